This design comes from an exercise in tuning for small area on the open sky130 flow, not from production work.
Only simulation tests tie the RTL to the original design; equivalence was not proved.
Runs are listed by start time; runs that overlapped did not see each other's results, and the first one shown may already differ from the original design.
Not every run is shown, and edits may drop behaviour that the tests do not exercise.

[flow/config.mk]
export PLATFORM = sky130hd
export DESIGN_NAME = kisc_fb_framer
export DESIGN_NICKNAME = kisc_fb_framer
export VERILOG_FILES = /design/flow/design.v
export SDC_FILE = /design/flow/constraint.sdc
export NUM_CORES = 4
export LEC_CHECK = 0
export CAP_MARGIN = 20
export CORE_MARGIN = 2
export CORE_UTILIZATION = 40
export SLEW_MARGIN = 20
[flow/constraint.sdc]
create_clock -name core_clock -period 10.0 [get_ports {clk}]
set_input_delay 2.0000 -clock core_clock [delete_from_list [all_inputs] [get_ports {clk}]]
set_output_delay 2.0000 -clock core_clock [all_outputs]
set_load 0.01 [all_outputs]
[flow/design.v]
module kisc_fb_validator (
    input  wire [455:0] frame,
    output reg  [2:0]   kind,         
    output reg          link_reset    
);
    localparam [15:0] VALID_HEADER   = 16'hAAAA;
    localparam [15:0] INVALID_HEADER = 16'hFFFF;
    function [15:0] rd16(input [455:0] f, input integer o);
        rd16 = {f[8*(o+1) +: 8], f[8*o +: 8]};
    endfunction
    function [15:0] rd8(input [455:0] f, input integer o);
        rd8 = {8'h00, f[8*o +: 8]};
    endfunction
    function [15:0] cs_mf(input [455:0] f, input integer o);
        cs_mf = rd16(f, o + 0)       
              ^ rd16(f, o + 2)       
              ^ rd8 (f, o + 4)       
              ^ rd16(f, o + 5)       
              ^ rd16(f, o + 7)       
              ^ rd16(f, o + 9)       
              ^ rd16(f, o + 11)      
              ^ rd16(f, o + 13)      
              ^ rd8 (f, o + 19)      
              ^ rd8 (f, o + 20)      
              ^ rd8 (f, o + 21);     
    endfunction
    wire [15:0] start    = rd16(frame, 0);
    wire [15:0] stored   = rd16(frame, 55);
    wire [15:0] computed = start
                         ^ cs_mf(frame, 2)       
                         ^ cs_mf(frame, 24)      
                         ^ rd16(frame, 46)       
                         ^ rd16(frame, 48)       
                         ^ rd16(frame, 50)       
                         ^ rd8 (frame, 52)       
                         ^ rd8 (frame, 53)       
                         ^ rd8 (frame, 54);      
    always @* begin
        kind       = 3'd0;
        link_reset = 1'b0;
        if (start != VALID_HEADER) begin
            kind       = 3'd1;
            link_reset = (start == INVALID_HEADER);
        end else if (stored != computed) begin
            kind       = 3'd2;
        end
    end
endmodule
module kisc_fb_framer (
    input  wire         clk,
    input  wire         rst,
    input  wire [15:0]  stall_limit,    
    input  wire         in_valid,
    input  wire [7:0]   in_byte,
    output reg          in_ready,
    output reg          out_valid,
    output wire [455:0] out_frame,
    output reg          err_valid,
    output reg  [2:0]   err_kind,
    output reg          err_corrupt,
    output reg          err_link_reset,
    output wire [2:0]   state
);
    localparam integer L = 57;
    localparam [2:0] SEEK = 3'd0;
    localparam [2:0] ACC  = 3'd1;
    localparam [2:0] VAL  = 3'd2;
    localparam [2:0] DLV  = 3'd3;
    localparam [2:0] REJ  = 3'd4;
    localparam [7:0] SENTINEL = 8'hAA;
    reg [2:0]  st;
    reg [7:0]  buf_q [0:L-1];      
    reg [5:0]  cnt;                
    reg [7:0]  rq    [0:L-2];      
    reg [5:0]  rq_len;             
    reg [15:0] age;                
    reg [2:0]  vk;                 
    reg        vlr;                
    genvar g;
    generate
        for (g = 0; g < L; g = g + 1) begin : g_frame
            assign out_frame[8*g +: 8] = buf_q[g];
        end
    endgenerate
    assign state = st;
    wire [2:0] v_kind;
    wire       v_link_reset;
    kisc_fb_validator u_val (
        .frame      (out_frame),
        .kind       (v_kind),
        .link_reset (v_link_reset)
    );
    wire       seek_or_acc = (st == SEEK) || (st == ACC);
    wire       rq_empty    = (rq_len == 6'd0);
    wire       replay      = seek_or_acc && !rq_empty;
    wire       take        = seek_or_acc && rq_empty && in_valid;
    wire       have        = replay || take;
    wire [7:0] b           = replay ? rq[0] : in_byte;
    wire [15:0] age1 = (age == 16'hFFFF) ? age : age + 16'd1;
    always @* begin
        in_ready       = 1'b0;
        out_valid      = 1'b0;
        err_valid      = 1'b0;
        err_kind       = 3'd0;
        err_corrupt    = 1'b0;
        err_link_reset = 1'b0;
        if (!rst) begin
            in_ready = seek_or_acc && rq_empty;
            case (st)
                ACC: begin
                    if (!have && (stall_limit != 16'd0) && (age1 >= stall_limit)) begin
                        err_valid = 1'b1;
                        err_kind  = 3'd3;    
                    end
                end
                DLV: begin
                    out_valid = 1'b1;
                end
                REJ: begin
                    err_valid      = 1'b1;
                    err_kind       = vk;
                    err_corrupt    = !vlr;
                    err_link_reset = vlr;
                end
                default: ;
            endcase
        end
    end
    integer i;
    always @(posedge clk) begin
        if (rst) begin
            st     <= SEEK;
            cnt    <= 6'd0;
            rq_len <= 6'd0;
            age    <= 16'd0;
            vk     <= 3'd0;
            vlr    <= 1'b0;
        end else begin
            if (replay) begin
                for (i = 0; i < L - 2; i = i + 1)
                    rq[i] <= rq[i+1];
                rq_len <= rq_len - 6'd1;
            end
            case (st)
                SEEK: begin
                    if (have) begin
                        if (cnt == 6'd0) begin
                            if (b == SENTINEL) begin
                                buf_q[0] <= b;
                                cnt      <= 6'd1;
                            end
                        end else begin
                            if (b == SENTINEL) begin
                                buf_q[1] <= b;
                                cnt      <= 6'd2;
                                age      <= 16'd0;
                                st       <= ACC;
                            end else begin
                                cnt      <= 6'd0;
                            end
                        end
                    end
                end
                ACC: begin
                    if (have) begin
                        buf_q[cnt] <= b;
                        cnt        <= cnt + 6'd1;
                    end
                    if (have && (cnt == L - 1)) begin
                        st  <= VAL;
                        age <= 16'd0;
                    end else if (!have && (stall_limit != 16'd0) && (age1 >= stall_limit)) begin
                        st  <= SEEK;
                        cnt <= 6'd0;
                        age <= 16'd0;
                    end else begin
                        age <= age1;
                    end
                end
                VAL: begin
                    if (v_kind == 3'd0) begin
                        st <= DLV;
                    end else begin
                        st  <= REJ;
                        vk  <= v_kind;
                        vlr <= v_link_reset;
                    end
                end
                DLV: begin
                    cnt <= 6'd0;
                    st  <= SEEK;
                end
                REJ: begin
                    for (i = 0; i < L - 1; i = i + 1)
                        rq[i] <= buf_q[i+1];
                    rq_len <= L - 1;
                    cnt    <= 6'd0;
                    st     <= SEEK;
                end
                default: begin
                    st <= SEEK;
                end
            endcase
        end
    end
endmodule
[flow/run.sh]
#!/bin/bash
# synth_recipe.tcl (not shown) runs the flow's synth.tcl, then flattens the netlist and writes it again
# the make line also repeats each setting of config.mk as NAME=value (left out here)
make -C /OpenROAD-flow-scripts/flow DESIGN_CONFIG=/design/flow/config.mk WORK_HOME=/design/flow/orfs CLKGATE_MAP_FILE= SYNTH_SCRIPT=/design/flow/synth_recipe.tcl finish
==> flow_summary_export.csv, run 1 <==
group,metric,value,unit
routing,drt_iter0_drc,3064,
floorplan,rows,114,
critical_path,start_kind,"primary input",
job,maxCapViolCount,0,
floorplan,die_w,316,um
critical_path,endpoint_kind,"primary output",
yosys,synth.top_cell.area_share,69.5,%
clock_network,clock_latency,0.67,ns
clock_network,htreeDepth,3,
routing,met3_length,9530,um
clock_network,cts_tree,"done",
routing,drt_wl_total,130000,um
routing,routedWlPerCell,26.1,um
yosys,ys_seq_elements,938,
critical_path,criticalPathCategory,"in -> out",
critical_path,path_max_fanout,3,
timing,fin_tns_setup,0,ns
timing,fmax,0.149,GHz
clock_network,numCtsBuffers,100,
timing,setup_viol,0,
final_layout,finalNetCount,3654,
place,port-buffer-count,492,
timing,slew_violations,0,
critical_path,timing.rr.start,"st[0]$_SDFFE_PP0P_",
timing,hold_viol_final,0,
min_path,hp-start,"rq[44][2]$_DFFE_PP_",
final_layout,syn_to_final_growth,24.8,%
floorplan,io_pins,494,
timing,rsz0062_at_grt,"no",
clock_network,cts_setup_buffers,0,
yosys,synthArstFlopShare,0,%
timing,period_share,67.2,%
critical_path,worstPathRequired,8.00,ns
floorplan,fp.dieArea,100000,um^2
yosys,syn_area,39000,um^2
floorplan,die_y,316,um
routing,via_per_inst,5.12,
routing,final_antenna_net_count,0,
yosys,ys_seq_area_share,71.3,%
routing,dr.max_layer_used,"met4",
place,gp_congestion,0.838,
critical_path,endpoint,"err_kind[0]",
final_layout,drive_gt1_share,5.88,%
global_route,antenna_found_initial,2,
timing,min_period,6.72,ns
critical_path,critical_path_arrival,4.72,ns
place,dp_hpwl,88900,um
critical_path,reg2reg_slack,5.72,ns
yosys,synth.largest_area_cell,"edfxtp_1",
routing,drc,0,
global_route,grt_use_total,25.4,%
clock_network,cts_resized,0,
floorplan,initial_core_util,40.4,%
clock_network,clk_pin_slew,0.06,ns
clock_network,cts_root_buf,"clkbuf_16",
yosys,syn_avg_cell_area,12.6,um^2
min_path,hold_path.class,"reg -> reg",
yosys,synth_top_cells_by_count,"nand2_1 (1351), edfxtp_1 (904), xnor2_1 (297)",
routing,met2_wirelength,62100,um
critical_path,r2r_end,"rq[19][7]$_DFFE_PP_",
routing,vias,25424,
yosys,ys_top_cells_by_area,"edfxtp_1 (70%), nand2_1 (13%), xnor2_1 (6.7%), dfxtp_1 (1.7%), xnor3_1 (1.4%)",
global_route,grt_pass1_vias,24068,
yosys,yosysWarnings,3,
yosys,syn_inst,3107,
yosys,ys_types,56,
critical_path,r2r_cells,7,
timing,fin_skew,0.0164,ns
global_route,grt_pass1_wl,179000,um
timing,tightest_slew,1.16,ns
critical_path,crit_start,"stall_limit[4]",
clock_network,hold_buffers,0,
global_route,grt_start_max_net_pins,195,
clock_network,cts_sinks,938,
yosys,ys.flop_type,"edfxtp_1",
yosys,synth-edff-count,904,
floorplan,core,96700,um^2
routing,drt_pass1_iterations,6,
clock_network,cts_max_path_buffers,3,
routing,drt-met1-wl,54900,um
final_layout,antenna_cells,0,
yosys,yosysMostFrequentCell,"nand2_1",
run_status,outcome,"complete, no violations",
global_route,grt-ovfl-total,0,
timing,max_slew_margin,22.9,%
[logic make-up after synthesis]
group           count (synthesis)  synth area share (%)
other cells                     1               0.00961
compound gates                 70                  1.27
xor+xnor                      362                  9.30
flops                         938                  71.3
fa+ha+maj                      21                 0.673
mux                            12                 0.343
buf+inv                       149                  1.45
simple gates                 1554                  15.7
[worst min-delay path by stage]
| stage | depth (start not counted) | slack (ns) | end |
|---|---|---|---|
| floorplan | 1 | 0.44 | vk[1]$_SDFFE_PP0P_ |
| global placement | 2 | 0.49 | rq[49][1]$_DFFE_PP_ |
| detailed placement | 2 | 0.50 | rq[50][2]$_DFFE_PP_ |
| CTS | 2 | 0.50 | rq[43][7]$_DFFE_PP_ |
| global route | 2 | 0.52 | rq[43][1]$_DFFE_PP_ |
| finish | 2 | 0.51 | rq[43][2]$_DFFE_PP_ |
[metrics by stage]
step,instance area (um^2),worst slack (ns),hold slack [ns],utilization (%),cells
CTS,48700,3.26,0.498,50.4,4969
global route,48700,2.93,0.516,50.4,4969
floorplan,39000,0.00616,0.441,-,3107
finish,48700,3.28,0.509,50.4,4969
global placement,45400,3.33,0.493,46.9,4780
detailed placement,45400,3.28,0.498,46.9,4780
[cell usage in the layout (no fill, tap or decap), types with 11 or more instances in the layout]
master / count
nor3_1: 22
ha_1: 21
a21oi_1: 17
mux2_2: 11
nand4_1: 14
nand2_1: 1351
nor2_1: 93
dfxtp_1: 34
a32oi_1: 11
nand3_1: 23
clkbuf_1: 12
inv_1: 27
xnor2_1: 297
clkinv_2: 22
bufinv_16: 12
edfxtp_1: 904
xnor3_1: 25
clkdlybuf4s50_1: 492
nor4_1: 11
buf_4: 22
clkinv_1: 22
xor2_1: 32
clkbuf_16: 102
[layer usage]
metal  track usage, %  vias up
met5                0        -
met2             41.1     1020
met4             6.09        0
li1                 -    11538
met3             5.36      151
met1             35.3    12715
[worst max-delay path, cell delays in order]
cell and delay [ns]:
clkdlybuf4s50_1 0.48, inv_1 0.05, ha_1 0.30, a21o_1 0.16, a2111oi_0 0.37, o21ai_0 0.18, a21oi_1 0.29, nor3_1 0.16
a21oi_1 0.18, nor3_1 0.06, clkdlybuf4s50_1 0.49
[registers in the layout, indices dropped and copies added (netlist names)]
signal and cells:
st 3, rq 448, age 16, vlr 1, buf_q 456, rq_len 6
vk 2, cnt 6
[layout make-up]
cell class / count / area [um^2]
fillers: 8552 / 48000
multi-input cells: 2020 / 10700
well taps: 1276 / 1600
flip-flops and latches: 938 / 27800
repair buffers: 519 / 5190
clock inverters: 75 / 718
clock buffers: 114 / 2600
inverters: 27 / 101
Power of run 1 is not shown: the default activity estimate is doubtful for this run.
==> run 2: changes to the inputs <==
==> flow/design.v (replaced) <==
module kisc_fb_validator (
    input  wire       clk,
    input  wire       clr,         
    input  wire       en,          
    input  wire [5:0] pos,
    input  wire [7:0] b,
    output wire       ok           
);
    reg lo, hi;
    always @* begin
        lo = 1'b0;
        hi = 1'b0;
        case (pos)
            6'd2,  6'd4,  6'd6,  6'd7,  6'd9,  6'd11, 6'd13, 6'd15,
            6'd21, 6'd22, 6'd23, 6'd24, 6'd26, 6'd28, 6'd29, 6'd31,
            6'd33, 6'd35, 6'd37, 6'd43, 6'd44, 6'd45, 6'd46, 6'd48,
            6'd50, 6'd52, 6'd53, 6'd54, 6'd55:                     lo = 1'b1;
            6'd3,  6'd5,  6'd8,  6'd10, 6'd12, 6'd14, 6'd16, 6'd25,
            6'd27, 6'd30, 6'd32, 6'd34, 6'd36, 6'd38, 6'd47, 6'd49,
            6'd51, 6'd56:                                          hi = 1'b1;
            default: ;
        endcase
    end
    reg [7:0] acc_lo, acc_hi;
    always @(posedge clk) begin
        if (clr) begin
            acc_lo <= 8'd0;
            acc_hi <= 8'd0;
        end else if (en) begin
            if (lo) acc_lo <= acc_lo ^ b;
            if (hi) acc_hi <= acc_hi ^ b;
        end
    end
    assign ok = ({acc_hi, acc_lo} == 16'hAAAA);
endmodule
module kisc_fb_framer (
    input  wire         clk,
    input  wire         rst,
    input  wire [15:0]  stall_limit,    
    input  wire         in_valid,
    input  wire [7:0]   in_byte,
    output reg          in_ready,
    output reg          out_valid,
    output wire [455:0] out_frame,
    output reg          err_valid,
    output reg  [2:0]   err_kind,
    output reg          err_corrupt,
    output reg          err_link_reset,
    output wire [2:0]   state
);
    localparam integer L = 57;
    localparam [2:0] SEEK = 3'd0;
    localparam [2:0] ACC  = 3'd1;
    localparam [2:0] VAL  = 3'd2;
    localparam [2:0] DLV  = 3'd3;
    localparam [2:0] REJ  = 3'd4;
    localparam [7:0] SENTINEL = 8'hAA;
    reg [2:0]   st;
    reg [439:0] s;                  
    reg [5:0]   cnt;                
    reg [5:0]   rq_len;             
    reg [15:0]  rem;                
    assign out_frame = {s, SENTINEL, SENTINEL};
    assign state     = st;
    wire       seek_or_acc = (st == SEEK) || (st == ACC);
    wire       rq_empty    = (rq_len == 6'd0);
    wire       rq_first    = (rq_len == 6'd56);     
    wire       replay      = seek_or_acc && !rq_empty;
    wire       take        = seek_or_acc && rq_empty && in_valid;
    wire       have        = replay || take;
    wire [7:0] b           = replay ? (rq_first ? SENTINEL : s[7:0]) : in_byte;
    wire       is_aa       = (b == SENTINEL);
    wire       rem_low     = (rem[15:1] == 15'd0);
    wire       stall       = (st == ACC) && !have && rem_low && rem[0];
    wire acc_clr = (st == SEEK) && have && is_aa && cnt[0];
    wire acc_en  = (st == ACC) && have;
    wire cs_ok;
    kisc_fb_validator u_val (
        .clk (clk),
        .clr (acc_clr),
        .en  (acc_en),
        .pos (cnt),
        .b   (b),
        .ok  (cs_ok)
    );
    always @* begin
        in_ready       = 1'b0;
        out_valid      = 1'b0;
        err_valid      = 1'b0;
        err_kind       = 3'd0;
        err_corrupt    = 1'b0;
        err_link_reset = 1'b0;
        if (!rst) begin
            in_ready = seek_or_acc && rq_empty;
            if (stall) begin
                err_valid = 1'b1;
                err_kind  = 3'd3;    
            end
            if (st == DLV)
                out_valid = 1'b1;
            if (st == REJ) begin
                err_valid   = 1'b1;
                err_kind    = 3'd2;  
                err_corrupt = 1'b1;
            end
        end
    end
    always @(posedge clk) begin
        if (have && !rq_first)
            s <= {b, s[439:8]};
    end
    always @(posedge clk) begin
        if (rst) begin
            st     <= SEEK;
            cnt    <= 6'd0;
            rq_len <= 6'd0;
            rem    <= 16'd0;
        end else begin
            if (replay)
                rq_len <= rq_len - 6'd1;
            case (st)
                SEEK: begin
                    if (have) begin
                        if (!is_aa)
                            cnt <= 6'd0;
                        else if (!cnt[0])
                            cnt <= 6'd1;
                        else begin
                            cnt <= 6'd2;
                            rem <= stall_limit;
                            st  <= ACC;
                        end
                    end
                end
                ACC: begin
                    if (have) begin
                        cnt <= cnt + 6'd1;
                        if (cnt == L - 1)
                            st <= VAL;
                    end else if (stall) begin
                        st  <= SEEK;
                        cnt <= 6'd0;
                    end
                    if (!rem_low)
                        rem <= rem - 16'd1;
                end
                VAL: begin
                    st <= cs_ok ? DLV : REJ;
                end
                DLV: begin
                    cnt <= 6'd0;
                    st  <= SEEK;
                end
                REJ: begin
                    rq_len <= 6'd56;
                    cnt    <= 6'd0;
                    st     <= SEEK;
                end
                default: begin
                    st <= SEEK;
                end
            endcase
        end
    end
endmodule
==> run 2 against run 1 <==
Compared with the run above:
- still clean
- clock-buffer cell count shrank 56
- utilization grew 7.3 points
- wire length shrank 67%
- synthesized area shrank 58%
- non-clock buffer count shrank 37
- hold slack lost 0.067 ns
- flip-flop and latch count shrank 449
- sequential share of layout area grew 3.3 points
- clock skew grew 0.0094 ns
- largest cell class unchanged
==> flow_summary_export.csv, run 2 <==
group,metric,value,unit
critical_path,endpoint_kind,"primary output",
routing,drt_pass1_iterations,4,
yosys,ys_seq_elements,489,
final_layout,final_cell_mix,"clkdlybuf4s50_1 (475), edfxtp_1 (440), clkbuf_16 (52)",
clock_network,cts_root_buf,"clkbuf_16",
routing,drc,0,
clock_network,htreeDepth,2,
timing,fin_skew,0.0258,ns
routing,vias,9754,
clock_network,cts_max_path_buffers,3,
critical_path,worstPathRequired,8.00,ns
timing,period_share,58.7,%
critical_path,start_kind,"primary input",
yosys,syn_area,16500,um^2
floorplan,rows,74,
job,maxCapViolCount,0,
run_status,outcome,"complete, no violations",
clock_network,clk_pin_slew,0.06,ns
yosys,synth.largest_area_cell,"edfxtp_1",
yosys,ys_top_cells_by_area,"edfxtp_1 (80%), dfxtp_1 (5.9%), a21oi_1 (1.5%), o21ai_0 (1.3%), nand2_1 (1.1%)",
global_route,grt_pass1_wl,61800,um
global_route,grt-ovfl-total,0,
critical_path,path_max_fanout,4,
global_route,grt_pass1_vias,9720,
timing,setup_viol,0,
yosys,synthArstFlopShare,0,%
floorplan,io_pins,494,
final_layout,largest_reg_flops,440,
clock_network,hold_buffers,0,
timing,hold_viol_final,0,
yosys,synth-edff-count,440,
clock_network,clock_latency,0.58,ns
global_route,grt_use_total,19.0,%
final_layout,regMostFlops,"s",
timing,max_slew_margin,26.9,%
routing,routedWlPerCell,21.5,um
final_layout,drive_gt1_share,7.31,%
clock_network,cts_tree,"done",
place,dp_hpwl,29300,um
global_route,antenna_found_initial,0,
final_layout,seq_area,14200,um^2
timing,slew_violations,0,
routing,drt_wl_total,42400,um
yosys,synth_top_cells_by_count,"edfxtp_1 (440), a21oi_1 (50), dfxtp_1 (49), nand2_1 (49), o21ai_0 (44)",
min_path,hold_path.class,"reg -> reg",
final_layout,mostFrequentLayoutCell,"clkdlybuf4s50_1",
timing,fmax,0.170,GHz
yosys,ys.flop_type,"edfxtp_1",
final_layout,multi_input_area,2060,um^2
yosys,yosysWarnings,2,
yosys,syn_inst,886,
yosys,ys_seq_area_share,86.0,%
floorplan,initial_core_util,40.5,%
routing,via_per_inst,4.95,
timing,tightest_slew,1.10,ns
floorplan,die_w,207,um
place,port-buffer-count,475,
clock_network,cts_setup_buffers,0,
critical_path,critical_path_arrival,3.87,ns
yosys,syn_avg_cell_area,18.6,um^2
yosys,ys_types,66,
global_route,grt_start_max_net_pins,185,
yosys,yosysMostFrequentCell,"edfxtp_1",
timing,rsz0062_at_grt,"no",
final_layout,syn_to_final_growth,42.3,%
critical_path,criticalPathCategory,"in -> out",
final_layout,finalNetCount,1429,
yosys,synth.top_cell.area_share,80.0,%
routing,drt_iter0_drc,678,
final_layout,antenna_cells,0,
final_layout,fin_util,57.6,%
timing,min_period,5.87,ns
floorplan,die_y,207,um
clock_network,numCtsBuffers,51,
clock_network,cts_resized,0,
routing,final_antenna_net_count,0,
final_layout,top_regs,"s (440), rem (16)",
critical_path,reg2reg_slack,6.45,ns
floorplan,fp.dieArea,42900,um^2
final_layout,nFillCells,3254,
clock_network,cts_sinks,489,
floorplan,core,40700,um^2
place,gp_congestion,0.792,
==> run 2: layout make-up <==
| class | instances | area share [%] |
|---|---|---|
| clock buffers | 58 | 5.64 |
| clock inverters | 34 | 1.34 |
| inverters | 23 | 0.389 |
| multi-input cells | 351 | 8.78 |
| flip-flops and latches | 489 | 60.4 |
| well taps | 532 | 2.83 |
| repair buffers | 482 | 20.6 |
==> run 2: worst max-delay path: stages <==
cell             delay [ns]
clkdlybuf4s50_1        0.42
or2_2                  0.31
nor2_2                 0.22
nand3_1                0.19
a21oi_1                0.18
clkdlybuf4s50_1        0.55
==> run 2: logic make-up (layout without fill, tap and decap cells) <==
kind of cell,Yosys count,after routing,synth area share (%)
flops,489,489,86.0
other cells,2,18,0.0455
buf+inv,62,597,1.98
simple gates,179,179,5.81
compound gates,142,142,5.43
xor+xnor,6,6,0.318
fa+ha+maj,4,4,0.303
mux,2,2,0.129
==> run 2: final timing paths <==
path	start	end	cells past startpoint
setup / recovery	in_valid	err_valid	6
hold / removal	s[423]$_DFFE_PP_	s[415]$_DFFE_PP_	0
setup reg to reg	rq_len[0]$_SDFFE_PP0N_	rem[14]$_SDFFE_PP0P_	10
hold reg to reg	s[423]$_DFFE_PP_	s[415]$_DFFE_PP_	0
==> run 2: stage by stage <==
step / area (um^2) / setup WS, ns / setup TNS [ns] / cells / hold WS, ns
2_1_floorplan: 16600 / -3.01 / -1323.57 / 902 / 0.453
3_3_place_gp: 21800 / 4.19 / 0 / 1877 / 0.430
3_5_place_dp: 21800 / 4.16 / 0 / 1877 / 0.431
4_1_cts: 23500 / 4.13 / 0 / 1969 / 0.442
5_1_grt: 23500 / 4.00 / 0 / 1969 / 0.451
6_report: 23500 / 4.13 / 0 / 1969 / 0.442
==> run 2: routing by layer <==
| layer | track usage [%] | share of wire (%) |
|---|---|---|
| met1 | 24.0 | 40 |
| met2 | 28.6 | 45 |
| met3 | 9.76 | 12 |
| met4 | 5.71 | 2.1 |
| met5 | 0 | 0 |
Power of run 2 is not shown: the default activity estimate is doubtful for this run.
==> run 3: changes to the inputs <==
==> flow/flow/run.sh (new file) <==
#!/bin/bash
# The standard layout, with the port buffers made of the smallest buffer
# cell (every input and output port still gets its own buffer).
set -euo pipefail
bash standard.sh BUFFER_PORTS_ARGS="-buffer_cell sky130_fd_sc_hd__buf_1" finish > flow_make.log 2>&1
==> flow/standard.sh (new file) <==
#!/bin/bash
# synth_recipe.tcl (not shown) runs the flow's synth.tcl, then flattens the netlist and writes it again
# the make line also repeats each setting of config.mk as NAME=value (left out here)
make -C /OpenROAD-flow-scripts/flow DESIGN_CONFIG=/design/flow/config.mk WORK_HOME=/design/flow/orfs CLKGATE_MAP_FILE= SYNTH_SCRIPT=/design/flow/synth_recipe.tcl "${@:-finish}"
removed: flow/run.sh
==> run 3 against run 2 <==
Compared with the run above:
- still clean
- sequential share of layout area rose by 9.5 points
- synthesized area did not move
- via count fell by 0.23%
- global-route usage fell by 1.7 points
- register-to-register slack got worse by 0.14 ns
- non-clock buffer count did not move
- setup slack improved by 0.75 ns
- clock-buffer cell count rose by 4
- utilization fell by 7.8 points
- hold slack got worse by 0.00063 ns
- wire length fell by 8.6%
- flip-flop and latch count did not move
- critical path type unchanged
- largest cell class unchanged
- highest routed layer unchanged
==> flow_summary_export.csv, run 3 <==
group,metric,value,unit
run_status,outcome,"complete, no violations",
floorplan,initial_core_util,40.5,%
timing,fin_skew,0.0177,ns
clock_network,cts_tree,"done",
place,gp_congestion,0.835,
floorplan,fp.dieArea,42900,um^2
global_route,grt_start_max_net_pins,197,
yosys,yosysMostFrequentCell,"edfxtp_1",
critical_path,r2r_cells,10,
clock_network,cts_root_buf,"clkbuf_16",
clock_network,cts_setup_buffers,0,
final_layout,antenna_cells,0,
global_route,grt_pass1_wl,57300,um
final_layout,finalNetCount,1427,
routing,drt_iter0_drc,777,
clock_network,clk_pin_slew,0.06,ns
routing,final_antenna_net_count,0,
critical_path,reg2reg_slack,6.31,ns
critical_path,worstPathRequired,8.00,ns
timing,fmax,0.195,GHz
place,dp_hpwl,26800,um
critical_path,endpoint,"err_kind[0]",
clock_network,hold_buffers,0,
routing,drt_pass1_iterations,5,
critical_path,start_kind,"primary input",
routing,vias,9732,
timing,tightest_slew,1.27,ns
critical_path,path_max_fanout,4,
final_layout,multi_input_area,2060,um^2
floorplan,io_pins,494,
final_layout,regMostFlops,"s",
yosys,syn_area,16500,um^2
critical_path,critical_path_arrival,3.12,ns
global_route,grt-ovfl-total,0,
final_layout,mostFrequentLayoutCell,"buf_1",
clock_network,cts_max_path_buffers,3,
timing,rsz0062_at_grt,"no",
routing,drc,0,
global_route,antenna_found_initial,0,
yosys,syn_avg_cell_area,18.6,um^2
timing,period_share,51.2,%
timing,slew_violations,0,
final_layout,syn_to_final_growth,22.9,%
final_layout,drive_gt1_share,6.59,%
place,post-place-ws,4.89,ns
critical_path,crit_start,"in_valid",
yosys,ys_types,66,
yosys,yosysWarnings,2,
clock_network,clock_latency,0.58,ns
yosys,ys_seq_area_share,86.0,%
final_layout,final_cell_mix,"buf_1 (475), edfxtp_1 (440), a21oi_1 (50), clkbuf_16 (50)",
final_layout,seq_area,14200,um^2
yosys,synth.largest_area_cell,"edfxtp_1",
timing,setup_viol,0,
yosys,synthArstFlopShare,0,%
clock_network,cts_resized,0,
timing,min_period,5.12,ns
place,port-buffer-count,475,
yosys,synth_top_cells_by_count,"edfxtp_1 (440), a21oi_1 (50), dfxtp_1 (49), nand2_1 (49), o21ai_0 (44)",
final_layout,largest_reg_flops,440,
clock_network,cts_sinks,489,
yosys,ys_seq_elements,489,
floorplan,core,40700,um^2
critical_path,timing.rr.start,"rq_len[0]$_SDFFE_PP0N_",
critical_path,r2r_end,"rem[14]$_SDFFE_PP0P_",
routing,via_per_inst,4.97,
routing,drt_wl_total,38700,um
yosys,synth.top_cell.area_share,80.0,%
floorplan,die_y,207,um
yosys,synth-edff-count,440,
job,maxCapViolCount,0,
critical_path,criticalPathCategory,"in -> out",
clock_network,numCtsBuffers,49,
min_path,hold_path.class,"reg -> reg",
yosys,syn_inst,886,
final_layout,nFillCells,3488,
floorplan,die_w,207,um
yosys,ys_top_cells_by_area,"edfxtp_1 (80%), dfxtp_1 (5.9%), a21oi_1 (1.5%), o21ai_0 (1.3%), nand2_1 (1.1%)",
yosys,ys.flop_type,"edfxtp_1",
timing,max_slew_margin,15.4,%
timing,finalWorstSetupSlack,4.88,ns
floorplan,rows,74,
clock_network,htreeDepth,2,
routing,routedWlPerCell,19.8,um
critical_path,endpoint_kind,"primary output",
final_layout,top_regs,"s (440), rem (16)",
global_route,grt_use_total,17.3,%
timing,hold_viol_final,0,
global_route,grt_pass1_vias,9431,
-- run 3: cell count changes in the layout (fill, tap and decap cells not counted), sizes merged --
cell,previous run,this run
clkinv,27,19
clkdlybuf4s50,475,0
clkbuf,58,62
inv,22,23
clkinvlp,3,0
buf,7,482
bufinv,5,1
-- run 3: metal layers --
layer / vias up / global-route usage, % / share of wire, % / wire [um]
met5: - / 0 / 0 / 0
met4: 0 / 5.76 / 2.2 / 854
met3: 53 / 6.37 / 11 / 4080
met2: 494 / 26.1 / 46 / 17700
met1: 4776 / 23.2 / 42 / 16100
li1: 4409 / - / - / -
-- run 3: logic make-up after synthesis --
| group | count (synthesis) | share of synthesized area, % |
|---|---|---|
| mux | 2 | 0.129 |
| xor+xnor | 6 | 0.318 |
| flops | 489 | 86.0 |
| simple gates | 179 | 5.81 |
| other cells | 2 | 0.0455 |
| fa+ha+maj | 4 | 0.303 |
| buf+inv | 62 | 1.98 |
| compound gates | 142 | 5.43 |
-- run 3: per-stage QoR --
stage | utilization, % | area (um^2) | std cells | TNS [ns] | hold WS (ns)
2_1_floorplan | - | 16600 | 902 | -1323.57 | 0.453
3_3_place_gp | 46.3 | 18900 | 1877 | 0 | 0.428
3_5_place_dp | 46.3 | 18900 | 1877 | 0 | 0.429
4_1_cts | 49.8 | 20300 | 1959 | 0 | 0.442
5_1_grt | 49.8 | 20300 | 1959 | 0 | 0.453
6_report | 49.8 | 20300 | 1959 | 0 | 0.441
-- run 3: worst min path at each step --
stage / start / end / cells after the start
finish: s[359]$_DFFE_PP_ / s[351]$_DFFE_PP_ / 0
floorplan: u_val.acc_hi[1]$_SDFFE_PP0P_ / u_val.acc_hi[1]$_SDFFE_PP0P_ / 2
global route: s[313]$_DFFE_PP_ / s[305]$_DFFE_PP_ / 0
detailed placement: s[302]$_DFFE_PP_ / s[294]$_DFFE_PP_ / 0
CTS: s[359]$_DFFE_PP_ / s[351]$_DFFE_PP_ / 0
global placement: s[226]$_DFFE_PP_ / s[218]$_DFFE_PP_ / 0
-- run 3: worst max-delay path, cell delays in order --
cell	delay (ns)
buf_1	0.09
or2_2	0.29
nor2_2	0.20
nand3_1	0.18
nor3_1	0.18
buf_1	0.17
-- run 3: cell type report --
class                   instances  share of cell area [%]
clock inverters                20                   0.654
inverters                      23                   0.450
well taps                     532                    3.28
repair buffers                482                    9.11
multi-input cells             351                    10.2
clock buffers                  62                    6.41
flip-flops and latches        489                    69.9
Power of run 3 is not shown: the default activity estimate is doubtful for this run.
==> run 4: changes to the inputs <==
--- a/flow/design.v
+++ b/flow/design.v
@@ -1,5 +1,5 @@
 module kisc_fb_validator (
     input  wire       clk,
-    input  wire       clr,         
+    input  wire       run,         
     input  wire       en,          
     input  wire [5:0] pos,
@@ -24,11 +24,6 @@
     reg [7:0] acc_lo, acc_hi;
     always @(posedge clk) begin
-        if (clr) begin
-            acc_lo <= 8'd0;
-            acc_hi <= 8'd0;
-        end else if (en) begin
-            if (lo) acc_lo <= acc_lo ^ b;
-            if (hi) acc_hi <= acc_hi ^ b;
-        end
+        acc_lo <= run ? acc_lo ^ (b & {8{en & lo}}) : 8'd0;
+        acc_hi <= run ? acc_hi ^ (b & {8{en & hi}}) : 8'd0;
     end
     assign ok = ({acc_hi, acc_lo} == 16'hAAAA);
@@ -63,5 +58,6 @@
     assign out_frame = {s, SENTINEL, SENTINEL};
     assign state     = st;
-    wire       seek_or_acc = (st == SEEK) || (st == ACC);
+    wire       in_acc      = (st == ACC);
+    wire       seek_or_acc = (st == SEEK) || in_acc;
     wire       rq_empty    = (rq_len == 6'd0);
     wire       rq_first    = (rq_len == 6'd56);     
@@ -69,15 +65,14 @@
     wire       take        = seek_or_acc && rq_empty && in_valid;
     wire       have        = replay || take;
-    wire [7:0] b           = replay ? (rq_first ? SENTINEL : s[7:0]) : in_byte;
+    wire       use_b       = have && !rq_first;     
+    wire [7:0] b           = replay ? s[7:0] : in_byte;
     wire       is_aa       = (b == SENTINEL);
     wire       rem_low     = (rem[15:1] == 15'd0);
-    wire       stall       = (st == ACC) && !have && rem_low && rem[0];
-    wire acc_clr = (st == SEEK) && have && is_aa && cnt[0];
-    wire acc_en  = (st == ACC) && have;
+    wire       stall       = in_acc && !have && rem_low && rem[0];
     wire cs_ok;
     kisc_fb_validator u_val (
         .clk (clk),
-        .clr (acc_clr),
-        .en  (acc_en),
+        .run (in_acc),
+        .en  (have),
         .pos (cnt),
         .b   (b),
@@ -107,6 +102,9 @@
     end
     always @(posedge clk) begin
-        if (have && !rq_first)
+        if (use_b)
             s <= {b, s[439:8]};
+    end
+    always @(posedge clk) begin
+        rem <= in_acc ? rem - {15'd0, !rem_low} : stall_limit;
     end
     always @(posedge clk) begin
@@ -115,5 +113,4 @@
             cnt    <= 6'd0;
             rq_len <= 6'd0;
-            rem    <= 16'd0;
         end else begin
             if (replay)
@@ -121,5 +118,7 @@
             case (st)
                 SEEK: begin
-                    if (have) begin
+                    if (rq_first)
+                        cnt <= 6'd1;
+                    else if (have) begin
                         if (!is_aa)
                             cnt <= 6'd0;
@@ -128,5 +127,4 @@
                         else begin
                             cnt <= 6'd2;
-                            rem <= stall_limit;
                             st  <= ACC;
                         end
@@ -142,6 +140,4 @@
                         cnt <= 6'd0;
                     end
-                    if (!rem_low)
-                        rem <= rem - 16'd1;
                 end
                 VAL: begin
==> flow/flow/run.sh (replaced) <==
#!/bin/bash
# The standard layout with two changes:
#  - the port buffers use the smallest buffer cell (every input and output
#    port still gets its own buffer);
#  - clock tree synthesis uses clkbuf_4 leaf buffers with sink clusters of
#    at most 8 flip-flops within 40 um, and no dummy loads, instead of
#    clkbuf_16 everywhere.
set -euo pipefail
bash standard.sh \
  BUFFER_PORTS_ARGS="-buffer_cell sky130_fd_sc_hd__buf_1" \
  CTS_ARGS="-sink_clustering_enable -repair_clock_nets -dont_use_dummy_load -buf_list sky130_fd_sc_hd__clkbuf_4 -sink_clustering_size 8 -sink_clustering_max_diameter 40" \
  finish > flow_make.log 2>&1
--- a/flow/config.mk
+++ b/flow/config.mk
@@ -8,4 +8,4 @@
 export CAP_MARGIN = 20
 export CORE_MARGIN = 2
-export CORE_UTILIZATION = 40
+export CORE_UTILIZATION = 70
 export SLEW_MARGIN = 20
==> run 4 against run 3 <==
Compared with the run above:
- critical path type unchanged
- clock-buffer cell count grew 9
- synthesized cell count shrank 8.9%
- non-clock buffer count shrank 3
- highest routed layer unchanged
==> flow_summary_export.csv, run 4 <==
group,metric,value,unit
critical_path,path_common_cell,"buf_1",
clock_network,htreeDepth,3,
place,dp.cells,1552,
floorplan,core,22600,um^2
critical_path,path_cells,"buf_1, or3_1, or3_2, a21oi_1, buf_1",
yosys,ys_top_cells_by_area,"edfxtp_1 (82%), dfxtp_1 (6.1%), o21ai_0 (1.2%), buf_4 (0.93%), nand2_1 (0.86%)",
final_layout,final_area,18700,um^2
timing,max_slew_margin,31.3,%
timing,fin_skew,0.0665,ns
clock_network,cts_max_path_buffers,3,
place,place_area,18200,um^2
final_layout,finalNetCount,1372,
place,gp_congestion,0.898,
yosys,synthArstFlopShare,0,%
yosys,syn_area,16200,um^2
timing,fin_tns_setup,0,ns
critical_path,crit_family,"simple AND/OR/NAND/NOR gates",
global_route,antenna_found_initial,2,
timing,fmax,0.187,GHz
yosys,syn_avg_cell_area,20.0,um^2
yosys,ys_types,60,
timing,setup_viol,0,
final_layout,top_regs,"s (440), rem (16)",
min_path,hold_path.class,"reg -> reg",
yosys,synth_top_cells_by_count,"edfxtp_1 (440), dfxtp_1 (49), o21ai_0 (39)",
timing,hold_viol_final,0,
critical_path,crit_buf_inv,2,
routing,drt_pass1_iterations,6,
timing,slew_violations,0,
floorplan,die_w,156,um
final_layout,syn_to_final_growth,16.0,%
yosys,syn_inst,807,
global_route,grt_start_max_net_pins,143,
clock_network,cts_tree,"done",
routing,drc,0,
routing,drt_wl_total,38200,um
routing,vias,9417,
timing,rsz0062_at_grt,"no",
floorplan,die_y,156,um
yosys,synth.top_cell.area_share,81.8,%
clock_network,hold_buffers,0,
critical_path,critical_path_arrival,3.36,ns
floorplan,io_pins,494,
timing,min_period,5.36,ns
critical_path,critPathSlowestCell,"or3_2",
clock_network,cts_sinks,489,
place,dp_hpwl,27400,um
critical_path,endpoint_kind,"primary output",
final_layout,mostFrequentLayoutCell,"buf_1",
yosys,synth.largest_area_cell,"edfxtp_1",
routing,final_antenna_net_count,0,
routing,drt_iter0_drc,956,
timing,tightest_slew,1.03,ns
critical_path,r2r_cells,11,
floorplan,initial_core_util,71.4,%
clock_network,cts_setup_buffers,0,
min_path,holdPathStages,0,
critical_path,path_max_fanout,4,
yosys,ys_seq_elements,489,
final_layout,final_cell_mix,"buf_1 (475), edfxtp_1 (440), clkbuf_4 (71)",
clock_network,numCtsBuffers,71,
critical_path,cp.depth,5,
floorplan,fp.dieArea,24300,um^2
global_route,grt_pass1_vias,9142,
floorplan,rows,55,
global_route,grt_use_total,31.1,%
routing,routedWlPerCell,23.5,um
global_route,grt_pass1_wl,54500,um
yosys,yosysWarnings,2,
final_layout,fin_cells,1625,
clock_network,cts_resized,0,
yosys,synth-edff-count,440,
job,maxCapViolCount,0,
run_status,outcome,"complete, no violations",
yosys,yosysMostFrequentCell,"edfxtp_1",
routing,via_per_inst,5.80,
critical_path,worstPathRequired,8.00,ns
final_layout,drive_gt1_share,7.03,%
yosys,ys_seq_area_share,87.8,%
critical_path,criticalPathCategory,"in -> out",
global_route,grt-ovfl-total,0,
clock_network,cts_root_buf,"clkbuf_4",
clock_network,clock_latency,0.69,ns
yosys,ys.flop_type,"edfxtp_1",
clock_network,clk_pin_slew,0.08,ns
critical_path,start_kind,"primary input",
final_layout,largest_reg_flops,440,
critical_path,critPathMaxStageDelay,0.46,ns
timing,period_share,53.6,%
final_layout,regMostFlops,"s",
place,port-buffer-count,475,
-- run 4: changes by cell type in the layout (fill, tap and decap cells not counted), moves of 10 or more --
cell / previous run / this run
clkbuf_16: 50 / 0
a21oi_1: 50 / 27
xnor2_1: 4 / 14
clkinv_2: 11 / 0
nor2_1: 33 / 22
clkbuf_1: 11 / 0
clkbuf_4: 1 / 71
nand2_1: 49 / 37
-- run 4: worst register-to-register path: cells and delay by family, from the launching register on --
family	cells	cell delay, ns
simple gates	2	0.66
fa+ha+maj	1	0.20
flops	1	0.32
compound gates	5	1.50
mux	2	0.78
buf+inv	1	0.09
-- run 4: final cells by class --
type                            instances  area [um^2]
Fill cell                            1211         3890
Antenna cell                            2         5.00
Inverter                               19         71.3
Multi-Input combinational cell        280         1750
Tap cell                              285          357
Timing Repair Buffer                  479         1840
Clock buffer                           71          533
Sequential cell                       489        14200
-- run 4: metrics by stage --
step           setup slack, ns  hold slack (ns)  utilization, %
2_1_floorplan             2.10            0.453               -
3_3_place_gp              4.67            0.428            80.4
3_5_place_dp              4.65            0.429            80.4
4_1_cts                   4.64            0.422            82.8
5_1_grt                   4.52            0.421            82.8
6_report                  4.64            0.421            82.8
-- run 4: worst paths after layout --
kind	start	endpoint	slack [ns]
setup / recovery	in_valid	err_kind[1]	4.64
hold / removal	s[19]$_DFFE_PP_	s[11]$_DFFE_PP_	0.42
setup reg to reg	rq_len[0]$_SDFFE_PP0N_	u_val.lo$_DFF_P_	6.33
hold reg to reg	s[19]$_DFFE_PP_	s[11]$_DFFE_PP_	0.42
-- run 4: per-layer routing --
layer	track usage, %	share of wire [%]
met2	50.5	49
met3	9.64	10
met1	38.7	35
met4	15.0	4.9
met5	0	0
-- run 4: cells by family (layout without fill, tap and decap cells) --
family	after synthesis	in the layout	synth area share (%)
DFF	489	489	87.8
buffers and inverters	54	569	1.73
muxes	11	11	0.767
and+or+nand+nor	137	137	4.79
AOI/OAI and AO/OA	91	91	3.47
other	2	20	0.0465
xor gates and xnor gates	18	18	0.976
adders and majority gates	5	5	0.387
Power of run 4 is not shown: the default activity estimate is doubtful for this run.
==> run 5: changes to the inputs <==
==> flow/flow/run.sh (replaced) <==
#!/bin/bash
# The standard layout with three changes:
#  - the port buffers use the smallest buffer cell (every input and output
#    port still gets its own buffer);
#  - clock tree synthesis uses clkbuf_4 leaf buffers with sink clusters of
#    at most 10 flip-flops within 35 um, and no dummy loads, instead of
#    clkbuf_16 everywhere;
#  - after global routing, cells with timing slack are downsized
#    (RECOVER_POWER).
set -euo pipefail
bash standard.sh \
  BUFFER_PORTS_ARGS="-buffer_cell sky130_fd_sc_hd__buf_1" \
  CTS_ARGS="-sink_clustering_enable -repair_clock_nets -dont_use_dummy_load -buf_list sky130_fd_sc_hd__clkbuf_4 -sink_clustering_size 10 -sink_clustering_max_diameter 35" \
  RECOVER_POWER=100 \
  finish > flow_make.log 2>&1
==> run 5 against run 4 <==
Compared with the run above:
- now fails the layout checks on capacitance limit, slew limit
- register-to-register slack worse by 1.5 ns
- critical path type is now in -> reg
- clock skew down 0.0032 ns
- synthesized cell count unchanged
- non-clock buffer count unchanged
- synthesized area unchanged
- utilization down 0.64 points
- wire length down 0.21%
- clock-buffer cell count down 13
- die area unchanged
==> flow_summary_export.csv, run 5 <==
group,metric,value,unit
run_status,outcome,"finished with violations",
run_status,check-failures,"capacitance limit, slew limit",
routing,drt_iter0_drc,947,
timing,fin_tns_setup,0,ns
routing,vias,9342,
critical_path,endpoint_kind,"flop",
yosys,synth.top_cell.area_share,81.8,%
timing,setup_viol,0,
critical_path,critical_path_arrival,6.10,ns
final_layout,fin_cells,1612,
final_layout,mostFrequentLayoutCell,"buf_1",
critical_path,critPathMaxStageDelay,2.50,ns
floorplan,io_pins,494,
timing,min_period,5.77,ns
timing,max_slew_margin,-129,%
clock_network,clk_pin_slew,0.11,ns
critical_path,crit_family,"simple AND/OR/NAND/NOR gates",
global_route,grt_start_max_net_pins,143,
yosys,synth_top_cells_by_count,"edfxtp_1 (440), dfxtp_1 (49), o21ai_0 (39)",
critical_path,start_kind,"primary input",
yosys,syn_avg_cell_area,20.0,um^2
final_layout,drive_gt1_share,5.36,%
yosys,yosysMostFrequentCell,"edfxtp_1",
timing,rsz0062_at_grt,"no",
place,dp.cells,1552,
critical_path,r2r_end,"s[260]$_DFFE_PP_",
place,gp_congestion,0.898,
min_path,hp-start,"s[61]$_DFFE_PP_",
clock_network,cts_resized,0,
clock_network,htreeDepth,2,
critical_path,path_max_fanout,85,
min_path,hold_path.class,"reg -> reg",
yosys,ys_seq_elements,489,
critical_path,worstPathRequired,10.32,ns
min_path,hold-path-endpoint,"s[53]$_DFFE_PP_",
clock_network,hold_buffers,0,
global_route,grt_pass1_wl,54400,um
final_layout,nFillCells,1223,
timing,hold_viol_final,0,
yosys,synth.largest_area_cell,"edfxtp_1",
timing,slew_violations,93,
job,maxCapViolCount,2,
floorplan,rows,55,
clock_network,numCtsBuffers,58,
critical_path,criticalPathCategory,"in -> reg",
critical_path,path_cells,"buf_1, or3_1, and3_1, buf_4",
final_layout,largest_reg_flops,440,
clock_network,cts_tree,"done",
floorplan,die_w,156,um
routing,routedWlPerCell,23.7,um
critical_path,critPathSlowestCell,"and3_1",
clock_network,cts_max_path_buffers,3,
clock_network,clock_latency,0.71,ns
yosys,ys_seq_area_share,87.8,%
final_layout,syn_to_final_growth,15.1,%
yosys,ys_types,60,
routing,final_antenna_net_count,0,
global_route,antenna_found_initial,2,
global_route,grt-ovfl-total,0,
final_layout,finalNetCount,1359,
place,dp_hpwl,27400,um
critical_path,reg2reg_slack,4.82,ns
timing,fin_skew,0.0633,ns
routing,drc,0,
critical_path,crit_buf_inv,2,
final_layout,final_cell_mix,"buf_1 (472), edfxtp_1 (440), clkbuf_4 (58)",
global_route,grt_use_total,30.8,%
floorplan,core,22600,um^2
min_path,holdPathStages,0,
timing,period_share,57.7,%
floorplan,die_y,156,um
yosys,ys.flop_type,"edfxtp_1",
yosys,synthArstFlopShare,0,%
clock_network,cts_setup_buffers,0,
yosys,syn_inst,807,
clock_network,cts_sinks,489,
yosys,syn_area,16200,um^2
final_layout,regMostFlops,"s",
floorplan,fp.dieArea,24300,um^2
timing,fmax,0.173,GHz
critical_path,r2r_cells,6,
floorplan,initial_core_util,71.4,%
global_route,grt_pass1_vias,9069,
yosys,yosysWarnings,2,
final_layout,top_regs,"s (440), rem (16)",
place,port-buffer-count,475,
yosys,ys_top_cells_by_area,"edfxtp_1 (82%), dfxtp_1 (6.1%), o21ai_0 (1.2%), buf_4 (0.93%), nand2_1 (0.86%)",
routing,drt_wl_total,38200,um
routing,via_per_inst,5.80,
timing,tightest_slew,3.44,ns
clock_network,cts_root_buf,"clkbuf_4",
yosys,synth-edff-count,440,
critical_path,timing.rr.start,"rq_len[0]$_SDFFE_PP0N_",
routing,drt_pass1_iterations,6,
-- run 5: cell families (layout without fill, tap and decap cells) --
group                      after synthesis  count (layout)  synth area share (%)
and+or+nand+nor                        137             137                  4.79
other                                    2              20                0.0465
muxes                                   11              11                 0.767
DFF                                    489             489                  87.8
buffers and inverters                   54             556                  1.73
AOI/OAI and AO/OA                       91              91                  3.47
adders and majority gates                5               5                 0.387
xor gates and xnor gates                18              18                 0.976
-- run 5: layout make-up --
| cell class | instances | area, um^2 | area share, % |
|---|---|---|---|
| diodes | 2 | 5.00 | 0.0269 |
| clock buffers | 58 | 435 | 2.34 |
| inverters | 19 | 71.3 | 0.383 |
| multi-input cells | 280 | 1700 | 9.16 |
| flip-flops and latches | 489 | 14200 | 76.3 |
| well taps | 285 | 357 | 1.92 |
| repair buffers | 479 | 1840 | 9.88 |
-- run 5: through the flow --
stage | util, % | hold slack, ns | cell area (um^2) | setup slack (ns)
global placement | 80.4 | 0.428 | 18200 | 4.67
finish | 82.2 | 0.423 | 18600 | 4.23
floorplan | - | 0.453 | 16200 | 2.10
detailed placement | 80.4 | 0.429 | 18200 | 4.65
CTS | 82.4 | 0.426 | 18600 | 4.64
global route | 82.2 | 0.430 | 18600 | 3.88
-- run 5: layer usage --
metal	wire (um)	GRT usage (%)	part of all wire, %
met5	0	0	0
met1	13600	38.2	36
met4	1690	13.5	4.4
met3	3970	10.0	10
met2	18900	50.5	50
-- run 5: worst max-delay path by stage --
| stage | startpoint | endpoint | slack, ns | depth (start not counted) |
|---|---|---|---|---|
| after global placement | in_valid | err_kind[1] | 4.67 | 5 |
| after CTS | in_valid | err_kind[1] | 4.64 | 5 |
| final | in_valid | s[260]$_DFFE_PP_ | 4.23 | 4 |
| after detailed placement | in_valid | err_kind[1] | 4.65 | 5 |
| after floorplan | in_valid | s[0]$_DFFE_PP_ | 2.10 | 2 |
| after global routing | in_valid | s[199]$_DFFE_PP_ | 3.88 | 4 |
-- run 5: worst reg2reg max path, cell delays in order (launching register included) --
cell and delay (ns):
dfxtp_1 0.34, inv_1 0.07, ha_1 0.22, or4b_1 0.30, or3_1 0.19, and3_1 2.50
buf_4 1.16
Power of run 5 is not shown: the default activity estimate is doubtful for this run.
==> run 6: changes to the inputs <==
==> flow/flow/run.sh (replaced) <==
#!/bin/bash
# The standard layout with four changes:
#  - after the floorplan, OpenROAD's restructure re-maps the combinational
#    logic for area (flow/restructure.tcl); registers are untouched;
#  - the port buffers use the smallest buffer cell (every input and output
#    port still gets its own buffer);
#  - clock tree synthesis uses clkbuf_4 leaf buffers with sink clusters of
#    at most 10 flip-flops within 35 um, and no dummy loads, instead of
#    clkbuf_16 everywhere;
#  - after global routing, cells with timing slack are downsized
#    (RECOVER_POWER).
set -euo pipefail
KNOBS=(
  BUFFER_PORTS_ARGS="-buffer_cell sky130_fd_sc_hd__buf_1"
  CTS_ARGS="-sink_clustering_enable -repair_clock_nets -dont_use_dummy_load -buf_list sky130_fd_sc_hd__clkbuf_4 -sink_clustering_size 10 -sink_clustering_max_diameter 35"
  RECOVER_POWER=100
)
bash standard.sh "${KNOBS[@]}" floorplan > flow_floorplan.log 2>&1
mkdir -p rs_work
RES_DIR=$PWD/orfs/results/$FLOW_PLATFORM/kisc_fb_framer/base RS_WORK=$PWD/rs_work \
  openroad -no_init -exit flow/restructure.tcl > restructure.log 2>&1
bash standard.sh "${KNOBS[@]}" finish > flow_make.log 2>&1
==> flow/flow/restructure.tcl (new file) <==
# Area recovery on the floorplanned netlist: OpenROAD's restructure re-maps
# the combinational logic between the registers and ports with ABC for area.
# Registers, ports and the floorplan are left as they are.
set res $::env(RES_DIR)
set lib $::env(FLOW_HOME)/platforms/sky130hd/lib/sky130_fd_sc_hd__tt_025C_1v80.lib
read_liberty $lib
read_db $res/2_floorplan.odb
read_sdc $res/2_floorplan.sdc
source $::env(FLOW_HOME)/platforms/sky130hd/setRC.tcl
report_design_area
restructure -target area -liberty_file $lib \
  -tielo_port sky130_fd_sc_hd__conb_1/LO -tiehi_port sky130_fd_sc_hd__conb_1/HI \
  -work_dir $::env(RS_WORK) -abc_logfile $::env(RS_WORK)/abc.log
report_design_area
write_db $res/2_floorplan.odb
==> run 6 against run 5 <==
Compared with the run above:
- the layout still fails its checks (capacitance limit, slew limit)
- wire length fell by 6.6%
- utilization decreased by 0.38 points
- critical path depth up 1
- flip-flop and latch count is the same
- design area decreased by 0.46%
- critical endpoint is now s[354]$_DFFE_PP_
- largest cell class unchanged
==> flow_summary_export.csv, run 6 <==
group,metric,value,unit
run_status,outcome,"finished with violations",
run_status,check-failures,"capacitance limit, slew limit",
clock_network,clock_latency,0.74,ns
critical_path,critPathSlowestCell,"clkbuf_2",
global_route,grt_pass1_wl,50300,um
critical_path,r2r_cells,5,
timing,fin_skew,0.106,ns
routing,vias,9209,
timing,rsz0062_at_grt,"no",
routing,drt_wl_total,35700,um
yosys,ys_top_cells_by_area,"edfxtp_1 (82%), dfxtp_1 (6.1%), o21ai_0 (1.2%), buf_4 (0.93%), nand2_1 (0.86%)",
yosys,synth-edff-count,440,
floorplan,core,22600,um^2
clock_network,cts_setup_buffers,0,
critical_path,path_max_fanout,198,
final_layout,finalNetCount,1384,
routing,drt_pass1_iterations,7,
routing,final_antenna_net_count,0,
clock_network,numCtsBuffers,58,
floorplan,rows,55,
floorplan,die_w,156,um
global_route,antenna_found_initial,1,
floorplan,io_pins,494,
clock_network,cts_root_buf,"clkbuf_4",
critical_path,reg2reg_slack,4.82,ns
job,maxCapViolCount,2,
floorplan,initial_core_util,71.4,%
timing,slew_violations,235,
final_layout,regMostFlops,"s",
clock_network,clk_pin_slew,0.10,ns
timing,max_slew_margin,-211,%
critical_path,endpoint_kind,"flop",
yosys,synth.largest_area_cell,"edfxtp_1",
critical_path,timing.rr.start,"rq_len[0]$_SDFFE_PP0N_",
final_layout,syn_to_final_growth,14.6,%
timing,tightest_slew,4.67,ns
yosys,yosysWarnings,2,
final_layout,mostFrequentLayoutCell,"buf_1",
timing,setup_viol,0,
floorplan,fp.dieArea,24300,um^2
place,place_area,18100,um^2
timing,hold_viol_final,0,
place,dp.cells,1582,
final_layout,largest_reg_flops,440,
critical_path,criticalPathCategory,"in -> reg",
global_route,grt_pass1_vias,8459,
yosys,ys.flop_type,"edfxtp_1",
final_layout,drive_gt1_share,4.50,%
global_route,grt-ovfl-total,0,
critical_path,r2r_end,"s[354]$_DFFE_PP_",
yosys,synth_top_cells_by_count,"edfxtp_1 (440), dfxtp_1 (49), o21ai_0 (39)",
final_layout,final_cell_mix,"buf_1 (473), edfxtp_1 (440), clkinv_1 (66)",
yosys,synth.top_cell.area_share,81.8,%
timing,fmax,0.171,GHz
min_path,hold-path-endpoint,"s[370]$_DFFE_PP_",
clock_network,hold_buffers,0,
min_path,hp-start,"s[378]$_DFFE_PP_",
place,dp_hpwl,25700,um
yosys,ys_seq_area_share,87.8,%
clock_network,cts_max_path_buffers,3,
clock_network,htreeDepth,2,
final_layout,top_regs,"s (440), rem (16)",
clock_network,cts_resized,0,
yosys,syn_area,16200,um^2
critical_path,path_cells,"buf_1, nand2b_1, nor2_1, nor3_1, clkbuf_2",
critical_path,start_kind,"primary input",
yosys,synthArstFlopShare,0,%
yosys,ys_seq_elements,489,
timing,fin_tns_setup,0,ns
clock_network,cts_sinks,489,
yosys,syn_inst,807,
routing,routedWlPerCell,21.7,um
min_path,holdPathStages,0,
final_layout,seq_area,14200,um^2
critical_path,critical_path_arrival,6.05,ns
timing,period_share,58.6,%
critical_path,worstPathRequired,10.19,ns
yosys,yosysMostFrequentCell,"edfxtp_1",
floorplan,die_y,156,um
timing,min_period,5.86,ns
yosys,syn_avg_cell_area,20.0,um^2
routing,drc,0,
clock_network,cts_tree,"done",
critical_path,critPathMaxStageDelay,3.14,ns
global_route,grt_use_total,28.3,%
final_layout,final_area,18500,um^2
critical_path,crit_start,"in_valid",
timing,hold-worst-slack,0.414,ns
final_layout,nFillCells,1181,
final_layout,fin_cells,1641,
yosys,ys_types,60,
routing,via_per_inst,5.61,
place,gp_congestion,0.911,
final_layout,multi_input_area,1460,um^2
global_route,grt_start_max_net_pins,208,
place,port-buffer-count,475,
routing,drt_iter0_drc,954,
min_path,hold_path.class,"reg -> reg",
[run 6: per-layer routing]
metal | vias up | GRT usage (%) | wire (um)
met4 | 0 | 10.8 | 1250
met1 | 4462 | 37.1 | 13200
met5 | - | 0 | 0
li1 | 4117 | - | -
met2 | 538 | 45.7 | 17500
met3 | 92 | 8.56 | 3700
[run 6: logic make-up after synthesis]
group                      after synthesis  synth area share [%]
AOI/OAI and AO/OA                       91                  3.47
xor gates and xnor gates                18                 0.976
adders and majority gates                5                 0.387
buffers and inverters                   54                  1.73
DFF                                    489                  87.8
muxes                                   11                 0.767
other                                    2                0.0465
and+or+nand+nor                        137                  4.79
[run 6: how the worst max path moves through the flow]
stage / slack (ns) / endpoint / cells after the start
after floorplan: 2.10 / s[0]$_DFFE_PP_ / 2
after global placement: 4.69 / err_kind[1] / 8
after detailed placement: 4.64 / err_kind[1] / 8
after CTS: 4.63 / err_kind[1] / 8
after global routing: 3.88 / s[330]$_DFFE_PP_ / 5
final: 4.14 / s[354]$_DFFE_PP_ / 5
[run 6: stage by stage]
stage | setup slack, ns | utilization [%]
final | 4.14 | 81.8
after floorplan | 2.10 | -
after detailed placement | 4.64 | 80.0
after global routing | 3.88 | 81.8
after global placement | 4.69 | 80.0
after CTS | 4.63 | 81.9
[run 6: critical path: cells and delay by family]
family / cells / cell delay (ns)
and+or+nand+nor: 3 / 0.54
buffers and inverters: 2 / 3.21
[run 6: area by class of cell]
class	count	area share, %
Multi-Input combinational cell	263	7.90
Clock buffer	58	2.35
Inverter	66	1.34
Timing Repair Buffer	479	9.82
Sequential cell	489	76.6
Tap cell	285	1.93
Antenna cell	1	0.0135
Power of run 6 is not shown: the default activity estimate is doubtful for this run.
==> run 7: changes to the inputs <==
--- a/flow/flow/run.sh
+++ b/flow/flow/run.sh
@@ -1,4 +1,4 @@
 #!/bin/bash
-# The standard layout with four changes:
+# The standard layout with three changes:
 #  - after the floorplan, OpenROAD's restructure re-maps the combinational
 #    logic for area (flow/restructure.tcl); registers are untouched;
@@ -7,12 +7,9 @@
 #  - clock tree synthesis uses clkbuf_4 leaf buffers with sink clusters of
 #    at most 10 flip-flops within 35 um, and no dummy loads, instead of
-#    clkbuf_16 everywhere;
-#  - after global routing, cells with timing slack are downsized
-#    (RECOVER_POWER).
+#    clkbuf_16 everywhere.
 set -euo pipefail
 KNOBS=(
   BUFFER_PORTS_ARGS="-buffer_cell sky130_fd_sc_hd__buf_1"
   CTS_ARGS="-sink_clustering_enable -repair_clock_nets -dont_use_dummy_load -buf_list sky130_fd_sc_hd__clkbuf_4 -sink_clustering_size 10 -sink_clustering_max_diameter 35"
-  RECOVER_POWER=100
 )
 bash standard.sh "${KNOBS[@]}" floorplan > flow_floorplan.log 2>&1
==> run 7 against run 6 <==
Compared with the run above:
- now clean on timing, DRC and antenna
- synthesized area unchanged
- first-iteration DRC count decreased by 0.31%
- utilization increased by 0.10 points
- largest cell class unchanged
- wire length increased by 0.15%
- die area unchanged
- register-to-register slack improved by 0.92 ns
- non-clock buffer count unchanged
- critical endpoint is now err_kind[1]
- synthesized cell count unchanged
- sequential share of layout area decreased by 0.098 points
==> flow_summary_export.csv, run 7 <==
group,metric,value,unit
run_status,outcome,"complete, no violations",
routing,final_antenna_net_count,0,
critical_path,start_kind,"primary input",
routing,drt_pass1_iterations,8,
critical_path,worstPathRequired,8.00,ns
routing,via_per_inst,5.60,
timing,hold_viol_final,0,
clock_network,cts_resized,0,
yosys,synthArstFlopShare,0,%
global_route,grt_start_max_net_pins,208,
global_route,grt_pass1_vias,8459,
floorplan,fp.dieArea,24300,um^2
final_layout,finalNetCount,1384,
yosys,ys_seq_area_share,87.8,%
min_path,hold_path.class,"reg -> reg",
routing,drt_wl_total,35700,um
yosys,synth.largest_area_cell,"edfxtp_1",
final_layout,nFillCells,1179,
clock_network,cts_root_buf,"clkbuf_4",
clock_network,cts_max_path_buffers,3,
final_layout,drive_gt1_share,4.65,%
routing,drt_iter0_drc,951,
clock_network,cts_setup_buffers,0,
yosys,synth_top_cells_by_count,"edfxtp_1 (440), dfxtp_1 (49), o21ai_0 (39)",
final_layout,largest_reg_flops,440,
floorplan,rows,55,
yosys,yosysMostFrequentCell,"edfxtp_1",
global_route,grt-ovfl-total,0,
floorplan,core,22600,um^2
place,port-buffer-count,475,
yosys,synth-edff-count,440,
global_route,grt_use_total,28.3,%
timing,min_period,5.42,ns
clock_network,clk_pin_slew,0.10,ns
final_layout,top_regs,"s (440), rem (16)",
routing,drc,0,
place,dp_hpwl,25700,um
yosys,yosysWarnings,2,
yosys,synth.top_cell.area_share,81.8,%
yosys,ys_types,60,
yosys,ys.flop_type,"edfxtp_1",
yosys,syn_avg_cell_area,20.0,um^2
floorplan,io_pins,494,
timing,setup_viol,0,
clock_network,numCtsBuffers,58,
clock_network,hold_buffers,0,
yosys,ys_top_cells_by_area,"edfxtp_1 (82%), dfxtp_1 (6.1%), o21ai_0 (1.2%), buf_4 (0.93%), nand2_1 (0.86%)",
final_layout,syn_to_final_growth,14.8,%
timing,tightest_slew,1.10,ns
timing,max_slew_margin,26.6,%
floorplan,initial_core_util,71.4,%
yosys,ys_seq_elements,489,
final_layout,regMostFlops,"s",
final_layout,multi_input_area,1470,um^2
floorplan,die_y,156,um
critical_path,r2r_cells,12,
timing,slew_violations,0,
timing,fin_tns_setup,0,ns
clock_network,clock_latency,0.74,ns
routing,vias,9187,
timing,period_share,54.2,%
timing,fmax,0.184,GHz
timing,fin_skew,0.108,ns
critical_path,path_max_fanout,5,
min_path,holdPathStages,0,
clock_network,cts_tree,"done",
final_layout,final_cell_mix,"buf_1 (475), edfxtp_1 (440), clkinv_1 (66)",
final_layout,seq_area,14200,um^2
clock_network,htreeDepth,2,
final_layout,mostFrequentLayoutCell,"buf_1",
yosys,syn_area,16200,um^2
timing,rsz0062_at_grt,"no",
global_route,grt_pass1_wl,50300,um
job,maxCapViolCount,0,
critical_path,endpoint_kind,"primary output",
place,gp_congestion,0.911,
critical_path,critical_path_arrival,3.42,ns
global_route,antenna_found_initial,1,
floorplan,die_w,156,um
critical_path,criticalPathCategory,"in -> out",
routing,routedWlPerCell,21.8,um
yosys,syn_inst,807,
clock_network,cts_sinks,489,
[run 7: cells by family after synthesis]
group | share of synthesized area (%)
muxes | 0.767
DFF | 87.8
AOI/OAI and AO/OA | 3.47
other | 0.0465
buffers and inverters | 1.73
and+or+nand+nor | 4.79
xor gates and xnor gates | 0.976
adders and majority gates | 0.387
[run 7: per-stage QoR]
step           hold WS (ns)  utilization (%)  instance area [um^2]  setup WS [ns]  instances
5_1_grt               0.433             81.9                 18500           4.40       1641
3_3_place_gp          0.428             80.0                 18100           4.69       1582
3_5_place_dp          0.429             80.0                 18100           4.64       1582
6_report              0.404             81.9                 18500           4.58       1641
2_1_floorplan         0.453                -                 16200           2.10        823
4_1_cts               0.407             81.9                 18500           4.63       1640
[run 7: critical path: stages]
cell	delay [ns]
buf_1	0.07
nand2b_1	0.16
nor2_1	0.32
clkinv_1	0.21
nor2_1	0.15
nand2_1	0.11
a21oi_1	0.21
buf_1	0.18
[run 7: per-layer routing]
metal  share of wire, %  up-vias  global-route usage, %
met1                 37     4439                   37.1
met3                 10       96                   8.56
li1                   -     4125                      -
met2                 49      527                   45.7
met4                3.6        0                   10.8
met5                  0        -                      0
[run 7: path summary, 6_finish.rpt]
kind	from	end	slack [ns]
max reg2reg	rem[11]$_DFF_P_	u_val.hi$_DFF_P_	5.74
min	s[378]$_DFFE_PP_	s[370]$_DFFE_PP_	0.40
max	in_valid	err_kind[1]	4.58
min reg2reg	s[378]$_DFFE_PP_	s[370]$_DFFE_PP_	0.40
[run 7: final cells by class]
| class | count | share of cell area (%) |
|---|---|---|
| flip-flops and latches | 489 | 76.5 |
| inverters | 66 | 1.34 |
| diodes | 1 | 0.0135 |
| repair buffers | 479 | 9.91 |
| multi-input cells | 263 | 7.92 |
| well taps | 285 | 1.92 |
| clock buffers | 58 | 2.35 |
Power of run 7 is not shown: the default activity estimate is doubtful for this run.
==> run 8: changes to the inputs <==
==> flow/flow/run.sh (replaced) <==
#!/bin/bash
# The standard layout with two changes:
#  - the port buffers use the smallest buffer cell (every input and output
#    port still gets its own buffer);
#  - clock tree synthesis uses clkbuf_4 leaf buffers with sink clusters of
#    at most 10 flip-flops within 35 um, and no dummy loads, instead of
#    clkbuf_16 everywhere.
set -euo pipefail
bash standard.sh \
  BUFFER_PORTS_ARGS="-buffer_cell sky130_fd_sc_hd__buf_1" \
  CTS_ARGS="-sink_clustering_enable -repair_clock_nets -dont_use_dummy_load -buf_list sky130_fd_sc_hd__clkbuf_4 -sink_clustering_size 10 -sink_clustering_max_diameter 35" \
  finish > flow_make.log 2>&1
removed: flow/flow/restructure.tcl
==> run 8 against run 7 <==
Compared with the run above:
- still clean on timing, DRC and antenna
- fmax is 1.1% higher
- clock skew is 0.041 ns lower
- setup slack better by 0.057 ns
- largest cell class unchanged
==> flow_summary_export.csv, run 8 <==
group,metric,value,unit
critical_path,crit_family,"simple AND/OR/NAND/NOR gates",
yosys,syn_area,16200,um^2
yosys,yosysMostFrequentCell,"edfxtp_1",
yosys,synth_top_cells_by_count,"edfxtp_1 (440), dfxtp_1 (49), o21ai_0 (39)",
critical_path,worstPathRequired,8.00,ns
final_layout,finalNetCount,1359,
routing,vias,9308,
floorplan,rows,55,
timing,min_period,5.37,ns
global_route,grt-ovfl-total,0,
global_route,grt_start_max_net_pins,143,
final_layout,drive_gt1_share,6.11,%
final_layout,nFillCells,1218,
yosys,syn_avg_cell_area,20.0,um^2
place,gp_congestion,0.898,
floorplan,core,22600,um^2
timing,rsz0062_at_grt,"no",
routing,via_per_inst,5.77,
clock_network,cts_sinks,489,
timing,max_slew_margin,31.2,%
floorplan,die_y,156,um
clock_network,numCtsBuffers,58,
critical_path,endpoint_kind,"primary output",
timing,tightest_slew,1.03,ns
yosys,ys_top_cells_by_area,"edfxtp_1 (82%), dfxtp_1 (6.1%), o21ai_0 (1.2%), buf_4 (0.93%), nand2_1 (0.86%)",
global_route,grt_pass1_wl,54400,um
critical_path,criticalPathCategory,"in -> out",
routing,drc,0,
critical_path,path_common_cell,"buf_1",
yosys,syn_inst,807,
final_layout,regMostFlops,"s",
floorplan,initial_core_util,71.4,%
clock_network,clock_latency,0.71,ns
clock_network,clk_pin_slew,0.09,ns
min_path,hold_path.class,"reg -> reg",
yosys,synth.largest_area_cell,"edfxtp_1",
clock_network,cts_root_buf,"clkbuf_4",
place,port-buffer-count,475,
timing,hold_viol_final,0,
routing,drt_wl_total,38100,um
yosys,synth-edff-count,440,
routing,final_antenna_net_count,0,
critical_path,critPathSlowestCell,"or3_2",
floorplan,die_w,156,um
timing,fmax,0.186,GHz
yosys,synthArstFlopShare,0,%
timing,period_share,53.7,%
critical_path,crit_buf_inv,2,
place,dp_hpwl,27400,um
global_route,grt_use_total,30.8,%
timing,fin_skew,0.0669,ns
clock_network,cts_max_path_buffers,3,
critical_path,critPathMaxStageDelay,0.46,ns
final_layout,final_cell_mix,"buf_1 (475), edfxtp_1 (440), clkbuf_4 (58)",
critical_path,path_cells,"buf_1, or3_1, or3_2, a21oi_1, buf_1",
final_layout,top_regs,"s (440), rem (16)",
yosys,synth.top_cell.area_share,81.8,%
yosys,ys_types,60,
global_route,grt_pass1_vias,9069,
critical_path,critical_path_arrival,3.37,ns
clock_network,cts_resized,0,
final_layout,mostFrequentLayoutCell,"buf_1",
timing,fin_tns_setup,0,ns
critical_path,start_kind,"primary input",
yosys,ys_seq_area_share,87.8,%
routing,drt_pass1_iterations,5,
critical_path,path_max_fanout,4,
clock_network,hold_buffers,0,
clock_network,htreeDepth,2,
place,post-place-ws,4.65,ns
yosys,ys.flop_type,"edfxtp_1",
timing,setup_viol,0,
routing,drt_iter0_drc,930,
job,maxCapViolCount,0,
timing,slew_violations,0,
floorplan,fp.dieArea,24300,um^2
clock_network,cts_setup_buffers,0,
yosys,yosysWarnings,2,
clock_network,cts_tree,"done",
final_layout,syn_to_final_growth,15.4,%
yosys,ys_seq_elements,489,
timing,finalWorstSetupSlack,4.63,ns
routing,routedWlPerCell,23.7,um
global_route,antenna_found_initial,2,
run_status,outcome,"complete, no violations",
final_layout,largest_reg_flops,440,
floorplan,io_pins,494,
[run 8: cell count changes in the layout (fill, tap and decap cells not counted), moves of 5 or more]
cell      delta
a21oi_1     +12
a22oi_1      -8
clkinv_1    -66
conb_1      -18
ha_1         +5
inv_1       +17
mux2i_1      +9
nand2_1     +13
nor2_1      -20
o311a_1     -17
or3_1       +18
xnor2_1     +13
[run 8: routing by layer]
layer | global-route usage (%) | up-vias | wire [um]
met1 | 38.2 | 4548 | 13600
met5 | 0 | - | 0
met4 | 13.5 | 0 | 1700
met3 | 10.0 | 102 | 3970
met2 | 50.5 | 549 | 18900
li1 | - | 4109 | -
[run 8: kinds of logic (layout without fill, tap and decap cells)]
logic type	after synthesis	after routing	share of synthesized area, %
flops	489	489	87.8
simple gates	137	137	4.79
compound gates	91	91	3.47
buf+inv	54	556	1.73
xor+xnor	18	18	0.976
mux	11	11	0.767
fa+ha+maj	5	5	0.387
other cells	2	20	0.0465
[run 8: cell type report]
cell class	count	area, um^2	area share (%)
Clock buffer	58	435	2.33
Inverter	19	71.3	0.382
Tap cell	285	357	1.91
Timing Repair Buffer	479	1840	9.85
Sequential cell	489	14200	76.1
Multi-Input combinational cell	280	1750	9.39
Antenna cell	2	5.00	0.0268
[run 8: worst paths after layout]
kind,from,end,slack [ns],depth (start not counted)
worst max-delay path,in_valid,err_kind[1],4.63,5
worst min-delay path,s[37]$_DFFE_PP_,s[29]$_DFFE_PP_,0.42,0
worst max register to register,rq_len[0]$_SDFFE_PP0N_,u_val.lo$_DFF_P_,6.36,11
worst min register to register,s[37]$_DFFE_PP_,s[29]$_DFFE_PP_,0.42,0
[run 8: metrics by stage]
stage	hold WS (ns)	util [%]	instance area, um^2	std cells
6_report	0.422	82.4	18700	1612
4_1_cts	0.426	82.4	18600	1610
3_5_place_dp	0.429	80.4	18200	1552
5_1_grt	0.430	82.4	18700	1612
2_1_floorplan	0.453	-	16200	823
3_3_place_gp	0.428	80.4	18200	1552
Power of run 8 is not shown: the default activity estimate is doubtful for this run.
==> run 9: changes to the inputs <==
--- a/flow/flow/run.sh
+++ b/flow/flow/run.sh
@@ -1,4 +1,7 @@
 #!/bin/bash
-# The standard layout with two changes:
+# The standard layout with three changes:
+#  - synthesis is the standard synthesis except that ABC maps the
+#    combinational logic for area (flow/my_synth.tcl, flow/area.abc); the
+#    registers are exactly the standard synthesis's;
 #  - the port buffers use the smallest buffer cell (every input and output
 #    port still gets its own buffer);
@@ -8,4 +11,6 @@
 set -euo pipefail
 bash standard.sh \
+  SYNTH_SCRIPT="$PWD/flow/my_synth.tcl" \
+  AREA_ABC_SCRIPT="$PWD/flow/area.abc" \
   BUFFER_PORTS_ARGS="-buffer_cell sky130_fd_sc_hd__buf_1" \
   CTS_ARGS="-sink_clustering_enable -repair_clock_nets -dont_use_dummy_load -buf_list sky130_fd_sc_hd__clkbuf_4 -sink_clustering_size 10 -sink_clustering_max_diameter 35" \
==> flow/flow/area.abc (new file) <==
&get -n
&st
&dch
&nf -R 1000
&put
==> flow/flow/my_synth.tcl (new file) <==
# The standard synthesis (synth_recipe.tcl) with one change: ABC maps the
# combinational logic with flow/area.abc instead of ORFS's speed script.
# Everything before and after ABC, and so every register, is unchanged.
proc synth {args} { yosys synth -nofsm -noshare {*}$args }
set f [open $::env(SCRIPTS_DIR)/synth.tcl]
set body [read $f]
close $f
set old {log_cmd abc {*}$abc_args}
if {[string first $old $body] < 0} { error "my_synth.tcl: the abc call was not found in synth.tcl" }
set body [string map [list $old {log_cmd abc {*}[lreplace $abc_args 1 1 $::env(AREA_ABC_SCRIPT)]}] $body]
eval $body
# left out here: clear keep_hierarchy, flatten, clean up, hide names made inside functions, write 1_2_yosys.v
==> run 9 against run 8 <==
Compared with the run above:
- critical path depth down 1
- via count decreased by 2.1%
- synthesized area shrank 1.6%
- design area down 1.1%
- fmax grew 5.7%
- non-clock buffer count grew 1
- sequential share of layout area increased by 0.83 points
- clock skew increased by 0.0060 ns
- register-to-register slack worse by 0.92 ns
- final cell count is 0.25% higher
- critical endpoint is now err_kind[0]
- largest cell class unchanged
==> flow_summary_export.csv, run 9 <==
group,metric,value,unit
critical_path,path_max_fanout,17,
timing,tightest_slew,1.15,ns
routing,final_antenna_net_count,0,
clock_network,cts_tree,"done",
clock_network,clk_pin_slew,0.08,ns
yosys,syn_avg_cell_area,20.0,um^2
yosys,ys_types,40,
final_layout,regMostFlops,"s",
floorplan,initial_core_util,70.8,%
floorplan,fp.dieArea,23900,um^2
critical_path,criticalPathCategory,"in -> out",
global_route,grt_start_max_net_pins,219,
final_layout,top_regs,"s (440), rem (16)",
final_layout,drive_gt1_share,4.89,%
global_route,grt_pass1_vias,8506,
clock_network,cts_setup_buffers,0,
run_status,outcome,"complete, no violations",
routing,drc,0,
yosys,synth.largest_area_cell,"edfxtp_1",
timing,max_slew_margin,23.5,%
clock_network,cts_sinks,489,
clock_network,numCtsBuffers,58,
critical_path,worstPathRequired,8.00,ns
final_layout,syn_to_final_growth,16.1,%
routing,routedWlPerCell,21.8,um
place,place_area,18000,um^2
timing,rsz0062_at_grt,"no",
yosys,ys_top_cells_by_area,"edfxtp_1 (83%), dfxtp_1 (6.2%), nor2_1 (1.4%), a21oi_1 (1.2%), o21ai_0 (0.98%)",
global_route,grt_pass1_wl,50500,um
floorplan,io_pins,494,
timing,fmax,0.197,GHz
routing,drt_iter0_drc,924,
final_layout,final_area,18500,um^2
yosys,syn_area,15900,um^2
floorplan,die_w,155,um
global_route,antenna_found_initial,1,
place,gp_congestion,0.849,
yosys,ys_seq_area_share,89.3,%
yosys,yosysMostFrequentCell,"edfxtp_1",
floorplan,rows,55,
final_layout,finalNetCount,1364,
timing,slew_violations,0,
critical_path,critical_path_arrival,3.08,ns
yosys,synth-edff-count,440,
timing,hold_viol_final,0,
global_route,grt_use_total,28.6,%
place,dp_hpwl,24900,um
yosys,ys_seq_elements,489,
timing,fin_skew,0.0729,ns
min_path,hold_path.class,"reg -> reg",
yosys,synth_top_cells_by_count,"edfxtp_1 (440), nor2_1 (58), dfxtp_1 (49)",
clock_network,cts_resized,0,
clock_network,cts_max_path_buffers,3,
yosys,synthArstFlopShare,0,%
final_layout,mostFrequentLayoutCell,"buf_1",
place,port-buffer-count,475,
yosys,syn_inst,795,
routing,via_per_inst,5.64,
job,maxCapViolCount,0,
yosys,ys.flop_type,"edfxtp_1",
yosys,yosysWarnings,2,
routing,vias,9112,
floorplan,core,22400,um^2
timing,setup_viol,0,
critical_path,endpoint_kind,"primary output",
routing,drt_pass1_iterations,5,
clock_network,clock_latency,0.71,ns
clock_network,cts_root_buf,"clkbuf_4",
final_layout,final_cell_mix,"buf_1 (475), edfxtp_1 (440), clkbuf_4 (58)",
timing,fin_tns_setup,0,ns
clock_network,hold_buffers,0,
routing,drt_wl_total,35200,um
timing,period_share,50.8,%
global_route,grt-ovfl-total,0,
timing,min_period,5.08,ns
clock_network,htreeDepth,2,
critical_path,start_kind,"primary input",
floorplan,die_y,155,um
yosys,synth.top_cell.area_share,83.1,%
final_layout,largest_reg_flops,440,
## run 9: cell types whose count changed after synthesis, sizes merged, moves of 5 or more
cell | before | now
nor2 | 22 | 58
inv | 19 | 0
clkinv | 0 | 18
or3 | 23 | 6
clkbuf | 13 | 0
a21oi | 27 | 39
o21ai | 41 | 31
nand3 | 3 | 10
nand2 | 37 | 32
## run 9: worst paths after layout
check	startpoint	to	slack [ns]	cells after the start
max	rst	err_kind[0]	4.92	4
min	s[77]$_DFFE_PP_	s[69]$_DFFE_PP_	0.44	0
max reg2reg	rq_len[0]$_SDFFE_PP0N_	u_val.hi$_DFF_P_	5.44	17
min reg2reg	s[77]$_DFFE_PP_	s[69]$_DFFE_PP_	0.44	0
## run 9: worst max-delay path, stage by stage
cell	delay [ns]
buf_1	0.60
nand2b_1	0.26
nor2_1	0.07
buf_1	0.14
## run 9: logic make-up after synthesis
logic type               Yosys count  synth area share, %
buffers and inverters             37                 1.32
multiplexers                       9                0.567
AND/OR/NAND/NOR                  147                 4.35
other                              2               0.0473
AO/OA/AOI/OAI                     91                 3.19
adder cells (fa/ha/maj)            5                0.394
flip-flops                       489                 89.3
XOR/XNOR                          15                0.827
## run 9: stage by stage
| stage | setup WS (ns) | util [%] | hold WS [ns] | std cells |
|---|---|---|---|---|
| 2_1_floorplan | 0.823 | - | 0.417 | 811 |
| 3_3_place_gp | 4.94 | 80.3 | 0.426 | 1557 |
| 3_5_place_dp | 4.91 | 80.3 | 0.430 | 1557 |
| 4_1_cts | 4.91 | 82.2 | 0.434 | 1615 |
| 5_1_grt | 4.85 | 82.2 | 0.453 | 1616 |
| 6_report | 4.92 | 82.2 | 0.441 | 1616 |
## run 9: final cells by class
class | instances | area [um^2]
Antenna cell | 1 | 2.50
Tap cell | 285 | 357
Clock buffer | 58 | 435
Sequential cell | 489 | 14200
Multi-Input combinational cell | 285 | 1560
Inverter | 18 | 67.6
Fill cell | 1214 | 3980
Timing Repair Buffer | 480 | 1840
## run 9: metal layers
layer / GRT usage [%] / vias to the layer above / part of all wire, %
met3: 8.13 / 81 / 9.3
met1: 37.9 / 4464 / 38
met2: 46.2 / 493 / 49
met4: 10.9 / 0 / 3.5
li1: - / 4074 / -
met5: 0 / - / 0
Power of run 9 is not shown: the default activity estimate is doubtful for this run.
==> run 10: changes to the inputs <==
==> flow/flow/run.sh (replaced) <==
#!/bin/bash
# The standard layout with four changes:
#  - synthesis is the standard synthesis except that ABC maps the
#    combinational logic for area (flow/my_synth.tcl, flow/area.abc); the
#    registers are exactly the standard synthesis's;
#  - after the floorplan, OpenROAD's restructure re-maps the combinational
#    logic for area once more, without don't-use cells, and cells left
#    driving nothing are removed (flow/restructure.tcl); registers untouched;
#  - the port buffers use the smallest buffer cell (every input and output
#    port still gets its own buffer);
#  - clock tree synthesis uses clkbuf_4 leaf buffers with sink clusters of
#    at most 10 flip-flops within 35 um, and no dummy loads, instead of
#    clkbuf_16 everywhere.
set -euo pipefail
KNOBS=(
  SYNTH_SCRIPT="$PWD/flow/my_synth.tcl"
  AREA_ABC_SCRIPT="$PWD/flow/area.abc"
  BUFFER_PORTS_ARGS="-buffer_cell sky130_fd_sc_hd__buf_1"
  CTS_ARGS="-sink_clustering_enable -repair_clock_nets -dont_use_dummy_load -buf_list sky130_fd_sc_hd__clkbuf_4 -sink_clustering_size 10 -sink_clustering_max_diameter 35"
)
bash standard.sh "${KNOBS[@]}" floorplan > flow_floorplan.log 2>&1
mkdir -p rs_work
# the platform's don't-use cells (sky130hd's config.mk lists probe and lpflow cells)
DONT_USE="sky130_fd_sc_hd__probe* sky130_fd_sc_hd__lpflow_*"
python3 flow/filter_lib.py "$FLOW_HOME/platforms/$FLOW_PLATFORM/lib/sky130_fd_sc_hd__tt_025C_1v80.lib" rs_work/restructure.lib "$DONT_USE" > filter_lib.log 2>&1
RES_DIR=$PWD/orfs/results/$FLOW_PLATFORM/kisc_fb_framer/base RS_WORK=$PWD/rs_work RS_LIB=$PWD/rs_work/restructure.lib DONT_USE_CELLS="$DONT_USE" \
  openroad -no_init -exit flow/restructure.tcl > restructure.log 2>&1
bash standard.sh "${KNOBS[@]}" finish > flow_make.log 2>&1
==> flow/flow/filter_lib.py (new file) <==
#!/usr/bin/env python3
# Writes a copy of a liberty file without the cells that the platform marks
# don't-use (the DONT_USE_CELLS names, which may contain * wildcards), so that
# restructure's ABC cannot map logic onto them.
# usage: filter_lib.py IN OUT "DONT_USE_CELLS"
import fnmatch, re, sys
src, dst, pats = sys.argv[1], sys.argv[2], sys.argv[3].split()
text = open(src).read()
out = []
i = 0
cell = re.compile(r'^\s*cell\s*\(\s*"?([\w$]+)"?\s*\)\s*\{', re.M)
dropped = 0
while True:
    m = cell.search(text, i)
    if not m:
        out.append(text[i:])
        break
    # find the end of this cell group by brace counting
    depth, j = 0, m.end() - 1
    while True:
        c = text[j]
        if c == '{':
            depth += 1
        elif c == '}':
            depth -= 1
            if depth == 0:
                break
        j += 1
    name = m.group(1)
    if any(fnmatch.fnmatchcase(name, p) for p in pats):
        out.append(text[i:m.start()])
        dropped += 1
    else:
        out.append(text[i:j + 1])
    i = j + 1
open(dst, 'w').write(''.join(out))
print(f"filter_lib: dropped {dropped} cells")
==> flow/flow/restructure.tcl (new file) <==
# Area recovery on the floorplanned netlist: OpenROAD's restructure re-maps
# the combinational logic between the registers and ports with ABC for area,
# using a liberty file without the platform's don't-use cells. Then cells
# whose outputs drive nothing (tie cells restructure leaves unused) are
# removed. Registers, ports and the floorplan are left as they are.
set res $::env(RES_DIR)
set lib $::env(FLOW_HOME)/platforms/sky130hd/lib/sky130_fd_sc_hd__tt_025C_1v80.lib
read_liberty $lib
read_db $res/2_floorplan.odb
read_sdc $res/2_floorplan.sdc
source $::env(FLOW_HOME)/platforms/sky130hd/setRC.tcl
set_dont_use $::env(DONT_USE_CELLS)
report_design_area
restructure -target area -liberty_file $::env(RS_LIB) \
  -tielo_port sky130_fd_sc_hd__conb_1/LO -tiehi_port sky130_fd_sc_hd__conb_1/HI \
  -work_dir $::env(RS_WORK) -abc_logfile $::env(RS_WORK)/abc.log
report_design_area

proc remove_dead_cells {} {
  set block [ord::get_db_block]
  set removed 0
  set again 1
  while {$again} {
    set again 0
    foreach inst [$block getInsts] {
      set master [$inst getMaster]
      if {[$master isBlock] || [$inst isFixed]} { continue }
      if {[string match "*df*" [$master getName]]} { continue }
      set nout 0
      set used 0
      foreach it [$inst getITerms] {
        if {![$it isOutputSignal]} { continue }
        incr nout
        set net [$it getNet]
        if {$net eq "NULL"} { continue }
        if {[llength [$net getITerms]] > 1 || [llength [$net getBTerms]] > 0} { set used 1 }
      }
      if {$nout == 0 || $used} { continue }
      foreach it [$inst getITerms] {
        if {[$it isOutputSignal]} {
          set net [$it getNet]
          if {$net ne "NULL"} { $it disconnect; odb::dbNet_destroy $net }
        }
      }
      odb::dbInst_destroy $inst
      incr removed
      set again 1
    }
  }
  puts "removed $removed cells that drive nothing"
}
remove_dead_cells
report_design_area
foreach inst [[ord::get_db_block] getInsts] {
  set m [[$inst getMaster] getName]
  foreach p $::env(DONT_USE_CELLS) {
    if {[string match $p $m]} { error "restructure used the don't-use cell $m" }
  }
}
write_db $res/2_floorplan.odb
==> run 10 against run 9 <==
Compared with the run above:
- utilization down 0.18 points
- fmax down 0.24%
- still clean on timing, DRC and antenna
- highest routed layer unchanged
- non-clock buffer count unchanged
- die area unchanged
- design area down 0.22%
- sequential share of layout area up 0.17 points
- clock-buffer cell count up 2
==> flow_summary_export.csv, run 10 <==
group,metric,value,unit
yosys,ys_top_cells_by_area,"edfxtp_1 (83%), dfxtp_1 (6.2%), nor2_1 (1.4%), a21oi_1 (1.2%), o21ai_0 (0.98%)",
final_layout,largest_reg_flops,440,
place,port-buffer-count,475,
critical_path,criticalPathCategory,"in -> out",
global_route,grt_pass1_vias,8338,
place,post-place-ws,4.92,ns
timing,period_share,50.9,%
yosys,syn_inst,795,
critical_path,crit_family,"buffers and inverters",
final_layout,drive_gt1_share,5.00,%
timing,setup_viol,0,
routing,routedWlPerCell,22.4,um
clock_network,clock_latency,0.70,ns
critical_path,r2r_cells,18,
critical_path,r2r_end,"u_val.lo$_DFF_P_",
clock_network,cts_resized,0,
floorplan,core,22400,um^2
yosys,syn_area,15900,um^2
clock_network,cts_sinks,489,
critical_path,path_cells,"buf_1, nor2_1, clkinv_1, nor2_1, buf_1",
routing,drt_pass1_iterations,5,
critical_path,critPathSlowestCell,"buf_1",
clock_network,cts_setup_buffers,0,
yosys,synthArstFlopShare,0,%
floorplan,fp.dieArea,23900,um^2
yosys,ys.flop_type,"edfxtp_1",
timing,fin_skew,0.0641,ns
clock_network,clk_pin_slew,0.10,ns
job,maxCapViolCount,0,
final_layout,regMostFlops,"s",
min_path,hold_path.class,"reg -> reg",
min_path,hold-path-endpoint,"s[133]$_DFFE_PP_",
yosys,synth-edff-count,440,
critical_path,critPathMaxStageDelay,0.32,ns
clock_network,htreeDepth,2,
routing,drt_wl_total,35900,um
routing,final_antenna_net_count,0,
critical_path,crit_buf_inv,3,
yosys,ys_seq_area_share,89.3,%
timing,slew_violations,0,
min_path,holdPathStages,0,
timing,max_slew_margin,49.6,%
yosys,synth_top_cells_by_count,"edfxtp_1 (440), nor2_1 (58), dfxtp_1 (49)",
yosys,synth.top_cell.area_share,83.1,%
final_layout,mostFrequentLayoutCell,"buf_1",
global_route,grt_use_total,28.8,%
final_layout,final_cell_mix,"buf_1 (475), edfxtp_1 (440), clkbuf_4 (60)",
yosys,ys_types,40,
run_status,outcome,"complete, no violations",
min_path,hp-start,"s[141]$_DFFE_PP_",
yosys,ys_seq_elements,489,
critical_path,path_max_fanout,14,
yosys,yosysMostFrequentCell,"edfxtp_1",
clock_network,cts_max_path_buffers,3,
critical_path,reg2reg_slack,5.26,ns
critical_path,worstPathRequired,8.00,ns
place,dp_hpwl,25800,um
routing,drt_iter0_drc,839,
place,gp_congestion,0.874,
yosys,yosysWarnings,2,
routing,vias,9063,
clock_network,cts_tree,"done",
final_layout,syn_to_final_growth,15.8,%
floorplan,initial_core_util,70.8,%
critical_path,timing.rr.start,"st[1]$_SDFFE_PP0P_",
yosys,synth.largest_area_cell,"edfxtp_1",
critical_path,critical_path_arrival,3.09,ns
timing,fmax,0.196,GHz
clock_network,hold_buffers,0,
floorplan,io_pins,494,
routing,drc,0,
clock_network,cts_root_buf,"clkbuf_4",
critical_path,start_kind,"primary input",
floorplan,die_y,155,um
global_route,antenna_found_initial,1,
routing,via_per_inst,5.64,
final_layout,finalNetCount,1348,
global_route,grt_start_max_net_pins,225,
final_layout,top_regs,"s (440), rem (16)",
critical_path,endpoint_kind,"primary output",
timing,min_period,5.09,ns
clock_network,numCtsBuffers,60,
timing,fin_tns_setup,0,ns
timing,tightest_slew,0.755,ns
timing,finalWorstSetupSlack,4.91,ns
yosys,syn_avg_cell_area,20.0,um^2
global_route,grt-ovfl-total,0,
global_route,grt_pass1_wl,50500,um
floorplan,rows,55,
timing,hold_viol_final,0,
floorplan,die_w,155,um
timing,rsz0062_at_grt,"no",
==> run 10: kinds of logic (layout without fill, tap and decap cells) <==
kind of cell	count (synthesis)	after routing	synth area share (%)
adder cells (fa/ha/maj)	5	0	0.394
XOR/XNOR	15	1	0.827
AO/OA/AOI/OAI	91	109	3.19
multiplexers	9	0	0.567
other	2	20	0.0473
AND/OR/NAND/NOR	147	110	4.35
buffers and inverters	37	592	1.32
flip-flops	489	489	89.3
==> run 10: how the worst max path moves through the flow <==
stage	cells after the start	slack [ns]	endpoint	from
2_1_floorplan	2	0.82	s[0]$_DFFE_PP_	in_valid
3_3_place_gp	5	4.98	err_kind[0]	rst
3_5_place_dp	5	4.92	err_kind[0]	rst
4_1_cts	5	4.92	err_kind[0]	rst
5_1_grt	7	4.80	err_kind[1]	rq_len[0]$_SDFFE_PP0N_
6_report	5	4.91	err_kind[0]	rst
==> run 10: area by class of cell <==
type	instances	area [um^2]
antenna	2	5.00
clock buffer	60	450
fill	1202	4020
inverter	52	195
multi-input combinational	238	1330
sequential	489	14200
tap	285	357
timing repair buffer	480	1890
==> run 10: worst register-to-register path, delay by kind of cell, from the launching register on <==
family | cells | cell delay [ns]
buffers and inverters | 3 | 0.74
DFF | 1 | 0.37
AOI/OAI and AO/OA | 6 | 1.51
and+or+nand+nor | 9 | 2.00
==> run 10: layer usage <==
metal	vias up	GRT usage (%)	share of wire (%)
met1	4421	37.4	37
met5	-	0	0
met3	67	8.29	9.4
li1	4051	-	-
met4	0	9.79	3.2
met2	524	47.8	51
==> run 10: per-stage QoR <==
step                instances  area (um^2)  hold WS, ns  util [%]
floorplan                 811        16000        0.417         -
global placement         1542        17900        0.427      79.8
detailed placement       1542        17900        0.429      79.8
CTS                      1602        18400        0.413      81.8
global route             1606        18400        0.416      82.1
finish                   1606        18400        0.408      82.1
Power of run 10 is not shown: the default activity estimate is doubtful for this run.
==> run 11: changes to the inputs <==
--- a/flow/flow/run.sh
+++ b/flow/flow/run.sh
@@ -5,6 +5,8 @@
 #    registers are exactly the standard synthesis's;
 #  - after the floorplan, OpenROAD's restructure re-maps the combinational
-#    logic for area once more, without don't-use cells, and cells left
-#    driving nothing are removed (flow/restructure.tcl); registers untouched;
+#    logic for area once more, without don't-use cells, cells left
+#    driving nothing are removed, and tie cells that drive constant ports
+#    are paired to use both outputs (flow/restructure.tcl); registers
+#    untouched;
 #  - the port buffers use the smallest buffer cell (every input and output
 #    port still gets its own buffer);
==> flow/flow/area.abc (replaced) <==
&get -n
&st
&dch
&nf -R 1000
&st
&dch
&nf -R 1000
&st
&dch
&nf -R 1000
&put
--- a/flow/flow/restructure.tcl
+++ b/flow/flow/restructure.tcl
@@ -51,4 +51,31 @@
 }
 remove_dead_cells
+
+# A tie cell (conb_1) has a HI and a LO output, and repair_tie_fanout gives
+# each constant port a tie cell of its own, using one output. Pair them up:
+# a cell that drives a port from HI also drives one from LO.
+proc pair_tie_cells {} {
+  set his {}
+  set los {}
+  foreach inst [[ord::get_db_block] getInsts] {
+    if {[[$inst getMaster] getName] ne "sky130_fd_sc_hd__conb_1"} { continue }
+    set hn [[$inst findITerm HI] getNet]
+    set ln [[$inst findITerm LO] getNet]
+    if {$hn ne "NULL" && $ln eq "NULL"} { lappend his $inst }
+    if {$ln ne "NULL" && $hn eq "NULL"} { lappend los $inst }
+  }
+  set merged 0
+  foreach h $his l $los {
+    if {$h eq "" || $l eq ""} { break }
+    set lt [$l findITerm LO]
+    set net [$lt getNet]
+    $lt disconnect
+    odb::dbInst_destroy $l
+    [$h findITerm LO] connect $net
+    incr merged
+  }
+  puts "paired $merged tie cells"
+}
+pair_tie_cells
 report_design_area
 foreach inst [[ord::get_db_block] getInsts] {
==> run 11 against run 10 <==
Compared with the run above:
- flip-flop and latch count unchanged
- non-clock buffer count down 1
- die area is 0.18% lower
- critical path type unchanged
- register-to-register slack worse by 0.15 ns
- synthesized cell count shrank 0.25%
- still clean on timing, DRC and antenna
- hold slack gained 0.018 ns
- via count fell by 1.0%
==> flow_summary_export.csv, run 11 <==
group,metric,value,unit
routing,drc,0,
critical_path,path_max_fanout,16,
global_route,antenna_found_initial,2,
clock_network,cts_sinks,489,
critical_path,crit_buf_inv,2,
clock_network,clock_latency,0.70,ns
critical_path,start_kind,"primary input",
final_layout,fin_util,81.9,%
routing,drt_wl_total,34300,um
critical_path,critPathSlowestCell,"buf_1",
routing,drt_iter0_drc,798,
yosys,ys_top_cells_by_area,"edfxtp_1 (83%), dfxtp_1 (6.2%), nor2_1 (1.3%), a21oi_1 (1.2%), buf_4 (0.90%)",
floorplan,initial_core_util,70.7,%
yosys,synthArstFlopShare,0,%
critical_path,path_cells,"buf_1, nor4_1, or2_0, buf_1",
yosys,synth_top_cells_by_count,"edfxtp_1 (440), nor2_1 (57), dfxtp_1 (49)",
routing,vias,8970,
global_route,grt-ovfl-total,0,
yosys,ys_seq_elements,489,
yosys,synth.area.mux_share,0.379,%
timing,fmax,0.194,GHz
clock_network,htreeDepth,2,
global_route,grt_pass1_vias,8246,
run_status,outcome,"complete, no violations",
critical_path,cp.depth,4,
clock_network,cts_root_buf,"clkbuf_4",
routing,final_antenna_net_count,0,
timing,period_share,51.6,%
clock_network,cts_setup_buffers,0,
yosys,synth-compound-area-share,2.98,%
clock_network,clk_pin_slew,0.10,ns
clock_network,hold_buffers,0,
yosys,synthAdderAreaFrac,0.394,%
timing,min_period,5.16,ns
final_layout,drive_gt1_share,4.81,%
critical_path,criticalPathCategory,"in -> out",
place,port-buffer-count,475,
timing,tightest_slew,1.04,ns
yosys,ys_seq_area_share,89.5,%
yosys,synth_xor_area_share,0.773,%
place,dp_hpwl,24200,um
clock_network,numCtsBuffers,58,
critical_path,crit_family,"buffers and inverters",
floorplan,core,22400,um^2
place,gp_congestion,0.886,
floorplan,die_w,155,um
final_layout,final_cell_mix,"buf_1 (475), edfxtp_1 (440), clkinv_1 (62)",
place,place_area,17900,um^2
floorplan,rows,55,
floorplan,fp.dieArea,23900,um^2
global_route,grt_pass1_wl,49200,um
final_layout,syn_to_final_growth,15.8,%
routing,drt_pass1_iterations,6,
yosys,ys_types,39,
clock_network,cts_max_path_buffers,3,
min_path,hold_path.class,"reg -> reg",
timing,rsz0062_at_grt,"no",
yosys,synth-edff-count,440,
timing,fin_tns_setup,0,ns
critical_path,timing.rr.start,"st[2]$_SDFFE_PP0P_",
routing,routedWlPerCell,21.5,um
critical_path,critical_path_arrival,3.16,ns
yosys,syn_inst,793,
yosys,synth.largest_area_cell,"edfxtp_1",
critical_path,path_common_cell,"buf_1",
timing,hold_viol_final,0,
timing,slew_violations,0,
routing,via_per_inst,5.62,
critical_path,worstPathRequired,8.00,ns
yosys,synth_comb_area_leader,"simple AND/OR/NAND/NOR gates",
yosys,syn_area,15900,um^2
timing,fin_skew,0.0614,ns
clock_network,cts_tree,"done",
min_path,holdPathStages,0,
critical_path,critPathMaxStageDelay,0.60,ns
min_path,hp-start,"s[36]$_DFFE_PP_",
critical_path,r2r_cells,15,
floorplan,die_y,155,um
final_layout,top_regs,"s (440), rem (16)",
final_layout,finalNetCount,1346,
global_route,grt_use_total,27.8,%
final_layout,final_area,18400,um^2
yosys,yosysMostFrequentCell,"edfxtp_1",
yosys,synth.top_cell.area_share,83.3,%
yosys,syn_avg_cell_area,20.0,um^2
timing,setup_viol,0,
global_route,grt_start_max_net_pins,229,
job,maxCapViolCount,0,
timing,max_slew_margin,30.7,%
final_layout,largest_reg_flops,440,
yosys,yosysWarnings,2,
final_layout,mostFrequentLayoutCell,"buf_1",
yosys,synth_simple_gate_area_share,4.61,%
floorplan,io_pins,494,
yosys,ys.flop_type,"edfxtp_1",
timing,hold-worst-slack,0.426,ns
critical_path,crit_start,"rst",
clock_network,cts_resized,0,
final_layout,regMostFlops,"s",
critical_path,endpoint_kind,"primary output",
## run 11: layout make-up
cell class | count | area, um^2
timing repair buffer | 479 | 1860
multi-input combinational | 221 | 1290
clock buffer | 58 | 435
tap | 285 | 357
antenna | 1 | 2.50
fill | 1181 | 4060
sequential | 489 | 14200
inverter | 62 | 233
## run 11: cell families after synthesis
logic type,count (synthesis)
DFF,489
AOI/OAI and AO/OA,85
muxes,6
other,2
adders and majority gates,5
buffers and inverters,38
and+or+nand+nor,154
xor gates and xnor gates,14
## run 11: metal layers
metal | track usage [%] | vias to the layer above | share of wire (%)
met5 | 0 | - | 0.038
met4 | 10.4 | 2 | 3.2
met3 | 8.52 | 70 | 9.9
met2 | 43.6 | 495 | 49
met1 | 38.0 | 4348 | 38
li1 | - | 4055 | -
## run 11: worst reg2reg max path, delay by kind of cell, from the launching register on
family | cells | cell delay [ns]
AO/OA/AOI/OAI | 6 | 1.92
buffers and inverters | 3 | 0.87
AND/OR/NAND/NOR | 6 | 1.74
flip-flops | 1 | 0.38
## run 11: final timing paths
path,end,slack (ns)
worst min register to register,s[28]$_DFFE_PP_,0.43
worst max register to register,u_val.lo$_DFF_P_,5.11
worst min-delay path,s[28]$_DFFE_PP_,0.43
worst max-delay path,err_kind[1],4.84
## run 11: per-stage QoR
| stage | setup slack (ns) | cells |
|---|---|---|
| floorplan | 1.66 | 809 |
| global placement | 4.90 | 1535 |
| detailed placement | 4.87 | 1535 |
| CTS | 4.87 | 1593 |
| global route | 4.66 | 1595 |
| finish | 4.84 | 1595 |
Power of run 11 is not shown: the default activity estimate is doubtful for this run.
==> run 12: changes to the inputs <==
--- a/flow/flow/run.sh
+++ b/flow/flow/run.sh
@@ -12,5 +12,5 @@
 #    port still gets its own buffer);
 #  - clock tree synthesis uses clkbuf_4 leaf buffers with sink clusters of
-#    at most 10 flip-flops within 35 um, and no dummy loads, instead of
+#    at most 11 flip-flops within 35 um, and no dummy loads, instead of
 #    clkbuf_16 everywhere.
 set -euo pipefail
@@ -19,5 +19,5 @@
   AREA_ABC_SCRIPT="$PWD/flow/area.abc"
   BUFFER_PORTS_ARGS="-buffer_cell sky130_fd_sc_hd__buf_1"
-  CTS_ARGS="-sink_clustering_enable -repair_clock_nets -dont_use_dummy_load -buf_list sky130_fd_sc_hd__clkbuf_4 -sink_clustering_size 10 -sink_clustering_max_diameter 35"
+  CTS_ARGS="-sink_clustering_enable -repair_clock_nets -dont_use_dummy_load -buf_list sky130_fd_sc_hd__clkbuf_4 -sink_clustering_size 11 -sink_clustering_max_diameter 35"
 )
 bash standard.sh "${KNOBS[@]}" floorplan > flow_floorplan.log 2>&1
==> run 12 against run 11 <==
Compared with the run above:
- final cell count is 0.13% lower
- wire length increased by 0.36%
- utilization is 0.067 points lower
==> flow_summary_export.csv, run 12 <==
group,metric,value,unit
clock_network,cts_max_path_buffers,3,
routing,drt_wl_total,34500,um
yosys,yosysMostFrequentCell,"edfxtp_1",
routing,vias,9001,
place,place_area,17900,um^2
routing,drt_iter0_drc,784,
clock_network,numCtsBuffers,56,
clock_network,hold_buffers,0,
timing,tightest_slew,1.09,ns
critical_path,critical_path_arrival,3.17,ns
routing,drc,0,
timing,slew_violations,0,
routing,routedWlPerCell,21.6,um
yosys,ys_types,39,
routing,met3_length,3370,um
final_layout,final_cell_mix,"buf_1 (475), edfxtp_1 (440), clkinv_1 (62)",
clock_network,clk_pin_slew,0.10,ns
timing,rsz0062_at_grt,"no",
final_layout,nFillCells,1184,
critical_path,r2r_end,"u_val.lo$_DFF_P_",
clock_network,cts_root_buf,"clkbuf_4",
timing,setup_viol,0,
routing,final_antenna_net_count,0,
clock_network,cts_sinks,489,
job,maxCapViolCount,0,
yosys,synthArstFlopShare,0,%
critical_path,path_cells,"buf_1, nor2_1, or2_0, buf_1",
timing,fmax,0.193,GHz
clock_network,cts_setup_buffers,0,
floorplan,rows,55,
routing,drt_pass1_iterations,5,
yosys,synth_top_cells_by_count,"edfxtp_1 (440), nor2_1 (57), dfxtp_1 (49)",
final_layout,largest_reg_flops,440,
critical_path,endpoint,"err_kind[1]",
global_route,grt_start_max_net_pins,229,
yosys,syn_avg_cell_area,20.0,um^2
critical_path,r2r_cells,15,
yosys,synth-edff-count,440,
yosys,syn_area,15900,um^2
yosys,synth.top_cell.area_share,83.3,%
global_route,grt_pass1_vias,8317,
critical_path,crit_start,"rst",
final_layout,seq_area,14200,um^2
critical_path,path_max_fanout,16,
floorplan,die_w,155,um
timing,period_share,51.7,%
timing,hold_viol_final,0,
min_path,hold_path.class,"reg -> reg",
timing,fin_skew,0.0831,ns
clock_network,cts_tree,"done",
clock_network,htreeDepth,2,
place,gp_congestion,0.886,
run_status,outcome,"complete, no violations",
global_route,grt_pass1_wl,49200,um
place,dp_hpwl,24200,um
critical_path,reg2reg_slack,5.16,ns
floorplan,core,22400,um^2
final_layout,drive_gt1_share,4.67,%
critical_path,timing.rr.start,"st[2]$_SDFFE_PP0P_",
final_layout,syn_to_final_growth,15.7,%
final_layout,top_regs,"s (440), rem (16)",
floorplan,fp.dieArea,23900,um^2
routing,via_per_inst,5.65,
floorplan,initial_core_util,70.7,%
yosys,ys.flop_type,"edfxtp_1",
critical_path,path_common_cell,"buf_1",
final_layout,multi_input_area,1290,um^2
critical_path,critPathMaxStageDelay,0.61,ns
routing,drt-met1-wl,13000,um
global_route,grt_use_total,27.9,%
timing,fin_tns_setup,0,ns
clock_network,clock_latency,0.71,ns
critical_path,critPathSlowestCell,"buf_1",
timing,max_slew_margin,27.6,%
floorplan,die_y,155,um
timing,min_period,5.17,ns
yosys,synth.largest_area_cell,"edfxtp_1",
global_route,antenna_found_initial,1,
final_layout,finalNetCount,1344,
critical_path,start_kind,"primary input",
global_route,grt-ovfl-total,0,
clock_network,cts_resized,0,
critical_path,criticalPathCategory,"in -> out",
yosys,syn_inst,793,
yosys,ys_seq_elements,489,
routing,dr.max_layer_used,"met4",
floorplan,io_pins,494,
yosys,ys_top_cells_by_area,"edfxtp_1 (83%), dfxtp_1 (6.2%), nor2_1 (1.3%), a21oi_1 (1.2%), buf_4 (0.90%)",
yosys,yosysWarnings,2,
place,port-buffer-count,475,
yosys,ys_seq_area_share,89.5,%
routing,met2_wirelength,16900,um
final_layout,mostFrequentLayoutCell,"buf_1",
final_layout,final_area,18400,um^2
critical_path,endpoint_kind,"primary output",
final_layout,regMostFlops,"s",
critical_path,worstPathRequired,8.00,ns
[run 12: changes by cell type in the layout (fill, tap and decap cells not counted)]
cell      before  now
clkbuf_4      58   56
[run 12: worst max-delay path: cells and delay by family]
family                 cells  cell delay, ns
AND/OR/NAND/NOR            2            0.42
buffers and inverters      2            0.74
[run 12: layer usage]
| layer | GRT usage [%] | up-vias |
|---|---|---|
| met1 | 37.9 | 4347 |
| met4 | 10.8 | 0 |
| met3 | 7.99 | 84 |
| met5 | 0 | - |
| met2 | 44.1 | 518 |
| li1 | - | 4052 |
[run 12: stage by stage]
step           cells  hold WS (ns)  util (%)  setup WS, ns
2_1_floorplan    809         0.417         -          1.66
3_3_place_gp    1535         0.428      79.8          4.90
3_5_place_dp    1535         0.430      79.8          4.87
4_1_cts         1591         0.413      81.7          4.87
5_1_grt         1593         0.425      81.8          4.64
6_report        1593         0.412      81.8          4.83
[run 12: cell type report]
| type | count | area share [%] |
|---|---|---|
| Inverter | 62 | 1.27 |
| Antenna cell | 1 | 0.0136 |
| Multi-Input combinational cell | 221 | 7.03 |
| Tap cell | 285 | 1.94 |
| Sequential cell | 489 | 77.3 |
| Clock buffer | 56 | 2.29 |
| Timing Repair Buffer | 479 | 10.1 |
[run 12: worst min-delay path by stage]
stage / startpoint / endpoint / slack (ns) / depth (start not counted)
3_3_place_gp: s[263]$_DFFE_PP_ / s[255]$_DFFE_PP_ / 0.43 / 0
5_1_grt: s[16]$_DFFE_PP_ / s[8]$_DFFE_PP_ / 0.43 / 0
2_1_floorplan: u_val.acc_hi[0]$_SDFF_PP0_ / u_val.acc_hi[0]$_SDFF_PP0_ / 0.42 / 1
6_report: s[16]$_DFFE_PP_ / s[8]$_DFFE_PP_ / 0.41 / 0
3_5_place_dp: s[356]$_DFFE_PP_ / s[348]$_DFFE_PP_ / 0.43 / 0
4_1_cts: s[16]$_DFFE_PP_ / s[8]$_DFFE_PP_ / 0.41 / 0
[run 12: cell families after synthesis]
group,Yosys count,share of synthesized area [%]
flops,489,89.5
simple gates,154,4.61
compound gates,85,2.98
buf+inv,38,1.35
xor+xnor,14,0.773
mux,6,0.379
fa+ha+maj,5,0.394
other cells,2,0.0473
Power of run 12 is not shown: the default activity estimate is doubtful for this run.
==> run 13: changes to the inputs <==
--- a/flow/flow/run.sh
+++ b/flow/flow/run.sh
@@ -12,5 +12,5 @@
 #    port still gets its own buffer);
 #  - clock tree synthesis uses clkbuf_4 leaf buffers with sink clusters of
-#    at most 11 flip-flops within 35 um, and no dummy loads, instead of
+#    at most 10 flip-flops within 35 um, and no dummy loads, instead of
 #    clkbuf_16 everywhere.
 set -euo pipefail
@@ -19,5 +19,5 @@
   AREA_ABC_SCRIPT="$PWD/flow/area.abc"
   BUFFER_PORTS_ARGS="-buffer_cell sky130_fd_sc_hd__buf_1"
-  CTS_ARGS="-sink_clustering_enable -repair_clock_nets -dont_use_dummy_load -buf_list sky130_fd_sc_hd__clkbuf_4 -sink_clustering_size 11 -sink_clustering_max_diameter 35"
+  CTS_ARGS="-sink_clustering_enable -repair_clock_nets -dont_use_dummy_load -buf_list sky130_fd_sc_hd__clkbuf_4 -sink_clustering_size 10 -sink_clustering_max_diameter 35"
 )
 bash standard.sh "${KNOBS[@]}" floorplan > flow_floorplan.log 2>&1
--- a/flow/config.mk
+++ b/flow/config.mk
@@ -8,4 +8,4 @@
 export CAP_MARGIN = 20
 export CORE_MARGIN = 2
-export CORE_UTILIZATION = 70
+export CORE_UTILIZATION = 75
 export SLEW_MARGIN = 20
==> run 13 against run 12 <==
Compared with the run above:
- critical path depth rose by 11
- hold slack better by 0.017 ns
- flip-flop and latch count stayed put
- die area is 6.5% lower
==> flow_summary_export.csv, run 13 <==
group,metric,value,unit
floorplan,core,20900,um^2
floorplan,io_pins,494,
routing,drt_wl_total,38200,um
critical_path,start_kind,"flop",
job,maxCapViolCount,0,
timing,fmax,0.184,GHz
routing,drc,0,
routing,drt_pass1_iterations,5,
yosys,syn_area,15900,um^2
floorplan,die_w,149,um
critical_path,crit_family,"compound AO/OA/AOI/OAI gates",
timing,max_slew_margin,30.5,%
routing,final_antenna_net_count,0,
global_route,antenna_found_initial,2,
clock_network,clk_pin_slew,0.11,ns
place,dp_hpwl,27400,um
place,gp_congestion,0.837,
floorplan,initial_core_util,75.9,%
place,port-buffer-count,475,
clock_network,cts_setup_buffers,0,
yosys,synth.largest_area_cell,"edfxtp_1",
final_layout,mostFrequentLayoutCell,"buf_1",
yosys,yosysMostFrequentCell,"edfxtp_1",
clock_network,cts_resized,0,
min_path,holdPathStages,0,
clock_network,cts_tree,"done",
timing,slew_violations,0,
min_path,hp-start,"s[251]$_DFFE_PP_",
clock_network,numCtsBuffers,58,
yosys,synth_xor_area_share,0.773,%
final_layout,final_cell_mix,"buf_1 (475), edfxtp_1 (440), clkinv_1 (62)",
critical_path,path_max_fanout,11,
yosys,synth.top_cell.area_share,83.3,%
timing,min_period,5.44,ns
run_status,outcome,"complete, no violations",
floorplan,fp.dieArea,22300,um^2
yosys,synth_comb_area_leader,"simple AND/OR/NAND/NOR gates",
yosys,ys_seq_elements,489,
final_layout,drive_gt1_share,4.89,%
critical_path,criticalPathCategory,"reg -> reg",
yosys,synth-edff-count,440,
yosys,yosysWarnings,2,
final_layout,nFillCells,881,
clock_network,clock_latency,0.72,ns
floorplan,rows,53,
timing,fin_tns_setup,0,ns
yosys,synth-compound-area-share,2.98,%
final_layout,top_regs,"s (440), rem (16)",
critical_path,reg2reg_slack,4.56,ns
min_path,hold-path-endpoint,"s[243]$_DFFE_PP_",
global_route,grt_pass1_vias,8794,
yosys,ys_seq_area_share,89.5,%
global_route,grt_pass1_wl,53200,um
critical_path,r2r_end,"u_val.lo$_DFF_P_",
routing,routedWlPerCell,24.0,um
critical_path,crit_buf_inv,3,
min_path,hold_path.class,"reg -> reg",
global_route,grt-ovfl-total,0,
floorplan,die_y,149,um
routing,vias,9558,
clock_network,hold_buffers,0,
critical_path,critical_path_arrival,6.10,ns
clock_network,cts_max_path_buffers,3,
final_layout,syn_to_final_growth,15.6,%
yosys,ys_types,39,
clock_network,cts_sinks,489,
final_layout,finalNetCount,1347,
timing,fin_skew,0.0695,ns
timing,tightest_slew,1.04,ns
timing,period_share,54.4,%
yosys,syn_inst,793,
routing,drt_iter0_drc,961,
timing,hold_viol_final,0,
timing,setup_viol,0,
yosys,synth_simple_gate_area_share,4.61,%
critical_path,r2r_cells,15,
yosys,synthArstFlopShare,0,%
clock_network,htreeDepth,2,
yosys,synth.area.mux_share,0.379,%
final_layout,regMostFlops,"s",
yosys,synthAdderAreaFrac,0.394,%
yosys,ys.flop_type,"edfxtp_1",
yosys,synth_top_cells_by_count,"edfxtp_1 (440), nor2_1 (57), dfxtp_1 (49)",
global_route,grt_use_total,32.9,%
critical_path,critPathSlowestCell,"nor2_1",
critical_path,timing.rr.start,"st[2]$_SDFFE_PP0P_",
routing,via_per_inst,6.02,
critical_path,critPathMaxStageDelay,0.72,ns
yosys,ys_top_cells_by_area,"edfxtp_1 (83%), dfxtp_1 (6.2%), nor2_1 (1.3%), a21oi_1 (1.2%), buf_4 (0.90%)",
global_route,grt_start_max_net_pins,197,
critical_path,worstPathRequired,10.67,ns
final_layout,largest_reg_flops,440,
critical_path,path_cells,"nor2_1, clkinv_1, nor2_1, clkinv_1, a22oi_1, nand4_1, or3_1, nor3_1, o21ai_0, o22ai_1, clkinv_1, nor2_1, a21oi_1, o311ai_0, a31o_1",
critical_path,endpoint_kind,"flop",
clock_network,cts_root_buf,"clkbuf_4",
timing,rsz0062_at_grt,"no",
yosys,syn_avg_cell_area,20.0,um^2
==> run 13: logic make-up after synthesis <==
family / Yosys count
DFF: 489
and+or+nand+nor: 154
AOI/OAI and AO/OA: 85
buffers and inverters: 38
xor gates and xnor gates: 14
muxes: 6
adders and majority gates: 5
other: 2
==> run 13: routing by layer <==
layer / vias up / global-route usage (%) / wire, um
li1: 4067 / - / -
met1: 4659 / 42.8 / 13200
met2: 705 / 54.7 / 19400
met3: 127 / 8.14 / 4050
met4: 0 / 12.8 / 1580
met5: - / 0 / 0
==> run 13: layout make-up <==
cell class	instances	area [um^2]	area share (%)
Timing Repair Buffer	480	1830	9.99
Multi-Input combinational cell	221	1290	7.04
Sequential cell	489	14200	77.4
Tap cell	275	344	1.88
Antenna cell	4	10.0	0.0546
Clock buffer	58	435	2.37
Inverter	62	233	1.27
==> run 13: through the flow <==
stage / area (um^2) / std cells / utilization, % / hold slack [ns] / worst slack [ns]
final: 18300 / 1589 / 87.8 / 0.429 / 4.56
after floorplan: 15900 / 809 / - / 0.417 / 1.66
after global placement: 17900 / 1527 / 85.7 / 0.429 / 4.61
after detailed placement: 17900 / 1527 / 85.7 / 0.429 / 4.68
after global routing: 18300 / 1587 / 87.8 / 0.421 / 4.34
after CTS: 18300 / 1585 / 87.8 / 0.391 / 4.65
==> run 13: worst max path at each step <==
| stage | cells after the start | slack [ns] | end | start |
|---|---|---|---|---|
| 2_1_floorplan | 3 | 1.66 | s[0]$_DFFE_PP_ | in_valid |
| 3_3_place_gp | 4 | 4.61 | err_kind[1] | rst |
| 3_5_place_dp | 4 | 4.68 | err_valid | rst |
| 4_1_cts | 4 | 4.65 | err_valid | rst |
| 5_1_grt | 15 | 4.34 | u_val.lo$_DFF_P_ | st[2]$_SDFFE_PP0P_ |
| 6_report | 15 | 4.56 | u_val.lo$_DFF_P_ | st[2]$_SDFFE_PP0P_ |
==> run 13: worst register-to-register path, delay by kind of cell, from the launching register on <==
kind                   cells  cell delay, ns
AOI/OAI and AO/OA          6            2.04
buffers and inverters      3            1.04
DFF                        1            0.40
and+or+nand+nor            6            1.95
Power of run 13 is not shown: the default activity estimate is doubtful for this run.
==> run 14: changes to the inputs <==
==> flow/flow/run.sh (replaced) <==
#!/bin/bash
# The standard layout with three changes:
#  - synthesis is the standard synthesis except that ABC maps the
#    combinational logic for area (flow/my_synth.tcl, flow/area.abc); the
#    registers are exactly the standard synthesis's;
#  - the port buffers use the smallest buffer cell (every input and output
#    port still gets its own buffer);
#  - clock tree synthesis uses clkbuf_4 leaf buffers with sink clusters of
#    at most 10 flip-flops within 35 um, and no dummy loads, instead of
#    clkbuf_16 everywhere.
set -euo pipefail
bash standard.sh \
  SYNTH_SCRIPT="$PWD/flow/my_synth.tcl" \
  AREA_ABC_SCRIPT="$PWD/flow/area.abc" \
  BUFFER_PORTS_ARGS="-buffer_cell sky130_fd_sc_hd__buf_1" \
  CTS_ARGS="-sink_clustering_enable -repair_clock_nets -dont_use_dummy_load -buf_list sky130_fd_sc_hd__clkbuf_4 -sink_clustering_size 10 -sink_clustering_max_diameter 35" \
  finish > flow_make.log 2>&1
==> flow/flow/area.abc (replaced) <==
&get -n
&st
&deepsyn -T 30
&dch
&nf -R 1000
&put
removed: flow/flow/filter_lib.py
removed: flow/flow/restructure.tcl
==> run 14 against run 13 <==
Compared with the run above:
- non-clock buffer count unchanged
- synthesized cell count down 3.4%
- clock-buffer cell count unchanged
- utilization increased by 0.25 points
- fmax is 4.5% higher
==> flow_summary_export.csv, run 14 <==
group,metric,value,unit
final_layout,syn_to_final_growth,16.3,%
routing,vias,9283,
final_layout,drive_gt1_share,5.00,%
timing,min_period,5.20,ns
timing,setup_viol,0,
global_route,antenna_found_initial,1,
routing,drc,0,
final_layout,finalNetCount,1335,
yosys,synth_top_cells_by_count,"edfxtp_1 (440), nor2_1 (52), dfxtp_1 (49)",
place,port-buffer-count,475,
global_route,grt-ovfl-total,0,
critical_path,timing.rr.start,"rq_len[0]$_SDFFE_PP0N_",
timing,fmax,0.192,GHz
yosys,synth.largest_area_cell,"edfxtp_1",
routing,drt_wl_total,37700,um
critical_path,reg2reg_slack,5.64,ns
yosys,yosysWarnings,2,
global_route,grt_use_total,32.7,%
global_route,grt_pass1_wl,52100,um
place,dp_hpwl,27300,um
min_path,hp-start,"s[109]$_DFFE_PP_",
yosys,synthArstFlopShare,0,%
timing,rsz0062_at_grt,"no",
timing,period_share,52.0,%
clock_network,htreeDepth,2,
final_layout,top_regs,"s (440), rem (16)",
critical_path,r2r_end,"u_val.hi$_DFF_P_",
yosys,ys_seq_area_share,90.0,%
run_status,outcome,"complete, no violations",
min_path,hold_path.class,"reg -> reg",
timing,tightest_slew,1.09,ns
clock_network,cts_resized,0,
clock_network,cts_sinks,489,
clock_network,cts_root_buf,"clkbuf_4",
routing,drt_iter0_drc,748,
floorplan,io_pins,494,
place,gp_congestion,0.870,
job,maxCapViolCount,0,
final_layout,regMostFlops,"s",
critical_path,path_max_fanout,4,
final_layout,mostFrequentLayoutCell,"buf_1",
final_layout,nFillCells,875,
floorplan,rows,53,
final_layout,final_cell_mix,"buf_1 (475), edfxtp_1 (440), clkbuf_4 (58)",
routing,routedWlPerCell,23.9,um
timing,fin_skew,0.0589,ns
final_layout,fin_util,88.0,%
critical_path,critical_path_arrival,3.20,ns
min_path,holdPathStages,0,
floorplan,initial_core_util,75.7,%
critical_path,worstPathRequired,8.00,ns
clock_network,clk_pin_slew,0.10,ns
global_route,grt_start_max_net_pins,224,
floorplan,fp.dieArea,22200,um^2
routing,drt_pass1_iterations,6,
yosys,syn_area,15800,um^2
clock_network,cts_tree,"done",
routing,final_antenna_net_count,0,
critical_path,r2r_cells,17,
critical_path,criticalPathCategory,"reg -> out",
global_route,grt_pass1_vias,8671,
yosys,ys.flop_type,"edfxtp_1",
yosys,synth.top_cell.area_share,83.8,%
yosys,yosysMostFrequentCell,"edfxtp_1",
critical_path,endpoint_kind,"primary output",
yosys,ys_seq_elements,489,
timing,max_slew_margin,27.1,%
floorplan,core,20800,um^2
floorplan,die_w,149,um
routing,via_per_inst,5.89,
clock_network,hold_buffers,0,
clock_network,clock_latency,0.72,ns
yosys,ys_top_cells_by_area,"edfxtp_1 (84%), dfxtp_1 (6.2%), a21oi_1 (1.5%), nor2_1 (1.2%), buf_4 (0.90%)",
timing,fin_tns_setup,0,ns
clock_network,cts_max_path_buffers,3,
critical_path,start_kind,"flop",
yosys,syn_avg_cell_area,20.6,um^2
min_path,hold-path-endpoint,"s[101]$_DFFE_PP_",
clock_network,numCtsBuffers,58,
floorplan,die_y,149,um
final_layout,largest_reg_flops,440,
yosys,ys_types,37,
timing,hold_viol_final,0,
yosys,syn_inst,766,
timing,slew_violations,0,
yosys,synth-edff-count,440,
clock_network,cts_setup_buffers,0,
run 14: cell families (layout without fill, tap and decap cells):
group	Yosys count	after routing	synth area share (%)
other	2	19	0.0476
adders and majority gates	5	5	0.397
and+or+nand+nor	134	134	4.15
DFF	489	489	90.0
muxes	9	9	0.572
AOI/OAI and AO/OA	79	79	2.78
xor gates and xnor gates	13	13	0.722
buffers and inverters	35	554	1.29
run 14: worst max path at each step:
stage                     cells after the start          endpoint  slack, ns            from
after global placement                        4       err_kind[1]       4.92             rst
after floorplan                              10  u_val.hi$_DFF_P_       0.59        in_valid
after global routing                          7         err_valid       4.66  rem[8]$_DFF_P_
after CTS                                     7         err_valid       4.85  rem[8]$_DFF_P_
final                                         7         err_valid       4.80  rem[8]$_DFF_P_
after detailed placement                      4         err_valid       4.92             rst
run 14: metal layers:
layer / share of wire (%) / GRT usage (%)
met1: 34 / 40.1
met3: 11 / 10.4
met2: 49 / 53.5
met5: 0 / 0
met4: 5.9 / 16.4
run 14: stage by stage:
step                      worst slack (ns)  area [um^2]  instances  hold WS [ns]
after floorplan                      0.587        15800        782         0.420
after global placement                4.92        17900       1517         0.430
after detailed placement              4.92        17900       1517         0.431
after CTS                             4.85        18300       1575         0.425
after global routing                  4.66        18300       1577         0.444
final                                 4.80        18300       1577         0.423
run 14: layout make-up:
cell class	count	area [um^2]	area share [%]
well taps	275	344	1.88
inverters	16	60.1	0.328
clock buffers	58	435	2.37
multi-input cells	258	1450	7.88
flip-flops and latches	489	14200	77.4
repair buffers	480	1850	10.1
diodes	1	2.50	0.0136
run 14: worst max-delay path, stage by stage, from the launching register on:
cell,delay (ns)
dfxtp_1,0.36
nor3_1,0.35
nor4b_1,0.65
and4_1,0.38
nand3_1,0.12
nor3_1,0.27
or2_0,0.20
buf_1,0.18
Power of run 14 is not shown: the default activity estimate is doubtful for this run.
==> run 15: changes to the inputs <==
==> flow/flow/run.sh (replaced) <==
#!/bin/bash
# The standard layout with four changes:
#  - synthesis is the standard synthesis except that ABC maps the
#    combinational logic for area (flow/my_synth.tcl, flow/area.abc); the
#    registers are exactly the standard synthesis's;
#  - after the floorplan, OpenROAD's restructure re-maps the combinational
#    logic for area once more, without don't-use cells, cells left
#    driving nothing are removed, and tie cells that drive constant ports
#    are paired to use both outputs (flow/restructure.tcl); registers
#    untouched;
#  - the port buffers use the smallest buffer cell (every input and output
#    port still gets its own buffer);
#  - clock tree synthesis uses clkbuf_4 leaf buffers with sink clusters of
#    at most 10 flip-flops within 35 um, and no dummy loads, instead of
#    clkbuf_16 everywhere.
set -euo pipefail
KNOBS=(
  SYNTH_SCRIPT="$PWD/flow/my_synth.tcl"
  AREA_ABC_SCRIPT="$PWD/flow/area.abc"
  BUFFER_PORTS_ARGS="-buffer_cell sky130_fd_sc_hd__buf_1"
  CTS_ARGS="-sink_clustering_enable -repair_clock_nets -dont_use_dummy_load -buf_list sky130_fd_sc_hd__clkbuf_4 -sink_clustering_size 10 -sink_clustering_max_diameter 35"
)
bash standard.sh "${KNOBS[@]}" floorplan > flow_floorplan.log 2>&1
mkdir -p rs_work
# the platform's don't-use cells (sky130hd's config.mk lists probe and lpflow cells)
DONT_USE="sky130_fd_sc_hd__probe* sky130_fd_sc_hd__lpflow_*"
python3 flow/filter_lib.py "$FLOW_HOME/platforms/$FLOW_PLATFORM/lib/sky130_fd_sc_hd__tt_025C_1v80.lib" rs_work/restructure.lib "$DONT_USE" > filter_lib.log 2>&1
RES_DIR=$PWD/orfs/results/$FLOW_PLATFORM/kisc_fb_framer/base RS_WORK=$PWD/rs_work RS_LIB=$PWD/rs_work/restructure.lib DONT_USE_CELLS="$DONT_USE" \
  openroad -no_init -exit flow/restructure.tcl > restructure.log 2>&1
bash standard.sh "${KNOBS[@]}" finish > flow_make.log 2>&1
==> flow/flow/filter_lib.py (new file) <==
#!/usr/bin/env python3
# Writes a copy of a liberty file without the cells that the platform marks
# don't-use (the DONT_USE_CELLS names, which may contain * wildcards), so that
# restructure's ABC cannot map logic onto them.
# usage: filter_lib.py IN OUT "DONT_USE_CELLS"
import fnmatch, re, sys
src, dst, pats = sys.argv[1], sys.argv[2], sys.argv[3].split()
text = open(src).read()
out = []
i = 0
cell = re.compile(r'^\s*cell\s*\(\s*"?([\w$]+)"?\s*\)\s*\{', re.M)
dropped = 0
while True:
    m = cell.search(text, i)
    if not m:
        out.append(text[i:])
        break
    # find the end of this cell group by brace counting
    depth, j = 0, m.end() - 1
    while True:
        c = text[j]
        if c == '{':
            depth += 1
        elif c == '}':
            depth -= 1
            if depth == 0:
                break
        j += 1
    name = m.group(1)
    if any(fnmatch.fnmatchcase(name, p) for p in pats):
        out.append(text[i:m.start()])
        dropped += 1
    else:
        out.append(text[i:j + 1])
    i = j + 1
open(dst, 'w').write(''.join(out))
print(f"filter_lib: dropped {dropped} cells")
==> flow/flow/restructure.tcl: back to that of run 11 <==
==> run 15 against run 14 <==
Compared with the run above:
- largest cell class unchanged
- sequential share of layout area rose by 0.71 points
- synthesized cell count did not move
- non-clock buffer count rose by 1
- clock skew rose by 0.022 ns
- clock-buffer cell count did not move
- global-route usage rose by 1.3 points
- die area did not move
==> flow_summary_export.csv, run 15 <==
group,metric,value,unit
run_status,outcome,"complete, no violations",
critical_path,endpoint_kind,"primary output",
routing,via_per_inst,6.11,
routing,vias,9452,
routing,drt_wl_total,39300,um
yosys,yosysMostFrequentCell,"edfxtp_1",
yosys,synth.top_cell.area_share,83.8,%
timing,max_slew_margin,39.0,%
clock_network,clock_latency,0.73,ns
clock_network,cts_tree,"done",
final_layout,top_regs,"s (440), rem (16)",
final_layout,largest_reg_flops,440,
place,dp_hpwl,28100,um
clock_network,cts_max_path_buffers,3,
yosys,synth.largest_area_cell,"edfxtp_1",
floorplan,core,20800,um^2
clock_network,cts_resized,0,
timing,fmax,0.186,GHz
timing,tightest_slew,0.914,ns
yosys,synthAdderAreaFrac,0.397,%
global_route,grt_use_total,34.0,%
critical_path,critical_path_arrival,3.36,ns
job,maxCapViolCount,0,
timing,rsz0062_at_grt,"no",
clock_network,htreeDepth,2,
yosys,ys_seq_area_share,90.0,%
place,post-place-ws,4.83,ns
floorplan,initial_core_util,75.7,%
floorplan,die_y,149,um
clock_network,hold_buffers,0,
yosys,syn_inst,766,
routing,drt_iter0_drc,973,
global_route,grt_start_max_net_pins,233,
yosys,synth_comb_area_leader,"simple AND/OR/NAND/NOR gates",
routing,drt_pass1_iterations,7,
floorplan,fp.dieArea,22200,um^2
final_layout,regMostFlops,"s",
yosys,ys.flop_type,"edfxtp_1",
timing,slew_violations,0,
yosys,syn_area,15800,um^2
final_layout,finalNetCount,1308,
floorplan,die_w,149,um
final_layout,syn_to_final_growth,15.3,%
timing,finalWorstSetupSlack,4.64,ns
timing,fin_skew,0.0807,ns
yosys,synthArstFlopShare,0,%
timing,min_period,5.36,ns
yosys,synth_simple_gate_area_share,4.15,%
yosys,ys_seq_elements,489,
critical_path,criticalPathCategory,"reg -> out",
place,gp_congestion,0.907,
critical_path,start_kind,"flop",
final_layout,drive_gt1_share,5.11,%
critical_path,worstPathRequired,8.00,ns
final_layout,mostFrequentLayoutCell,"buf_1",
timing,hold_viol_final,0,
timing,period_share,53.6,%
global_route,grt_pass1_vias,8536,
global_route,grt-ovfl-total,0,
yosys,synth_top_cells_by_count,"edfxtp_1 (440), nor2_1 (52), dfxtp_1 (49)",
clock_network,cts_root_buf,"clkbuf_4",
yosys,yosysWarnings,2,
yosys,syn_avg_cell_area,20.6,um^2
yosys,synth-compound-area-share,2.78,%
min_path,hold_path.class,"reg -> reg",
floorplan,rows,53,
routing,routedWlPerCell,25.4,um
critical_path,path_max_fanout,6,
timing,setup_viol,0,
global_route,antenna_found_initial,1,
timing,fin_tns_setup,0,ns
place,port-buffer-count,475,
clock_network,clk_pin_slew,0.10,ns
global_route,grt_pass1_wl,54000,um
clock_network,cts_sinks,489,
timing,hold-worst-slack,0.399,ns
yosys,synth-edff-count,440,
yosys,synth.area.mux_share,0.572,%
final_layout,final_cell_mix,"buf_1 (475), edfxtp_1 (440), clkbuf_4 (58)",
routing,drc,0,
clock_network,cts_setup_buffers,0,
routing,final_antenna_net_count,0,
yosys,ys_top_cells_by_area,"edfxtp_1 (84%), dfxtp_1 (6.2%), a21oi_1 (1.5%), nor2_1 (1.2%), buf_4 (0.90%)",
yosys,ys_types,37,
floorplan,io_pins,494,
clock_network,numCtsBuffers,58,
yosys,synth_xor_area_share,0.722,%
run 15: final timing paths:
path | start | endpoint | slack [ns] | depth (start not counted)
setup / recovery | rq_len[0]$_SDFFE_PP0N_ | err_kind[1] | 4.64 | 8
hold / removal | s[76]$_DFFE_PP_ | s[68]$_DFFE_PP_ | 0.40 | 0
setup reg to reg | rq_len[0]$_SDFFE_PP0N_ | u_val.hi$_DFF_P_ | 5.13 | 17
hold reg to reg | s[76]$_DFFE_PP_ | s[68]$_DFFE_PP_ | 0.40 | 0
run 15: cells by family after synthesis:
kind of cell,Yosys count
AOI/OAI and AO/OA,79
xor gates and xnor gates,13
adders and majority gates,5
buffers and inverters,35
DFF,489
muxes,9
other,2
and+or+nand+nor,134
run 15: through the flow:
step	cell area, um^2	instances	util (%)
6_report	18200	1547	87.2
5_1_grt	18200	1547	87.2
4_1_cts	18100	1545	87.1
3_5_place_dp	17700	1487	85.0
3_3_place_gp	17700	1487	85.0
2_1_floorplan	15800	782	-
run 15: area by class of cell:
cell class | instances | area [um^2]
flip-flops and latches | 489 | 14200
fillers | 883 | 2660
repair buffers | 481 | 1860
multi-input cells | 213 | 1220
clock buffers | 58 | 435
well taps | 275 | 344
inverters | 30 | 113
diodes | 1 | 2.50
run 15: critical path, stage by stage (launching register included):
cell,delay (ns)
dfxtp_1,0.38
or3_1,0.48
nor4_1,0.47
clkinv_1,0.25
nor2_1,0.24
clkinv_1,0.15
nor3_1,0.34
or2_0,0.19
buf_1,0.16
run 15: routing by layer:
layer / wire (um) / global-route usage, % / vias to the layer above
met5: 0 / 0 / -
met4: 1700 / 13.5 / 0
met3: 4310 / 9.45 / 116
met2: 20300 / 56.9 / 735
met1: 13000 / 43.0 / 4646
li1: - / - / 3955
Power of run 15 is not shown: the default activity estimate is doubtful for this run.
==> run 16: changes to the inputs <==
--- a/flow/flow/run.sh
+++ b/flow/flow/run.sh
@@ -12,5 +12,5 @@
 #    port still gets its own buffer);
 #  - clock tree synthesis uses clkbuf_4 leaf buffers with sink clusters of
-#    at most 10 flip-flops within 35 um, and no dummy loads, instead of
+#    at most 10 flip-flops within 25 um, and no dummy loads, instead of
 #    clkbuf_16 everywhere.
 set -euo pipefail
@@ -19,5 +19,5 @@
   AREA_ABC_SCRIPT="$PWD/flow/area.abc"
   BUFFER_PORTS_ARGS="-buffer_cell sky130_fd_sc_hd__buf_1"
-  CTS_ARGS="-sink_clustering_enable -repair_clock_nets -dont_use_dummy_load -buf_list sky130_fd_sc_hd__clkbuf_4 -sink_clustering_size 10 -sink_clustering_max_diameter 35"
+  CTS_ARGS="-sink_clustering_enable -repair_clock_nets -dont_use_dummy_load -buf_list sky130_fd_sc_hd__clkbuf_4 -sink_clustering_size 10 -sink_clustering_max_diameter 25"
 )
 bash standard.sh "${KNOBS[@]}" floorplan > flow_floorplan.log 2>&1
--- a/flow/config.mk
+++ b/flow/config.mk
@@ -8,4 +8,4 @@
 export CAP_MARGIN = 20
 export CORE_MARGIN = 2
-export CORE_UTILIZATION = 75
+export CORE_UTILIZATION = 80
 export SLEW_MARGIN = 20
==> run 16 against run 15 <==
Compared with the run above:
- the layout now fails its checks (capacitance limit, slew limit)
- critical endpoint is now u_val.hi$_DFF_P_
- sequential share of layout area decreased by 0.94 points
- clock skew grew 0.0064 ns
- hold slack gained 0.0087 ns
- wire length up 30%
==> flow_summary_export.csv, run 16 <==
group,metric,value,unit
run_status,outcome,"finished with violations",
run_status,check-failures,"capacitance limit, slew limit",
global_route,grt_start_max_net_pins,182,
routing,drt_wl_total,50900,um
routing,vias,10981,
critical_path,endpoint_kind,"flop",
clock_network,clk_pin_slew,0.12,ns
timing,setup_viol,0,
routing,drt_iter0_drc,1766,
routing,routedWlPerCell,32.4,um
final_layout,syn_to_final_growth,16.7,%
yosys,ys_seq_area_share,90.0,%
global_route,gr-usage-met3,16.9,%
critical_path,criticalPathCategory,"reg -> reg",
min_path,hp-start,"s[347]$_DFFE_PP_",
clock_network,cts_tree,"done",
timing,fmax,0.158,GHz
critical_path,crit_buf_inv,4,
yosys,synth.largest_area_cell,"edfxtp_1",
final_layout,fin_cells,1571,
timing,finalWorstSetupSlack,3.68,ns
global_route,grt_pass1_wl,67700,um
place,gp_congestion,0.909,
place,post-place-ws,4.79,ns
yosys,ys_seq_elements,489,
final_layout,final_cell_mix,"buf_1 (475), edfxtp_1 (440), clkbuf_4 (92)",
clock_network,cts_max_path_buffers,3,
critical_path,path_max_fanout,13,
global_route,grt_use_total,46.9,%
timing,min_period,6.32,ns
clock_network,htreeDepth,3,
floorplan,die_y,144,um
critical_path,timing.rr.start,"st[1]$_SDFFE_PP0P_",
yosys,syn_avg_cell_area,20.6,um^2
place,port-buffer-count,475,
critical_path,critical_path_arrival,6.87,ns
critical_path,start_kind,"flop",
critical_path,critPathMaxStageDelay,0.75,ns
final_layout,regMostFlops,"s",
global_route,use_met1,53.3,%
yosys,synth_simple_gate_area_share,4.15,%
timing,tightest_slew,1.50,ns
yosys,synthAdderAreaFrac,0.397,%
yosys,syn_inst,766,
global_route,grt_pass1_vias,10251,
final_layout,drive_gt1_share,7.52,%
yosys,synth-edff-count,440,
clock_network,clock_latency,0.74,ns
critical_path,worstPathRequired,10.55,ns
global_route,grt-ovfl-total,0,
clock_network,cts_resized,0,
final_layout,finalNetCount,1341,
final_layout,largest_reg_flops,440,
final_layout,top_regs,"s (440), rem (16)",
timing,max_slew_margin,-0.806,%
job,maxCapViolCount,1,
routing,drt_pass1_iterations,6,
yosys,synthArstFlopShare,0,%
floorplan,fp.dieArea,20800,um^2
floorplan,core,19400,um^2
timing,rsz0062_at_grt,"no",
timing,hold-worst-slack,0.408,ns
critical_path,crit_family,"simple AND/OR/NAND/NOR gates",
clock_network,cts_setup_buffers,0,
routing,final_antenna_net_count,0,
clock_network,cts_sinks,489,
yosys,yosysMostFrequentCell,"edfxtp_1",
floorplan,rows,51,
yosys,ys_types,37,
timing,period_share,63.2,%
critical_path,r2r_cells,17,
critical_path,crit_start,"st[1]$_SDFFE_PP0P_",
routing,drc,0,
timing,hold_viol_final,0,
timing,fin_skew,0.0870,ns
timing,slew_violations,1,
min_path,holdPathStages,0,
final_layout,mostFrequentLayoutCell,"buf_1",
yosys,synth_comb_area_leader,"simple AND/OR/NAND/NOR gates",
yosys,syn_area,15800,um^2
min_path,hold_path.class,"reg -> reg",
yosys,synth_xor_area_share,0.722,%
floorplan,initial_core_util,81.3,%
yosys,ys_top_cells_by_area,"edfxtp_1 (84%), dfxtp_1 (6.2%), a21oi_1 (1.5%), nor2_1 (1.2%), buf_4 (0.90%)",
yosys,synth_top_cells_by_count,"edfxtp_1 (440), nor2_1 (52), dfxtp_1 (49)",
critical_path,path_cells,"nor2_1, clkinv_1, nor2_1, clkinv_1, o22ai_1, nand3_1, nor4_1, nor2_1, a2bb2oi_1, o22ai_1, clkinv_1, nor2_1, o21ai_0, o21ai_0, clkinv_1, o22ai_1, nor3_1",
critical_path,critPathSlowestCell,"nor2_1",
clock_network,hold_buffers,0,
floorplan,die_w,144,um
yosys,ys.flop_type,"edfxtp_1",
critical_path,cp.depth,17,
global_route,grt_busiest_layer,"met2",
clock_network,numCtsBuffers,92,
place,dp.cells,1477,
clock_network,cts_root_buf,"clkbuf_4",
final_layout,nFillCells,418,
floorplan,io_pins,494,
routing,via_per_inst,6.99,
global_route,antenna_found_initial,1,
global_route,use_met2,74.3,%
yosys,synth-compound-area-share,2.78,%
place,dp_hpwl,29400,um
yosys,synth.top_cell.area_share,83.8,%
yosys,yosysWarnings,2,
timing,fin_tns_setup,0,ns
yosys,synth.area.mux_share,0.572,%
==> run 16: cell types whose count changed in the layout (fill, tap and decap cells not counted) <==
cell      change
diode_2       +1
buf_6         +1
buf_16        -1
buf_4         -1
clkbuf_4     +34
==> run 16: cells by family (layout without fill, tap and decap cells) <==
family,Yosys count,in the layout
XOR/XNOR,13,0
flip-flops,489,489
other,2,12
buffers and inverters,35,602
adder cells (fa/ha/maj),5,0
AND/OR/NAND/NOR,134,98
AO/OA/AOI/OAI,79,105
multiplexers,9,0
==> run 16: worst paths after layout <==
path / slack, ns / to
max: 3.68 / u_val.hi$_DFF_P_
min reg2reg: 0.41 / s[339]$_DFFE_PP_
min: 0.41 / s[339]$_DFFE_PP_
max reg2reg: 3.68 / u_val.hi$_DFF_P_
==> run 16: area by class of cell <==
class	count	area (um^2)	area share [%]
diodes	2	5.00	0.0272
clock buffers	92	691	3.76
inverters	30	113	0.612
multi-input cells	213	1220	6.63
flip-flops and latches	489	14200	77.2
well taps	265	332	1.80
repair buffers	480	1840	9.99
==> run 16: metrics by stage <==
step | util [%] | cell area, um^2
finish | 94.8 | 18400
global route | 94.8 | 18400
CTS | 94.7 | 18400
detailed placement | 91.2 | 17700
global placement | 91.2 | 17700
floorplan | - | 15800
==> run 16: worst reg2reg max path: stages, from the launching register on <==
cell,delay [ns]
dfxtp_1,0.42
nor2_1,0.28
clkinv_1,0.32
nor2_1,0.75
clkinv_1,0.67
o22ai_1,0.51
nand3_1,0.15
nor4_1,0.67
nor2_1,0.09
a2bb2oi_1,0.16
o22ai_1,0.54
clkinv_1,0.26
nor2_1,0.29
o21ai_0,0.17
o21ai_0,0.22
clkinv_1,0.20
o22ai_1,0.33
nor3_1,0.12
==> run 16: metal layers <==
| layer | vias to the layer above | wire length (um) |
|---|---|---|
| met5 | - | 0 |
| met4 | 0 | 4850 |
| met3 | 401 | 7830 |
| met2 | 1522 | 24200 |
| met1 | 5040 | 14000 |
| li1 | 4018 | - |
Power of run 16 is not shown: the default activity estimate is doubtful for this run.

-- afterwards: timing with drivers on the ports --
How much do the figures lean on ideal ports? The routed layouts below were timed once more, with nothing changed but the port constraints. Step 1 (the two cells are an assumption about what drives the block):
set clk [get_ports {clk}]
set_driving_cell -lib_cell sky130_fd_sc_hd__clkbuf_16 $clk
set_driving_cell -lib_cell sky130_fd_sc_hd__buf_2 [delete_from_list [all_inputs] $clk]
Step 2 adds t to the input delays and takes it off the output delays; t is the mean of the earliest and latest rising clock arrival at the registers after step 1. Input paths then give back, and output paths get back, about the clock's delay inside the block. Three values: no drivers, after step 1, after step 2; two values: the first two.
run	shift t [ns]	setup WS [ns]	worst slew at a driven data input, ns
run 1	0.732	3.277 / 3.232 / 3.252	0.05
run 2	0.625	4.129 / 4.102 / 4.102	0.05
run 3	0.618	4.881 / 4.858 / 4.858	0.06
run 4	0.698	4.639 / 4.610 / 4.610	0.07
run 5	0.725	4.226 / 4.241 / 3.516	0.07
run 6	0.731	4.143 / 4.153 / 3.422	0.05
run 7	0.734	4.577 / 4.548 / 4.548	0.05
run 8	0.722	4.634 / 4.605 / 4.605	0.07
run 9	0.720	4.921 / 4.892 / 4.833	0.07
run 10	0.721	4.909 / 4.887 / 4.814	0.06
run 11	0.717	4.838 / 4.807 / 4.807	0.09
run 12	0.716	4.829 / 4.800 / 4.800	0.08
run 13	0.729	4.564 / 4.564 / 4.564	0.08
run 14	0.738	4.797 / 4.754 / 4.833	0.07
run 15	0.734	4.636 / 4.589 / 4.782	0.10
run 16	0.744	3.681 / 3.681 / 3.681	0.12
For run 6, which loses most, drivers alone change the setup slack by +0.010 ns; drivers and shift together by -0.721 ns.
